From an optimization exercise on the open Yosys and OpenROAD flow, aimed at small area, a short achievable clock period and few clock cycles per item; shortcuts taken in it are not production practice.
At most, simulation tests tie the RTL to the original design; equivalence was not proved.
Order is by start time. A run may have started before the one above it ended, and the first run may already hold edits.
Not every run is shown, and edits may drop behaviour that the tests do not exercise.
Function not checked in runs 5, 7 to 10 and 16: the RTL went through the layout flow alone.
Power figures rest on the tool's default switching activity, not on a simulated workload.

<file path="design/flow/run.sh">
#!/bin/bash
# synth_recipe.tcl (not shown) runs the flow's synth.tcl, then flattens the netlist and writes it again
# the make line also repeats each setting of config.mk as NAME=value (left out here)
make -C /OpenROAD-flow-scripts/flow DESIGN_CONFIG=/design/flow/config.mk WORK_HOME=/design/flow/orfs CLKGATE_MAP_FILE= SYNTH_SCRIPT=/design/flow/synth_recipe.tcl finish
</file>
<file path="design/flow/config.mk">
export PLATFORM = sky130hd
export DESIGN_NAME = hbs_sha256
export DESIGN_NICKNAME = hbs_sha256
export VERILOG_FILES = /design/flow/design.v
export SDC_FILE = /design/flow/constraint.sdc
export NUM_CORES = 4
export LEC_CHECK = 0
export CAP_MARGIN = 20
export CORE_MARGIN = 2
export CORE_UTILIZATION = 40
export SLEW_MARGIN = 20
</file>
<file path="design/flow/constraint.sdc">
create_clock -name core_clock -period 10.0 [get_ports {clk}]
set_input_delay 2.0000 -clock core_clock [delete_from_list [all_inputs] [get_ports {clk}]]
set_output_delay 2.0000 -clock core_clock [all_outputs]
set_load 0.01 [all_outputs]
</file>
<file path="design/flow/design.v">
module hbs_sha256 (
    input  wire         clk,
    input  wire         rst_n,
    input  wire         in_valid,
    output wire         in_ready,
    input  wire [31:0]  in_data,
    input  wire         in_last,
    input  wire [1:0]   in_nbytes,
    output wire         out_valid,
    input  wire         out_ready,
    output wire [255:0] out_digest
);
    localparam [2:0] S_LOAD = 3'd0,    
                     S_PAD  = 3'd1,    
                     S_COMP = 3'd2,    
                     S_ADD  = 3'd3,    
                     S_DONE = 3'd4;    
    reg [2:0]  state;
    reg [3:0]  widx;         
    reg [5:0]  round;
    reg [31:0] nbytes;       
    reg        ended;        
    reg        pad80;        
    reg        lenhere;      
    reg [31:0] H0, H1, H2, H3, H4, H5, H6, H7;
    reg [31:0] a, b, c, d, e, f, g, h;
    reg [31:0] W [0:15];
    wire [5:0] k_idx = round;
    reg [31:0] k_t;      
    always @(*) begin
        case (k_idx)
            6'd0:  k_t = 32'h428a2f98; 6'd1:  k_t = 32'h71374491;
            6'd2:  k_t = 32'hb5c0fbcf; 6'd3:  k_t = 32'he9b5dba5;
            6'd4:  k_t = 32'h3956c25b; 6'd5:  k_t = 32'h59f111f1;
            6'd6:  k_t = 32'h923f82a4; 6'd7:  k_t = 32'hab1c5ed5;
            6'd8:  k_t = 32'hd807aa98; 6'd9:  k_t = 32'h12835b01;
            6'd10: k_t = 32'h243185be; 6'd11: k_t = 32'h550c7dc3;
            6'd12: k_t = 32'h72be5d74; 6'd13: k_t = 32'h80deb1fe;
            6'd14: k_t = 32'h9bdc06a7; 6'd15: k_t = 32'hc19bf174;
            6'd16: k_t = 32'he49b69c1; 6'd17: k_t = 32'hefbe4786;
            6'd18: k_t = 32'h0fc19dc6; 6'd19: k_t = 32'h240ca1cc;
            6'd20: k_t = 32'h2de92c6f; 6'd21: k_t = 32'h4a7484aa;
            6'd22: k_t = 32'h5cb0a9dc; 6'd23: k_t = 32'h76f988da;
            6'd24: k_t = 32'h983e5152; 6'd25: k_t = 32'ha831c66d;
            6'd26: k_t = 32'hb00327c8; 6'd27: k_t = 32'hbf597fc7;
            6'd28: k_t = 32'hc6e00bf3; 6'd29: k_t = 32'hd5a79147;
            6'd30: k_t = 32'h06ca6351; 6'd31: k_t = 32'h14292967;
            6'd32: k_t = 32'h27b70a85; 6'd33: k_t = 32'h2e1b2138;
            6'd34: k_t = 32'h4d2c6dfc; 6'd35: k_t = 32'h53380d13;
            6'd36: k_t = 32'h650a7354; 6'd37: k_t = 32'h766a0abb;
            6'd38: k_t = 32'h81c2c92e; 6'd39: k_t = 32'h92722c85;
            6'd40: k_t = 32'ha2bfe8a1; 6'd41: k_t = 32'ha81a664b;
            6'd42: k_t = 32'hc24b8b70; 6'd43: k_t = 32'hc76c51a3;
            6'd44: k_t = 32'hd192e819; 6'd45: k_t = 32'hd6990624;
            6'd46: k_t = 32'hf40e3585; 6'd47: k_t = 32'h106aa070;
            6'd48: k_t = 32'h19a4c116; 6'd49: k_t = 32'h1e376c08;
            6'd50: k_t = 32'h2748774c; 6'd51: k_t = 32'h34b0bcb5;
            6'd52: k_t = 32'h391c0cb3; 6'd53: k_t = 32'h4ed8aa4a;
            6'd54: k_t = 32'h5b9cca4f; 6'd55: k_t = 32'h682e6ff3;
            6'd56: k_t = 32'h748f82ee; 6'd57: k_t = 32'h78a5636f;
            6'd58: k_t = 32'h84c87814; 6'd59: k_t = 32'h8cc70208;
            6'd60: k_t = 32'h90befffa; 6'd61: k_t = 32'ha4506ceb;
            6'd62: k_t = 32'hbef9a3f7; default: k_t = 32'hc67178f2;
        endcase
    end
    wire [31:0] big_s0 = {a[1:0], a[31:2]} ^ {a[12:0], a[31:13]} ^ {a[21:0], a[31:22]};
    wire [31:0] big_s1 = {e[5:0], e[31:6]} ^ {e[10:0], e[31:11]} ^ {e[24:0], e[31:25]};
    wire [31:0] ch     = (e & f) ^ (~e & g);
    wire [31:0] maj    = (a & b) ^ (a & c) ^ (b & c);
    wire [31:0] t1     = h + big_s1 + ch + k_t + W[0];
    wire [31:0] t2     = big_s0 + maj;
    wire [31:0] sm_s0  = {W[1][6:0], W[1][31:7]} ^ {W[1][17:0], W[1][31:18]} ^ (W[1] >> 3);
    wire [31:0] sm_s1  = {W[14][16:0], W[14][31:17]} ^ {W[14][18:0], W[14][31:19]} ^ (W[14] >> 10);
    wire [31:0] w_next = sm_s1 + W[9] + sm_s0 + W[0];
    reg [31:0] in_word;
    always @(*) begin
        in_word = in_data;
        if (in_last) begin
            case (in_nbytes)
                2'd1: in_word = {in_data[31:24], 8'h80, 16'h0000};
                2'd2: in_word = {in_data[31:16], 8'h80, 8'h00};
                2'd3: in_word = {in_data[31:8], 8'h80};
                default: in_word = in_data;
            endcase
        end
    end
    wire [2:0]  in_bytes = (!in_last || in_nbytes == 2'd0) ? 3'd4 : {1'b0, in_nbytes};
    wire [63:0] bitlen   = {29'd0, nbytes, 3'b000};
    reg [31:0] pad_word;
    always @(*) begin
        if (!pad80)
            pad_word = 32'h80000000;
        else if (widx == 4'd14)
            pad_word = bitlen[63:32];
        else if (widx == 4'd15 && lenhere)
            pad_word = bitlen[31:0];
        else
            pad_word = 32'h00000000;
    end
    assign in_ready   = (state == S_LOAD);
    assign out_valid  = (state == S_DONE);
    assign out_digest = {H0, H1, H2, H3, H4, H5, H6, H7};
    integer i;
    always @(posedge clk) begin
        if (!rst_n) begin
            state   <= S_LOAD;
            widx    <= 4'd0;
            round   <= 6'd0;
            nbytes  <= 32'd0;
            ended   <= 1'b0;
            pad80   <= 1'b0;
            lenhere <= 1'b0;
        end else begin
            case (state)
                S_LOAD: if (in_valid) begin
                    widx   <= widx + 4'd1;
                    nbytes <= nbytes + {29'd0, in_bytes};
                    if (in_last) begin
                        ended <= 1'b1;
                        pad80 <= (in_bytes != 3'd4);
                        state <= (widx == 4'd15) ? S_COMP : S_PAD;
                    end else if (widx == 4'd15) begin
                        state <= S_COMP;
                    end
                end
                S_PAD: begin
                    widx <= widx + 4'd1;
                    if (!pad80)
                        pad80 <= 1'b1;
                    else if (widx == 4'd14)
                        lenhere <= 1'b1;
                    if (widx == 4'd15)
                        state <= S_COMP;
                end
                S_COMP: begin
                    round <= round + 6'd1;
                    if (round == 6'd63)
                        state <= S_ADD;
                end
                S_ADD: begin
                    if (lenhere)
                        state <= S_DONE;
                    else if (ended)
                        state <= S_PAD;
                    else
                        state <= S_LOAD;
                end
                S_DONE: if (out_ready) begin
                    state   <= S_LOAD;
                    nbytes  <= 32'd0;
                    ended   <= 1'b0;
                    pad80   <= 1'b0;
                    lenhere <= 1'b0;
                end
                default: state <= S_LOAD;
            endcase
        end
    end
    always @(posedge clk) begin
        if (!rst_n || (state == S_DONE && out_ready)) begin
            H0 <= 32'h6a09e667; H1 <= 32'hbb67ae85;
            H2 <= 32'h3c6ef372; H3 <= 32'ha54ff53a;
            H4 <= 32'h510e527f; H5 <= 32'h9b05688c;
            H6 <= 32'h1f83d9ab; H7 <= 32'h5be0cd19;
        end else if (state == S_ADD) begin
            H0 <= H0 + a; H1 <= H1 + b; H2 <= H2 + c; H3 <= H3 + d;
            H4 <= H4 + e; H5 <= H5 + f; H6 <= H6 + g; H7 <= H7 + h;
        end
    end
    wire start_comp = (state == S_LOAD && in_valid && widx == 4'd15) ||
                      (state == S_PAD && widx == 4'd15);
    always @(posedge clk) begin
        if (state == S_LOAD && in_valid)
            W[widx] <= in_word;
        else if (state == S_PAD)
            W[widx] <= pad_word;
        else if (state == S_COMP) begin
            for (i = 0; i < 15; i = i + 1)
                W[i] <= W[i + 1];
            W[15] <= w_next;
        end
        if (start_comp) begin
            a <= H0; b <= H1; c <= H2; d <= H3;
            e <= H4; f <= H5; g <= H6; h <= H7;
        end else if (state == S_COMP) begin
            h <= g; g <= f; f <= e; e <= d + t1;
            d <= c; c <= b; b <= a; a <= t1 + t2;
        end
    end
endmodule
</file>
==> summary.md, run 1 <==
The run finished with no timing, DRC or antenna violations. The run gives 12.0 mm as the detailed route wirelength on metal3. Summing every instance area after synthesis gives 70100 um2. The async set-or-reset flop fraction in the synthesized netlist was 0%. The largest net degree at the start of global routing was 225; the final setup skew was 0.0381 ns. The overall routed net length was 248 mm; the power density of the placed cells was 163 nW/um2. After floorplanning, the core was divided into 153 placement rows. The total of buffers placed on input and output ports was 296; the distinct cell type count after synthesis was 92. Cells with a size suffix above 1 make up 5.16% of the layout. The initial antenna violation count was 5. In this run the register-to-register setup slack is 1.04 ns. The most prevalent standard cell on the critical path was sky130_fd_sc_hd__fa_1. The logs give 40.3% for the initial standard-cell utilization of the core and 0 for the post-CTS repair timing setup buffer count. Beginning of the worst register-to-register path: e[26]. IR analysis of the VDD net gives a maximum drop of 0.000152 V.

The placer's final routability congestion estimate was 0.957. Measured against its own limit, the worst slew margin works out to 21.5%. The die covers 179000 um2.

The area added between synthesis and finish was 13.8%. The number of DRC violations after detailed-routing iteration 0 was 4964. The die is 423 um wide. The mean area per synthesized cell works out to 9.66 um2. Counting every sink on the clock net gives 1104. The tools report the final HPWL from detailed placement as 184 mm. In the synthesized netlist the dominant register cell turns out to be sky130_fd_sc_hd__edfxtp_1.

For this run, design rule violations remaining after detail routing come to 0. The maximum fanout count along the critical path came out at 7. The slowest cell on the critical path was sky130_fd_sc_hd__a2111oi_0. The number of nets produced by synthesis came out at 7888.

The tools report the clock tree root driver cell as sky130_fd_sc_hd__clkbuf_16. The start-to-end type of the worst setup path is flip-flop to flip-flop. At the pin with the least slew margin, the transition time is 1.18 ns.

On the final layout, the worst hold slack is 0.479 ns. At the later pin of the worst-skew pair, clock insertion delay measures 0.81 ns. After detailed routing, the number of vias per cell comes to 5.68. Measured against the total synthesized area, the mux share comes to 0.651%. Counting flops and latches in the post-synthesis netlist gives 1104. Worst endpoint data arrival time: 9.47 ns. In this run the worst setup path begins at e[26]. Across the run, the number of max-cap violations was 0. The tools report the pre-CTS setup slack as 1.28 ns.

In the global route stage, overall resource usage came out at 27.2%. In this run the remaining antenna-violating nets after routing total 0. The accumulated negative setup slack came out at 0 ns. The top cell types in the final layout, fill and taps aside, are sky130_fd_sc_hd__nand2_1 (1130), sky130_fd_sc_hd__edfxtp_1 (768), sky130_fd_sc_hd__a21o_1 (684). Clock-pin slew was measured on the worst setup and hold paths at 0.06 ns. The portion of the post-synthesis area used by sequential elements is 42.5%.

The logs give 104 mm for the met1 wire length and 34.5 nW for the static leakage. After detailed routing, the average wire length per cell comes to 25.2 um. In the detailed route, the total length drawn on met2 is 120 mm.

The tightest min-delay check is of the flip-flop to flip-flop type. The number of primary I/O pins came out at 297. For the worst setup path, the data required time is 10.51 ns. The instance count of the mapped netlist was 7257; the final count of negative-setup-slack endpoints was 0. The logs give 133 for the number of buffers created by CTS and 1 for the Yosys warning count.

The synthesized design contains 768 enable-type register cells. For the worst flop-to-flop path, the logic depth is 33. The highest routed metal layer was met4.

STA classifies the critical path startpoint as a flip-flop. Derived from the worst setup path, the maximum achievable clock frequency is 112 MHz. The logs give 1.04 ns for the setup slack of the critical path after layout and 174000 um2 for the total core area. Post-route clock period utilization: 89.6%.

The deepest clock path buffer count is 3. The tools report the H-tree depth as 4. Counting instances, the worst hold path has a depth of 2.

The highest cell delay on the worst timing path is 0.84 ns, and the post-cts sizing count is 0. The commonest non-fill, non-tap cell in the layout is sky130_fd_sc_hd__nand2_1. The post-synthesis share of cell area spent on full adders, half adders and majority gates was 13.0%; the leftover overflow at the end of global routing was 0. Of the total synthesized cell area, the portion taken by AND, OR, NAND and NOR gates is 12.3%. TritonCTS built the clock tree.

The startpoint identified for the worst hold timing path is ended. The clock period could shrink to 8.96 ns. The tools report the worst hold path endpoint as ended.

For this run, the detailed router's first-pass iteration total came to 6. The worst setup path is captured at a flip-flop. For the max-slew violation count, the log shows 0. The final count of hold timing violations is 0, and the count of hold-fix buffers inserted at cts is 0. The number of global-route vias before repair is 53700, and the first-pass GRT wire length is 364 mm.

Summing the areas of all compound-gate instances in the mapped netlist gives 20.0% of the synthesized area. The xor and xnor area share after synthesis works out to 7.28%. After synthesis, the largest family of logic cells by area is compound AO/OA/AOI/OAI gates.

Setup repair after global routing left no endpoint under its margin. Summing over every cut layer, the via total after detailed routing is 55800. The endpoint identified for the worst register-to-register timing path is a[29]. The design draws 0.0130 W.

Measured along the y axis, the die boundary spans 423 um. In the final design database the tool counted 8024 nets.
-- per-stage QoR --
stage | instances | utilization, % | area, um2
6_report | 9834 | 45.9 | 79800
5_1_grt | 9834 | 45.9 | 79800
2_1_floorplan | 7257 | - | 70100
3_3_place_gp | 9581 | 43.3 | 75300
3_5_place_dp | 9582 | 43.3 | 75300
4_1_cts | 9829 | 45.8 | 79800
-- per-layer routing --
metal | vias to the layer above | track usage [%]
li1 | 26000 | -
met1 | 27600 | 35.0
met2 | 1806 | 45.6
met3 | 421 | 3.40
met4 | 0 | 11.9
met5 | - | 0
-- flip-flops by register name, summed over array words and instances (netlist names), 3 cells and up --
signal	cells
k_t	32
g	32
nbytes	32
H1	32
H0	32
a	32
b	32
state	3
H6	32
W	512
H5	32
H3	32
H2	32
h	32
c	32
d	32
round	6
f	32
widx	4
e	32
H7	32
H4	32
-- cell families (layout without fill, tap and decap cells) --
family / count (synthesis) / after routing
compound gates: 2117 / 2117
simple gates: 2005 / 2005
flops: 1104 / 1104
buf+inv: 791 / 1039
fa+ha+maj: 615 / 615
xor+xnor: 583 / 583
mux: 42 / 42
other cells: 0 / 4
-- cell usage after synthesis, drive strengths merged (38+ instances only) --
cell type / number / area [um2]
a211oi: 39 / 305
a21o: 684 / 5130
a21oi: 543 / 2730
a22oi: 38 / 285
a31oi: 48 / 315
and3: 51 / 324
buf: 42 / 178
clkbuf: 342 / 1280
dfxtp: 336 / 6730
edfxtp: 768 / 23100
fa: 196 / 3920
ha: 396 / 4950
inv: 403 / 1510
nand2: 1135 / 4260
nand2b: 61 / 382
nand3: 126 / 631
nor2: 356 / 1340
nor2b: 53 / 332
nor3: 77 / 385
o211ai: 102 / 766
o21ai: 332 / 1670
o21bai: 51 / 383
xnor2: 395 / 3460
xor2: 188 / 1650
-- area by class of cell --
cell class / instances / area [um2]
multi-input combinational: 5362 / 37400
timing repair buffer: 385 / 3690
inverter: 407 / 1530
sequential: 1104 / 29800
clock inverter: 65 / 737
antenna: 4 / 10.0
tap: 2325 / 2910
clock buffer: 182 / 3720
fill: 16300 / 94200
-- worst max-delay path: cells and delay by family, from the launching register on --
| kind | cells | cell delay, ns |
|---|---|---|
| buffers and inverters | 3 | 0.34 |
| XOR/XNOR | 4 | 1.05 |
| AND/OR/NAND/NOR | 5 | 0.85 |
| adder cells (fa/ha/maj) | 7 | 2.93 |
| flip-flops | 1 | 0.36 |
| AO/OA/AOI/OAI | 14 | 3.17 |
-- power breakdown --
part           switching, W  internal, W
logic               0.00172      0.00120
clock network       0.00209      0.00292
registers         0.0000770      0.00503
total               0.00389      0.00914
-- how the worst max path moves through the flow --
stage            end  depth (start not counted)
3_5_place_dp   a[29]                         33
4_1_cts        a[29]                         33
3_3_place_gp   a[29]                         33
2_1_floorplan   a[0]                          7
5_1_grt        a[29]                         33
6_report       a[29]                         33
Testbench counts, summed over its fixed seeds: cycles 81,759, bytes 56,871.
==> run 2, diff against run 1 <==
==> design/flow/design.v (replaced) <==
module hbs_sha256 (
    input  wire         clk,
    input  wire         rst_n,
    input  wire         in_valid,
    output wire         in_ready,
    input  wire [31:0]  in_data,
    input  wire         in_last,
    input  wire [1:0]   in_nbytes,
    output wire         out_valid,
    input  wire         out_ready,
    output wire [255:0] out_digest
);
    localparam [255:0] IV = {32'h6a09e667, 32'hbb67ae85, 32'h3c6ef372, 32'ha54ff53a,
                             32'h510e527f, 32'h9b05688c, 32'h1f83d9ab, 32'h5be0cd19};
    localparam [1:0] E_IDLE = 2'd0,    
                     E_RUN  = 2'd1,    
                     E_BND  = 2'd2;    
    reg        buf_full;
    reg [31:0] buf_data;
    reg        buf_last;
    reg [1:0]  buf_nb;
    reg        pad_mode;     
    reg        msg_start;    
    reg [3:0]  widx;         
    reg [31:0] nbytes;       
    reg        pad80;        
    reg        lenhere;      
    wire       avail = pad_mode | buf_full;
    reg [31:0] msg_word;
    always @(*) begin
        msg_word = buf_data;
        if (buf_last) begin
            case (buf_nb)
                2'd1: msg_word = {buf_data[31:24], 8'h80, 16'h0000};
                2'd2: msg_word = {buf_data[31:16], 8'h80, 8'h00};
                2'd3: msg_word = {buf_data[31:8], 8'h80};
                default: msg_word = buf_data;
            endcase
        end
    end
    wire [2:0] buf_bytes = (!buf_last || buf_nb == 2'd0) ? 3'd4 : {1'b0, buf_nb};
    reg [31:0] pad_word;
    always @(*) begin
        if (!pad80)
            pad_word = 32'h80000000;
        else if (widx == 4'd14)
            pad_word = {29'd0, nbytes[31:29]};
        else if (widx == 4'd15 && lenhere)
            pad_word = {nbytes[28:0], 3'b000};
        else
            pad_word = 32'h00000000;
    end
    wire [31:0] src_word = pad_mode ? pad_word : msg_word;
    reg [1:0]  est;
    reg [5:0]  k;            
    reg        bfirst;       
    reg        blast;        
    reg        ovalid;
    reg [31:0] a, b, c, d, e, f, g, h;
    reg [31:0] H0, H1, H2, H3, H4, H5, H6, H7;
    reg [31:0] hkw;
    reg [31:0] wn;
    reg [31:0] W [0:15];
    wire run      = (est == E_RUN);
    wire bnd      = (est == E_BND);
    wire idle     = (est == E_IDLE);
    wire need_src = run && (k != 6'd0) && (k[5:4] == 2'b00);    
    wire stall    = need_src && !avail;
    wire step     = run && !stall;
    wire bnd_go   = bnd && !ovalid;
    wire take     = avail && (need_src || bnd_go || idle);
    wire take_buf = take && !pad_mode;
    assign in_ready   = !buf_full || take_buf;
    assign out_valid  = ovalid;
    assign out_digest = {H0, H1, H2, H3, H4, H5, H6, H7};
    wire [5:0] k_idx = run ? k : 6'd0;
    reg [31:0] k_t;
    always @(*) begin
        case (k_idx)
            6'd0:  k_t = 32'h428a2f98; 6'd1:  k_t = 32'h71374491;
            6'd2:  k_t = 32'hb5c0fbcf; 6'd3:  k_t = 32'he9b5dba5;
            6'd4:  k_t = 32'h3956c25b; 6'd5:  k_t = 32'h59f111f1;
            6'd6:  k_t = 32'h923f82a4; 6'd7:  k_t = 32'hab1c5ed5;
            6'd8:  k_t = 32'hd807aa98; 6'd9:  k_t = 32'h12835b01;
            6'd10: k_t = 32'h243185be; 6'd11: k_t = 32'h550c7dc3;
            6'd12: k_t = 32'h72be5d74; 6'd13: k_t = 32'h80deb1fe;
            6'd14: k_t = 32'h9bdc06a7; 6'd15: k_t = 32'hc19bf174;
            6'd16: k_t = 32'he49b69c1; 6'd17: k_t = 32'hefbe4786;
            6'd18: k_t = 32'h0fc19dc6; 6'd19: k_t = 32'h240ca1cc;
            6'd20: k_t = 32'h2de92c6f; 6'd21: k_t = 32'h4a7484aa;
            6'd22: k_t = 32'h5cb0a9dc; 6'd23: k_t = 32'h76f988da;
            6'd24: k_t = 32'h983e5152; 6'd25: k_t = 32'ha831c66d;
            6'd26: k_t = 32'hb00327c8; 6'd27: k_t = 32'hbf597fc7;
            6'd28: k_t = 32'hc6e00bf3; 6'd29: k_t = 32'hd5a79147;
            6'd30: k_t = 32'h06ca6351; 6'd31: k_t = 32'h14292967;
            6'd32: k_t = 32'h27b70a85; 6'd33: k_t = 32'h2e1b2138;
            6'd34: k_t = 32'h4d2c6dfc; 6'd35: k_t = 32'h53380d13;
            6'd36: k_t = 32'h650a7354; 6'd37: k_t = 32'h766a0abb;
            6'd38: k_t = 32'h81c2c92e; 6'd39: k_t = 32'h92722c85;
            6'd40: k_t = 32'ha2bfe8a1; 6'd41: k_t = 32'ha81a664b;
            6'd42: k_t = 32'hc24b8b70; 6'd43: k_t = 32'hc76c51a3;
            6'd44: k_t = 32'hd192e819; 6'd45: k_t = 32'hd6990624;
            6'd46: k_t = 32'hf40e3585; 6'd47: k_t = 32'h106aa070;
            6'd48: k_t = 32'h19a4c116; 6'd49: k_t = 32'h1e376c08;
            6'd50: k_t = 32'h2748774c; 6'd51: k_t = 32'h34b0bcb5;
            6'd52: k_t = 32'h391c0cb3; 6'd53: k_t = 32'h4ed8aa4a;
            6'd54: k_t = 32'h5b9cca4f; 6'd55: k_t = 32'h682e6ff3;
            6'd56: k_t = 32'h748f82ee; 6'd57: k_t = 32'h78a5636f;
            6'd58: k_t = 32'h84c87814; 6'd59: k_t = 32'h8cc70208;
            6'd60: k_t = 32'h90befffa; 6'd61: k_t = 32'ha4506ceb;
            6'd62: k_t = 32'hbef9a3f7; default: k_t = 32'hc67178f2;
        endcase
    end
    wire [31:0] big_s0 = {a[1:0], a[31:2]} ^ {a[12:0], a[31:13]} ^ {a[21:0], a[31:22]};
    wire [31:0] big_s1 = {e[5:0], e[31:6]} ^ {e[10:0], e[31:11]} ^ {e[24:0], e[31:25]};
    wire [31:0] ch     = (e & f) ^ (~e & g);
    wire [31:0] maj    = (a & b) ^ (a & c) ^ (b & c);
    wire [31:0] x1 = hkw ^ big_s1 ^ ch;
    wire [31:0] y1 = {(hkw[30:0] & big_s1[30:0]) | (hkw[30:0] & ch[30:0]) | (big_s1[30:0] & ch[30:0]), 1'b0};
    wire [31:0] xe = d ^ x1 ^ y1;
    wire [31:0] ye = {(d[30:0] & x1[30:0]) | (d[30:0] & y1[30:0]) | (x1[30:0] & y1[30:0]), 1'b0};
    wire [31:0] e_new = xe + ye;
    wire [31:0] x2 = x1 ^ y1 ^ big_s0;
    wire [31:0] y2 = {(x1[30:0] & y1[30:0]) | (x1[30:0] & big_s0[30:0]) | (y1[30:0] & big_s0[30:0]), 1'b0};
    wire [31:0] x3 = x2 ^ y2 ^ maj;
    wire [31:0] y3 = {(x2[30:0] & y2[30:0]) | (x2[30:0] & maj[30:0]) | (y2[30:0] & maj[30:0]), 1'b0};
    wire [31:0] a_new = x3 + y3;
    wire [255:0] base = bfirst ? IV : {H0, H1, H2, H3, H4, H5, H6, H7};
    wire [31:0] n0 = base[255:224] + a;
    wire [31:0] n1 = base[223:192] + b;
    wire [31:0] n2 = base[191:160] + c;
    wire [31:0] n3 = base[159:128] + d;
    wire [31:0] n4 = base[127:96]  + e;
    wire [31:0] n5 = base[95:64]   + f;
    wire [31:0] n6 = base[63:32]   + g;
    wire [31:0] n7 = base[31:0]    + h;
    wire [31:0] sm_s0 = {W[2][6:0], W[2][31:7]} ^ {W[2][17:0], W[2][31:18]} ^ (W[2] >> 3);
    wire [31:0] sm_s1 = {W[15][16:0], W[15][31:17]} ^ {W[15][18:0], W[15][31:19]} ^ (W[15] >> 10);
    wire [31:0] w_next = sm_s1 + W[10] + sm_s0 + W[1];
    wire        use_src = !run || need_src;
    wire [31:0] w_cur   = use_src ? src_word : wn;
    wire [31:0] ha = msg_start ? (run ? 32'd0 : IV[31:0]) : (bnd ? base[31:0] : 32'd0);
    wire [31:0] hb = run ? g : (msg_start ? 32'd0 : h);
    wire [31:0] hkw_next = ha + hb + k_t + w_cur;
    wire adv = step || (take && !run);    
    integer i;
    always @(posedge clk) begin
        if (!rst_n) begin
            buf_full  <= 1'b0;
            pad_mode  <= 1'b0;
            msg_start <= 1'b1;
            widx      <= 4'd0;
            nbytes    <= 32'd0;
            pad80     <= 1'b0;
            lenhere   <= 1'b0;
            est       <= E_IDLE;
            k         <= 6'd0;
            bfirst    <= 1'b0;
            blast     <= 1'b0;
            ovalid    <= 1'b0;
        end else begin
            if (in_ready)
                buf_full <= in_valid;
            if (take) begin
                widx <= widx + 4'd1;
                if (widx == 4'd15)
                    blast <= pad_mode && lenhere;
                if (!pad_mode) begin
                    msg_start <= 1'b0;
                    nbytes    <= nbytes + {29'd0, buf_bytes};
                    if (buf_last) begin
                        pad_mode <= 1'b1;
                        pad80    <= (buf_bytes != 3'd4);
                    end
                end else begin
                    if (!pad80)
                        pad80 <= 1'b1;
                    else if (widx == 4'd14)
                        lenhere <= 1'b1;
                    if (widx == 4'd15 && lenhere) begin
                        pad_mode  <= 1'b0;
                        msg_start <= 1'b1;
                        nbytes    <= 32'd0;
                        pad80     <= 1'b0;
                        lenhere   <= 1'b0;
                    end
                end
            end
            if (ovalid && out_ready)
                ovalid <= 1'b0;
            case (est)
                E_IDLE: if (take) begin
                    est    <= E_RUN;
                    k      <= 6'd1;
                    bfirst <= msg_start;
                end
                E_RUN: if (step) begin
                    k <= k + 6'd1;
                    if (k == 6'd0)
                        est <= E_BND;
                end
                E_BND: if (bnd_go) begin
                    ovalid <= blast;
                    if (take) begin
                        est    <= E_RUN;
                        k      <= 6'd1;
                        bfirst <= msg_start;
                    end else begin
                        est    <= E_IDLE;
                        bfirst <= 1'b0;
                    end
                end
                default: est <= E_IDLE;
            endcase
        end
    end
    always @(posedge clk) begin
        if (in_ready) begin
            buf_data <= in_data;
            buf_last <= in_last;
            buf_nb   <= in_nbytes;
        end
        if (bnd_go) begin
            H0 <= n0; H1 <= n1; H2 <= n2; H3 <= n3;
            H4 <= n4; H5 <= n5; H6 <= n6; H7 <= n7;
        end
        if (adv) begin
            for (i = 0; i < 15; i = i + 1)
                W[i] <= W[i + 1];
            W[15] <= w_cur;
            wn    <= w_next;
            hkw   <= hkw_next;
        end
        if (step) begin
            h <= g; g <= f; f <= e; e <= e_new;
            d <= c; c <= b; b <= a; a <= a_new;
        end else if ((bnd_go || idle) && take && msg_start) begin
            {a, b, c, d, e, f, g, h} <= IV;
        end else if (bnd_go) begin
            a <= n0; b <= n1; c <= n2; d <= n3;
            e <= n4; f <= n5; g <= n6; h <= n7;
        end
    end
endmodule
==> run 2 against run 1 <==
Critical path type unchanged. Via count down 9.7%. Maximum frequency up 17%. Worst setup slack improved by 1.3 ns. Global-route usage grew 0.41 points.
==> summary.md, run 2 <==
The largest net degree at the start of global routing is 202 (was 225). Post-route clock period utilization: 76.8% (was 89.6%). The run gives 179000 um2 (about the same) as the die footprint. The setup slack of the critical path after layout was 2.32 ns (was 1.04 ns). The ratio of routed vias to standard cells was 5.72 (was 5.68); the number of global-route vias before repair was 49600 (was 53700). Most frequently used flop master after synthesis: sky130_fd_sc_hd__edfxtp_1 (unchanged). The async set-or-reset flop fraction in the synthesized netlist was 0% (unchanged); the instance count of the mapped netlist was 6141 (was 7257).

The leading area contributor after synthesis was sky130_fd_sc_hd__edfxtp_1 (unchanged). The tools report the beginning of the worst register-to-register path as est[0] (was e[26]). The tools report the number of nets produced by synthesis as 6833 (was 7888). Number of placed instances, taps included: 8563 (was 9582). The count of hold-fix buffers inserted at cts is 0 (unchanged), and the area added between synthesis and finish is 14.2% (was 13.8%).

The placer's final routability congestion estimate is 0.965 (was 0.957), and the layout cell share with drive strength beyond 1 is 7.44% (was 5.16%). The required time of the worst setup path was 10.50 ns (was 10.51 ns); the via count was 50400 (was 55800). The number of rows in the core area is 153 (unchanged), and the number of DRC violations after detailed-routing iteration 0 is 4848 (was 4964). The total number of nets in the final design is 7066 (was 8024), and the total global routing track utilization is 27.6% (was 27.2%).

The number of buffers created by CTS was 133 (unchanged). The H-tree depth came out at 4 (unchanged). The clock tree root driver cell was sky130_fd_sc_hd__clkbuf_16 (unchanged). The run gives 356 mm (was 364 mm) as the first-pass GRT wire length. Commonest cells in the netlist: sky130_fd_sc_hd__edfxtp_1 (1091), sky130_fd_sc_hd__xnor2_1 (456), sky130_fd_sc_hd__a21oi_1 (442) (was sky130_fd_sc_hd__nand2_1 (1135), sky130_fd_sc_hd__edfxtp_1 (768), sky130_fd_sc_hd__a21o_1 (684)). The final count of hold timing violations came out at 0 (unchanged). Top library cells by usage in the layout, fill and taps aside: sky130_fd_sc_hd__edfxtp_1 (1091), sky130_fd_sc_hd__xnor2_1 (456), sky130_fd_sc_hd__a21oi_1 (441) (was sky130_fd_sc_hd__nand2_1 (1130), sky130_fd_sc_hd__edfxtp_1 (768), sky130_fd_sc_hd__a21o_1 (684)).

The worst endpoint data arrival time is 8.18 ns (was 9.47 ns). The post-cts sizing count is 0 (unchanged), and the number of flops mapped to enable cells by yosys is 1091 (was 768). The start-to-end type of the worst setup path was flip-flop to flip-flop (unchanged). The logs give 33800 um2 (was 37400 um2) for the area occupied by multi-input gates and 8806 (was 9834) for the post-route non-filler standard cell count.

The Yosys warning count is 2 (was 1). The worst min-delay path class is flip-flop to flip-flop (unchanged). The tools report the peak clock frequency supported by timing as 130 MHz (was 112 MHz). Most common cell in the netlist: sky130_fd_sc_hd__edfxtp_1 (was sky130_fd_sc_hd__nand2_1). The portion of the post-synthesis area used by sequential elements is 48.2% (was 42.5%), and the distinct cell type count after synthesis is 99 (was 92).

The leftover overflow at the end of global routing is 0 (unchanged), and the clock sink count is 1143 (was 1104). The launching element type of the critical path was a flip-flop (unchanged). The run gives 40.3% (about the same) as the initial standard-cell utilization of the core.

The clock transition time at the flip-flop clock pins of the worst setup and hold paths is 0.06 ns (about the same). The flow ran to the end and the layout has no timing, DRC or antenna violations. The run gives 187 mm (was 184 mm) as the final HPWL from detailed placement. The transition time at the pin with the least slew margin came out at 1.08 ns (was 1.18 ns). TritonCTS built the clock tree.

The deepest clock path buffer count is 3 (unchanged), and the maximum fanout count along the critical path is 16 (was 7). The clock latency on the worst-skew pair is 0.78 ns (was 0.81 ns). The final routed DRC violation total came out at 0 (unchanged). The startpoint of the tightest hold check path was W[6][22] (was ended). The per-cell routed wire length was 28.5 um (was 25.2 um).

The length of the first detailed-routing pass in iterations was 6 (unchanged). Die height: 423 um (about the same). The start point of the critical path was est[0] (was e[26]). The accumulated negative setup slack was 0 ns (unchanged).

The tools report the initial antenna violation count as 6 (was 5). The max-slew violation count was 0 (unchanged). The commonest non-fill, non-tap cell in the layout was sky130_fd_sc_hd__edfxtp_1 (was sky130_fd_sc_hd__nand2_1). For the flip-flop and latch area, the log shows 33800 um2 (was 29800 um2). Area share of the largest cell type after synthesis: 46.7% (was 32.9%).

The run gives 70100 um2 (about the same) as the netlist area before placement. The clock period minus final worst setup slack is 7.68 ns (was 8.96 ns). Biggest area contributors in the synthesized netlist: sky130_fd_sc_hd__edfxtp_1 (47%), sky130_fd_sc_hd__fa_1 (7.3%), sky130_fd_sc_hd__ha_1 (7.1%) (was sky130_fd_sc_hd__edfxtp_1 (33%), sky130_fd_sc_hd__dfxtp_1 (9.6%), sky130_fd_sc_hd__a21o_1 (7.3%)). Max capacitance violation total: 0 (unchanged). The total of buffers placed on input and output ports is 296 (unchanged), and the fill cell instance count of the final layout is 15900 (was 16300).

The run gives 0 (unchanged) as the number of nets still failing antenna checks after routing. The total core area is 174000 um2 (unchanged). The run gives 251 mm (was 248 mm) as the overall routed net length.

The tools report the endpoint kind of the worst setup timing path as a flip-flop (unchanged). The flip-flop count of the largest register after layout is 480 (was 512). The die outline width was 423 um (about the same). The register ranked first by flip-flop count was W (unchanged). The count of state elements after synthesis was 1143 (was 1104).

The logs give 0 (unchanged) for the final count of negative-setup-slack endpoints and 297 (unchanged) for the number of primary I/O pins. The pre-CTS setup slack was 2.35 ns (was 1.28 ns). Setup repair after global routing left no endpoint under its margin. The mean area per synthesized cell is 11.4 um2 (was 9.66 um2), and the post-CTS repair timing setup buffer count is 0 (unchanged). The final setup skew is 0.0287 ns (was 0.0381 ns). The worst slew slack as a fraction of its limit came out at 27.9% (was 21.5%).
run 2: cell count changes in the layout (fill, tap and decap cells not counted), sizes merged, moves of 108 or more:
cell / previous run / this run
or2: 12 / 133
o22a: 3 / 111
a21o: 684 / 176
nand2: 1135 / 285
nor2b: 53 / 165
dfxtp: 336 / 52
edfxtp: 768 / 1091
run 2: per-layer routing:
layer | vias to the layer above | GRT usage, % | wire (um)
li1 | 22700 | - | -
met1 | 25200 | 34.1 | 98600
met2 | 1996 | 47.2 | 124000
met3 | 467 | 4.29 | 15500
met4 | 2 | 12.7 | 12800
met5 | - | 0 | 13
run 2: final timing paths:
kind | endpoint | slack, ns | cells past startpoint
max reg2reg | hkw[31] | 2.32 | 24
max | hkw[31] | 2.32 | 24
min reg2reg | W[5][22] | 0.41 | 0
min | W[5][22] | 0.41 | 0
run 2: area by class of cell:
type	count	area share [%]
repair buffers	375	4.61
multi-input cells	4317	42.2
well taps	2325	3.63
clock inverters	83	1.01
clock buffers	158	4.43
flip-flops and latches	1143	42.2
diodes	1	0.00312
inverters	404	1.89
run 2: metrics by stage:
stage	cell area (um2)	utilization, %	hold slack, ns
after floorplan	70100	-	0.400
after global routing	80100	46.0	0.411
after detailed placement	75700	43.5	0.405
final	80100	46.0	0.407
after global placement	75700	43.5	0.401
after CTS	80100	46.0	0.411
run 2: worst max-delay path: stages, from the launching register on:
cell	delay, ns
sky130_fd_sc_hd__dfxtp_1	0.48
sky130_fd_sc_hd__nor2b_4	0.21
sky130_fd_sc_hd__nand2_1	0.43
sky130_fd_sc_hd__inv_1	0.57
sky130_fd_sc_hd__ha_1	0.59
sky130_fd_sc_hd__nand2_1	0.21
sky130_fd_sc_hd__and3_1	0.29
sky130_fd_sc_hd__a211oi_1	0.22
sky130_fd_sc_hd__a311oi_1	0.09
sky130_fd_sc_hd__a21oi_1	0.25
sky130_fd_sc_hd__fa_1	0.47
sky130_fd_sc_hd__fa_1	0.45
sky130_fd_sc_hd__ha_1	0.23
sky130_fd_sc_hd__fa_1	0.48
sky130_fd_sc_hd__a211oi_1	0.33
sky130_fd_sc_hd__o21ai_1	0.13
sky130_fd_sc_hd__a31o_2	0.29
sky130_fd_sc_hd__a31o_1	0.23
sky130_fd_sc_hd__o31a_1	0.36
sky130_fd_sc_hd__a221oi_2	0.28
sky130_fd_sc_hd__nor4b_2	0.29
sky130_fd_sc_hd__o31ai_1	0.16
sky130_fd_sc_hd__a21oi_1	0.16
sky130_fd_sc_hd__o21bai_1	0.08
sky130_fd_sc_hd__xnor2_1	0.13
run 2: cell families (layout without fill, tap and decap cells):
logic type	after synthesis	count (layout)	share of synthesized area, %
simple gates	1396	1396	9.90
compound gates	1585	1585	15.1
fa+ha+maj	685	685	14.8
xor+xnor	612	612	7.64
buf+inv	681	1020	3.71
other cells	0	1	0
mux	39	39	0.605
flops	1143	1143	48.2
Testbench counts for the RTL of run 2, summed over its fixed seeds: cycles 65,479, bytes 56,871.
Power of run 2 is not shown: default switching activity piles up to over one toggle a cycle in this logic, so the estimate is an artifact.
==> run 3, diff against run 2 <==
--- a/design/flow/design.v
+++ b/design/flow/design.v
@@ -59,3 +59,2 @@
     reg [31:0] a, b, c, d, e, f, g, h;
-    reg [31:0] H0, H1, H2, H3, H4, H5, H6, H7;
     reg [31:0] hkw;
@@ -67,5 +66,7 @@
     wire need_src = run && (k != 6'd0) && (k[5:4] == 2'b00);    
-    wire stall    = need_src && !avail;
+    wire hwait    = run && (k == 6'd62) && ovalid;                
+    wire stall    = (need_src && !avail) || hwait;
     wire step     = run && !stall;
-    wire bnd_go   = bnd && !ovalid;
+    wire bnd_go   = bnd;
+    wire hadd     = bnd || (step && (k == 6'd62 || k == 6'd63 || k == 6'd0));
     wire take     = avail && (need_src || bnd_go || idle);
@@ -74,4 +75,4 @@
     assign out_valid  = ovalid;
-    assign out_digest = {H0, H1, H2, H3, H4, H5, H6, H7};
-    wire [5:0] k_idx = run ? k : 6'd0;
+    assign out_digest = {qa3, qa2, qa1, qa0, qe3, qe2, qe1, qe0};
+    wire [5:0] k_idx = k;    
     reg [31:0] k_t;
@@ -127,11 +128,14 @@
     wire [31:0] a_new = x3 + y3;
-    wire [255:0] base = bfirst ? IV : {H0, H1, H2, H3, H4, H5, H6, H7};
-    wire [31:0] n0 = base[255:224] + a;
-    wire [31:0] n1 = base[223:192] + b;
-    wire [31:0] n2 = base[191:160] + c;
-    wire [31:0] n3 = base[159:128] + d;
-    wire [31:0] n4 = base[127:96]  + e;
-    wire [31:0] n5 = base[95:64]   + f;
-    wire [31:0] n6 = base[63:32]   + g;
-    wire [31:0] n7 = base[31:0]    + h;
+    reg [31:0] qa0, qa1, qa2, qa3, qe0, qe1, qe2, qe3;
+    reg [31:0] iva, ive;
+    always @(*) begin
+        case (bnd ? 2'b01 : k[1:0])
+            2'b10:   begin iva = IV[159:128]; ive = IV[31:0];  end   
+            2'b11:   begin iva = IV[191:160]; ive = IV[63:32]; end   
+            2'b00:   begin iva = IV[223:192]; ive = IV[95:64]; end   
+            default: begin iva = IV[255:224]; ive = IV[127:96]; end  
+        endcase
+    end
+    wire [31:0] sum_a = (bfirst ? iva : qa0) + a;
+    wire [31:0] sum_e = (bfirst ? ive : qe0) + e;
     wire [31:0] sm_s0 = {W[2][6:0], W[2][31:7]} ^ {W[2][17:0], W[2][31:18]} ^ (W[2] >> 3);
@@ -141,5 +145,4 @@
     wire [31:0] w_cur   = use_src ? src_word : wn;
-    wire [31:0] ha = msg_start ? (run ? 32'd0 : IV[31:0]) : (bnd ? base[31:0] : 32'd0);
-    wire [31:0] hb = run ? g : (msg_start ? 32'd0 : h);
-    wire [31:0] hkw_next = ha + hb + k_t + w_cur;
+    wire [31:0] hsel = run ? g : (msg_start ? IV[31:0] : (bnd ? qe1 : h));
+    wire [31:0] hkw_next = hsel + k_t + w_cur;
     wire adv = step || (take && !run);    
@@ -197,5 +200,6 @@
                 E_RUN: if (step) begin
-                    k <= k + 6'd1;
                     if (k == 6'd0)
                         est <= E_BND;
+                    else
+                        k <= k + 6'd1;
                 end
@@ -222,5 +226,5 @@
         end
-        if (bnd_go) begin
-            H0 <= n0; H1 <= n1; H2 <= n2; H3 <= n3;
-            H4 <= n4; H5 <= n5; H6 <= n6; H7 <= n7;
+        if (hadd) begin
+            qa0 <= qa1; qa1 <= qa2; qa2 <= qa3; qa3 <= sum_a;
+            qe0 <= qe1; qe1 <= qe2; qe2 <= qe3; qe3 <= sum_e;
         end
@@ -239,4 +243,4 @@
         end else if (bnd_go) begin
-            a <= n0; b <= n1; c <= n2; d <= n3;
-            e <= n4; f <= n5; g <= n6; h <= n7;
+            a <= sum_a; b <= qa3; c <= qa2; d <= qa1;
+            e <= sum_e; f <= qe3; g <= qe2; h <= qe1;
         end
--- a/design/flow/config.mk
+++ b/design/flow/config.mk
@@ -9,3 +9,5 @@
 export CORE_MARGIN = 2
-export CORE_UTILIZATION = 40
+export CORE_UTILIZATION = 55
+export PLACE_DENSITY = 0.7
+export SETUP_SLACK_MARGIN = 5
 export SLEW_MARGIN = 20
==> run 3 against run 2 <==
Clock skew increased by 0.061 ns. Critical path type unchanged. Wire length decreased by 23%. Count of clock-buffer cells in the layout decreased by 7. Sequential share of layout area increased by 5.2 points. First-iteration DRC count decreased by 1.2%. Highest routed layer is now met4. Area after synthesis decreased by 13%. Largest cell class is now registers. Still clean on timing, DRC and antenna.
==> summary.md, run 3 <==
The flow ran to the end and the layout has no timing, DRC or antenna violations. The deepest clock path buffer count came out at 3 (unchanged). The tools report the number of global-route vias before repair as 40800 (was 49600). The portion of the post-synthesis area used by sequential elements is 56.1% (was 48.2%), and the setup slack of the critical path after layout is 4.77 ns (was 2.32 ns).

The post-route clock period utilization is 52.3% (was 76.8%), and the transition time at the pin with the least slew margin is 1.13 ns (was 1.08 ns). The H-tree depth is 3 (was 4). The logs give 0 (unchanged) for the leftover overflow at the end of global routing and 26100 um2 (was 33800 um2) for the area occupied by multi-input gates. The run gives 65100 um2 (was 75700 um2) as the cell area after placement.

The number of DRC violations after detailed-routing iteration 0 came out at 4792 (was 4848). The area share of the largest cell type after synthesis is 52.3% (was 46.7%), and the required time of the worst setup path is 10.40 ns (was 10.50 ns). The final count of hold timing violations was 0 (unchanged); the worst endpoint data arrival time was 5.63 ns (was 8.18 ns). The run gives 0 (unchanged) as the final routed DRC violation total.

The netlist area before placement came out at 60800 um2 (was 70100 um2). For the initial antenna violation count, the log shows 2 (was 6). Die height: 337 um (was 423 um).

The launching element type of the critical path is a flip-flop (unchanged). The tools report the worst slew slack as a fraction of its limit as 24.7% (was 27.9%). The die outline width is 337 um (was 423 um), and the instance count of the mapped netlist is 4891 (was 6141). The final count of negative-setup-slack endpoints was 0 (unchanged); the final HPWL from detailed placement was 139 mm (was 187 mm). Commonest cells in the netlist: sky130_fd_sc_hd__edfxtp_1 (1059), sky130_fd_sc_hd__inv_1 (320), sky130_fd_sc_hd__a21oi_1 (310) (was sky130_fd_sc_hd__edfxtp_1 (1091), sky130_fd_sc_hd__xnor2_1 (456), sky130_fd_sc_hd__a21oi_1 (442)). The accumulated negative setup slack is 0 ns (unchanged). The logs give 194 mm (was 251 mm) for the overall routed net length and 0.0900 ns (was 0.0287 ns) for the final setup skew. The total of buffers placed on input and output ports was 296 (unchanged). The start-to-end type of the worst setup path is flip-flop to flip-flop (unchanged).

The tools report the largest net degree at the start of global routing as 196 (was 202). Biggest area contributors in the synthesized netlist: sky130_fd_sc_hd__edfxtp_1 (52%), sky130_fd_sc_hd__fa_1 (6.3%), sky130_fd_sc_hd__ha_1 (5.0%) (was sky130_fd_sc_hd__edfxtp_1 (47%), sky130_fd_sc_hd__fa_1 (7.3%), sky130_fd_sc_hd__ha_1 (7.1%)). The count of hold-fix buffers inserted at cts is 0 (unchanged), and the via count is 42400 (was 50400). The most frequently used flop master after synthesis is sky130_fd_sc_hd__edfxtp_1 (unchanged).

The count of state elements after synthesis is 1175 (was 1143), and the total core area is 109000 um2 (was 174000 um2). The clock transition time at the flip-flop clock pins of the worst setup and hold paths came out at 0.06 ns (about the same). The worst min-delay path class was flip-flop to flip-flop (unchanged).

The ratio of routed vias to standard cells works out to 6.20 (was 5.72). The pre-CTS setup slack was 3.75 ns (was 2.35 ns). The most common cell in the netlist is sky130_fd_sc_hd__edfxtp_1 (unchanged). The tools report the endpoint kind of the worst setup timing path as a flip-flop (unchanged).

The max capacitance violation total is 0 (unchanged), and the max-slew violation count is 0 (unchanged). The flip-flop count of the largest register after layout was 480 (unchanged); the number of rows in the core area was 121 (was 153). The run gives 113000 um2 (was 179000 um2) as the die footprint.

The leading area contributor after synthesis is sky130_fd_sc_hd__edfxtp_1 (unchanged). The clock tree root driver cell is sky130_fd_sc_hd__clkbuf_16 (unchanged). The number of placed instances, taps included is 6457 (was 8563).

Number of flops mapped to enable cells by yosys: 1059 (was 1091). The logs give 5367 (was 6833) for the number of nets produced by synthesis and 1175 (was 1143) for the clock sink count. The total inserted antenna cells is 0 (was 1), and the peak clock frequency supported by timing is 191 MHz (was 130 MHz). The tools report the total number of nets in the final design as 5739 (was 7066).

Top library cells by usage in the layout, fill and taps aside: sky130_fd_sc_hd__edfxtp_1 (1059), sky130_fd_sc_hd__inv_1 (311), sky130_fd_sc_hd__a21oi_1 (295), sky130_fd_sc_hd__clkdlybuf4s50_1 (295) (was sky130_fd_sc_hd__edfxtp_1 (1091), sky130_fd_sc_hd__xnor2_1 (456), sky130_fd_sc_hd__a21oi_1 (441)). The logs give 83 (was 99) for the distinct cell type count after synthesis and 55.6% (was 40.3%) for the initial standard-cell utilization of the core. The area added between synthesis and finish is 18.4% (was 14.2%), and the Yosys warning count is 2 (unchanged). The commonest non-fill, non-tap cell in the layout is sky130_fd_sc_hd__edfxtp_1 (unchanged). The post-route non-filler standard cell count is 6838 (was 8806). The maximum fanout count along the critical path was 6 (was 16); the first-pass GRT wire length was 277 mm (was 356 mm).

The async set-or-reset flop fraction in the synthesized netlist came out at 0% (unchanged). The layout cell share with drive strength beyond 1 is 13.1% (was 7.44%), and the number of buffers created by CTS is 119 (was 133). The tools report the fill cell instance count of the final layout as 8265 (was 15900). The register ranked first by flip-flop count is W (unchanged).

The placer's final routability congestion estimate is 1.01 (was 0.965), and the mean area per synthesized cell is 12.4 um2 (was 11.4 um2). The run gives 34100 um2 (was 33800 um2) as the flip-flop and latch area. The number of primary I/O pins is 297 (unchanged).

The number of nets still failing antenna checks after routing is 0 (unchanged), and the clock latency on the worst-skew pair is 0.77 ns (was 0.78 ns). The total global routing track utilization is 33.8% (was 27.6%). Per-cell routed wire length: 28.4 um (was 28.5 um). Setup repair after global routing could not meet its margin everywhere. TritonCTS built the clock tree. The clock period minus final worst setup slack was 5.23 ns (was 7.68 ns). The length of the first detailed-routing pass in iterations was 8 (was 6); the final cell area excluding filler cells was 72000 um2 (was 80100 um2).
## run 3: metrics by stage
stage / utilization [%] / hold WS (ns)
2_1_floorplan: - / 0.400
4_1_cts: 64.4 / 0.377
5_1_grt: 65.9 / 0.391
3_3_place_gp: 59.6 / 0.400
6_report: 65.9 / 0.395
3_5_place_dp: 59.6 / 0.405
## run 3: cells by family (layout without fill, tap and decap cells)
kind of cell / Yosys count / after routing / synth area share (%)
flops: 1175 / 1175 / 56.1
buf+inv: 572 / 1042 / 3.66
fa+ha+maj: 468 / 468 / 11.9
mux: 87 / 87 / 1.53
compound gates: 1254 / 1254 / 13.7
simple gates: 869 / 870 / 6.41
xor+xnor: 466 / 466 / 6.71
## run 3: critical path: stages, from the launching register on
cell	delay (ns)
sky130_fd_sc_hd__edfxtp_1	0.42
sky130_fd_sc_hd__buf_4	0.16
sky130_fd_sc_hd__buf_4	0.15
sky130_fd_sc_hd__xnor2_1	0.14
sky130_fd_sc_hd__xnor2_1	0.28
sky130_fd_sc_hd__fa_2	0.57
sky130_fd_sc_hd__ha_4	0.20
sky130_fd_sc_hd__o21bai_1	0.18
sky130_fd_sc_hd__fa_1	0.62
sky130_fd_sc_hd__ha_4	0.24
sky130_fd_sc_hd__a21oi_2	0.15
sky130_fd_sc_hd__o21ai_2	0.11
sky130_fd_sc_hd__a221oi_4	0.35
sky130_fd_sc_hd__a211oi_2	0.16
sky130_fd_sc_hd__or3_4	0.39
sky130_fd_sc_hd__a211oi_2	0.21
sky130_fd_sc_hd__nor3_1	0.09
sky130_fd_sc_hd__a21oi_1	0.19
sky130_fd_sc_hd__xor2_1	0.21
sky130_fd_sc_hd__a2bb2oi_1	0.09
## run 3: routing by layer
layer  track usage [%]  wire (um)  vias up
li1                  -          -    18600
met1              45.6      76600    21200
met2              53.5      90500     2192
met3              5.76      16800      431
met4              15.8      10600        0
met5                 0          0        -
## run 3: area by class of cell
class	count	share of cell area, %
Clock buffer	151	4.34
Clock inverter	69	1.12
Inverter	326	1.70
Multi-Input combinational cell	3145	36.3
Sequential cell	1175	47.4
Tap cell	1476	2.56
Timing Repair Buffer	496	6.58
## run 3: repair_timing
| item | CTS | global route |
|---|---|---|
| gates cloned | 3 | 3 |
| pin swaps | 56 | 93 |
| setup buffers | 86 | 68 |
| endpoints found under the setup margin | 191 | 75 |
| gates resized for setup | 144 | 201 |
## run 3: path summary, 6_finish.rpt
path              slack [ns]  depth (start not counted)   endpoint      start
setup / recovery        4.77                         19      a[30]      e[12]
hold / removal          0.40                          0  W[13][18]  W[14][18]
setup reg to reg        4.77                         19      a[30]      e[12]
hold reg to reg         0.40                          0  W[13][18]  W[14][18]
Testbench counts for the RTL of run 3, summed over its fixed seeds: cycles 65,479, bytes 56,871.
Power of run 3 is left out for the same reason.
==> run 4, diff against run 3 <==
--- a/design/flow/config.mk
+++ b/design/flow/config.mk
@@ -9,4 +9,5 @@
 export CORE_MARGIN = 2
-export CORE_UTILIZATION = 55
-export PLACE_DENSITY = 0.7
+export CORE_UTILIZATION = 40
+export CTS_BUF_LIST = sky130_fd_sc_hd__clkbuf_4 sky130_fd_sc_hd__clkbuf_8
+export CTS_CLUSTER_SIZE = 30
 export SETUP_SLACK_MARGIN = 5
==> run 4 against run 3 <==
Still clean. Area after synthesis stayed put. First-iteration DRC count is 13% lower. Maximum frequency is 0.64% lower. Synthesized cell count stayed put. Non-clock buffer count is 28 higher. Via count is 0.42% lower. Die area is 37% higher. Count of clock-buffer cells in the layout is 126 higher. Critical path depth is 3 higher. Design area is 1.7% higher. Critical endpoint is now a[31].
==> summary.md, run 4 <==
The flow ran to the end and the layout has no timing, DRC or antenna violations. Biggest area contributors in the synthesized netlist: sky130_fd_sc_hd__edfxtp_1 (52%), sky130_fd_sc_hd__fa_1 (6.3%), sky130_fd_sc_hd__ha_1 (5.0%) (unchanged). The number of primary I/O pins is 297 (unchanged), and the clock transition time at the flip-flop clock pins of the worst setup and hold paths is 0.07 ns (was 0.06 ns). The register ranked first by flip-flop count is W (unchanged). The distinct cell type count after synthesis was 83 (unchanged).

The via count came out at 42200 (was 42400). The leading area contributor after synthesis is sky130_fd_sc_hd__edfxtp_1 (unchanged). The ratio of routed vias to standard cells was 5.57 (was 6.20); the instance count of the mapped netlist was 4891 (unchanged). The mean area per synthesized cell is 12.4 um2 (unchanged), and the smallest hold slack is 0.400 ns (was 0.395 ns).

Startpoint of the tightest hold check path: W[3][20] (was W[14][18]). The run gives 2 (unchanged) as the Yosys warning count. The main combinational cell family by area after synthesis was compound AO/OA/AOI/OAI gates (unchanged). The slowest cell on the critical path is sky130_fd_sc_hd__fa_2 (was sky130_fd_sc_hd__fa_1). The logs give 25.2% (was 33.8%) for the total global routing track utilization and 0 (unchanged) for the count of hold-fix buffers inserted at cts. The async set-or-reset flop fraction in the synthesized netlist is 0% (unchanged). The per-cell routed wire length is 26.5 um (was 28.4 um). The gate family responsible for the most delay along the worst path was adder cells (unchanged).

Cells along the critical path: buf_6 > xnor2_4 > xnor2_2 > fa_2 > ha_4 > xor2_2 > fa_1 > inv_2 > ha_4 > inv_2 > fa_2 > nor2b_4 > o31ai_4 > a31oi_4 > a311oi_4 > buf_4 > o211ai_1 > nand4_1 > a21boi_2 > a31oi_1 > xnor2_1 > o2bb2ai_1 (was buf_4 > buf_4 > xnor2_1 > xnor2_1 > fa_2 > ha_4 > o21bai_1 > fa_1 > ha_4 > a21oi_2 > o21ai_2 > a221oi_4 > a211oi_2 > or3_4 > a211oi_2 > nor3_1 > a21oi_1 > xor2_1 > a2bb2oi_1). The area added between synthesis and finish came out at 20.5% (was 18.4%). The logs give 0 (unchanged) for the max-slew violation count and 7 (was 8) for the length of the first detailed-routing pass in iterations.

The worst hold path endpoint is W[2][20] (was W[13][18]). For the utilization after layout, the log shows 48.3% (was 65.9%). The count of state elements after synthesis is 1175 (unchanged).

The post-synthesis share of cell area spent on full adders, half adders and majority gates works out to 11.9% (unchanged). Setup repair after global routing could not meet its margin everywhere. Final HPWL from detailed placement: 143 mm (was 139 mm). Die outline width: 394 um (was 337 um).

The xor and xnor area share after synthesis works out to 6.71% (unchanged). The layout cell share with drive strength beyond 1 was 16.1% (was 13.1%). The required time of the worst setup path was 10.63 ns (was 10.40 ns); the accumulated negative setup slack was 0 ns (unchanged). The logs give 0 (unchanged) for the final count of hold timing violations and 152000 um2 (was 109000 um2) for the total core area. Largest net degree at the start of global routing: 168 (was 196). The tools report the max capacitance violation total as 0 (unchanged). Number of stages on the worst setup path: 22 (was 19). The complex-gate fraction of the synthesized area is 13.7% (unchanged). Clock tree root driver cell: sky130_fd_sc_hd__clkbuf_8 (was sky130_fd_sc_hd__clkbuf_16). The tools report the number of nets still failing antenna checks after routing as 0 (unchanged).

The worst min-delay path class was flip-flop to flip-flop (unchanged). The wire length on met2 was 95.8 mm (was 90.5 mm); the number of global-route vias before repair was 41500 (was 40800). The start-to-end type of the worst setup path is flip-flop to flip-flop (unchanged). The critical register-to-register path endpoint was a[31] (was a[30]).

Die height: 394 um (was 337 um). The flip-flop count of the largest register after layout was 480 (unchanged); the final setup skew was 0.0471 ns (was 0.0900 ns). The commonest non-fill, non-tap cell in the layout was sky130_fd_sc_hd__edfxtp_1 (unchanged). Total number of nets in the final design: 5851 (was 5739). The register-to-register setup slack was 4.74 ns (was 4.77 ns); the number of DRC violations after detailed-routing iteration 0 was 4170 (was 4792). The logs give 3 (unchanged) for the deepest clock path buffer count and 12.8 mm (was 16.8 mm) for the detailed route wirelength on metal3. The maximum fanout count along the critical path is 3 (was 6), and the transition time at the pin with the least slew margin is 1.19 ns (was 1.13 ns). The die footprint is 155000 um2 (was 113000 um2). The met1 wire length came out at 82.6 mm (was 76.6 mm). The run gives 1175 (unchanged) as the clock sink count. Netlist area before placement: 60800 um2 (unchanged).

Commonest cells in the netlist: sky130_fd_sc_hd__edfxtp_1 (1059), sky130_fd_sc_hd__inv_1 (320), sky130_fd_sc_hd__a21oi_1 (310) (unchanged). The clock period minus final worst setup slack is 5.26 ns (was 5.23 ns). The peak clock frequency supported by timing was 190 MHz (was 191 MHz).

The final routed DRC violation total is 0 (unchanged). The post-route clock period utilization works out to 52.6% (was 52.3%). The run gives 0 (unchanged) as the leftover overflow at the end of global routing. TritonCTS built the clock tree.

The fraction of the mapped netlist area in simple logic gates came out at 6.41% (unchanged). The initial standard-cell utilization of the core was 40.1% (was 55.6%). The most common cell in the netlist is sky130_fd_sc_hd__edfxtp_1 (unchanged). The number of nets produced by synthesis was 5367 (unchanged).

Endpoint kind of the worst setup timing path: a flip-flop (unchanged). The placer's final routability congestion estimate was 0.924 (was 1.01); the area share of the largest cell type after synthesis was 52.3% (unchanged). The initial antenna violation count came out at 5 (was 2). The final count of negative-setup-slack endpoints is 0 (unchanged), and the H-tree depth is 4 (was 3). The run gives 56.1% (unchanged) as the portion of the post-synthesis area used by sequential elements. Highest routed metal layer: met5 (was met4). The multiplexer area fraction after synthesis is 1.53% (unchanged). The most frequently used flop master after synthesis was sky130_fd_sc_hd__edfxtp_1 (unchanged). Number of rows in the core area: 143 (was 121). The logs give 20.7% (was 24.7%) for the worst slew slack as a fraction of its limit and 0.92 ns (was 0.77 ns) for the clock latency on the worst-skew pair.

Launching element type of the critical path: a flip-flop (unchanged). The number of buffers created by CTS came out at 202 (was 119). The beginning of the worst register-to-register path is e[26] (was e[12]). The number of flops mapped to enable cells by yosys is 1059 (unchanged).

The number of cells on the worst hold path is 0 (unchanged), and the worst endpoint data arrival time is 5.89 ns (was 5.63 ns). Top library cells by usage in the layout, fill and taps aside: sky130_fd_sc_hd__edfxtp_1 (1059), sky130_fd_sc_hd__inv_1 (307), sky130_fd_sc_hd__clkdlybuf4s50_1 (295) (was sky130_fd_sc_hd__edfxtp_1 (1059), sky130_fd_sc_hd__inv_1 (311), sky130_fd_sc_hd__a21oi_1 (295), sky130_fd_sc_hd__clkdlybuf4s50_1 (295)). Number of buffers and inverters on the critical path: 4 (was 2). First-pass GRT wire length: 288 mm (was 277 mm). The total of buffers placed on input and output ports was 296 (unchanged); the overall routed net length was 201 mm (was 194 mm). Fill cell instance count of the final layout: 13600 (was 8265). The cell depth of the worst flop-to-flop path was 22 (was 19); the highest cell delay on the worst timing path was 0.58 ns (was 0.62 ns).
[run 4: cells by family (layout without fill, tap and decap cells)]
kind of cell,Yosys count,in the layout
buffers and inverters,572,1218
AND/OR/NAND/NOR,869,871
multiplexers,87,87
XOR/XNOR,466,466
adder cells (fa/ha/maj),468,468
AO/OA/AOI/OAI,1254,1254
flip-flops,1175,1175
other,0,2
[run 4: final cells by class]
class / instances / area [um2] / share of cell area [%]
well taps: 2030 / 2540 / 3.47
diodes: 2 / 5.00 / 0.00683
flip-flops and latches: 1175 / 34100 / 46.6
clock buffers: 277 / 3410 / 4.65
multi-input cells: 3146 / 26300 / 35.8
inverters: 326 / 1220 / 1.67
clock inverters: 91 / 792 / 1.08
repair buffers: 524 / 4900 / 6.69
[run 4: per-layer routing]
metal,up-vias,global-route usage [%]
met2,1693,41.2
met5,-,0
li1,18900,-
met3,350,4.26
met1,21300,33.0
met4,2,10.9
[run 4: worst max-delay path by stage]
stage                  end  slack [ns]  startpoint
global placement     a[28]        3.42      est[1]
global route         a[31]        4.62       e[26]
finish               a[31]        4.74       e[26]
CTS                  a[21]        4.60       e[26]
detailed placement   a[28]        3.36      est[1]
floorplan           qa0[0]        3.82        k[0]
[run 4: per-stage QoR]
stage          cell area [um2]  setup slack, ns  cells
5_1_grt                  73300             4.62   7570
2_1_floorplan            60900             3.82   4891
3_5_place_dp             65900             3.36   7028
4_1_cts                  71500             4.60   7459
6_report                 73300             4.74   7571
3_3_place_gp             65900             3.42   7027
[run 4: repair_timing]
item / CTS / global route
gates cloned: 3 / 1
pin swaps: 77 / 97
gates resized for setup: 180 / 183
setup buffers: 60 / 109
endpoints found under the setup margin: 181 / 113
Power of run 4 is left out for the same reason.
==> run 5, diff against run 4 <==
--- a/design/flow/design.v
+++ b/design/flow/design.v
@@ -118,12 +118,4 @@
     wire [31:0] maj    = (a & b) ^ (a & c) ^ (b & c);
-    wire [31:0] x1 = hkw ^ big_s1 ^ ch;
-    wire [31:0] y1 = {(hkw[30:0] & big_s1[30:0]) | (hkw[30:0] & ch[30:0]) | (big_s1[30:0] & ch[30:0]), 1'b0};
-    wire [31:0] xe = d ^ x1 ^ y1;
-    wire [31:0] ye = {(d[30:0] & x1[30:0]) | (d[30:0] & y1[30:0]) | (x1[30:0] & y1[30:0]), 1'b0};
-    wire [31:0] e_new = xe + ye;
-    wire [31:0] x2 = x1 ^ y1 ^ big_s0;
-    wire [31:0] y2 = {(x1[30:0] & y1[30:0]) | (x1[30:0] & big_s0[30:0]) | (y1[30:0] & big_s0[30:0]), 1'b0};
-    wire [31:0] x3 = x2 ^ y2 ^ maj;
-    wire [31:0] y3 = {(x2[30:0] & y2[30:0]) | (x2[30:0] & maj[30:0]) | (y2[30:0] & maj[30:0]), 1'b0};
-    wire [31:0] a_new = x3 + y3;
+    wire [31:0] e_new = d + hkw + big_s1 + ch;
+    wire [31:0] a_new = hkw + big_s1 + ch + big_s0 + maj;
     reg [31:0] qa0, qa1, qa2, qa3, qe0, qe1, qe2, qe3;
--- a/design/flow/config.mk
+++ b/design/flow/config.mk
@@ -10,4 +10,2 @@
 export CORE_UTILIZATION = 40
-export CTS_BUF_LIST = sky130_fd_sc_hd__clkbuf_4 sky130_fd_sc_hd__clkbuf_8
-export CTS_CLUSTER_SIZE = 30
 export SETUP_SLACK_MARGIN = 5
==> run 5 against run 4 <==
Still clean on timing, DRC and antenna. Final cell count fell by 2.2%. Die area rose by 0.82%. Global-route usage rose by 0.71 points. First-iteration DRC count rose by 19%. Sequential cell count did not move. Critical path depth fell by 2. Register-to-register slack got worse by 0.29 ns. Design area barely moved. Critical endpoint unchanged. Highest routed layer is now met4.
==> summary.md, run 5 <==
The area share of the largest cell type after synthesis is 51.9% (was 52.3%), and the number of nets still failing antenna checks after routing is 0 (unchanged). The overall routed net length is 206 mm (was 201 mm), and the total of buffers placed on input and output ports is 296 (unchanged). The H-tree depth is 4 (unchanged).

Register ranked first by flip-flop count: W (unchanged). The clock period minus final worst setup slack works out to 5.55 ns (was 5.26 ns). The tools report the leftover overflow at the end of global routing as 0 (unchanged). The area added between synthesis and finish is 19.5% (was 20.5%). The logs give 86 (was 83) for the distinct cell type count after synthesis and 209 (was 168) for the largest net degree at the start of global routing.

Clock tree root driver cell: sky130_fd_sc_hd__clkbuf_16 (was sky130_fd_sc_hd__clkbuf_8). The number of DRC violations after detailed-routing iteration 0 is 4949 (was 4170). Number of placed instances, taps included: 7012 (was 7028).

The run gives 41100 (was 41500) as the number of global-route vias before repair. The most frequently used flop master after synthesis was sky130_fd_sc_hd__edfxtp_1 (unchanged). Mean area per synthesized cell: 12.5 um2 (was 12.4 um2).

The number of flops mapped to enable cells by yosys came out at 1059 (unchanged). The tools report the total inserted antenna cells as 0 (was 2). The maximum fanout count along the critical path works out to 3 (unchanged).

Number of primary I/O pins: 297 (unchanged). Biggest area contributors in the synthesized netlist: sky130_fd_sc_hd__edfxtp_1 (52%), sky130_fd_sc_hd__fa_1 (8.2%), sky130_fd_sc_hd__xnor2_1 (4.5%) (was sky130_fd_sc_hd__edfxtp_1 (52%), sky130_fd_sc_hd__fa_1 (6.3%), sky130_fd_sc_hd__ha_1 (5.0%)). The count of state elements after synthesis is 1175 (unchanged).

The logs give 10.48 ns (was 10.63 ns) for the required time of the worst setup path and 143 (unchanged) for the number of rows in the core area. For the initial antenna violation count, the log shows 7 (was 5). Cells along the critical path: xnor2_2 > xnor2_2 > fa_1 > inv_2 > fa_1 > inv_1 > fa_1 > ha_2 > inv_2 > fa_2 > nor2b_1 > o21ai_1 > a21o_1 > a2111oi_4 > o211ai_1 > a311oi_2 > buf_4 > and3_4 > mux2i_1 > o221ai_1 (was buf_6 > xnor2_4 > xnor2_2 > fa_2 > ha_4 > xor2_2 > fa_1 > inv_2 > ha_4 > inv_2 > fa_2 > nor2b_4 > o31ai_4 > a31oi_4 > a311oi_4 > buf_4 > o211ai_1 > nand4_1 > a21boi_2 > a31oi_1 > xnor2_1 > o2bb2ai_1).

The run gives 131 (was 202) as the number of buffers created by CTS. The run gives 1175 (unchanged) as the clock sink count. The accumulated negative setup slack came out at 0 ns (unchanged). Most common cell in the netlist: sky130_fd_sc_hd__edfxtp_1 (unchanged).

For the total global routing track utilization, the log shows 25.9% (was 25.2%). For the die footprint, the log shows 156000 um2 (was 155000 um2). The logs give 0 (unchanged) for the final count of negative-setup-slack endpoints and 13500 (was 13600) for the fill cell instance count of the final layout. Setup repair after global routing could not meet its margin everywhere. The setup slack of the critical path after layout is 4.45 ns (was 4.74 ns). The initial standard-cell utilization of the core came out at 40.3% (was 40.1%). The count of hold-fix buffers inserted at cts is 0 (unchanged). The flip-flop count of the largest register after layout came out at 480 (unchanged). The transition time at the pin with the least slew margin works out to 1.08 ns (was 1.19 ns). Clock latency on the worst-skew pair: 0.78 ns (was 0.92 ns). The leading area contributor after synthesis is sky130_fd_sc_hd__edfxtp_1 (unchanged).

Top library cells by usage in the layout, fill and taps aside: sky130_fd_sc_hd__edfxtp_1 (1059), sky130_fd_sc_hd__nand2_1 (313), sky130_fd_sc_hd__nor2_1 (309) (was sky130_fd_sc_hd__edfxtp_1 (1059), sky130_fd_sc_hd__inv_1 (307), sky130_fd_sc_hd__clkdlybuf4s50_1 (295)). The endpoint kind of the worst setup timing path is a flip-flop (unchanged). The logs give 3 (unchanged) for the deepest clock path buffer count and 5395 (was 5367) for the number of nets produced by synthesis. The commonest non-fill, non-tap cell in the layout was sky130_fd_sc_hd__edfxtp_1 (unchanged).

The worst min-delay path class was flip-flop to flip-flop (unchanged). The length of the first detailed-routing pass in iterations was 6 (was 7); the highest cell delay on the worst timing path was 0.53 ns (was 0.58 ns). The tools report the final count of hold timing violations as 0 (unchanged). The flow ran to the end and the layout has no timing, DRC or antenna violations.

The tools report the via count as 42400 (was 42200). The portion of the post-synthesis area used by sequential elements is 55.6% (was 56.1%). The post-route non-filler standard cell count is 7401 (was 7571), and the pre-CTS setup slack is 3.62 ns (was 3.36 ns). The instance count of the mapped netlist was 4888 (was 4891).

The die outline width came out at 396 um (was 394 um). Async set-or-reset flop fraction in the synthesized netlist: 0% (unchanged). The tools report the final setup skew as 0.0370 ns (was 0.0471 ns).

The run gives 2 (unchanged) as the Yosys warning count. The worst endpoint data arrival time was 6.03 ns (was 5.89 ns); the final routed DRC violation total was 0 (unchanged). The run gives 180 MHz (was 190 MHz) as the peak clock frequency supported by timing. The max capacitance violation total is 0 (unchanged), and the per-cell routed wire length is 27.9 um (was 26.5 um). For the total core area, the log shows 152000 um2 (about the same). Among the stages of the critical path, the cell type that occurs most often is sky130_fd_sc_hd__fa_1. The start-to-end type of the worst setup path was flip-flop to flip-flop (unchanged). The slowest cell on the critical path is sky130_fd_sc_hd__fa_1 (was sky130_fd_sc_hd__fa_2).

The tools report the launching element type of the critical path as a flip-flop (unchanged). The final HPWL from detailed placement is 148 mm (was 143 mm). The run gives 0 (unchanged) as the max-slew violation count. The run gives 28.0% (was 20.7%) as the worst slew slack as a fraction of its limit. The post-route clock period utilization works out to 55.5% (was 52.6%). First-pass GRT wire length: 294 mm (was 288 mm).

The ratio of routed vias to standard cells is 5.73 (was 5.57), and the total number of nets in the final design is 5773 (was 5851). The clock transition time at the flip-flop clock pins of the worst setup and hold paths came out at 0.06 ns (was 0.07 ns). TritonCTS built the clock tree.

The layout cell share with drive strength beyond 1 was 12.6% (was 16.1%); the netlist area before placement was 61300 um2 (was 60800 um2). The die height was 396 um (was 394 um); the placer's final routability congestion estimate was 0.956 (was 0.924). Commonest cells in the netlist: sky130_fd_sc_hd__edfxtp_1 (1059), sky130_fd_sc_hd__nand2_1 (326), sky130_fd_sc_hd__xnor2_1 (318) (was sky130_fd_sc_hd__edfxtp_1 (1059), sky130_fd_sc_hd__inv_1 (320), sky130_fd_sc_hd__a21oi_1 (310)).
run 5: cell types whose count changed in the layout (fill, tap and decap cells not counted), sizes merged, moves of 15 or more:
cell and delta:
clkbuf -117, nor2 +28, buf -25, inv -74
ha -28, xor2 -52, clkinv -15, fa +59
nand2 +39, a21o -21
run 5: final timing paths:
kind / startpoint / end / slack (ns) / cells past startpoint
worst max-delay path: a[3] / a[31] / 4.45 / 20
worst min-delay path: W[4][21] / W[3][21] / 0.40 / 0
worst max register to register: a[3] / a[31] / 4.45 / 20
worst min register to register: W[4][21] / W[3][21] / 0.40 / 0
run 5: timing repair:
action / CTS / global route
endpoints found under the setup margin: 104 / 47
setup buffers: 63 / 78
cloned: 4 / 4
pin swaps: 26 / 49
resized for setup: 135 / 126
run 5: worst max-delay path, delay by kind of cell (launching register included):
kind | cells | cell delay (ns)
buf+inv | 4 | 0.32
xor+xnor | 2 | 0.40
flops | 1 | 0.52
simple gates | 2 | 0.32
mux | 1 | 0.22
compound gates | 6 | 1.44
fa+ha+maj | 5 | 2.02
run 5: routing by layer:
| metal | wire length [um] | track usage, % | share of wire, % | up-vias |
|---|---|---|---|---|
| met4 | 6720 | 7.94 | 3.3 | 0 |
| met3 | 18200 | 5.37 | 8.8 | 317 |
| met5 | 0 | 0 | 0 | - |
| met2 | 93800 | 40.0 | 45 | 1907 |
| li1 | - | - | - | 18700 |
| met1 | 87800 | 36.6 | 43 | 21500 |
run 5: kinds of logic after synthesis:
| kind of cell | after synthesis | share of synthesized area (%) |
|---|---|---|
| compound gates | 1239 | 13.4 |
| flops | 1175 | 55.6 |
| simple gates | 959 | 7.06 |
| buf+inv | 506 | 3.20 |
| fa+ha+maj | 499 | 13.1 |
| xor+xnor | 423 | 6.04 |
| mux | 87 | 1.51 |
run 5: area by class of cell:
type                            count  area [um2]  area share (%)
Clock buffer                      157        3460            4.72
Clock inverter                     81         865            1.18
Inverter                          247         930            1.27
Multi-Input combinational cell   3208       26500            36.1
Sequential cell                  1175       34100            46.6
Tap cell                         2030        2540            3.47
Timing Repair Buffer              503        4890            6.67
run 5: through the flow:
stage | utilization [%] | hold slack (ns) | area, um2
detailed placement | 43.7 | 0.405 | 66500
global route | 48.2 | 0.409 | 73300
CTS | 47.4 | 0.409 | 72000
global placement | 43.7 | 0.401 | 66500
floorplan | - | 0.400 | 61400
finish | 48.2 | 0.401 | 73300
Power of run 5 is left out for the same reason.
==> run 6, diff against run 5 <==
--- a/design/flow/design.v
+++ b/design/flow/design.v
@@ -118,4 +118,12 @@
     wire [31:0] maj    = (a & b) ^ (a & c) ^ (b & c);
-    wire [31:0] e_new = d + hkw + big_s1 + ch;
-    wire [31:0] a_new = hkw + big_s1 + ch + big_s0 + maj;
+    wire [31:0] x1 = hkw ^ big_s1 ^ ch;
+    wire [31:0] y1 = {(hkw[30:0] & big_s1[30:0]) | (hkw[30:0] & ch[30:0]) | (big_s1[30:0] & ch[30:0]), 1'b0};
+    wire [31:0] xe = d ^ x1 ^ y1;
+    wire [31:0] ye = {(d[30:0] & x1[30:0]) | (d[30:0] & y1[30:0]) | (x1[30:0] & y1[30:0]), 1'b0};
+    wire [31:0] e_new = xe + ye;
+    wire [31:0] x2 = x1 ^ y1 ^ big_s0;
+    wire [31:0] y2 = {(x1[30:0] & y1[30:0]) | (x1[30:0] & big_s0[30:0]) | (y1[30:0] & big_s0[30:0]), 1'b0};
+    wire [31:0] x3 = x2 ^ y2 ^ maj;
+    wire [31:0] y3 = {(x2[30:0] & y2[30:0]) | (x2[30:0] & maj[30:0]) | (y2[30:0] & maj[30:0]), 1'b0};
+    wire [31:0] a_new = x3 + y3;
     reg [31:0] qa0, qa1, qa2, qa3, qe0, qe1, qe2, qe3;
--- a/design/flow/config.mk
+++ b/design/flow/config.mk
@@ -12 +12,2 @@
 export SLEW_MARGIN = 20
+export TNS_END_PERCENT = 5
==> run 6 against run 5 <==
Still clean on timing, DRC and antenna. Worst setup slack improved by 0.29 ns. Register-to-register slack improved by 0.32 ns. Wire length fell by 4.6%. Non-clock buffer count is 69 lower. Hold slack worse by 0.0021 ns. Via count shrank 2.6%. First-iteration DRC count is 15% lower. Global-route usage shrank 1.1 points. Synthesized cell count about the same. Die area shrank 0.81%. Area after synthesis down 0.82%. Critical endpoint is now k_t[27]. Largest cell class unchanged.
==> summary.md, run 6 <==
The number of primary I/O pins was 297 (unchanged); the area added between synthesis and finish was 18.6% (was 19.5%). The fill cell instance count of the final layout is 13500 (about the same). The distinct cell type count after synthesis was 83 (was 86). Flip-flop count of the largest register after layout: 480 (unchanged). The number of nets still failing antenna checks after routing is 0 (unchanged).

The accumulated negative setup slack is 0 ns (unchanged). The portion of the post-synthesis area used by sequential elements is 56.1% (was 55.6%). The run gives 4.74 ns (was 4.45 ns) as the setup slack of the critical path after layout. The final routed DRC violation total was 0 (unchanged). The tools report the clock sink count as 1175 (unchanged). The run gives 0 (unchanged) as the final count of hold timing violations.

The largest net degree at the start of global routing is 165 (was 209), and the number of buffers created by CTS is 135 (was 131). The run gives 7021 (was 7012) as the number of placed instances, taps included. Commonest cells in the netlist: sky130_fd_sc_hd__edfxtp_1 (1059), sky130_fd_sc_hd__inv_1 (320), sky130_fd_sc_hd__a21oi_1 (310) (was sky130_fd_sc_hd__edfxtp_1 (1059), sky130_fd_sc_hd__nand2_1 (326), sky130_fd_sc_hd__xnor2_1 (318)). For the flip-flop and latch area, the log shows 34100 um2 (about the same). The run gives 155000 um2 (was 156000 um2) as the die footprint. The maximum fanout count along the critical path is 41 (was 3), and the number of rows in the core area is 143 (unchanged). The run gives 5367 (was 5395) as the number of nets produced by synthesis. Leading area contributor after synthesis: sky130_fd_sc_hd__edfxtp_1 (unchanged). Length of the first detailed-routing pass in iterations: 8 (was 6). The run gives 3.45 ns (was 3.62 ns) as the pre-CTS setup slack. Final HPWL from detailed placement: 142 mm (was 148 mm). The tools report the launching element type of the critical path as a primary input (was a flip-flop). The run gives 41300 (was 42400) as the via count. Mean area per synthesized cell: 12.4 um2 (was 12.5 um2). The Yosys warning count is 2 (unchanged), and the clock period minus final worst setup slack is 5.26 ns (was 5.55 ns). The logs give 0 (unchanged) for the leftover overflow at the end of global routing and 282 mm (was 294 mm) for the first-pass GRT wire length. The register ranked first by flip-flop count is W (unchanged). The tools report the initial antenna violation count as 1 (was 7). The commonest non-fill, non-tap cell in the layout was sky130_fd_sc_hd__edfxtp_1 (unchanged). The tools report the max-slew violation count as 0 (unchanged).

The total number of nets in the final design came out at 5693 (was 5773). For the area occupied by multi-input gates, the log shows 25600 um2 (was 26500 um2). The async set-or-reset flop fraction in the synthesized netlist is 0% (unchanged).

The ratio of routed vias to standard cells was 5.62 (was 5.73). The flow ran to the end and the layout has no timing, DRC or antenna violations. The logs give 40.1% (was 40.3%) for the initial standard-cell utilization of the core and 4891 (was 4888) for the instance count of the mapped netlist.

The logs give 0 (unchanged) for the max capacitance violation total and 60800 um2 (was 61300 um2) for the netlist area before placement. The total of buffers placed on input and output ports is 296 (unchanged). Worst min-delay path class: flip-flop to flip-flop (unchanged). Worst slew slack as a fraction of its limit: 21.7% (was 28.0%). For the total global routing track utilization, the log shows 24.8% (was 25.9%). The run gives 152000 um2 (about the same) as the total core area. The total inserted antenna cells is 0 (unchanged). The number of global-route vias before repair was 40700 (was 41100). The per-cell routed wire length was 26.8 um (was 27.9 um). Number of flops mapped to enable cells by yosys: 1059 (unchanged). The clock tree root driver cell is sky130_fd_sc_hd__clkbuf_16 (unchanged).

The worst endpoint data arrival time was 5.86 ns (was 6.03 ns). Biggest area contributors in the synthesized netlist: sky130_fd_sc_hd__edfxtp_1 (52%), sky130_fd_sc_hd__fa_1 (6.3%), sky130_fd_sc_hd__ha_1 (5.0%) (was sky130_fd_sc_hd__edfxtp_1 (52%), sky130_fd_sc_hd__fa_1 (8.2%), sky130_fd_sc_hd__xnor2_1 (4.5%)). The clock latency on the worst-skew pair is 0.77 ns (was 0.78 ns).

The overall routed net length is 197 mm (was 206 mm), and the count of hold-fix buffers inserted at cts is 0 (unchanged). The endpoint kind of the worst setup timing path was a flip-flop (unchanged). The H-tree depth was 4 (unchanged); the die height was 394 um (was 396 um). The peak clock frequency supported by timing came out at 190 MHz (was 180 MHz).

Start-to-end type of the worst setup path: primary input to flip-flop (was flip-flop to flip-flop). Number of DRC violations after detailed-routing iteration 0: 4216 (was 4949). Post-route non-filler standard cell count: 7352 (was 7401). Most frequently used flop master after synthesis: sky130_fd_sc_hd__edfxtp_1 (unchanged).

The run gives 0.0255 ns (was 0.0370 ns) as the final setup skew. The post-route clock period utilization came out at 52.6% (was 55.5%). The die outline width came out at 394 um (was 396 um). The deepest clock path buffer count was 3 (unchanged). Final count of negative-setup-slack endpoints: 0 (unchanged). Layout cell share with drive strength beyond 1: 11.0% (was 12.6%). For the required time of the worst setup path, the log shows 10.59 ns (was 10.48 ns).

TritonCTS built the clock tree. For the placer's final routability congestion estimate, the log shows 0.957 (was 0.956). The count of state elements after synthesis was 1175 (unchanged); the area share of the largest cell type after synthesis was 52.3% (was 51.9%).

The clock transition time at the flip-flop clock pins of the worst setup and hold paths was 0.06 ns (about the same). Most common cell in the netlist: sky130_fd_sc_hd__edfxtp_1 (unchanged). Setup repair after global routing could not meet its margin everywhere. The transition time at the pin with the least slew margin came out at 1.17 ns (was 1.08 ns).

Top library cells by usage in the layout, fill and taps aside: sky130_fd_sc_hd__edfxtp_1 (1059), sky130_fd_sc_hd__inv_1 (312), sky130_fd_sc_hd__a21oi_1 (297) (was sky130_fd_sc_hd__edfxtp_1 (1059), sky130_fd_sc_hd__nand2_1 (313), sky130_fd_sc_hd__nor2_1 (309)).
==> run 6: layout make-up <==
type / count / area share (%)
clock buffers: 162 / 5.04
clock inverters: 80 / 1.10
inverters: 326 / 1.71
multi-input cells: 3145 / 35.4
flip-flops and latches: 1175 / 47.3
well taps: 2030 / 3.52
repair buffers: 434 / 5.86
==> run 6: path summary, 6_finish.rpt <==
| check | startpoint | to | slack (ns) | cells after the start |
|---|---|---|---|---|
| min | W[12][12] | W[11][12] | 0.40 | 0 |
| min reg2reg | W[12][12] | W[11][12] | 0.40 | 0 |
| max | rst_n | k_t[27] | 4.74 | 12 |
| max reg2reg | e[26] | a[31] | 4.77 | 22 |
==> run 6: routing by layer <==
metal | GRT usage, % | vias to the layer above | routed length, um
li1 | - | 18500 | -
met1 | 32.7 | 20700 | 80600
met2 | 40.6 | 1660 | 93600
met3 | 4.06 | 352 | 13000
met4 | 10.8 | 0 | 9670
met5 | 0 | - | 0
==> run 6: repair_timing <==
action                                  CTS  global route
gates cloned                              2             2
gates resized for setup                 119           104
pin swaps                                46            55
setup buffers                            55            30
endpoints found under the setup margin  139           100
==> run 6: critical path, cell delays in order <==
cell and delay [ns]:
sky130_fd_sc_hd__clkdlybuf4s50_1 0.62, sky130_fd_sc_hd__inv_1 0.13, sky130_fd_sc_hd__buf_4 0.44, sky130_fd_sc_hd__a21o_1 0.14, sky130_fd_sc_hd__buf_4 0.31, sky130_fd_sc_hd__clkinvlp_4 0.43, sky130_fd_sc_hd__ha_1 0.32, sky130_fd_sc_hd__buf_4 0.23
sky130_fd_sc_hd__nand2_1 0.24, sky130_fd_sc_hd__a21oi_1 0.10, sky130_fd_sc_hd__a2111oi_0 0.64, sky130_fd_sc_hd__o22ai_1 0.22
==> run 6: cells by family after synthesis <==
logic type                 after synthesis  share of synthesized area, %
buffers and inverters                  572                          3.66
adders and majority gates              468                          11.9
muxes                                   87                          1.53
DFF                                   1175                          56.1
and+or+nand+nor                        869                          6.41
xor gates and xnor gates               466                          6.71
AOI/OAI and AO/OA                     1254                          13.7
==> run 6: through the flow <==
stage / utilization (%) / hold slack (ns) / instance area, um2
after floorplan: - / 0.400 / 60900
after global placement: 43.5 / 0.401 / 65900
after detailed placement: 43.5 / 0.405 / 65900
after CTS: 47.1 / 0.407 / 71400
after global routing: 47.6 / 0.416 / 72100
final: 47.6 / 0.399 / 72100
Testbench counts for the RTL of run 6, summed over its fixed seeds: cycles 65,479, bytes 56,871.
Power of run 6 is left out for the same reason.
==> run 7, diff against run 6 <==
--- a/design/flow/design.v
+++ b/design/flow/design.v
@@ -57,5 +57,11 @@
     reg        blast;        
+    reg        post;         
+    reg        pfirst;       
+    reg        plast;        
     reg        ovalid;
-    reg [31:0] a, b, c, d, e, f, g, h;
-    reg [31:0] hkw;
+    reg [31:0] a0, a1, a2;   
+    reg [31:0] e0, e1, e2;   
+    reg [31:0] t1;           
+    reg [31:0] hkw;          
+    reg [31:0] dlt;          
     reg [31:0] wn;
@@ -69,6 +75,6 @@
     wire step     = run && !stall;
-    wire bnd_go   = bnd;
-    wire hadd     = bnd || (step && (k == 6'd62 || k == 6'd63 || k == 6'd0));
-    wire take     = avail && (need_src || bnd_go || idle);
+    wire take     = avail && (need_src || bnd || (idle && !post));
     wire take_buf = take && !pad_mode;
+    wire first    = msg_start;       
+    wire s1       = step && (k == 6'd1);
     assign in_ready   = !buf_full || take_buf;
@@ -114,16 +120,9 @@
     end
-    wire [31:0] big_s0 = {a[1:0], a[31:2]} ^ {a[12:0], a[31:13]} ^ {a[21:0], a[31:22]};
-    wire [31:0] big_s1 = {e[5:0], e[31:6]} ^ {e[10:0], e[31:11]} ^ {e[24:0], e[31:25]};
-    wire [31:0] ch     = (e & f) ^ (~e & g);
-    wire [31:0] maj    = (a & b) ^ (a & c) ^ (b & c);
-    wire [31:0] x1 = hkw ^ big_s1 ^ ch;
-    wire [31:0] y1 = {(hkw[30:0] & big_s1[30:0]) | (hkw[30:0] & ch[30:0]) | (big_s1[30:0] & ch[30:0]), 1'b0};
-    wire [31:0] xe = d ^ x1 ^ y1;
-    wire [31:0] ye = {(d[30:0] & x1[30:0]) | (d[30:0] & y1[30:0]) | (x1[30:0] & y1[30:0]), 1'b0};
-    wire [31:0] e_new = xe + ye;
-    wire [31:0] x2 = x1 ^ y1 ^ big_s0;
-    wire [31:0] y2 = {(x1[30:0] & y1[30:0]) | (x1[30:0] & big_s0[30:0]) | (y1[30:0] & big_s0[30:0]), 1'b0};
-    wire [31:0] x3 = x2 ^ y2 ^ maj;
-    wire [31:0] y3 = {(x2[30:0] & y2[30:0]) | (x2[30:0] & maj[30:0]) | (y2[30:0] & maj[30:0]), 1'b0};
-    wire [31:0] a_new = x3 + y3;
+    wire [31:0] big_s0 = {a0[1:0], a0[31:2]} ^ {a0[12:0], a0[31:13]} ^ {a0[21:0], a0[31:22]};
+    wire [31:0] big_s1 = {e0[5:0], e0[31:6]} ^ {e0[10:0], e0[31:11]} ^ {e0[24:0], e0[31:25]};
+    wire [31:0] ch     = (e0 & e1) ^ (~e0 & e2);
+    wire [31:0] maj    = (a0 & a1) ^ (a0 & a2) ^ (a1 & a2);
+    wire [31:0] e_new  = dlt + big_s1 + ch;
+    wire [31:0] t1_new = hkw + big_s1 + ch;
+    wire [31:0] a_new  = t1 + big_s0 + maj;
     reg [31:0] qa0, qa1, qa2, qa3, qe0, qe1, qe2, qe3;
@@ -132,10 +131,19 @@
         case (bnd ? 2'b01 : k[1:0])
-            2'b10:   begin iva = IV[159:128]; ive = IV[31:0];  end   
-            2'b11:   begin iva = IV[191:160]; ive = IV[63:32]; end   
-            2'b00:   begin iva = IV[223:192]; ive = IV[95:64]; end   
-            default: begin iva = IV[255:224]; ive = IV[127:96]; end  
+            2'b10:   ive = IV[31:0];     
+            2'b11:   ive = IV[63:32];    
+            2'b00:   ive = IV[95:64];    
+            default: ive = IV[127:96];   
         endcase
-    end
-    wire [31:0] sum_a = (bfirst ? iva : qa0) + a;
-    wire [31:0] sum_e = (bfirst ? ive : qe0) + e;
+        case (post ? 2'b10 : (bnd ? 2'b01 : k[1:0]))
+            2'b11:   iva = IV[159:128];  
+            2'b00:   iva = IV[191:160];  
+            2'b01:   iva = IV[223:192];  
+            default: iva = IV[255:224];  
+        endcase
+    end
+    wire        afirst = post ? pfirst : bfirst;
+    wire [31:0] sum_a  = (afirst ? iva : qa0) + a0;
+    wire [31:0] sum_e  = (bfirst ? ive : qe0) + e0;
+    wire        hadd_e = bnd || (step && (k == 6'd62 || k == 6'd63 || k == 6'd0));
+    wire        hadd_a = post || bnd || (step && (k == 6'd63 || k == 6'd0));
     wire [31:0] sm_s0 = {W[2][6:0], W[2][31:7]} ^ {W[2][17:0], W[2][31:18]} ^ (W[2] >> 3);
@@ -145,4 +153,11 @@
     wire [31:0] w_cur   = use_src ? src_word : wn;
-    wire [31:0] hsel = run ? g : (msg_start ? IV[31:0] : (bnd ? qe1 : h));
-    wire [31:0] hkw_next = hsel + k_t + w_cur;
+    wire [31:0] c_init  = bfirst ? IV[191:160] : (post ? qa2 : a2);    
+    wire [31:0] hsel = run ? e2 : (first ? IV[31:0]   : (bnd ? qe1 : qe0));
+    wire [31:0] dsel = run ? ((k == 6'd1) ? c_init : a1)
+                           : (first ? IV[159:128] : (bnd ? qa2 : qa0));
+    wire [31:0] hk_x = hsel ^ k_t ^ w_cur;
+    wire [31:0] hk_y = {(hsel[30:0] & k_t[30:0]) | (hsel[30:0] & w_cur[30:0]) |
+                        (k_t[30:0] & w_cur[30:0]), 1'b0};
+    wire [31:0] hkw_next = hk_x + hk_y;
+    wire [31:0] dlt_next = hk_x + hk_y + dsel;
     wire adv = step || (take && !run);    
@@ -162,2 +177,5 @@
             blast     <= 1'b0;
+            post      <= 1'b0;
+            pfirst    <= 1'b0;
+            plast     <= 1'b0;
             ovalid    <= 1'b0;
@@ -191,3 +209,10 @@
             end
-            if (ovalid && out_ready)
+            post <= bnd;
+            if (bnd) begin
+                pfirst <= bfirst;
+                plast  <= blast;
+            end
+            if (post)
+                ovalid <= plast;
+            else if (ovalid && out_ready)
                 ovalid <= 1'b0;
@@ -197,3 +222,3 @@
                     k      <= 6'd1;
-                    bfirst <= msg_start;
+                    bfirst <= first;
                 end
@@ -205,4 +230,3 @@
                 end
-                E_BND: if (bnd_go) begin
-                    ovalid <= blast;
+                E_BND: begin
                     if (take) begin
@@ -210,6 +234,5 @@
                         k      <= 6'd1;
-                        bfirst <= msg_start;
+                        bfirst <= first;
                     end else begin
                         est    <= E_IDLE;
-                        bfirst <= 1'b0;
                     end
@@ -226,4 +249,6 @@
         end
-        if (hadd) begin
+        if (hadd_a) begin
             qa0 <= qa1; qa1 <= qa2; qa2 <= qa3; qa3 <= sum_a;
+        end
+        if (hadd_e) begin
             qe0 <= qe1; qe1 <= qe2; qe2 <= qe3; qe3 <= sum_e;
@@ -236,11 +261,22 @@
             hkw   <= hkw_next;
+            dlt   <= dlt_next;
         end
         if (step) begin
-            h <= g; g <= f; f <= e; e <= e_new;
-            d <= c; c <= b; b <= a; a <= a_new;
-        end else if ((bnd_go || idle) && take && msg_start) begin
-            {a, b, c, d, e, f, g, h} <= IV;
-        end else if (bnd_go) begin
-            a <= sum_a; b <= qa3; c <= qa2; d <= qa1;
-            e <= sum_e; f <= qe3; g <= qe2; h <= qe1;
+            e0 <= e_new; e1 <= e0; e2 <= e1;
+            t1 <= t1_new;
+        end else if (take) begin
+            if (first) begin
+                e0 <= IV[127:96]; e1 <= IV[95:64]; e2 <= IV[63:32];
+            end else if (bnd) begin
+                e0 <= sum_e; e1 <= qe3; e2 <= qe2;
+            end else begin
+                e0 <= qe3; e1 <= qe2; e2 <= qe1;
+            end
+        end
+        if (s1 && bfirst) begin
+            a0 <= IV[255:224]; a1 <= IV[223:192]; a2 <= IV[191:160];
+        end else if (post) begin
+            a0 <= sum_a; a1 <= qa3; a2 <= qa2;
+        end else if ((step && k != 6'd1) || bnd) begin
+            a0 <= a_new; a1 <= a0; a2 <= a1;
         end
--- a/design/flow/config.mk
+++ b/design/flow/config.mk
@@ -12,2 +12 @@
 export SLEW_MARGIN = 20
-export TNS_END_PERCENT = 5
==> run 7 against run 6 <==
Still clean on timing, DRC and antenna. Non-clock buffer count up 171. Die area up 8.8%. Clock skew up 0.013 ns. Global-route usage up 2.8 points. Final cell count up 17%. Sequential share of layout area down 5.6 points. Sequential cell count up 3. Maximum frequency down 17%. Count of clock-buffer cells in the layout up 8. Wire length up 22%. Critical path depth up 21. Hold slack better by 0.0095 ns. Largest cell class unchanged.
==> summary.md, run 7 <==
The run finished with no timing, DRC or antenna violations. The instance count of the mapped netlist was 5898 (was 4891). The critical register-to-register path endpoint was dlt[29] (was a[31]). The portion of the post-synthesis area used by sequential elements came out at 50.6% (was 56.1%). The Yosys warning count is 2 (unchanged).

The ratio of routed vias to standard cells was 5.79 (was 5.62). TritonCTS built the clock tree. The async set-or-reset flop fraction in the synthesized netlist is 0% (unchanged).

The per-cell routed wire length works out to 27.9 um (was 26.8 um). Number of rows in the core area: 149 (was 143). Setup repair after global routing could not meet its margin everywhere. The number of buffers created by CTS is 137 (was 135).

The clock sink count is 1178 (was 1175). Commonest cells in the netlist: sky130_fd_sc_hd__edfxtp_1 (995), sky130_fd_sc_hd__nand2_1 (515), sky130_fd_sc_hd__a21oi_1 (388) (was sky130_fd_sc_hd__edfxtp_1 (1059), sky130_fd_sc_hd__inv_1 (320), sky130_fd_sc_hd__a21oi_1 (310)). The netlist area before placement came out at 66300 um2 (was 60800 um2).

The startpoint of the tightest hold check path was W[11][16] (was W[12][12]). The area added between synthesis and finish was 21.4% (was 18.6%); the total number of nets in the final design was 6834 (was 5693). For the die footprint, the log shows 169000 um2 (was 155000 um2). Post-route clock period utilization: 63.5% (was 52.6%).

The largest net degree at the start of global routing is 181 (was 165). The tools report the launching element type of the critical path as a flip-flop (was a primary input). The beginning of the worst register-to-register path is k[3] (was e[26]). The register ranked first by flip-flop count was W (unchanged). The endpoint kind of the worst setup timing path is a flip-flop (unchanged). The first-pass GRT wire length was 339 mm (was 282 mm).

Biggest area contributors in the synthesized netlist: sky130_fd_sc_hd__edfxtp_1 (45%), sky130_fd_sc_hd__fa_1 (5.9%), sky130_fd_sc_hd__dfxtp_1 (5.5%) (was sky130_fd_sc_hd__edfxtp_1 (52%), sky130_fd_sc_hd__fa_1 (6.3%), sky130_fd_sc_hd__ha_1 (5.0%)). The number of DRC violations after detailed-routing iteration 0 was 6086 (was 4216). The register-to-register setup slack was 3.65 ns (was 4.77 ns); the cell depth of the worst flop-to-flop path was 33 (was 22). The xor and xnor area share after synthesis came out at 6.55% (was 6.71%). The initial antenna violation count is 6 (was 1).

The most frequently used flop master after synthesis is sky130_fd_sc_hd__edfxtp_1 (unchanged). The tools report the initial standard-cell utilization of the core as 40.2% (was 40.1%). The fraction of the mapped netlist area in simple logic gates was 9.12% (was 6.41%); the distinct cell type count after synthesis was 101 (was 83).

The highest cell delay on the worst timing path came out at 0.55 ns (was 0.64 ns). The layout cell share with drive strength beyond 1 works out to 15.1% (was 11.0%). The deepest clock path buffer count came out at 3 (unchanged).

The die outline width came out at 411 um (was 394 um). The placer's final routability congestion estimate is 1.01 (was 0.957), and the die height is 411 um (was 394 um). The final count of hold timing violations was 0 (unchanged); the final setup skew was 0.0386 ns (was 0.0255 ns).

The most prevalent standard cell on the critical path was sky130_fd_sc_hd__buf_6 (was sky130_fd_sc_hd__buf_4). The multiplexer area fraction after synthesis was 3.77% (was 1.53%). The number of flops mapped to enable cells by yosys is 995 (was 1059).

The mean area per synthesized cell was 11.2 um2 (was 12.4 um2); the max capacitance violation total was 0 (unchanged). The peak clock frequency supported by timing was 157 MHz (was 190 MHz). The tools report the via count as 49900 (was 41300).

Clock transition time at the flip-flop clock pins of the worst setup and hold paths: 0.06 ns (about the same). The area share of the largest cell type after synthesis is 45.1% (was 52.3%), and the number of nets still failing antenna checks after routing is 0 (unchanged). The flip-flop count of the largest register after layout came out at 480 (unchanged).

The H-tree depth is 4 (unchanged). The number of cells on the worst hold path was 0 (unchanged). The tools report the clock tree root driver cell as sky130_fd_sc_hd__clkbuf_16 (unchanged).

The maximum fanout count along the critical path is 6 (was 41). The logs give 14800 (was 13500) for the fill cell instance count of the final layout and 0 (unchanged) for the leftover overflow at the end of global routing. Overall routed net length: 240 mm (was 197 mm). The clock latency on the worst-skew pair came out at 0.79 ns (was 0.77 ns). The worst slew slack as a fraction of its limit was 20.7% (was 21.7%). The tools report the required time of the worst setup path as 10.52 ns (was 10.59 ns). Leading area contributor after synthesis: sky130_fd_sc_hd__edfxtp_1 (unchanged). Commonest non-fill, non-tap cell in the layout: sky130_fd_sc_hd__edfxtp_1 (unchanged). The final count of negative-setup-slack endpoints is 0 (unchanged). Top library cells by usage in the layout, fill and taps aside: sky130_fd_sc_hd__edfxtp_1 (995), sky130_fd_sc_hd__nand2_1 (492), sky130_fd_sc_hd__a21oi_1 (340) (was sky130_fd_sc_hd__edfxtp_1 (1059), sky130_fd_sc_hd__inv_1 (312), sky130_fd_sc_hd__a21oi_1 (297)). The logs give 33600 um2 (was 34100 um2) for the flip-flop and latch area and 0 ns (unchanged) for the accumulated negative setup slack. The tools report the final routed DRC violation total as 0 (unchanged).

The count of state elements after synthesis is 1178 (was 1175), and the area occupied by multi-input gates is 32500 um2 (was 25600 um2). The number of nets produced by synthesis came out at 6409 (was 5367). The max-slew violation count is 0 (unchanged), and the clock period minus final worst setup slack is 6.35 ns (was 5.26 ns).

The logs give 165000 um2 (was 152000 um2) for the total core area and 297 (unchanged) for the number of primary I/O pins. The total global routing track utilization was 27.7% (was 24.8%). The complex-gate fraction of the synthesized area is 14.4% (was 13.7%), and the number of global-route vias before repair is 47500 (was 40700). The pre-CTS setup slack is 2.72 ns (was 3.45 ns), and the length of the first detailed-routing pass in iterations is 6 (was 8). Main combinational cell family by area after synthesis: compound AO/OA/AOI/OAI gates (unchanged). Worst hold path endpoint: W[10][16] (was W[11][12]).

The total of buffers placed on input and output ports is 296 (unchanged). The final HPWL from detailed placement is 172 mm (was 142 mm). The slowest cell on the critical path was sky130_fd_sc_hd__fa_1 (was sky130_fd_sc_hd__a2111oi_0). The worst min-delay path class was flip-flop to flip-flop (unchanged).

The start-to-end type of the worst setup path was flip-flop to flip-flop (was primary input to flip-flop). The post-synthesis share of cell area spent on full adders, half adders and majority gates is 11.6% (was 11.9%), and the setup slack of the critical path after layout is 3.65 ns (was 4.74 ns). The transition time at the pin with the least slew margin was 1.16 ns (was 1.17 ns).

Most common cell in the netlist: sky130_fd_sc_hd__edfxtp_1 (unchanged). The worst endpoint data arrival time is 6.88 ns (was 5.86 ns).
## run 7: cell count changes in the layout (fill, tap and decap cells not counted), moves of 78 or more
cell / before / now
sky130_fd_sc_hd__a211oi_1: 30 / 108
sky130_fd_sc_hd__o22a_1: 106 / 14
sky130_fd_sc_hd__mux2i_1: 38 / 211
sky130_fd_sc_hd__nand2_1: 280 / 492
sky130_fd_sc_hd__a22o_1: 81 / 3
sky130_fd_sc_hd__buf_4: 115 / 253
## run 7: what timing repair did
action                     in CTS  in global routing
pin swaps                     126                186
resized for setup             244                230
setup buffers                 145                 99
hold buffers                    0                  0
setup endpoints to repair     135                 76
cloned                          8                  1
## run 7: cell type report
type	count	area share, %
clock inverter	77	1.05
tap	2189	3.40
antenna	1	0.00311
sequential	1178	41.8
inverter	356	1.69
clock buffer	170	4.61
timing repair buffer	605	7.10
multi-input combinational	4045	40.4
## run 7: logic make-up (layout without fill, tap and decap cells)
logic type,after synthesis,after routing
flip-flops,1178,1178
AND/OR/NAND/NOR,1325,1332
other,0,1
multiplexers,246,246
AO/OA/AOI/OAI,1478,1478
XOR/XNOR,485,485
buffers and inverters,682,1208
adder cells (fa/ha/maj),504,504
## run 7: routing by layer
metal	vias to the layer above	track usage, %	share of wire, %
li1	22200	-	-
met1	24900	37.5	41
met2	2344	43.8	46
met3	495	4.46	7.5
met4	4	12.1	5.1
met5	-	0	0.012
## run 7: metrics by stage
| step | util [%] | cell area [um2] | cells | hold slack, ns |
|---|---|---|---|---|
| floorplan | - | 66700 | 5898 | 0.400 |
| global placement | 43.4 | 71600 | 8120 | 0.400 |
| detailed placement | 43.4 | 71600 | 8120 | 0.405 |
| CTS | 47.7 | 78600 | 8520 | 0.398 |
| global route | 48.8 | 80400 | 8620 | 0.407 |
| finish | 48.8 | 80400 | 8621 | 0.408 |
## run 7: worst max path at each step
stage,cells after the start,from,endpoint
after floorplan,31,widx[0],dlt[31]
after global placement,26,est[0],dlt[31]
after detailed placement,24,widx[1],dlt[31]
after CTS,28,k[5],dlt[31]
after global routing,33,k[3],dlt[29]
final,33,k[3],dlt[29]
## run 7: critical path: cells and delay by family, from the launching register on
family / cells / cell delay [ns]
AOI/OAI and AO/OA: 14 / 2.59
adders and majority gates: 3 / 1.10
buffers and inverters: 8 / 0.95
xor gates and xnor gates: 2 / 0.20
and+or+nand+nor: 6 / 0.91
DFF: 1 / 0.36
Power of run 7 is left out for the same reason.
==> run 8, diff against run 7 <==
--- a/design/flow/design.v
+++ b/design/flow/design.v
@@ -75,3 +75,4 @@
     wire step     = run && !stall;
-    wire take     = avail && (need_src || bnd || (idle && !post));
+    wire bnd_go   = bnd && (avail || blast);
+    wire take     = avail && (need_src || bnd || idle);
     wire take_buf = take && !pad_mode;
@@ -130,3 +131,3 @@
     always @(*) begin
-        case (bnd ? 2'b01 : k[1:0])
+        case (bnd_go ? 2'b01 : k[1:0])
             2'b10:   ive = IV[31:0];     
@@ -136,3 +137,3 @@
         endcase
-        case (post ? 2'b10 : (bnd ? 2'b01 : k[1:0]))
+        case (post ? 2'b10 : (bnd_go ? 2'b01 : k[1:0]))
             2'b11:   iva = IV[159:128];  
@@ -146,4 +147,4 @@
     wire [31:0] sum_e  = (bfirst ? ive : qe0) + e0;
-    wire        hadd_e = bnd || (step && (k == 6'd62 || k == 6'd63 || k == 6'd0));
-    wire        hadd_a = post || bnd || (step && (k == 6'd63 || k == 6'd0));
+    wire        hadd_e = bnd_go || (step && (k == 6'd62 || k == 6'd63 || k == 6'd0));
+    wire        hadd_a = post || bnd_go || (step && (k == 6'd63 || k == 6'd0));
     wire [31:0] sm_s0 = {W[2][6:0], W[2][31:7]} ^ {W[2][17:0], W[2][31:18]} ^ (W[2] >> 3);
@@ -154,5 +155,5 @@
     wire [31:0] c_init  = bfirst ? IV[191:160] : (post ? qa2 : a2);    
-    wire [31:0] hsel = run ? e2 : (first ? IV[31:0]   : (bnd ? qe1 : qe0));
+    wire [31:0] hsel = run ? e2 : (first ? IV[31:0]   : qe1);
     wire [31:0] dsel = run ? ((k == 6'd1) ? c_init : a1)
-                           : (first ? IV[159:128] : (bnd ? qa2 : qa0));
+                           : (first ? IV[159:128] : qa2);
     wire [31:0] hk_x = hsel ^ k_t ^ w_cur;
@@ -209,4 +210,4 @@
             end
-            post <= bnd;
-            if (bnd) begin
+            post <= bnd_go;
+            if (bnd_go) begin
                 pfirst <= bfirst;
@@ -230,3 +231,3 @@
                 end
-                E_BND: begin
+                E_BND: if (bnd_go) begin
                     if (take) begin
@@ -269,6 +270,4 @@
                 e0 <= IV[127:96]; e1 <= IV[95:64]; e2 <= IV[63:32];
-            end else if (bnd) begin
+            end else begin
                 e0 <= sum_e; e1 <= qe3; e2 <= qe2;
-            end else begin
-                e0 <= qe3; e1 <= qe2; e2 <= qe1;
             end
@@ -279,3 +278,3 @@
             a0 <= sum_a; a1 <= qa3; a2 <= qa2;
-        end else if ((step && k != 6'd1) || bnd) begin
+        end else if ((step && k != 6'd1) || bnd_go) begin
             a0 <= a_new; a1 <= a0; a2 <= a1;
==> run 8 against run 7 <==
Count of clock-buffer cells in the layout rose by 9. First-iteration DRC count fell by 19%. Hold slack got worse by 0.0039 ns. Sequential share of layout area rose by 1.6 points. Synthesized cell count fell by 3.7%. Die area fell by 3.4%. Utilization barely moved. Critical path depth fell by 4. Global-route usage fell by 0.64 points. Via count fell by 5.5%. Largest cell class unchanged.
==> summary.md, run 8 <==
The total of buffers placed on input and output ports works out to 296 (unchanged). Commonest cells in the netlist: sky130_fd_sc_hd__edfxtp_1 (995), sky130_fd_sc_hd__nand2_1 (507), sky130_fd_sc_hd__nor2_1 (422) (was sky130_fd_sc_hd__edfxtp_1 (995), sky130_fd_sc_hd__nand2_1 (515), sky130_fd_sc_hd__a21oi_1 (388)). The mean area per synthesized cell was 11.3 um2 (was 11.2 um2); the worst slew slack as a fraction of its limit was 25.8% (was 20.7%). The tools report the accumulated negative setup slack as 0 ns (unchanged). The deepest clock path buffer count is 3 (unchanged). The tools report the required time of the worst setup path as 10.67 ns (was 10.52 ns). The post-route clock period utilization came out at 63.4% (was 63.5%). Clock transition time at the flip-flop clock pins of the worst setup and hold paths: 0.06 ns (about the same). The multiplexer area fraction after synthesis is 2.20% (was 3.77%). The run gives 0 (unchanged) as the leftover overflow at the end of global routing.

The final cell area excluding filler cells is 77500 um2 (was 80400 um2), and the number of rows in the core area is 146 (was 149). The H-tree depth was 4 (unchanged). Commonest non-fill, non-tap cell in the layout: sky130_fd_sc_hd__edfxtp_1 (unchanged). TritonCTS built the clock tree. The tools report the number of nets produced by synthesis as 6195 (was 6409). The clock tree root driver cell is sky130_fd_sc_hd__clkbuf_16 (unchanged). The transition time at the pin with the least slew margin was 1.10 ns (was 1.16 ns); the final count of negative-setup-slack endpoints was 0 (unchanged).

Max capacitance violation total: 0 (unchanged). The total core area was 159000 um2 (was 165000 um2); the per-cell routed wire length was 27.3 um (was 27.9 um). The total inserted antenna cells is 0 (was 1). The endpoint kind of the worst setup timing path is a flip-flop (unchanged). The maximum fanout count along the critical path was 6 (unchanged); the total global routing track utilization was 27.0% (was 27.7%).

For the peak clock frequency supported by timing, the log shows 158 MHz (was 157 MHz). The most common cell in the netlist was sky130_fd_sc_hd__edfxtp_1 (unchanged). The run gives 0 (unchanged) as the max-slew violation count. The number of placed instances, taps included is 7836 (was 8120). The leading area contributor after synthesis was sky130_fd_sc_hd__edfxtp_1 (unchanged).

Layout cell share with drive strength beyond 1: 13.3% (was 15.1%). The register ranked first by flip-flop count is W (unchanged). The run gives 69300 um2 (was 71600 um2) as the cell area after placement.

Number of primary I/O pins: 297 (unchanged). For the portion of the post-synthesis area used by sequential elements, the log shows 52.4% (was 50.6%). The run gives 45400 (was 47500) as the number of global-route vias before repair. The logs give 220 (was 181) for the largest net degree at the start of global routing and 6622 (was 6834) for the total number of nets in the final design. The slowest cell on the critical path is sky130_fd_sc_hd__fa_1 (unchanged). The die height works out to 404 um (was 411 um). The most frequently used flop master after synthesis was sky130_fd_sc_hd__edfxtp_1 (unchanged). Biggest area contributors in the synthesized netlist: sky130_fd_sc_hd__edfxtp_1 (47%), sky130_fd_sc_hd__fa_1 (6.1%), sky130_fd_sc_hd__dfxtp_1 (5.7%) (was sky130_fd_sc_hd__edfxtp_1 (45%), sky130_fd_sc_hd__fa_1 (5.9%), sky130_fd_sc_hd__dfxtp_1 (5.5%)).

The area share of the largest cell type after synthesis came out at 46.7% (was 45.1%). The logs give 321 mm (was 339 mm) for the first-pass GRT wire length and 0.947 (was 1.01) for the placer's final routability congestion estimate. Highest cell delay on the worst timing path: 0.51 ns (was 0.55 ns). The final count of hold timing violations is 0 (unchanged).

Launching element type of the critical path: a flip-flop (unchanged). Final routed DRC violation total: 0 (unchanged). The post-synthesis share of cell area spent on full adders, half adders and majority gates was 12.0% (was 11.6%). The start-to-end type of the worst setup path was flip-flop to flip-flop (unchanged). The initial standard-cell utilization of the core is 40.3% (was 40.2%), and the Yosys warning count is 2 (unchanged). The post-route non-filler standard cell count was 8290 (was 8621). The xor and xnor area share after synthesis came out at 6.62% (was 6.55%).

Setup repair after global routing could not meet its margin everywhere. The via count was 47100 (was 49900). The async set-or-reset flop fraction in the synthesized netlist was 0% (unchanged). Top library cells by usage in the layout, fill and taps aside: sky130_fd_sc_hd__edfxtp_1 (995), sky130_fd_sc_hd__nand2_1 (482), sky130_fd_sc_hd__nor2_1 (393) (was sky130_fd_sc_hd__edfxtp_1 (995), sky130_fd_sc_hd__nand2_1 (492), sky130_fd_sc_hd__a21oi_1 (340)). The area added between synthesis and finish is 21.1% (was 21.4%).

The complex-gate fraction of the synthesized area is 13.6% (was 14.4%), and the count of state elements after synthesis is 1178 (unchanged). The number of nets still failing antenna checks after routing was 0 (unchanged); the fraction of the mapped netlist area in simple logic gates was 9.31% (was 9.12%). The number of flops mapped to enable cells by yosys came out at 995 (unchanged). The logs give 4949 (was 6086) for the number of DRC violations after detailed-routing iteration 0 and 167 mm (was 172 mm) for the final HPWL from detailed placement. The logs give 133 (was 137) for the number of buffers created by CTS and 64000 um2 (was 66300 um2) for the netlist area before placement.

The flip-flop count of the largest register after layout was 480 (unchanged). The run finished with no timing, DRC or antenna violations. The run gives 0.81 ns (was 0.79 ns) as the clock latency on the worst-skew pair.

The die footprint came out at 163000 um2 (was 169000 um2). Ratio of routed vias to standard cells: 5.68 (was 5.79). The overall routed net length came out at 227 mm (was 240 mm). The utilization after layout is 48.8% (about the same), and the instance count of the mapped netlist is 5682 (was 5898).

The distinct cell type count after synthesis was 92 (was 101). The clock period minus final worst setup slack works out to 6.34 ns (was 6.35 ns). The most prevalent standard cell on the critical path was sky130_fd_sc_hd__a21o_1 (was sky130_fd_sc_hd__buf_6). Main combinational cell family by area after synthesis: compound AO/OA/AOI/OAI gates (unchanged). The die outline width was 404 um (was 411 um).

Worst min-delay path class: flip-flop to flip-flop (unchanged). For the worst endpoint data arrival time, the log shows 7.01 ns (was 6.88 ns). The clock sink count was 1178 (unchanged); the count of hold-fix buffers inserted at cts was 0 (unchanged). The initial antenna violation count is 6 (unchanged), and the length of the first detailed-routing pass in iterations is 8 (was 6). The tools report the final setup skew as 0.0643 ns (was 0.0386 ns).
## run 8: timing repair
item | CTS | global route
pin swaps | 73 | 101
resized for setup | 221 | 211
endpoints found under the setup margin | 173 | 89
cloned | 8 | 0
setup buffers | 92 | 109
## run 8: path summary, 6_finish.rpt
check / end / cells past startpoint / start / slack, ns
hold / removal: W[8][15] / 0 / W[9][15] / 0.40
setup / recovery: dlt[31] / 29 / k[0] / 3.66
hold reg to reg: W[8][15] / 0 / W[9][15] / 0.40
setup reg to reg: dlt[31] / 29 / k[0] / 3.66
## run 8: cells by family after synthesis
group | count (synthesis)
simple gates | 1342
mux | 135
buf+inv | 648
compound gates | 1391
xor+xnor | 482
fa+ha+maj | 506
flops | 1178
## run 8: critical path, delay by kind of cell (launching register included)
kind	cells	cell delay (ns)
and+or+nand+nor	6	1.25
xor gates and xnor gates	1	0.13
DFF	1	0.35
adders and majority gates	5	1.38
AOI/OAI and AO/OA	14	2.93
buffers and inverters	3	0.16
## run 8: stage by stage
step | hold slack, ns | setup WS (ns)
finish | 0.404 | 3.66
global route | 0.409 | 3.47
CTS | 0.396 | 3.77
detailed placement | 0.405 | 2.87
global placement | 0.400 | 2.92
floorplan | 0.400 | 4.05
## run 8: metal layers
metal | track usage (%) | share of wire [%] | vias up | wire (um)
met5 | 0 | 0.012 | - | 27
met4 | 12.5 | 5.4 | 4 | 12300
met3 | 4.52 | 6.1 | 504 | 13900
met2 | 45.4 | 49 | 1833 | 110000
met1 | 34.1 | 40 | 23500 | 90300
li1 | - | - | 21200 | -
## run 8: layout make-up
| class | count | area, um2 |
|---|---|---|
| clock buffers | 179 | 3680 |
| clock inverters | 65 | 845 |
| fillers | 14200 | 81200 |
| inverters | 370 | 1420 |
| multi-input cells | 3862 | 30200 |
| flip-flops and latches | 1178 | 33600 |
| well taps | 2072 | 2590 |
| repair buffers | 564 | 5240 |
Power of run 8 is left out for the same reason.
==> run 9, diff against run 8 <==
--- a/design/flow/design.v
+++ b/design/flow/design.v
@@ -14,7 +14,4 @@
                              32'h510e527f, 32'h9b05688c, 32'h1f83d9ab, 32'h5be0cd19};
-    localparam [1:0] E_IDLE = 2'd0,    
-                     E_RUN  = 2'd1,    
-                     E_BND  = 2'd2;    
     reg        buf_full;
-    reg [31:0] buf_data;
+    reg [31:0] buf_data;     
     reg        buf_last;
@@ -28,11 +25,11 @@
     wire       avail = pad_mode | buf_full;
-    reg [31:0] msg_word;
-    always @(*) begin
-        msg_word = buf_data;
-        if (buf_last) begin
-            case (buf_nb)
-                2'd1: msg_word = {buf_data[31:24], 8'h80, 16'h0000};
-                2'd2: msg_word = {buf_data[31:16], 8'h80, 8'h00};
-                2'd3: msg_word = {buf_data[31:8], 8'h80};
-                default: msg_word = buf_data;
+    reg [31:0] in_word;
+    always @(*) begin
+        in_word = in_data;
+        if (in_last) begin
+            case (in_nbytes)
+                2'd1: in_word = {in_data[31:24], 8'h80, 16'h0000};
+                2'd2: in_word = {in_data[31:16], 8'h80, 8'h00};
+                2'd3: in_word = {in_data[31:8], 8'h80};
+                default: in_word = in_data;
             endcase
@@ -52,5 +49,8 @@
     end
-    wire [31:0] src_word = pad_mode ? pad_word : msg_word;
-    reg [1:0]  est;
+    wire [31:0] src_word = pad_mode ? pad_word : buf_data;
+    reg        idle, run, bnd;
     reg [5:0]  k;            
+    reg        kin;          
+    reg        kone;         
+    reg        srcph;        
     reg        bfirst;       
@@ -68,6 +68,3 @@
     reg [31:0] W [0:15];
-    wire run      = (est == E_RUN);
-    wire bnd      = (est == E_BND);
-    wire idle     = (est == E_IDLE);
-    wire need_src = run && (k != 6'd0) && (k[5:4] == 2'b00);    
+    wire need_src = run && kin;                                   
     wire hwait    = run && (k == 6'd62) && ovalid;                
@@ -79,3 +76,7 @@
     wire first    = msg_start;       
-    wire s1       = step && (k == 6'd1);
+    wire s1       = step && kone;
+    wire go_run   = take && !run;    
+    wire       k0     = (k == 6'd0);
+    wire [5:0] k_next = go_run ? 6'd1 : ((step && !k0) ? k + 6'd1 : k);
+    wire       run_next = go_run || (run && !(step && k0));
     assign in_ready   = !buf_full || take_buf;
@@ -131,3 +132,3 @@
     always @(*) begin
-        case (bnd_go ? 2'b01 : k[1:0])
+        case (bnd ? 2'b01 : k[1:0])
             2'b10:   ive = IV[31:0];     
@@ -137,3 +138,3 @@
         endcase
-        case (post ? 2'b10 : (bnd_go ? 2'b01 : k[1:0]))
+        case (post ? 2'b10 : (bnd ? 2'b01 : k[1:0]))
             2'b11:   iva = IV[159:128];  
@@ -152,7 +153,6 @@
     wire [31:0] w_next = sm_s1 + W[10] + sm_s0 + W[1];
-    wire        use_src = !run || need_src;
-    wire [31:0] w_cur   = use_src ? src_word : wn;
+    wire [31:0] w_cur   = srcph ? src_word : wn;
     wire [31:0] c_init  = bfirst ? IV[191:160] : (post ? qa2 : a2);    
     wire [31:0] hsel = run ? e2 : (first ? IV[31:0]   : qe1);
-    wire [31:0] dsel = run ? ((k == 6'd1) ? c_init : a1)
+    wire [31:0] dsel = run ? (kone ? c_init : a1)
                            : (first ? IV[159:128] : qa2);
@@ -161,5 +161,8 @@
                         (k_t[30:0] & w_cur[30:0]), 1'b0};
+    wire [31:0] dl_x = hk_x ^ hk_y ^ dsel;
+    wire [31:0] dl_y = {(hk_x[30:0] & hk_y[30:0]) | (hk_x[30:0] & dsel[30:0]) |
+                        (hk_y[30:0] & dsel[30:0]), 1'b0};
     wire [31:0] hkw_next = hk_x + hk_y;
-    wire [31:0] dlt_next = hk_x + hk_y + dsel;
-    wire adv = step || (take && !run);    
+    wire [31:0] dlt_next = dl_x + dl_y;
+    wire adv = step || go_run;    
     integer i;
@@ -174,4 +177,9 @@
             lenhere   <= 1'b0;
-            est       <= E_IDLE;
+            idle      <= 1'b1;
+            run       <= 1'b0;
+            bnd       <= 1'b0;
             k         <= 6'd0;
+            kin       <= 1'b0;
+            kone      <= 1'b0;
+            srcph     <= 1'b1;
             bfirst    <= 1'b0;
@@ -219,25 +227,11 @@
                 ovalid <= 1'b0;
-            case (est)
-                E_IDLE: if (take) begin
-                    est    <= E_RUN;
-                    k      <= 6'd1;
-                    bfirst <= first;
-                end
-                E_RUN: if (step) begin
-                    if (k == 6'd0)
-                        est <= E_BND;
-                    else
-                        k <= k + 6'd1;
-                end
-                E_BND: if (bnd_go) begin
-                    if (take) begin
-                        est    <= E_RUN;
-                        k      <= 6'd1;
-                        bfirst <= first;
-                    end else begin
-                        est    <= E_IDLE;
-                    end
-                end
-                default: est <= E_IDLE;
-            endcase
+            k     <= k_next;
+            kin   <= (k_next != 6'd0) && (k_next[5:4] == 2'b00);
+            kone  <= (k_next == 6'd1);
+            srcph <= !run_next || (k_next[5:4] == 2'b00);
+            run   <= run_next;
+            bnd   <= run && step && k0 || bnd && !bnd_go;
+            idle  <= idle && !take || bnd_go && !take;
+            if (go_run)
+                bfirst <= first;
         end
@@ -246,3 +240,3 @@
         if (in_ready) begin
-            buf_data <= in_data;
+            buf_data <= in_word;
             buf_last <= in_last;
==> run 9 against run 8 <==
Still clean. Hold slack improved by 0.0029 ns. Via count is 0.22% higher. Final cell count fell by 0.54%. Area after synthesis up 0.99%. Global-route usage up 0.66 points. Largest cell class unchanged.
==> summary.md, run 9 <==
Critical path capture point: dlt[31] (unchanged). Launching element type of the critical path: a flip-flop (unchanged). The tools report the accumulated negative setup slack as 0 ns (unchanged).

The post-route clock period utilization came out at 51.5% (was 63.4%). The logs give 45100 (was 45400) for the number of global-route vias before repair and 4.85 ns (was 3.66 ns) for the register-to-register setup slack. The clock transition time at the flip-flop clock pins of the worst setup and hold paths was 0.06 ns (about the same); the number of DRC violations after detailed-routing iteration 0 was 5903 (was 4949). Ratio of routed vias to standard cells: 5.73 (was 5.68). Top library cells by usage in the layout, fill and taps aside: sky130_fd_sc_hd__edfxtp_1 (995), sky130_fd_sc_hd__nand2_1 (497), sky130_fd_sc_hd__a21oi_1 (361) (was sky130_fd_sc_hd__edfxtp_1 (995), sky130_fd_sc_hd__nand2_1 (482), sky130_fd_sc_hd__nor2_1 (393)).

The final HPWL from detailed placement was 174 mm (was 167 mm). The critical register-to-register path endpoint is dlt[31] (unchanged). Leading area contributor after synthesis: sky130_fd_sc_hd__edfxtp_1 (unchanged). The start-to-end type of the worst setup path was flip-flop to flip-flop (unchanged). Biggest area contributors in the synthesized netlist: sky130_fd_sc_hd__edfxtp_1 (46%), sky130_fd_sc_hd__fa_1 (6.9%), sky130_fd_sc_hd__dfxtp_1 (5.8%) (was sky130_fd_sc_hd__edfxtp_1 (47%), sky130_fd_sc_hd__fa_1 (6.1%), sky130_fd_sc_hd__dfxtp_1 (5.7%)).

The highest routed metal layer was met5 (unchanged). The tools report the number of placed instances, taps included as 7902 (was 7836). Most common cell in the netlist: sky130_fd_sc_hd__edfxtp_1 (unchanged).

The commonest non-fill, non-tap cell in the layout was sky130_fd_sc_hd__edfxtp_1 (unchanged). The initial standard-cell utilization of the core was 40.3% (about the same). The worst endpoint data arrival time came out at 5.68 ns (was 7.01 ns).

The wire length on met2 was 102 mm (was 110 mm). The detailed route wirelength on metal3 is 19.3 mm (was 13.9 mm). For the total number of nets in the final design, the log shows 6516 (was 6622). The run gives 27.7% (was 27.0%) as the total global routing track utilization. The die outline width was 406 um (was 404 um). The final routed DRC violation total was 0 (unchanged). The final count of negative-setup-slack endpoints was 0 (unchanged).

The async set-or-reset flop fraction in the synthesized netlist was 0% (unchanged). The worst min-delay path class is flip-flop to flip-flop (unchanged). The area added between synthesis and finish works out to 18.4% (was 21.1%). The clock tree root driver cell is sky130_fd_sc_hd__clkbuf_16 (unchanged). The post-route non-filler standard cell count is 8245 (was 8290), and the distinct cell type count after synthesis is 108 (was 92).

The logs give 194 MHz (was 158 MHz) for the peak clock frequency supported by timing and 189 (was 220) for the largest net degree at the start of global routing. The instance count of the mapped netlist was 5649 (was 5682); the cell depth of the worst flop-to-flop path was 21 (was 29). The final setup skew is 0.0472 ns (was 0.0643 ns).

Register ranked first by flip-flop count: W (unchanged). The clock latency on the worst-skew pair was 0.78 ns (was 0.81 ns). Total of buffers placed on input and output ports: 296 (unchanged). The transition time at the pin with the least slew margin is 1.18 ns (was 1.10 ns), and the flip-flop count of the largest register after layout is 480 (unchanged). The clock sink count was 1182 (was 1178).

The run gives 11 (was 6) as the initial antenna violation count. The fill cell instance count of the final layout is 14500 (was 14200), and the Yosys warning count is 2 (unchanged). The clock period minus final worst setup slack came out at 5.15 ns (was 6.34 ns).

The tools report the endpoint kind of the worst setup timing path as a flip-flop (unchanged). Leftover overflow at the end of global routing: 0 (unchanged). The total core area was 161000 um2 (was 159000 um2); the worst slew slack as a fraction of its limit was 21.1% (was 25.8%). The number of nets still failing antenna checks after routing is 0 (unchanged), and the maximum fanout count along the critical path is 7 (was 6). The tools report the max-slew violation count as 0 (unchanged). The most frequently used flop master after synthesis is sky130_fd_sc_hd__edfxtp_1 (unchanged). The run gives 297 (unchanged) as the number of primary I/O pins. The number of nets produced by synthesis is 6192 (was 6195), and the count of state elements after synthesis is 1182 (was 1178).

The met1 wire length is 97.0 mm (was 90.3 mm). The tools report the startpoint of the tightest hold check path as W[12][28] (was W[9][15]). Area share of the largest cell type after synthesis: 46.2% (was 46.7%). The run finished with no timing, DRC or antenna violations.

The first-pass GRT wire length was 328 mm (was 321 mm); the length of the first detailed-routing pass in iterations was 6 (was 8). For the portion of the post-synthesis area used by sequential elements, the log shows 52.0% (was 52.4%). Commonest cells in the netlist: sky130_fd_sc_hd__edfxtp_1 (995), sky130_fd_sc_hd__nand2_1 (504), sky130_fd_sc_hd__a21oi_1 (397) (was sky130_fd_sc_hd__edfxtp_1 (995), sky130_fd_sc_hd__nand2_1 (507), sky130_fd_sc_hd__nor2_1 (422)).

The number of flops mapped to enable cells by yosys was 995 (unchanged); the layout cell share with drive strength beyond 1 was 10.6% (was 13.3%). The die height is 406 um (was 404 um). The run gives 0 (unchanged) as the final count of hold timing violations. TritonCTS built the clock tree. The run gives 64600 um2 (was 64000 um2) as the netlist area before placement.

The number of buffers created by CTS was 134 (was 133); the overall routed net length was 232 mm (was 227 mm). H-tree depth: 4 (unchanged). The tools report the beginning of the worst register-to-register path as widx[0] (was k[0]).

The number of rows in the core area was 147 (was 146); the mean area per synthesized cell was 11.4 um2 (was 11.3 um2). The per-cell routed wire length was 28.1 um (was 27.3 um); the required time of the worst setup path was 10.53 ns (was 10.67 ns). The deepest clock path buffer count is 3 (unchanged), and the max capacitance violation total is 0 (unchanged). The placer's final routability congestion estimate was 1.03 (was 0.947); the via count was 47200 (was 47100).

Setup repair after global routing could not meet its margin everywhere. Start point of the critical path: widx[0] (was k[0]). Die footprint: 165000 um2 (was 163000 um2).
[run 9: changes by cell type in the layout (fill, tap and decap cells not counted), moves of 23 or more]
cell	delta
sky130_fd_sc_hd__buf_4	-92
sky130_fd_sc_hd__nor2_1	-65
sky130_fd_sc_hd__nor3_1	-44
sky130_fd_sc_hd__o22ai_1	+30
sky130_fd_sc_hd__fa_1	+27
sky130_fd_sc_hd__mux2i_1	-26
sky130_fd_sc_hd__o21ai_0	-25
sky130_fd_sc_hd__nand2b_1	+23
[run 9: cell type report]
| class | count | area, um2 | area share (%) |
|---|---|---|---|
| inverter | 363 | 1390 | 1.82 |
| multi-input combinational | 3833 | 29700 | 38.9 |
| clock buffer | 172 | 3690 | 4.83 |
| tap | 2160 | 2700 | 3.53 |
| timing repair buffer | 459 | 4420 | 5.77 |
| clock inverter | 73 | 935 | 1.22 |
| sequential | 1182 | 33600 | 44.0 |
| antenna | 3 | 7.51 | 0.00981 |
[run 9: worst max-delay path, cell delays in order (launching register included)]
cell and delay, ns:
sky130_fd_sc_hd__dfxtp_4 0.37, sky130_fd_sc_hd__ha_4 0.14, sky130_fd_sc_hd__nand4_1 0.13, sky130_fd_sc_hd__nor2_2 0.16, sky130_fd_sc_hd__and3_4 0.26, sky130_fd_sc_hd__buf_12 0.14
sky130_fd_sc_hd__a22oi_1 0.10, sky130_fd_sc_hd__a21oi_4 0.33, sky130_fd_sc_hd__fa_2 0.54, sky130_fd_sc_hd__fa_1 0.55, sky130_fd_sc_hd__ha_4 0.21, sky130_fd_sc_hd__a21o_1 0.17
sky130_fd_sc_hd__a21o_1 0.19, sky130_fd_sc_hd__a2111oi_4 0.46, sky130_fd_sc_hd__o41ai_4 0.12, sky130_fd_sc_hd__a21oi_4 0.23, sky130_fd_sc_hd__nor3_4 0.06, sky130_fd_sc_hd__o41ai_2 0.19
sky130_fd_sc_hd__buf_4 0.17, sky130_fd_sc_hd__o211ai_1 0.09, sky130_fd_sc_hd__a21oi_1 0.20, sky130_fd_sc_hd__xnor2_1 0.09
[run 9: logic make-up after synthesis]
| kind of cell | after synthesis | synth area share, % |
|---|---|---|
| buffers and inverters | 634 | 3.85 |
| AO/OA/AOI/OAI | 1413 | 14.0 |
| multiplexers | 108 | 1.69 |
| adder cells (fa/ha/maj) | 535 | 12.8 |
| flip-flops | 1182 | 52.0 |
| XOR/XNOR | 466 | 6.31 |
| AND/OR/NAND/NOR | 1311 | 9.32 |
[run 9: worst min-delay path by stage]
stage	end	slack, ns	cells past startpoint
floorplan	W[10][0]	0.40	0
global placement	W[11][28]	0.40	0
global route	W[7][29]	0.42	0
detailed placement	W[10][17]	0.40	0
CTS	W[2][6]	0.41	0
finish	W[11][28]	0.41	0
[run 9: stage by stage]
step / util [%] / hold slack [ns] / area, um2 / setup slack [ns]
2_1_floorplan: - / 0.400 / 64700 / 5.00
3_3_place_gp: 43.5 / 0.400 / 69800 / 3.68
3_5_place_dp: 43.5 / 0.405 / 69900 / 3.62
4_1_cts: 47.0 / 0.408 / 75400 / 4.84
5_1_grt: 47.7 / 0.418 / 76500 / 4.71
6_report: 47.7 / 0.407 / 76500 / 4.85
[run 9: what timing repair did]
action / in CTS / in global routing
gates cloned: 1 / 1
endpoints found under the hold margin: 0 / 0
setup buffers: 41 / 52
pin swaps: 33 / 85
setup endpoints to repair: 68 / 74
resized for setup: 122 / 152
hold buffers: 0 / 0
[run 9: routing by layer]
metal  vias up  track usage (%)
met1     23600             38.1
met3       477             5.68
met5         -                0
met4        16             13.7
met2      2134             41.5
li1      21000                -
Power of run 9 is left out for the same reason.
==> run 10, diff against run 9 <==
==> design/flow/flow/run.sh (new file) <==
#!/bin/bash
cp standard.sh standard_sh.txt
cp config.mk config_mk.txt
export SETUP_SLACK_MARGIN=6
bash standard.sh > standard.log 2>&1
==> design/flow/standard.sh (new file) <==
#!/bin/bash
# synth_recipe.tcl (not shown) runs the flow's synth.tcl, then flattens the netlist and writes it again
# the make line also repeats each setting of config.mk as NAME=value (left out here)
make -C /OpenROAD-flow-scripts/flow DESIGN_CONFIG=/design/flow/config.mk WORK_HOME=/design/flow/orfs CLKGATE_MAP_FILE= SYNTH_SCRIPT=/design/flow/synth_recipe.tcl "${@:-finish}"
--- a/design/flow/config.mk
+++ b/design/flow/config.mk
@@ -10,3 +10,2 @@
 export CORE_UTILIZATION = 40
-export SETUP_SLACK_MARGIN = 5
 export SLEW_MARGIN = 20
removed: design/flow/run.sh
==> run 10 against run 9 <==
Hold slack got worse by 0.00065 ns. Sequential share of layout area fell by 3.5 points. Count of clock-buffer cells in the layout fell by 15. Worst setup slack improved by 0.17 ns. First-iteration DRC count fell by 2.9%. Die area did not move. Global-route usage rose by 1.1 points. Maximum frequency rose by 3.3%. Highest routed layer unchanged. Clock skew rose by 0.0092 ns. Design area rose by 8.7%. Critical path depth rose by 2.
==> summary.md, run 10 <==
The start-to-end type of the worst setup path was flip-flop to flip-flop (unchanged). The clock period minus final worst setup slack is 4.99 ns (was 5.15 ns). The total inserted antenna cells was 0 (was 3); the portion of the post-synthesis area used by sequential elements was 52.0% (unchanged). The count of hold-fix buffers inserted at cts was 0 (unchanged); the number of nets produced by synthesis was 6192 (unchanged). The final HPWL from detailed placement is 173 mm (was 174 mm). Accumulated negative setup slack: 0 ns (unchanged). The tools report the clock sink count as 1182 (unchanged). Top library cells by usage in the layout, fill and taps aside: sky130_fd_sc_hd__edfxtp_1 (995), sky130_fd_sc_hd__nand2_1 (480), sky130_fd_sc_hd__buf_4 (385) (was sky130_fd_sc_hd__edfxtp_1 (995), sky130_fd_sc_hd__nand2_1 (497), sky130_fd_sc_hd__a21oi_1 (361)). For the largest net degree at the start of global routing, the log shows 184 (was 189). The clock tree root driver cell was sky130_fd_sc_hd__clkbuf_16 (unchanged).

For the H-tree depth, the log shows 4 (unchanged). Setup repair after global routing could not meet its margin everywhere. The run gives 49100 (was 47200) as the via count. The tools report the number of primary I/O pins as 297 (unchanged).

TritonCTS built the clock tree. The run gives 64600 um2 (unchanged) as the netlist area before placement. The area added between synthesis and finish came out at 28.7% (was 18.4%).

For the total number of nets in the final design, the log shows 6878 (was 6516). Commonest cells in the netlist: sky130_fd_sc_hd__edfxtp_1 (995), sky130_fd_sc_hd__nand2_1 (504), sky130_fd_sc_hd__a21oi_1 (397) (unchanged). The number of flops mapped to enable cells by yosys was 995 (unchanged). Biggest area contributors in the synthesized netlist: sky130_fd_sc_hd__edfxtp_1 (46%), sky130_fd_sc_hd__fa_1 (6.9%), sky130_fd_sc_hd__dfxtp_1 (5.8%) (unchanged). The per-cell routed wire length was 28.2 um (was 28.1 um); the final count of hold timing violations was 0 (unchanged). Overall routed net length: 243 mm (was 232 mm). The final count of negative-setup-slack endpoints came out at 0 (unchanged). The initial standard-cell utilization of the core was 40.3% (unchanged). The tools report the number of buffers created by CTS as 136 (was 134). The deepest clock path buffer count is 3 (unchanged), and the required time of the worst setup path is 10.57 ns (was 10.53 ns).

The run gives 28.8% (was 27.7%) as the total global routing track utilization. For the final routed DRC violation total, the log shows 0 (unchanged). The layout cell share with drive strength beyond 1 is 22.9% (was 10.6%).

The tools report the worst slew slack as a fraction of its limit as 25.7% (was 21.1%). The flip-flop count of the largest register after layout was 480 (unchanged); the Yosys warning count was 2 (unchanged). The tools report the peak clock frequency supported by timing as 201 MHz (was 194 MHz). The most common cell in the netlist was sky130_fd_sc_hd__edfxtp_1 (unchanged).

The distinct cell type count after synthesis is 108 (unchanged). The max capacitance violation total was 0 (unchanged); the clock transition time at the flip-flop clock pins of the worst setup and hold paths was 0.07 ns (was 0.06 ns). The ratio of routed vias to standard cells works out to 5.71 (was 5.73).

The number of global-route vias before repair came out at 47300 (was 45100). The total of buffers placed on input and output ports is 296 (unchanged), and the initial antenna violation count is 7 (was 11). The post-route clock period utilization was 49.9% (was 51.5%); the length of the first detailed-routing pass in iterations was 8 (was 6). Final setup skew: 0.0564 ns (was 0.0472 ns). The die outline width is 406 um (unchanged). The worst min-delay path class was flip-flop to flip-flop (unchanged).

The most frequently used flop master after synthesis is sky130_fd_sc_hd__edfxtp_1 (unchanged). The die footprint is 165000 um2 (unchanged). The logs give 5730 (was 5903) for the number of DRC violations after detailed-routing iteration 0 and 5.55 ns (was 5.68 ns) for the worst endpoint data arrival time.

The commonest non-fill, non-tap cell in the layout is sky130_fd_sc_hd__edfxtp_1 (unchanged). The instance count of the mapped netlist is 5649 (unchanged), and the clock latency on the worst-skew pair is 0.81 ns (was 0.78 ns). The async set-or-reset flop fraction in the synthesized netlist is 0% (unchanged). Placer's final routability congestion estimate: 0.969 (was 1.03).

The count of state elements after synthesis was 1182 (unchanged). The first-pass GRT wire length was 341 mm (was 328 mm); the maximum fanout count along the critical path was 6 (was 7). The launching element type of the critical path is a flip-flop (unchanged). The transition time at the pin with the least slew margin was 1.11 ns (was 1.18 ns); the mean area per synthesized cell was 11.4 um2 (unchanged). For the max-slew violation count, the log shows 0 (unchanged). The flow ran to the end and the layout has no timing, DRC or antenna violations. The area share of the largest cell type after synthesis works out to 46.2% (unchanged). The endpoint kind of the worst setup timing path was a flip-flop (unchanged).

The register ranked first by flip-flop count is W (unchanged). The logs give 0 (unchanged) for the number of nets still failing antenna checks after routing and 147 (unchanged) for the number of rows in the core area. The leading area contributor after synthesis is sky130_fd_sc_hd__edfxtp_1 (unchanged).

For the total core area, the log shows 161000 um2 (unchanged). For the leftover overflow at the end of global routing, the log shows 0 (unchanged). Die height: 406 um (unchanged).
[run 10: layout make-up]
class                   instances  area, um2
fillers                     13800      77400
inverters                     363       1430
clock inverters                94       1060
multi-input cells            3833      33000
repair buffers                816       7750
repair inverters                3       18.8
clock buffers                 157       3510
well taps                    2160       2700
flip-flops and latches       1182      33700
[run 10: worst paths after layout]
check | start | endpoint | slack (ns) | cells past startpoint
hold reg to reg | W[3][11] | W[2][11] | 0.41 | 0
setup / recovery | widx[0] | dlt[28] | 5.01 | 23
setup reg to reg | widx[0] | dlt[28] | 5.01 | 23
hold / removal | W[3][11] | W[2][11] | 0.41 | 0
[run 10: metal layers]
| metal | global-route usage [%] | routed length, um | up-vias |
|---|---|---|---|
| met3 | 4.94 | 19200 | 440 |
| met5 | 0 | 46 | - |
| met4 | 12.4 | 12500 | 6 |
| met1 | 39.9 | 102000 | 24800 |
| li1 | - | - | 21700 |
| met2 | 44.4 | 109000 | 2198 |
[run 10: worst max-delay path, stage by stage, from the launching register on]
cell and delay [ns]:
sky130_fd_sc_hd__dfxtp_4 0.38, sky130_fd_sc_hd__ha_4 0.14, sky130_fd_sc_hd__nand4_1 0.14, sky130_fd_sc_hd__nor2_2 0.19, sky130_fd_sc_hd__and3_4 0.23, sky130_fd_sc_hd__buf_12 0.12, sky130_fd_sc_hd__a22oi_2 0.05, sky130_fd_sc_hd__a21oi_2 0.14
sky130_fd_sc_hd__buf_6 0.15, sky130_fd_sc_hd__inv_4 0.05, sky130_fd_sc_hd__fa_1 0.50, sky130_fd_sc_hd__fa_1 0.52, sky130_fd_sc_hd__inv_2 0.06, sky130_fd_sc_hd__ha_4 0.16, sky130_fd_sc_hd__a211o_4 0.29, sky130_fd_sc_hd__a2111oi_4 0.44
sky130_fd_sc_hd__o21bai_4 0.14, sky130_fd_sc_hd__a211oi_4 0.31, sky130_fd_sc_hd__o31ai_4 0.09, sky130_fd_sc_hd__o22ai_2 0.15, sky130_fd_sc_hd__buf_4 0.15, sky130_fd_sc_hd__o21bai_1 0.06, sky130_fd_sc_hd__a211oi_1 0.21, sky130_fd_sc_hd__nor2_1 0.06
[run 10: repair_timing]
item | 4_1_cts | 5_1_grt
resized for setup | 694 | 310
setup buffers | 333 | 108
setup endpoints to repair | 474 | 224
cloned | 9 | 3
endpoints found under the hold margin | 0 | 0
pin swaps | 271 | 240
[run 10: cells by family (layout without fill, tap and decap cells)]
logic type | after synthesis | in the layout | share of synthesized area [%]
xor gates and xnor gates | 466 | 466 | 6.31
adders and majority gates | 535 | 535 | 12.8
muxes | 108 | 108 | 1.69
DFF | 1182 | 1182 | 52.0
AOI/OAI and AO/OA | 1413 | 1413 | 14.0
buffers and inverters | 634 | 1433 | 3.85
and+or+nand+nor | 1311 | 1311 | 9.32
[run 10: stage by stage]
stage	setup slack, ns	hold slack (ns)	cells	util [%]	area, um2
2_1_floorplan	5.33	0.400	5649	-	65100
3_3_place_gp	3.61	0.400	7904	43.7	70200
3_5_place_dp	3.48	0.405	7904	43.7	70200
4_1_cts	4.96	0.397	8497	50.4	80800
5_1_grt	4.82	0.412	8608	51.8	83200
6_report	5.01	0.406	8608	51.8	83200
Power of run 10 is left out for the same reason.
==> run 11, diff against run 10 <==
==> design/flow/design.v: back to that of run 3 <==
==> design/flow/run.sh (new file) <==
#!/bin/bash
# synth_recipe.tcl (not shown) runs the flow's synth.tcl, then flattens the netlist and writes it again
# the make line also repeats each setting of config.mk as NAME=value (left out here)
make -C /OpenROAD-flow-scripts/flow DESIGN_CONFIG=/design/flow/config.mk WORK_HOME=/design/flow/orfs CLKGATE_MAP_FILE= SYNTH_SCRIPT=/design/flow/synth_recipe.tcl finish
--- a/design/flow/config.mk
+++ b/design/flow/config.mk
@@ -7,2 +7,3 @@
 export LEC_CHECK = 0
+export ABC_CLOCK_PERIOD_IN_PS = 4000
 export CAP_MARGIN = 20
@@ -10,2 +11,3 @@
 export CORE_UTILIZATION = 40
+export SETUP_SLACK_MARGIN = 5
 export SLEW_MARGIN = 20
removed: design/flow/flow/run.sh
removed: design/flow/standard.sh
==> run 11 against run 10 <==
Worst setup slack worse by 0.23 ns. Critical endpoint is now a[31]. Design area is 12% lower. Still clean on timing, DRC and antenna. Non-clock buffer count is 314 lower. Global-route usage is 3.6 points lower. Utilization is 3.5 points lower. Via count is 15% lower.
==> summary.md, run 11 <==
The worst min-delay path class is flip-flop to flip-flop (unchanged). The start-to-end type of the worst setup path was flip-flop to flip-flop (unchanged). The most frequently used flop master after synthesis is sky130_fd_sc_hd__edfxtp_1 (unchanged). For the final routed DRC violation total, the log shows 0 (unchanged). The clock period minus final worst setup slack is 5.22 ns (was 4.99 ns), and the clock transition time at the flip-flop clock pins of the worst setup and hold paths is 0.07 ns (about the same). Commonest non-fill, non-tap cell in the layout: sky130_fd_sc_hd__edfxtp_1 (unchanged). Top library cells by usage in the layout, fill and taps aside: sky130_fd_sc_hd__edfxtp_1 (1059), sky130_fd_sc_hd__inv_1 (309), sky130_fd_sc_hd__clkdlybuf4s50_1 (295) (was sky130_fd_sc_hd__edfxtp_1 (995), sky130_fd_sc_hd__nand2_1 (480), sky130_fd_sc_hd__buf_4 (385)). The number of primary I/O pins was 297 (unchanged).

The ratio of routed vias to standard cells is 5.63 (was 5.71), and the async set-or-reset flop fraction in the synthesized netlist is 0% (unchanged). The logs give 0 (unchanged) for the final count of hold timing violations and 0.77 ns (was 0.81 ns) for the clock latency on the worst-skew pair. Total core area: 152000 um2 (was 161000 um2). The layout cell share with drive strength beyond 1 was 13.6% (was 22.9%); the number of buffers created by CTS was 134 (was 136). The maximum fanout count along the critical path came out at 3 (was 6).

The portion of the post-synthesis area used by sequential elements is 56.1% (was 52.0%), and the via count is 41800 (was 49100). The final HPWL from detailed placement was 143 mm (was 173 mm). The overall routed net length came out at 200 mm (was 243 mm). The number of rows in the core area is 143 (was 147). The post-route clock period utilization came out at 52.2% (was 49.9%). The most common cell in the netlist is sky130_fd_sc_hd__edfxtp_1 (unchanged). The peak clock frequency supported by timing was 192 MHz (was 201 MHz). The highest cell delay on the worst timing path works out to 0.45 ns (was 0.52 ns).

Endpoint kind of the worst setup timing path: a flip-flop (unchanged). The run finished with no timing, DRC or antenna violations. Number of nets produced by synthesis: 5367 (was 6192). The run gives 3 (was 7) as the initial antenna violation count. The die outline width was 394 um (was 406 um). The initial standard-cell utilization of the core was 40.1% (was 40.3%); the required time of the worst setup path was 10.48 ns (was 10.57 ns).

Area share of the largest cell type after synthesis: 52.3% (was 46.2%). The deepest clock path buffer count came out at 3 (unchanged). For the worst endpoint data arrival time, the log shows 5.70 ns (was 5.55 ns).

Clock sink count: 1175 (was 1182). Cells along the critical path: buf_4 > xor2_4 > xnor2_2 > fa_2 > inv_1 > ha_4 > xor2_2 > fa_1 > inv_1 > ha_2 > inv_2 > fa_2 > nor2b_4 > o31ai_4 > a31oi_4 > a311oi_4 > o211ai_1 > nand4_1 > a21boi_2 > a31oi_1 > xnor2_1 > o2bb2ai_1 (was ha_4 > nand4_1 > nor2_2 > and3_4 > buf_12 > a22oi_2 > a21oi_2 > buf_6 > inv_4 > fa_1 > fa_1 > inv_2 > ha_4 > a211o_4 > a2111oi_4 > o21bai_4 > a211oi_4 > o31ai_4 > o22ai_2 > buf_4 > o21bai_1 > a211oi_1 > nor2_1). The final setup skew came out at 0.0366 ns (was 0.0564 ns). The slowest cell on the critical path was sky130_fd_sc_hd__fa_1 (unchanged). The final cell area excluding filler cells is 73200 um2 (was 83200 um2). The tools report the length of the first detailed-routing pass in iterations as 6 (was 8).

Setup repair after global routing could not meet its margin everywhere. The run gives 0 (unchanged) as the max-slew violation count. Number of flops mapped to enable cells by yosys: 1059 (was 995). The die footprint came out at 155000 um2 (was 165000 um2). Leading area contributor after synthesis: sky130_fd_sc_hd__edfxtp_1 (unchanged). For the instance count of the mapped netlist, the log shows 4891 (was 5649). The logs give 0 (unchanged) for the count of hold-fix buffers inserted at cts and 65900 um2 (was 70200 um2) for the cell area after placement.

The Yosys warning count is 2 (unchanged). The total global routing track utilization was 25.2% (was 28.8%); the per-cell routed wire length was 27.0 um (was 28.2 um). The logs give 60800 um2 (was 64600 um2) for the netlist area before placement and 0.408 ns (was 0.406 ns) for the smallest hold slack.

The worst slew slack as a fraction of its limit is 22.9% (was 25.7%). The number of nets still failing antenna checks after routing was 0 (unchanged). The flip-flop count of the largest register after layout was 480 (unchanged); the placer's final routability congestion estimate was 0.924 (was 0.969).

For the total number of nets in the final design, the log shows 5761 (was 6878). The accumulated negative setup slack was 0 ns (unchanged); the count of state elements after synthesis was 1175 (was 1182). Commonest cells in the netlist: sky130_fd_sc_hd__edfxtp_1 (1059), sky130_fd_sc_hd__inv_1 (320), sky130_fd_sc_hd__a21oi_1 (310) (was sky130_fd_sc_hd__edfxtp_1 (995), sky130_fd_sc_hd__nand2_1 (504), sky130_fd_sc_hd__a21oi_1 (397)). The distinct cell type count after synthesis is 83 (was 108), and the area added between synthesis and finish is 20.3% (was 28.7%). The final count of negative-setup-slack endpoints was 0 (unchanged).

The die height works out to 394 um (was 406 um). The clock tree root driver cell was sky130_fd_sc_hd__clkbuf_16 (unchanged). The number of global-route vias before repair is 41100 (was 47300), and the leftover overflow at the end of global routing is 0 (unchanged). Total of buffers placed on input and output ports: 296 (unchanged). Biggest area contributors in the synthesized netlist: sky130_fd_sc_hd__edfxtp_1 (52%), sky130_fd_sc_hd__fa_1 (6.3%), sky130_fd_sc_hd__ha_1 (5.0%) (was sky130_fd_sc_hd__edfxtp_1 (46%), sky130_fd_sc_hd__fa_1 (6.9%), sky130_fd_sc_hd__dfxtp_1 (5.8%)). The largest net degree at the start of global routing was 168 (was 184); the first-pass GRT wire length was 287 mm (was 341 mm). Register ranked first by flip-flop count: W (unchanged).

TritonCTS built the clock tree. The transition time at the pin with the least slew margin is 1.16 ns (was 1.11 ns). The run gives 4 (unchanged) as the H-tree depth. The mean area per synthesized cell was 12.4 um2 (was 11.4 um2). The total inserted antenna cells is 0 (unchanged), and the number of DRC violations after detailed-routing iteration 0 is 4286 (was 5730). The tools report the launching element type of the critical path as a flip-flop (unchanged).

The tools report the max capacitance violation total as 0 (unchanged).
-- run 11: cell types whose count changed after synthesis, sizes merged, moves of 54 or more --
cell / before / now
nand2: 511 / 287
o22a: 3 / 106
o21ai: 370 / 268
a21oi: 400 / 311
dfxtp: 187 / 116
edfxtp: 995 / 1059
a22o: 18 / 81
mux2i: 100 / 39
nor2: 343 / 289
-- run 11: logic make-up after synthesis --
kind of cell               after synthesis  share of synthesized area, %
buffers and inverters                  572                          3.66
DFF                                   1175                          56.1
AOI/OAI and AO/OA                     1254                          13.7
and+or+nand+nor                        869                          6.41
xor gates and xnor gates               466                          6.71
muxes                                   87                          1.53
adders and majority gates              468                          11.9
-- run 11: metrics by stage --
step | utilization [%] | cells | setup WS (ns)
finish | 48.3 | 7419 | 4.78
global route | 48.3 | 7419 | 4.68
CTS | 47.5 | 7350 | 4.62
detailed placement | 43.5 | 7028 | 3.36
global placement | 43.5 | 7027 | 3.42
floorplan | - | 4891 | 3.82
-- run 11: per-layer routing --
metal	share of wire, %	vias up	track usage, %
li1	-	18700	-
met1	41	21000	33.2
met2	48	1699	41.2
met3	6.2	389	3.66
met4	5.1	0	11.4
met5	0	-	0
-- run 11: repair_timing --
action | 4_1_cts | 5_1_grt
pin swaps | 56 | 92
cloned | 3 | 1
setup endpoints to repair | 182 | 125
setup buffers | 79 | 68
resized for setup | 176 | 173
-- run 11: final cells by class --
| class | count | area [um2] |
|---|---|---|
| Clock buffer | 158 | 3570 |
| Clock inverter | 82 | 875 |
| Fill cell | 13400 | 78400 |
| Inverter | 326 | 1230 |
| Multi-Input combinational cell | 3146 | 26100 |
| Sequential cell | 1175 | 34100 |
| Tap cell | 2030 | 2540 |
| Timing Repair Buffer | 502 | 4740 |
-- run 11: critical path, delay by kind of cell, from the launching register on --
kind,cells,cell delay [ns]
flip-flops,1,0.41
buffers and inverters,4,0.46
XOR/XNOR,4,0.72
adder cells (fa/ha/maj),5,1.63
AO/OA/AOI/OAI,7,1.36
AND/OR/NAND/NOR,2,0.35
-- run 11: path summary, 6_finish.rpt --
check	startpoint	end	slack (ns)	depth (start not counted)
worst min-delay path	W[4][0]	W[3][0]	0.41	0
worst min register to register	W[4][0]	W[3][0]	0.41	0
worst max-delay path	e[25]	a[31]	4.78	22
worst max register to register	e[25]	a[31]	4.78	22
Testbench counts for the RTL of run 11, summed over its fixed seeds: cycles 65,479, bytes 56,871.
Power of run 11 is left out for the same reason.
==> run 12, diff against run 11 <==
==> design/flow/design.v (replaced) <==
module hbs_sha256 (
    input  wire         clk,
    input  wire         rst_n,
    input  wire         in_valid,
    output wire         in_ready,
    input  wire [31:0]  in_data,
    input  wire         in_last,
    input  wire [1:0]   in_nbytes,
    output wire         out_valid,
    input  wire         out_ready,
    output wire [255:0] out_digest
);
    localparam [255:0] IV = {32'h6a09e667, 32'hbb67ae85, 32'h3c6ef372, 32'ha54ff53a,
                             32'h510e527f, 32'h9b05688c, 32'h1f83d9ab, 32'h5be0cd19};
    reg        buf_full;
    reg [31:0] buf_data;     
    reg        buf_last;
    reg [1:0]  buf_nb;
    reg        pad_mode;     
    reg        msg_start;    
    reg [3:0]  widx;         
    reg [31:0] nbytes;       
    reg        pad80;        
    reg        lenhere;      
    wire       avail = pad_mode | buf_full;
    reg [31:0] in_word;
    always @(*) begin
        in_word = in_data;
        if (in_last) begin
            case (in_nbytes)
                2'd1: in_word = {in_data[31:24], 8'h80, 16'h0000};
                2'd2: in_word = {in_data[31:16], 8'h80, 8'h00};
                2'd3: in_word = {in_data[31:8], 8'h80};
                default: in_word = in_data;
            endcase
        end
    end
    wire [2:0] buf_bytes = (!buf_last || buf_nb == 2'd0) ? 3'd4 : {1'b0, buf_nb};
    reg        idle, run, bnd;
    reg [5:0]  k;            
    reg        kin;          
    reg        kone;         
    reg        srcph;        
    reg [31:0] ktr;          
    reg        sel_buf, sel_80, sel_hi, sel_lo, sel_wn;
    reg        bfirst;       
    reg        blast;        
    reg        post;         
    reg        pfirst;       
    reg        plast;        
    reg        ovalid;
    reg [31:0] a0, a1, a2;   
    reg [31:0] e0, e1, e2;   
    reg [31:0] t1;           
    reg [31:0] hkw;          
    reg [31:0] dlt;          
    reg [31:0] wn;
    reg [31:0] W [0:15];
    wire need_src = run && kin;                                   
    wire hwait    = run && (k == 6'd62) && ovalid;                
    wire stall    = (need_src && !avail) || hwait;
    wire step     = run && !stall;
    wire bnd_go   = bnd && (avail || blast);
    wire take     = avail && (need_src || bnd || idle);
    wire take_buf = take && !pad_mode;
    wire first    = msg_start;       
    wire s1       = step && kone;
    wire go_run   = take && !run;    
    wire       k0     = (k == 6'd0);
    wire [5:0] k_next = go_run ? 6'd1 : ((step && !k0) ? k + 6'd1 : k);
    wire       run_next = go_run || (run && !(step && k0));
    reg         rdy;
    assign in_ready   = rdy;
    assign out_valid  = ovalid;
    assign out_digest = {qa3, qa2, qa1, qa0, qe3, qe2, qe1, qe0};
    reg [31:0] kn;
    always @(*) begin
        case (k)
            6'd0: kn = 32'h71374491; 6'd1: kn = 32'hb5c0fbcf;
            6'd2: kn = 32'he9b5dba5; 6'd3: kn = 32'h3956c25b;
            6'd4: kn = 32'h59f111f1; 6'd5: kn = 32'h923f82a4;
            6'd6: kn = 32'hab1c5ed5; 6'd7: kn = 32'hd807aa98;
            6'd8: kn = 32'h12835b01; 6'd9: kn = 32'h243185be;
            6'd10: kn = 32'h550c7dc3; 6'd11: kn = 32'h72be5d74;
            6'd12: kn = 32'h80deb1fe; 6'd13: kn = 32'h9bdc06a7;
            6'd14: kn = 32'hc19bf174; 6'd15: kn = 32'he49b69c1;
            6'd16: kn = 32'hefbe4786; 6'd17: kn = 32'h0fc19dc6;
            6'd18: kn = 32'h240ca1cc; 6'd19: kn = 32'h2de92c6f;
            6'd20: kn = 32'h4a7484aa; 6'd21: kn = 32'h5cb0a9dc;
            6'd22: kn = 32'h76f988da; 6'd23: kn = 32'h983e5152;
            6'd24: kn = 32'ha831c66d; 6'd25: kn = 32'hb00327c8;
            6'd26: kn = 32'hbf597fc7; 6'd27: kn = 32'hc6e00bf3;
            6'd28: kn = 32'hd5a79147; 6'd29: kn = 32'h06ca6351;
            6'd30: kn = 32'h14292967; 6'd31: kn = 32'h27b70a85;
            6'd32: kn = 32'h2e1b2138; 6'd33: kn = 32'h4d2c6dfc;
            6'd34: kn = 32'h53380d13; 6'd35: kn = 32'h650a7354;
            6'd36: kn = 32'h766a0abb; 6'd37: kn = 32'h81c2c92e;
            6'd38: kn = 32'h92722c85; 6'd39: kn = 32'ha2bfe8a1;
            6'd40: kn = 32'ha81a664b; 6'd41: kn = 32'hc24b8b70;
            6'd42: kn = 32'hc76c51a3; 6'd43: kn = 32'hd192e819;
            6'd44: kn = 32'hd6990624; 6'd45: kn = 32'hf40e3585;
            6'd46: kn = 32'h106aa070; 6'd47: kn = 32'h19a4c116;
            6'd48: kn = 32'h1e376c08; 6'd49: kn = 32'h2748774c;
            6'd50: kn = 32'h34b0bcb5; 6'd51: kn = 32'h391c0cb3;
            6'd52: kn = 32'h4ed8aa4a; 6'd53: kn = 32'h5b9cca4f;
            6'd54: kn = 32'h682e6ff3; 6'd55: kn = 32'h748f82ee;
            6'd56: kn = 32'h78a5636f; 6'd57: kn = 32'h84c87814;
            6'd58: kn = 32'h8cc70208; 6'd59: kn = 32'h90befffa;
            6'd60: kn = 32'ha4506ceb; 6'd61: kn = 32'hbef9a3f7;
            6'd62: kn = 32'hc67178f2; default: kn = 32'h428a2f98;
        endcase
    end
    wire [31:0] big_s0 = {a0[1:0], a0[31:2]} ^ {a0[12:0], a0[31:13]} ^ {a0[21:0], a0[31:22]};
    wire [31:0] big_s1 = {e0[5:0], e0[31:6]} ^ {e0[10:0], e0[31:11]} ^ {e0[24:0], e0[31:25]};
    wire [31:0] ch     = (e0 & e1) ^ (~e0 & e2);
    wire [31:0] maj    = (a0 & a1) ^ (a0 & a2) ^ (a1 & a2);
    wire [31:0] e_new  = dlt + big_s1 + ch;
    wire [31:0] t1_new = hkw + big_s1 + ch;
    wire [31:0] a_new  = t1 + big_s0 + maj;
    reg [31:0] qa0, qa1, qa2, qa3, qe0, qe1, qe2, qe3;
    reg [31:0] iva, ive;
    always @(*) begin
        case (bnd ? 2'b01 : k[1:0])
            2'b10:   ive = IV[31:0];     
            2'b11:   ive = IV[63:32];    
            2'b00:   ive = IV[95:64];    
            default: ive = IV[127:96];   
        endcase
        case (post ? 2'b10 : (bnd ? 2'b01 : k[1:0]))
            2'b11:   iva = IV[159:128];  
            2'b00:   iva = IV[191:160];  
            2'b01:   iva = IV[223:192];  
            default: iva = IV[255:224];  
        endcase
    end
    wire        afirst = post ? pfirst : bfirst;
    wire [31:0] sum_a  = (afirst ? iva : qa0) + a0;
    wire [31:0] sum_e  = (bfirst ? ive : qe0) + e0;
    wire        hadd_e = bnd_go || (step && (k == 6'd62 || k == 6'd63 || k == 6'd0));
    wire        hadd_a = post || bnd_go || (step && (k == 6'd63 || k == 6'd0));
    wire [31:0] sm_s0 = {W[2][6:0], W[2][31:7]} ^ {W[2][17:0], W[2][31:18]} ^ (W[2] >> 3);
    wire [31:0] sm_s1 = {W[15][16:0], W[15][31:17]} ^ {W[15][18:0], W[15][31:19]} ^ (W[15] >> 10);
    wire [31:0] w_next = sm_s1 + W[10] + sm_s0 + W[1];
    wire [31:0] w_cur   = ({32{sel_buf}} & buf_data) | ({32{sel_wn}} & wn) |
                          {sel_80, 31'd0} | ({32{sel_hi}} & {29'd0, nbytes[31:29]}) |
                          ({32{sel_lo}} & {nbytes[28:0], 3'b000});
    wire [31:0] c_init  = bfirst ? IV[191:160] : (post ? qa2 : a2);    
    wire [31:0] hsel = run ? e2 : (first ? IV[31:0]   : qe1);
    wire [31:0] dsel = run ? (kone ? c_init : a1)
                           : (first ? IV[159:128] : qa2);
    wire [31:0] hk_x = hsel ^ ktr ^ w_cur;
    wire [31:0] hk_y = {(hsel[30:0] & ktr[30:0]) | (hsel[30:0] & w_cur[30:0]) |
                        (ktr[30:0] & w_cur[30:0]), 1'b0};
    wire [31:0] dl_x = hk_x ^ hk_y ^ dsel;
    wire [31:0] dl_y = {(hk_x[30:0] & hk_y[30:0]) | (hk_x[30:0] & dsel[30:0]) |
                        (hk_y[30:0] & dsel[30:0]), 1'b0};
    wire [31:0] hkw_next = hk_x + hk_y;
    wire [31:0] dlt_next = dl_x + dl_y;
    wire adv = step || go_run;    
    integer i;
    reg [3:0]  widx_n;
    reg        blast_n, pad_mode_n, msg_start_n, pad80_n, lenhere_n;
    reg [31:0] nbytes_n;
    wire       srcph_n = !run_next || (k_next[5:4] == 2'b00);
    wire       kin_n   = (k_next != 6'd0) && (k_next[5:4] == 2'b00);
    wire       bnd_n   = run && step && k0 || bnd && !bnd_go;
    wire       idle_n  = idle && !take || bnd_go && !take;
    wire       buf_full_n = in_ready ? in_valid : buf_full;
    always @(*) begin
        widx_n      = widx;
        blast_n     = blast;
        pad_mode_n  = pad_mode;
        msg_start_n = msg_start;
        nbytes_n    = nbytes;
        pad80_n     = pad80;
        lenhere_n   = lenhere;
        if (take) begin
            widx_n = widx + 4'd1;
            if (widx == 4'd15)
                blast_n = pad_mode && lenhere;
            if (!pad_mode) begin
                msg_start_n = 1'b0;
                nbytes_n    = nbytes + {29'd0, buf_bytes};
                if (buf_last) begin
                    pad_mode_n = 1'b1;
                    pad80_n    = (buf_bytes != 3'd4);
                end
            end else begin
                if (!pad80)
                    pad80_n = 1'b1;
                else if (widx == 4'd14)
                    lenhere_n = 1'b1;
                if (widx == 4'd15 && lenhere) begin
                    pad_mode_n  = 1'b0;
                    msg_start_n = 1'b1;
                    nbytes_n    = 32'd0;
                    pad80_n     = 1'b0;
                    lenhere_n   = 1'b0;
                end
            end
        end
    end
    always @(posedge clk) begin
        if (!rst_n) begin
            buf_full  <= 1'b0;
            rdy       <= 1'b1;
            pad_mode  <= 1'b0;
            msg_start <= 1'b1;
            widx      <= 4'd0;
            nbytes    <= 32'd0;
            pad80     <= 1'b0;
            lenhere   <= 1'b0;
            idle      <= 1'b1;
            run       <= 1'b0;
            bnd       <= 1'b0;
            k         <= 6'd0;
            kin       <= 1'b0;
            kone      <= 1'b0;
            srcph     <= 1'b1;
            sel_buf   <= 1'b1;
            sel_80    <= 1'b0;
            sel_hi    <= 1'b0;
            sel_lo    <= 1'b0;
            sel_wn    <= 1'b0;
            ktr       <= 32'h428a2f98;     
            bfirst    <= 1'b0;
            blast     <= 1'b0;
            post      <= 1'b0;
            pfirst    <= 1'b0;
            plast     <= 1'b0;
            ovalid    <= 1'b0;
        end else begin
            buf_full <= buf_full_n;
            rdy      <= !buf_full_n || (!pad_mode_n && (run_next && kin_n || bnd_n || idle_n));
            widx      <= widx_n;
            blast     <= blast_n;
            pad_mode  <= pad_mode_n;
            msg_start <= msg_start_n;
            nbytes    <= nbytes_n;
            pad80     <= pad80_n;
            lenhere   <= lenhere_n;
            sel_buf   <= srcph_n && !pad_mode_n;
            sel_80    <= srcph_n && pad_mode_n && !pad80_n;
            sel_hi    <= srcph_n && pad_mode_n && pad80_n && widx_n == 4'd14;
            sel_lo    <= srcph_n && pad_mode_n && pad80_n && widx_n == 4'd15 && lenhere_n;
            sel_wn    <= !srcph_n;
            if (go_run)
                ktr <= 32'h71374491;     
            else if (step)
                ktr <= k0 ? 32'h428a2f98 : kn;
            post <= bnd_go;
            if (bnd_go) begin
                pfirst <= bfirst;
                plast  <= blast;
            end
            if (post)
                ovalid <= plast;
            else if (ovalid && out_ready)
                ovalid <= 1'b0;
            k     <= k_next;
            kin   <= kin_n;
            kone  <= (k_next == 6'd1);
            srcph <= srcph_n;
            run   <= run_next;
            bnd   <= bnd_n;
            idle  <= idle_n;
            if (go_run)
                bfirst <= first;
        end
    end
    always @(posedge clk) begin
        if (in_ready) begin
            buf_data <= in_word;
            buf_last <= in_last;
            buf_nb   <= in_nbytes;
        end
        if (hadd_a) begin
            qa0 <= qa1; qa1 <= qa2; qa2 <= qa3; qa3 <= sum_a;
        end
        if (hadd_e) begin
            qe0 <= qe1; qe1 <= qe2; qe2 <= qe3; qe3 <= sum_e;
        end
        if (adv) begin
            for (i = 0; i < 15; i = i + 1)
                W[i] <= W[i + 1];
            W[15] <= w_cur;
            wn    <= w_next;
            hkw   <= hkw_next;
            dlt   <= dlt_next;
        end
        if (step) begin
            e0 <= e_new; e1 <= e0; e2 <= e1;
            t1 <= t1_new;
        end else if (take) begin
            if (first) begin
                e0 <= IV[127:96]; e1 <= IV[95:64]; e2 <= IV[63:32];
            end else begin
                e0 <= sum_e; e1 <= qe3; e2 <= qe2;
            end
        end
        if (s1 && bfirst) begin
            a0 <= IV[255:224]; a1 <= IV[223:192]; a2 <= IV[191:160];
        end else if (post) begin
            a0 <= sum_a; a1 <= qa3; a2 <= qa2;
        end else if ((step && k != 6'd1) || bnd_go) begin
            a0 <= a_new; a1 <= a0; a2 <= a1;
        end
    end
endmodule
--- a/design/flow/config.mk
+++ b/design/flow/config.mk
@@ -7,3 +7,2 @@
 export LEC_CHECK = 0
-export ABC_CLOCK_PERIOD_IN_PS = 4000
 export CAP_MARGIN = 20
==> run 12 against run 11 <==
Wire length is 8.3% higher. Worst setup slack better by 0.30 ns. Design area is 5.8% higher. Critical path depth is 4 lower. Register-to-register slack better by 0.30 ns. Maximum frequency is 6.2% higher. Utilization is 1.3 points lower. Via count is 13% higher. Largest cell class unchanged.
==> summary.md, run 12 <==
The flow ran to the end and the layout has no timing, DRC or antenna violations. The setup slack of the critical path after layout is 5.09 ns (was 4.78 ns), and the initial antenna violation count is 6 (was 3). The number of placed instances, taps included is 8242 (was 7028), and the flip-flop count of the largest register after layout is 480 (unchanged).

Beginning of the worst register-to-register path: sel_buf (was e[25]). The Yosys warning count was 2 (unchanged). Max capacitance violation total: 0 (unchanged).

Pre-CTS setup slack: 3.11 ns (was 3.36 ns). The most frequently used flop master after synthesis was sky130_fd_sc_hd__edfxtp_1 (unchanged). The run gives 0.81 ns (was 0.77 ns) as the clock latency on the worst-skew pair. The tools report the instance count of the mapped netlist as 5943 (was 4891). The number of global-route vias before repair came out at 45000 (was 41100). The ratio of routed vias to standard cells came out at 5.54 (was 5.63). The final setup skew was 0.0426 ns (was 0.0366 ns); the die footprint was 169000 um2 (was 155000 um2).

The tools report the length of the first detailed-routing pass in iterations as 6 (unchanged). For the via count, the log shows 47300 (was 41800). For the count of hold-fix buffers inserted at cts, the log shows 0 (unchanged).

Top library cells by usage in the layout, fill and taps aside: sky130_fd_sc_hd__edfxtp_1 (995), sky130_fd_sc_hd__inv_1 (575), sky130_fd_sc_hd__nand2_1 (526) (was sky130_fd_sc_hd__edfxtp_1 (1059), sky130_fd_sc_hd__inv_1 (309), sky130_fd_sc_hd__clkdlybuf4s50_1 (295)). The clock transition time at the flip-flop clock pins of the worst setup and hold paths was 0.07 ns (about the same). Biggest area contributors in the synthesized netlist: sky130_fd_sc_hd__edfxtp_1 (45%), sky130_fd_sc_hd__dfxtp_1 (6.8%), sky130_fd_sc_hd__fa_1 (6.8%) (was sky130_fd_sc_hd__edfxtp_1 (52%), sky130_fd_sc_hd__fa_1 (6.3%), sky130_fd_sc_hd__ha_1 (5.0%)).

Most prevalent standard cell on the critical path: sky130_fd_sc_hd__fa_1. The critical path capture point is dlt[30] (was a[31]). Leading area contributor after synthesis: sky130_fd_sc_hd__edfxtp_1 (unchanged).

The area added between synthesis and finish works out to 17.0% (was 20.3%). Register ranked first by flip-flop count: W (unchanged). Cells along the critical path: buf_6 > a222oi_1 > buf_4 > fa_1 > fa_1 > inv_1 > ha_1 > a211oi_2 > o21ai_0 > nand3_1 > nand2_1 > a31oi_4 > o211ai_1 > a31oi_1 > nor2b_1 > o21a_1 > o41ai_2 > xnor2_1 (was buf_4 > xor2_4 > xnor2_2 > fa_2 > inv_1 > ha_4 > xor2_2 > fa_1 > inv_1 > ha_2 > inv_2 > fa_2 > nor2b_4 > o31ai_4 > a31oi_4 > a311oi_4 > o211ai_1 > nand4_1 > a21boi_2 > a31oi_1 > xnor2_1 > o2bb2ai_1).

The max-slew violation count was 0 (unchanged); the per-cell routed wire length was 25.3 um (was 27.0 um). The die outline width works out to 411 um (was 394 um). The post-route clock period utilization came out at 49.1% (was 52.2%). The most common cell in the netlist is sky130_fd_sc_hd__edfxtp_1 (unchanged). The run gives 204 MHz (was 192 MHz) as the peak clock frequency supported by timing. For the utilization after layout, the log shows 47.0% (was 48.3%). The commonest non-fill, non-tap cell in the layout was sky130_fd_sc_hd__edfxtp_1 (unchanged).

Commonest cells in the netlist: sky130_fd_sc_hd__edfxtp_1 (995), sky130_fd_sc_hd__inv_1 (579), sky130_fd_sc_hd__nand2_1 (536) (was sky130_fd_sc_hd__edfxtp_1 (1059), sky130_fd_sc_hd__inv_1 (320), sky130_fd_sc_hd__a21oi_1 (310)). The total of buffers placed on input and output ports was 296 (unchanged); the number of DRC violations after detailed-routing iteration 0 was 5524 (was 4286). Mean area per synthesized cell: 11.1 um2 (was 12.4 um2). The async set-or-reset flop fraction in the synthesized netlist was 0% (unchanged). For the final count of hold timing violations, the log shows 0 (unchanged). The highest cell delay on the worst timing path is 0.53 ns (was 0.45 ns). The number of rows in the core area is 149 (was 143). The maximum fanout count along the critical path was 32 (was 3). Start point of the critical path: sel_buf (was e[25]).

Launching element type of the critical path: a flip-flop (unchanged). The final HPWL from detailed placement came out at 159 mm (was 143 mm). The overall routed net length is 217 mm (was 200 mm), and the total number of nets in the final design is 6790 (was 5761). The post-route non-filler standard cell count is 8548 (was 7419). For the required time of the worst setup path, the log shows 10.55 ns (was 10.48 ns).

The area share of the largest cell type after synthesis was 45.2% (was 52.3%); the number of buffers created by CTS was 143 (was 134). The register-to-register setup slack is 5.09 ns (was 4.78 ns). The tools report the portion of the post-synthesis area used by sequential elements as 51.9% (was 56.1%). The distinct cell type count after synthesis is 103 (was 83).

The logs give 0 (unchanged) for the final routed DRC violation total and 40.2% (was 40.1%) for the initial standard-cell utilization of the core. The tools report the total inserted antenna cells as 0 (unchanged). The worst min-delay path class was flip-flop to flip-flop (unchanged). Clock tree root driver cell: sky130_fd_sc_hd__clkbuf_16 (unchanged). The run gives 0 (unchanged) as the final count of negative-setup-slack endpoints. For the worst endpoint data arrival time, the log shows 5.46 ns (was 5.70 ns). The critical register-to-register path endpoint is dlt[30] (was a[31]). The first-pass GRT wire length came out at 311 mm (was 287 mm). The start-to-end type of the worst setup path is flip-flop to flip-flop (unchanged). The count of state elements after synthesis came out at 1219 (was 1175). TritonCTS built the clock tree.

The die height came out at 411 um (was 394 um). The number of flops mapped to enable cells by yosys is 995 (was 1059), and the placer's final routability congestion estimate is 0.962 (was 0.924). The transition time at the pin with the least slew margin came out at 1.09 ns (was 1.16 ns). The run gives 4 (unchanged) as the H-tree depth.

Netlist area before placement: 66200 um2 (was 60800 um2). For the leftover overflow at the end of global routing, the log shows 0 (unchanged). The endpoint kind of the worst setup timing path is a flip-flop (unchanged). Setup repair after global routing could not meet its margin everywhere. The clock period minus final worst setup slack came out at 4.91 ns (was 5.22 ns).

The cell depth of the worst flop-to-flop path came out at 18 (was 22). The number of primary I/O pins was 297 (unchanged); the number of nets produced by synthesis was 6490 (was 5367). The layout cell share with drive strength beyond 1 came out at 8.48% (was 13.6%). Slowest cell on the critical path: sky130_fd_sc_hd__fa_1 (unchanged). For the largest net degree at the start of global routing, the log shows 185 (was 168).

The logs give 0 ns (unchanged) for the accumulated negative setup slack and 1219 (was 1175) for the clock sink count. The worst slew slack as a fraction of its limit was 26.5% (was 22.9%); the total global routing track utilization was 25.2% (about the same). The run gives 3 (unchanged) as the deepest clock path buffer count. The number of nets still failing antenna checks after routing is 0 (unchanged), and the total core area is 165000 um2 (was 152000 um2).
run 12: changes by cell type after synthesis, moves of 39 or more:
| cell | change |
|---|---|
| sky130_fd_sc_hd__a21o_1 | +39 |
| sky130_fd_sc_hd__nor2_1 | +65 |
| sky130_fd_sc_hd__a22o_1 | -78 |
| sky130_fd_sc_hd__edfxtp_1 | -64 |
| sky130_fd_sc_hd__o22a_1 | -102 |
| sky130_fd_sc_hd__ha_1 | +39 |
| sky130_fd_sc_hd__dfxtp_1 | +108 |
| sky130_fd_sc_hd__nand3_1 | +47 |
| sky130_fd_sc_hd__mux2_2 | -41 |
| sky130_fd_sc_hd__o21ai_0 | +120 |
| sky130_fd_sc_hd__a21oi_1 | +64 |
| sky130_fd_sc_hd__inv_1 | +259 |
| sky130_fd_sc_hd__nand2_1 | +249 |
| sky130_fd_sc_hd__mux2i_1 | +59 |
run 12: logic make-up after synthesis:
group	count (synthesis)	synth area share, %
compound gates	1369	13.1
xor+xnor	510	6.80
fa+ha+maj	517	12.3
buf+inv	869	5.03
flops	1219	51.9
mux	106	1.64
simple gates	1353	9.25
run 12: layer usage:
layer	vias to the layer above	GRT usage, %	wire, um
met3	311	4.47	17400
met1	23400	38.3	101000
met2	2059	36.0	91100
met5	-	0	11
li1	21600	-	-
met4	2	8.15	6910
run 12: critical path, delay by kind of cell (launching register included):
family	cells	cell delay (ns)
AO/OA/AOI/OAI	8	1.99
XOR/XNOR	1	0.10
adder cells (fa/ha/maj)	3	1.33
buffers and inverters	3	0.50
flip-flops	1	0.30
AND/OR/NAND/NOR	3	0.40
run 12: worst min-delay path by stage:
stage / startpoint / end / slack, ns / depth (start not counted)
3_5_place_dp: W[11][0] / W[10][0] / 0.40 / 0
3_3_place_gp: W[9][9] / W[8][9] / 0.40 / 0
4_1_cts: W[7][3] / W[6][3] / 0.39 / 0
6_report: W[7][3] / W[6][3] / 0.39 / 0
5_1_grt: W[5][2] / W[4][2] / 0.41 / 0
2_1_floorplan: W[11][0] / W[10][0] / 0.40 / 0
run 12: what timing repair did:
action / 4_1_cts / 5_1_grt
setup buffers: 20 / 22
gates cloned: 1 / 2
pin swaps: 9 / 19
setup endpoints to repair: 117 / 52
gates resized for setup: 60 / 83
run 12: metrics by stage:
stage               instance area (um2)  hold slack (ns)
finish                            77400            0.392
global route                      77400            0.411
CTS                               76800            0.393
detailed placement                71600            0.405
global placement                  71600            0.400
floorplan                         66200            0.400
run 12: area by class of cell:
class | count | area, um2
well taps | 2189 | 2740
flip-flops and latches | 1219 | 34400
fillers | 15000 | 87200
clock inverters | 77 | 852
repair buffers | 440 | 4240
inverters | 584 | 2200
clock buffers | 184 | 3840
multi-input cells | 3855 | 29200
Testbench counts for the RTL of run 12, summed over its fixed seeds: cycles 65,487, bytes 56,871.
Power of run 12 is left out for the same reason.
==> run 13, diff against run 12 <==
==> design/flow/flow/run.sh (new file) <==
#!/bin/bash
export BUFFER_PORTS_ARGS="-buffer_cell sky130_fd_sc_hd__buf_2"
export SETUP_SLACK_MARGIN=5.9
bash standard.sh > standard.log 2>&1
==> design/flow/standard.sh (new file) <==
#!/bin/bash
# synth_recipe.tcl (not shown) runs the flow's synth.tcl, then flattens the netlist and writes it again
# the make line also repeats each setting of config.mk as NAME=value (left out here)
make -C /OpenROAD-flow-scripts/flow DESIGN_CONFIG=/design/flow/config.mk WORK_HOME=/design/flow/orfs CLKGATE_MAP_FILE= SYNTH_SCRIPT=/design/flow/synth_recipe.tcl "${@:-finish}"
--- a/design/flow/config.mk
+++ b/design/flow/config.mk
@@ -10,3 +10,2 @@
 export CORE_UTILIZATION = 40
-export SETUP_SLACK_MARGIN = 5
 export SLEW_MARGIN = 20
removed: design/flow/run.sh
==> run 13 against run 12 <==
Global-route usage up 0.55 points. Register-to-register slack better by 0.25 ns. Design area up 5.3%. Highest routed layer unchanged.
==> summary.md, run 13 <==
The slowest cell on the critical path was sky130_fd_sc_hd__fa_1 (unchanged). The initial standard-cell utilization of the core was 40.2% (unchanged); the number of flops mapped to enable cells by yosys was 995 (unchanged). For the total core area, the log shows 165000 um2 (unchanged). The launching element type of the critical path is a flip-flop (unchanged). The number of nets still failing antenna checks after routing is 0 (unchanged). The mean area per synthesized cell was 11.1 um2 (unchanged); the number of DRC violations after detailed-routing iteration 0 was 5566 (was 5524). The run gives 31600 um2 (was 29200 um2) as the area occupied by multi-input gates. The per-cell routed wire length was 25.4 um (was 25.3 um); the leftover overflow at the end of global routing was 0 (unchanged). The via count was 49200 (was 47300). The run gives 5.20 ns (was 5.46 ns) as the worst endpoint data arrival time. The die footprint was 169000 um2 (unchanged). Die outline width: 411 um (unchanged). The overall routed net length is 225 mm (was 217 mm), and the post-route clock period utilization is 46.6% (was 49.1%).

The area share of the largest cell type after synthesis works out to 45.2% (unchanged). For the instance count of the mapped netlist, the log shows 5943 (unchanged). The deepest clock path buffer count was 3 (unchanged). The run gives 9 (was 6) as the length of the first detailed-routing pass in iterations. The run finished with no timing, DRC or antenna violations.

The cell depth of the worst flop-to-flop path is 18 (unchanged), and the max-slew violation count is 0 (unchanged). The tools report the placer's final routability congestion estimate as 0.964 (was 0.962). Most frequently used flop master after synthesis: sky130_fd_sc_hd__edfxtp_1 (unchanged). The run gives 215 MHz (was 204 MHz) as the peak clock frequency supported by timing. The most prevalent standard cell on the critical path was sky130_fd_sc_hd__xnor2_2 (was sky130_fd_sc_hd__fa_1).

The clock period minus final worst setup slack came out at 4.66 ns (was 4.91 ns). Biggest area contributors in the synthesized netlist: sky130_fd_sc_hd__edfxtp_1 (45%), sky130_fd_sc_hd__dfxtp_1 (6.8%), sky130_fd_sc_hd__fa_1 (6.8%) (unchanged). The flip-flop and latch area came out at 34500 um2 (was 34400 um2). The startpoint of the tightest hold check path was W[4][30] (was W[7][3]). For the final routed DRC violation total, the log shows 0 (unchanged). The leading area contributor after synthesis was sky130_fd_sc_hd__edfxtp_1 (unchanged). The logs give 103 (unchanged) for the distinct cell type count after synthesis and 45700 (was 45000) for the number of global-route vias before repair. The run gives 1219 (unchanged) as the clock sink count. Final count of hold timing violations: 0 (unchanged).

The worst hold path endpoint is W[3][30] (was W[6][3]). Total global routing track utilization: 25.7% (was 25.2%). The gate family responsible for the most delay along the worst path is compound AO/OA/AOI/OAI gates (unchanged). The number of rows in the core area was 149 (unchanged); the area added between synthesis and finish was 23.2% (was 17.0%). The count of hold-fix buffers inserted at cts came out at 0 (unchanged).

The commonest non-fill, non-tap cell in the layout was sky130_fd_sc_hd__edfxtp_1 (unchanged). The first-pass GRT wire length was 317 mm (was 311 mm); the accumulated negative setup slack was 0 ns (unchanged). For the register-to-register setup slack, the log shows 5.34 ns (was 5.09 ns).

Endpoint kind of the worst setup timing path: a flip-flop (unchanged). The total of buffers placed on input and output ports works out to 296 (unchanged). The number of nets produced by synthesis came out at 6490 (unchanged). The ratio of routed vias to standard cells was 5.56 (was 5.54). The worst min-delay path class was flip-flop to flip-flop (unchanged).

The transition time at the pin with the least slew margin is 0.953 ns (was 1.09 ns), and the clock transition time at the flip-flop clock pins of the worst setup and hold paths is 0.06 ns (was 0.07 ns). The run gives 139 (was 143) as the number of buffers created by CTS. Maximum fanout count along the critical path: 4 (was 32). The final setup skew came out at 0.0357 ns (was 0.0426 ns).

The clock tree root driver cell was sky130_fd_sc_hd__clkbuf_16 (unchanged). Commonest cells in the netlist: sky130_fd_sc_hd__edfxtp_1 (995), sky130_fd_sc_hd__inv_1 (579), sky130_fd_sc_hd__nand2_1 (536) (unchanged). The register ranked first by flip-flop count is W (unchanged). For the portion of the post-synthesis area used by sequential elements, the log shows 51.9% (unchanged).

Setup repair after global routing could not meet its margin everywhere. The tools report the worst slew slack as a fraction of its limit as 36.5% (was 26.5%). The highest cell delay on the worst timing path works out to 0.56 ns (was 0.53 ns). The number of primary I/O pins is 297 (unchanged).

Largest net degree at the start of global routing: 191 (was 185). The initial antenna violation count is 7 (was 6). The netlist area before placement is 66200 um2 (unchanged). The count of state elements after synthesis is 1219 (unchanged). The beginning of the worst register-to-register path was W[15][20] (was sel_buf). TritonCTS built the clock tree. Layout cell share with drive strength beyond 1: 22.9% (was 8.48%). For the max capacitance violation total, the log shows 0 (unchanged). For the final count of negative-setup-slack endpoints, the log shows 0 (unchanged). The most common cell in the netlist was sky130_fd_sc_hd__edfxtp_1 (unchanged).

The tools report the final HPWL from detailed placement as 158 mm (was 159 mm). Cells along the critical path: buf_6 > xnor2_2 > xnor2_2 > fa_1 > fa_1 > ha_4 > nor2b_1 > o21ai_1 > nand2b_1 > a21o_1 > a21oi_4 > o31ai_4 > a211o_1 > a41o_4 > buf_6 > o21a_1 > nor2_2 > xnor2_2 (was buf_6 > a222oi_1 > buf_4 > fa_1 > fa_1 > inv_1 > ha_1 > a211oi_2 > o21ai_0 > nand3_1 > nand2_1 > a31oi_4 > o211ai_1 > a31oi_1 > nor2b_1 > o21a_1 > o41ai_2 > xnor2_1). The async set-or-reset flop fraction in the synthesized netlist came out at 0% (unchanged).

The tools report the critical register-to-register path endpoint as wn[23] (was dlt[30]). The number of cells on the worst hold path was 0 (unchanged). Top library cells by usage in the layout, fill and taps aside: sky130_fd_sc_hd__edfxtp_1 (995), sky130_fd_sc_hd__inv_1 (546), sky130_fd_sc_hd__nand2_1 (512) (was sky130_fd_sc_hd__edfxtp_1 (995), sky130_fd_sc_hd__inv_1 (575), sky130_fd_sc_hd__nand2_1 (526)). The tools report the required time of the worst setup path as 10.54 ns (was 10.55 ns). The H-tree depth was 4 (unchanged); the die height was 411 um (unchanged).

The clock latency on the worst-skew pair is 0.82 ns (was 0.81 ns), and the total number of nets in the final design is 7084 (was 6790). The fill cell instance count of the final layout is 14500 (was 15000), and the number of buffers and inverters on the critical path is 2 (was 3). Yosys warning count: 2 (unchanged).

Start-to-end type of the worst setup path: flip-flop to flip-flop (unchanged). The flip-flop count of the largest register after layout was 480 (unchanged).
-- run 13: cell counts after synthesis --
Identical to the previous run, type by type.
-- run 13: routing by layer --
layer | global-route usage (%) | wire length [um] | vias to the layer above
met3 | 4.67 | 18300 | 395
met4 | 9.55 | 9470 | 4
li1 | - | - | 22200
met1 | 38.6 | 102000 | 24300
met2 | 36.8 | 94300 | 2277
met5 | 0 | 23 | -
-- run 13: stage by stage --
| stage | hold WS, ns | utilization (%) | cell area [um2] | instances | setup WS (ns) |
|---|---|---|---|---|---|
| detailed placement | 0.405 | 42.7 | 70300 | 8231 | 3.84 |
| global placement | 0.400 | 42.7 | 70300 | 8228 | 3.95 |
| finish | 0.393 | 49.5 | 81500 | 8844 | 5.34 |
| floorplan | 0.400 | - | 66600 | 5943 | 5.90 |
| CTS | 0.401 | 48.0 | 79000 | 8719 | 5.43 |
| global route | 0.409 | 49.5 | 81500 | 8843 | 5.22 |
-- run 13: cell type report --
type                    instances  share of cell area [%]
repair buffers                733                    6.92
repair inverters                3                  0.0322
inverters                     584                    2.80
flip-flops and latches       1219                    42.3
clock buffers                 164                    4.51
multi-input cells            3857                    38.8
well taps                    2189                    3.36
clock inverters                94                    1.31
diodes                          1                 0.00307
-- run 13: logic make-up (layout without fill, tap and decap cells) --
logic type / after synthesis / after routing / share of synthesized area (%)
buffers and inverters: 869 / 1578 / 5.03
adders and majority gates: 517 / 517 / 12.3
DFF: 1219 / 1219 / 51.9
muxes: 106 / 107 / 1.64
and+or+nand+nor: 1353 / 1354 / 9.25
AOI/OAI and AO/OA: 1369 / 1369 / 13.1
other: 0 / 1 / 0
xor gates and xnor gates: 510 / 510 / 6.80
-- run 13: how the worst max path moves through the flow --
stage,start,end,slack [ns],depth (start not counted)
4_1_cts,sel_buf,dlt[31],5.43,19
5_1_grt,W[15][20],wn[23],5.22,19
6_report,W[15][20],wn[23],5.34,18
3_3_place_gp,rst_n,kn[22],3.95,12
3_5_place_dp,rst_n,kn[22],3.84,12
2_1_floorplan,rst_n,kn[29],5.90,11
-- run 13: repair_timing --
item,4_1_cts,5_1_grt
gates cloned,14,4
gates resized for setup,430,319
setup buffers,216,120
pin swaps,219,208
endpoints found under the setup margin,402,310
-- run 13: worst register-to-register path: stages (launching register included) --
cell and delay, ns:
sky130_fd_sc_hd__edfxtp_1 0.50, sky130_fd_sc_hd__buf_6 0.17, sky130_fd_sc_hd__xnor2_2 0.14, sky130_fd_sc_hd__xnor2_2 0.21, sky130_fd_sc_hd__fa_1 0.48, sky130_fd_sc_hd__fa_1 0.56
sky130_fd_sc_hd__ha_4 0.22, sky130_fd_sc_hd__nor2b_1 0.13, sky130_fd_sc_hd__o21ai_1 0.13, sky130_fd_sc_hd__nand2b_1 0.12, sky130_fd_sc_hd__a21o_1 0.25, sky130_fd_sc_hd__a21oi_4 0.19
sky130_fd_sc_hd__o31ai_4 0.08, sky130_fd_sc_hd__a211o_1 0.37, sky130_fd_sc_hd__a41o_4 0.26, sky130_fd_sc_hd__buf_6 0.12, sky130_fd_sc_hd__o21a_1 0.17, sky130_fd_sc_hd__nor2_2 0.15
sky130_fd_sc_hd__xnor2_2 0.11
Power of run 13 is left out for the same reason.
==> run 14, diff against run 13 <==
==> design/flow/flow/run.sh (replaced) <==
#!/bin/bash
export BUFFER_PORTS_ARGS="-buffer_cell sky130_fd_sc_hd__buf_2"
bash standard.sh > standard.log 2>&1
--- a/design/flow/config.mk
+++ b/design/flow/config.mk
@@ -10,2 +10,3 @@
 export CORE_UTILIZATION = 40
+export SETUP_SLACK_MARGIN = 5
 export SLEW_MARGIN = 20
==> run 14 against run 13 <==
Global-route usage is 0.71 points lower. Die area stayed put. Area after synthesis stayed put. Hold slack worse by 0.0015 ns. Critical endpoint is now a0[28]. Clock skew is 0.012 ns higher. Critical path type unchanged. First-iteration DRC count is 7.6% lower. Maximum frequency is 3.8% lower. Register-to-register slack worse by 0.18 ns. Final cell count is 3.5% lower. Utilization is 3.4 points lower. Via count is 3.4% lower.
==> summary.md, run 14 <==
Length of the first detailed-routing pass in iterations: 8 (was 9). The number of stages on the worst setup path was 15 (was 18). The logs give 47500 (was 49200) for the via count and 0 (unchanged) for the max-slew violation count. The count of hold-fix buffers inserted at cts was 0 (unchanged).

The clock period minus final worst setup slack works out to 4.85 ns (was 4.66 ns). The gate family responsible for the most delay along the worst path is compound AO/OA/AOI/OAI gates (unchanged). The run gives 0.392 ns (was 0.393 ns) as the smallest hold slack. The logs give 0 (unchanged) for the number of nets still failing antenna checks after routing and 0 (unchanged) for the final routed DRC violation total.

The flip-flop count of the largest register after layout was 480 (unchanged); the die footprint was 169000 um2 (unchanged). The run gives 51.9% (unchanged) as the portion of the post-synthesis area used by sequential elements. Start-to-end type of the worst setup path: flip-flop to flip-flop (unchanged).

The worst endpoint data arrival time was 5.50 ns (was 5.20 ns); the final setup skew was 0.0482 ns (was 0.0357 ns). The tools report the startpoint of the tightest hold check path as W[12][23] (was W[4][30]). The number of global-route vias before repair is 44600 (was 45700), and the maximum fanout count along the critical path is 7 (was 4). Largest net degree at the start of global routing: 203 (was 191). Total number of nets in the final design: 6777 (was 7084). The tools report the instance count of the mapped netlist as 5943 (unchanged).

Top library cells by usage in the layout, fill and taps aside: sky130_fd_sc_hd__edfxtp_1 (995), sky130_fd_sc_hd__inv_1 (573), sky130_fd_sc_hd__nand2_1 (529) (was sky130_fd_sc_hd__edfxtp_1 (995), sky130_fd_sc_hd__inv_1 (546), sky130_fd_sc_hd__nand2_1 (512)). The die outline width was 411 um (unchanged); the cell depth of the worst flop-to-flop path was 15 (was 18). The run gives 0 ns (unchanged) as the accumulated negative setup slack. The mean area per synthesized cell was 11.1 um2 (unchanged).

The tools report the beginning of the worst register-to-register path as a0[24] (was W[15][20]). The tools report the first-pass GRT wire length as 309 mm (was 317 mm). The number of flops mapped to enable cells by yosys is 995 (unchanged), and the final count of hold timing violations is 0 (unchanged).

For the total global routing track utilization, the log shows 25.0% (was 25.7%). The worst hold path endpoint is W[11][23] (was W[3][30]). The fill cell instance count of the final layout was 15200 (was 14500).

The initial standard-cell utilization of the core is 40.2% (unchanged), and the distinct cell type count after synthesis is 103 (unchanged). Most frequently used flop master after synthesis: sky130_fd_sc_hd__edfxtp_1 (unchanged). Biggest area contributors in the synthesized netlist: sky130_fd_sc_hd__edfxtp_1 (45%), sky130_fd_sc_hd__dfxtp_1 (6.8%), sky130_fd_sc_hd__fa_1 (6.8%) (unchanged). The run gives 20.0% (was 36.5%) as the worst slew slack as a fraction of its limit. The number of nets produced by synthesis is 6490 (unchanged), and the leftover overflow at the end of global routing is 0 (unchanged). The highest cell delay on the worst timing path is 0.69 ns (was 0.56 ns), and the count of state elements after synthesis is 1219 (unchanged).

Required time of the worst setup path: 10.66 ns (was 10.54 ns). The launching element type of the critical path was a flip-flop (unchanged). The clock tree root driver cell is sky130_fd_sc_hd__clkbuf_16 (unchanged).

The logs give 2 (unchanged) for the Yosys warning count and 8 (was 7) for the initial antenna violation count. Flip-flop and latch area: 34400 um2 (was 34500 um2). Setup repair after global routing could not meet its margin everywhere.

The tools report the clock latency on the worst-skew pair as 0.80 ns (was 0.82 ns). Register ranked first by flip-flop count: W (unchanged). TritonCTS built the clock tree.

The placer's final routability congestion estimate came out at 0.961 (was 0.964). The commonest non-fill, non-tap cell in the layout was sky130_fd_sc_hd__edfxtp_1 (unchanged). The tools report the critical register-to-register path endpoint as a0[28] (was wn[23]). The per-cell routed wire length works out to 25.3 um (was 25.4 um).

Leading area contributor after synthesis: sky130_fd_sc_hd__edfxtp_1 (unchanged). The slowest cell on the critical path is sky130_fd_sc_hd__dfxtp_1 (was sky130_fd_sc_hd__fa_1). Worst min-delay path class: flip-flop to flip-flop (unchanged).

The logs give 0 (unchanged) for the max capacitance violation total and 29100 um2 (was 31600 um2) for the area occupied by multi-input gates. The peak clock frequency supported by timing is 206 MHz (was 215 MHz). Commonest cells in the netlist: sky130_fd_sc_hd__edfxtp_1 (995), sky130_fd_sc_hd__inv_1 (579), sky130_fd_sc_hd__nand2_1 (536) (unchanged).

The ratio of routed vias to standard cells was 5.56 (about the same). The logs give 5.15 ns (was 5.34 ns) for the register-to-register setup slack and 4 (unchanged) for the H-tree depth. The total core area was 165000 um2 (unchanged). The tools report the number of rows in the core area as 149 (unchanged).

The area share of the largest cell type after synthesis was 45.2% (unchanged); the die height was 411 um (unchanged). The number of buffers and inverters on the critical path came out at 1 (was 2). The most common cell in the netlist was sky130_fd_sc_hd__edfxtp_1 (unchanged). The deepest clock path buffer count is 3 (unchanged).

The most prevalent standard cell on the critical path was sky130_fd_sc_hd__a211oi_1 (was sky130_fd_sc_hd__xnor2_2). Number of cells on the worst hold path: 0 (unchanged). For the final HPWL from detailed placement, the log shows 158 mm (about the same). The post-route clock period utilization is 48.5% (was 46.6%), and the number of primary I/O pins is 297 (unchanged).

Cells along the critical path: xor2_1 > xnor2_1 > fa_1 > inv_1 > ha_1 > a211oi_1 > nor2_1 > o31ai_1 > a21oi_1 > a21oi_2 > o211ai_1 > a31oi_1 > o21ai_0 > o41ai_1 > a211oi_1 (was buf_6 > xnor2_2 > xnor2_2 > fa_1 > fa_1 > ha_4 > nor2b_1 > o21ai_1 > nand2b_1 > a21o_1 > a21oi_4 > o31ai_4 > a211o_1 > a41o_4 > buf_6 > o21a_1 > nor2_2 > xnor2_2). The flow ran to the end and the layout has no timing, DRC or antenna violations. The endpoint kind of the worst setup timing path is a flip-flop (unchanged). The layout cell share with drive strength beyond 1 was 12.8% (was 22.9%); the area added between synthesis and finish was 14.8% (was 23.2%). The run gives 5141 (was 5566) as the number of DRC violations after detailed-routing iteration 0.

The final count of negative-setup-slack endpoints was 0 (unchanged). The total of buffers placed on input and output ports works out to 296 (unchanged). The transition time at the pin with the least slew margin was 1.20 ns (was 0.953 ns); the number of buffers created by CTS was 140 (was 139). The overall routed net length was 216 mm (was 225 mm). The clock sink count was 1219 (unchanged); the clock transition time at the flip-flop clock pins of the worst setup and hold paths was 0.06 ns (about the same).

The netlist area before placement is 66200 um2 (unchanged). The async set-or-reset flop fraction in the synthesized netlist came out at 0% (unchanged).
-- run 14: logic make-up after synthesis --
logic type                 count (synthesis)  share of synthesized area (%)
AOI/OAI and AO/OA                       1369                           13.1
and+or+nand+nor                         1353                           9.25
DFF                                     1219                           51.9
buffers and inverters                    869                           5.03
adders and majority gates                517                           12.3
xor gates and xnor gates                 510                           6.80
muxes                                    106                           1.64
-- run 14: how the worst max path moves through the flow --
stage / end / start / slack (ns)
2_1_floorplan: kn[16] / rst_n / 5.17
3_3_place_gp: kn[14] / rst_n / 3.19
3_5_place_dp: kn[14] / rst_n / 3.11
4_1_cts: dlt[30] / sel_buf / 5.00
5_1_grt: a0[28] / k[1] / 4.87
6_report: a0[28] / a0[24] / 5.15
-- run 14: what timing repair did --
item,in CTS,in global routing
pin swaps,3,16
gates resized for setup,62,71
gates cloned,3,2
endpoints found under the setup margin,89,56
setup buffers,14,29
-- run 14: routing by layer --
metal / global-route usage (%) / vias to the layer above / share of wire, %
met5: 0 / - / 0.013
met4: 9.41 / 4 / 3.8
met3: 4.02 / 336 / 7.6
met2: 35.2 / 2092 / 41
met1: 38.2 / 23500 / 47
li1: - / 21500 / -
-- run 14: stage by stage --
stage	setup slack, ns	util (%)	cell area (um2)	cells
floorplan	5.17	-	66200	5943
global placement	3.19	42.6	70100	8227
detailed placement	3.11	42.6	70100	8229
CTS	5.00	45.8	75400	8500
global route	4.87	46.1	75900	8531
finish	5.15	46.1	75900	8532
-- run 14: layout make-up --
cell class                      count  share of cell area (%)
Tap cell                         2189                    3.61
Clock inverter                     78                    1.25
Timing Repair Buffer              429                    3.56
Antenna cell                        1                 0.00330
Sequential cell                  1219                    45.3
Clock buffer                      176                    5.07
Multi-Input combinational cell   3856                    38.3
Inverter                          584                    2.91
Power of run 14 is left out for the same reason.
==> run 15, diff against run 14 <==
--- a/design/flow/design.v
+++ b/design/flow/design.v
@@ -55,3 +55,2 @@
     reg [31:0] hkw;          
-    reg [31:0] dlt;          
     reg [31:0] wn;
@@ -116,4 +115,12 @@
     wire [31:0] maj    = (a0 & a1) ^ (a0 & a2) ^ (a1 & a2);
-    wire [31:0] e_new  = dlt + big_s1 + ch;
-    wire [31:0] t1_new = hkw + big_s1 + ch;
+    wire [31:0] d0_init = bfirst ? IV[159:128] : (post ? qa1 : qa0);      
+    wire [31:0] dsel    = kone ? d0_init : a2;
+    wire [31:0] r_x   = hkw ^ big_s1 ^ ch;
+    wire [31:0] r_y   = {(hkw[30:0] & big_s1[30:0]) | (hkw[30:0] & ch[30:0]) |
+                         (big_s1[30:0] & ch[30:0]), 1'b0};
+    wire [31:0] re_x  = r_x ^ r_y ^ dsel;
+    wire [31:0] re_y  = {(r_x[30:0] & r_y[30:0]) | (r_x[30:0] & dsel[30:0]) |
+                         (r_y[30:0] & dsel[30:0]), 1'b0};
+    wire [31:0] t1_new = r_x + r_y;
+    wire [31:0] e_new  = re_x + re_y;
     wire [31:0] a_new  = t1 + big_s0 + maj;
@@ -146,6 +153,3 @@
                           ({32{sel_lo}} & {nbytes[28:0], 3'b000});
-    wire [31:0] c_init  = bfirst ? IV[191:160] : (post ? qa2 : a2);    
-    wire [31:0] hsel = run ? e2 : (first ? IV[31:0]   : qe1);
-    wire [31:0] dsel = run ? (kone ? c_init : a1)
-                           : (first ? IV[159:128] : qa2);
+    wire [31:0] hsel = run ? e2 : (first ? IV[31:0] : qe1);
     wire [31:0] hk_x = hsel ^ ktr ^ w_cur;
@@ -153,7 +157,3 @@
                         (ktr[30:0] & w_cur[30:0]), 1'b0};
-    wire [31:0] dl_x = hk_x ^ hk_y ^ dsel;
-    wire [31:0] dl_y = {(hk_x[30:0] & hk_y[30:0]) | (hk_x[30:0] & dsel[30:0]) |
-                        (hk_y[30:0] & dsel[30:0]), 1'b0};
     wire [31:0] hkw_next = hk_x + hk_y;
-    wire [31:0] dlt_next = dl_x + dl_y;
     wire adv = step || go_run;    
@@ -288,3 +288,2 @@
             hkw   <= hkw_next;
-            dlt   <= dlt_next;
         end
==> run 15 against run 14 <==
Final cell count shrank 8.5%. Highest routed layer unchanged. Still clean. Utilization grew 0.17 points. Wire length shrank 4.2%. First-iteration DRC count grew 6.9%.
==> summary.md, run 15 <==
The run finished with no timing, DRC or antenna violations. The final HPWL from detailed placement was 151 mm (was 158 mm); the number of buffers created by CTS was 135 (was 140). Most common cell in the netlist: sky130_fd_sc_hd__edfxtp_1 (unchanged).

The logs give 25.5% (was 25.0%) for the total global routing track utilization and 1187 (was 1219) for the clock sink count. For the netlist area before placement, the log shows 62000 um2 (was 66200 um2). The start-to-end type of the worst setup path is flip-flop to flip-flop (unchanged). The worst slew slack as a fraction of its limit was 26.6% (was 20.0%). The accumulated negative setup slack is 0 ns (unchanged). The run gives 0.0470 ns (was 0.0482 ns) as the final setup skew. The post-route clock period utilization was 50.2% (was 48.5%). The logs give 0 (unchanged) for the final count of negative-setup-slack endpoints and 3 (unchanged) for the deepest clock path buffer count. The run gives 2 (unchanged) as the Yosys warning count. The instance count of the mapped netlist is 5341 (was 5943).

H-tree depth: 4 (unchanged). The placer's final routability congestion estimate was 0.969 (was 0.961); the transition time at the pin with the least slew margin was 1.10 ns (was 1.20 ns). Count of hold-fix buffers inserted at cts: 0 (unchanged).

The mean area per synthesized cell is 11.6 um2 (was 11.1 um2), and the max-slew violation count is 0 (unchanged). The final routed DRC violation total is 0 (unchanged). TritonCTS built the clock tree. For the number of rows in the core area, the log shows 144 (was 149).

The leading area contributor after synthesis was sky130_fd_sc_hd__edfxtp_1 (unchanged). The highest cell delay on the worst timing path works out to 0.61 ns (was 0.69 ns). The die footprint came out at 158000 um2 (was 169000 um2). The total core area was 154000 um2 (was 165000 um2).

The length of the first detailed-routing pass in iterations was 10 (was 8); the clock transition time at the flip-flop clock pins of the worst setup and hold paths was 0.06 ns (about the same). The register ranked first by flip-flop count was W (unchanged). The flip-flop count of the largest register after layout was 480 (unchanged). The portion of the post-synthesis area used by sequential elements was 53.9% (was 51.9%).

Commonest cells in the netlist: sky130_fd_sc_hd__edfxtp_1 (963), sky130_fd_sc_hd__nand2_1 (509), sky130_fd_sc_hd__o21ai_0 (355) (was sky130_fd_sc_hd__edfxtp_1 (995), sky130_fd_sc_hd__inv_1 (579), sky130_fd_sc_hd__nand2_1 (536)). The distinct cell type count after synthesis was 90 (was 103); the via count was 44300 (was 47500). The worst endpoint data arrival time was 5.52 ns (was 5.50 ns). For the number of global-route vias before repair, the log shows 42200 (was 44600). Area occupied by multi-input gates: 26700 um2 (was 29100 um2). Ratio of routed vias to standard cells: 5.68 (was 5.56).

The most prevalent standard cell on the critical path is sky130_fd_sc_hd__xnor2_1 (was sky130_fd_sc_hd__a211oi_1). The clock tree root driver cell is sky130_fd_sc_hd__clkbuf_16 (unchanged). The total number of nets in the final design is 6132 (was 6777). The launching element type of the critical path was a flip-flop (unchanged).

The async set-or-reset flop fraction in the synthesized netlist came out at 0% (unchanged). Worst min-delay path class: flip-flop to flip-flop (unchanged). Setup repair after global routing could not meet its margin everywhere. Number of nets produced by synthesis: 5826 (was 6490).

The total of buffers placed on input and output ports came out at 296 (unchanged). Slowest cell on the critical path: sky130_fd_sc_hd__fa_1 (was sky130_fd_sc_hd__dfxtp_1). The smallest hold slack is 0.401 ns (was 0.392 ns), and the clock period minus final worst setup slack is 5.02 ns (was 4.85 ns).

The area share of the largest cell type after synthesis was 46.7% (was 45.2%); the required time of the worst setup path was 10.50 ns (was 10.66 ns). The max capacitance violation total is 0 (unchanged). The clock latency on the worst-skew pair was 0.79 ns (was 0.80 ns); the initial antenna violation count was 7 (was 8). Biggest area contributors in the synthesized netlist: sky130_fd_sc_hd__edfxtp_1 (47%), sky130_fd_sc_hd__dfxtp_1 (7.2%), sky130_fd_sc_hd__fa_1 (6.2%) (was sky130_fd_sc_hd__edfxtp_1 (45%), sky130_fd_sc_hd__dfxtp_1 (6.8%), sky130_fd_sc_hd__fa_1 (6.8%)).

The per-cell routed wire length was 26.5 um (was 25.3 um); the layout cell share with drive strength beyond 1 was 14.1% (was 12.8%). For the largest net degree at the start of global routing, the log shows 201 (was 203). Number of primary I/O pins: 297 (unchanged). The maximum fanout count along the critical path was 5 (was 7). Endpoint kind of the worst setup timing path: a flip-flop (unchanged). The overall routed net length came out at 206 mm (was 216 mm). Initial standard-cell utilization of the core: 40.3% (was 40.2%).

The number of flops mapped to enable cells by yosys is 963 (was 995). The commonest non-fill, non-tap cell in the layout is sky130_fd_sc_hd__edfxtp_1 (unchanged). The most frequently used flop master after synthesis is sky130_fd_sc_hd__edfxtp_1 (unchanged). The number of nets still failing antenna checks after routing was 0 (unchanged); the area added between synthesis and finish was 15.0% (was 14.8%).

The count of state elements after synthesis came out at 1187 (was 1219). Top library cells by usage in the layout, fill and taps aside: sky130_fd_sc_hd__edfxtp_1 (963), sky130_fd_sc_hd__nand2_1 (504), sky130_fd_sc_hd__o21ai_0 (346) (was sky130_fd_sc_hd__edfxtp_1 (995), sky130_fd_sc_hd__inv_1 (573), sky130_fd_sc_hd__nand2_1 (529)). The tools report the leftover overflow at the end of global routing as 0 (unchanged). The number of DRC violations after detailed-routing iteration 0 is 5498 (was 5141).

The run gives 33400 um2 (was 34400 um2) as the flip-flop and latch area. For the peak clock frequency supported by timing, the log shows 199 MHz (was 206 MHz). First-pass GRT wire length: 295 mm (was 309 mm). The logs give 0 (unchanged) for the final count of hold timing violations and 14200 (was 15200) for the fill cell instance count of the final layout. The die height was 398 um (was 411 um). The die outline width is 398 um (was 411 um).

Cells along the critical path: buf_4 > xnor2_1 > xnor2_1 > fa_1 > fa_1 > ha_1 > and3_1 > a221oi_1 > o21ai_2 > a2111o_1 > o221ai_2 > o21bai_2 > a41o_1 > a31oi_1 > xnor2_1 > o2bb2ai_1 (was xor2_1 > xnor2_1 > fa_1 > inv_1 > ha_1 > a211oi_1 > nor2_1 > o31ai_1 > a21oi_1 > a21oi_2 > o211ai_1 > a31oi_1 > o21ai_0 > o41ai_1 > a211oi_1).
==> run 15: area by class of cell <==
| cell class | instances | area share (%) |
|---|---|---|
| Antenna cell | 3 | 0.0105 |
| Clock buffer | 162 | 5.00 |
| Inverter | 354 | 1.90 |
| Sequential cell | 1187 | 46.9 |
| Timing Repair inverter | 1 | 0.00702 |
| Multi-Input combinational cell | 3530 | 37.5 |
| Tap cell | 2044 | 3.59 |
| Timing Repair Buffer | 438 | 3.74 |
| Clock inverter | 85 | 1.32 |
==> run 15: worst max-delay path: cells and delay by family, from the launching register on <==
kind	cells	cell delay [ns]
AOI/OAI and AO/OA	8	1.88
buffers and inverters	1	0.23
and+or+nand+nor	1	0.23
xor gates and xnor gates	3	0.44
adders and majority gates	3	1.43
DFF	1	0.52
==> run 15: path summary, 6_finish.rpt <==
| check | start | endpoint | slack [ns] | cells after the start |
|---|---|---|---|---|
| setup / recovery | e0[28] | e0[31] | 4.98 | 16 |
| hold / removal | W[11][29] | W[10][29] | 0.40 | 0 |
| setup reg to reg | e0[28] | e0[31] | 4.98 | 16 |
| hold reg to reg | W[11][29] | W[10][29] | 0.40 | 0 |
==> run 15: cells by family after synthesis <==
kind of cell / synth area share, %
adders and majority gates: 11.5
DFF: 53.9
buffers and inverters: 3.84
xor gates and xnor gates: 6.80
AOI/OAI and AO/OA: 12.7
and+or+nand+nor: 8.88
muxes: 2.41
==> run 15: layer usage <==
| layer | up-vias | GRT usage (%) | wire length [um] | part of all wire (%) |
|---|---|---|---|---|
| li1 | 19800 | - | - | - |
| met1 | 22200 | 36.4 | 88300 | 43 |
| met2 | 2043 | 38.9 | 92800 | 45 |
| met3 | 345 | 4.92 | 18000 | 8.7 |
| met4 | 2 | 8.91 | 7340 | 3.6 |
| met5 | - | 0 | 13 | 0.0063 |
==> run 15: what timing repair did <==
action / in CTS / in global routing
resized for setup: 39 / 75
cloned: 1 / 0
setup buffers: 31 / 41
pin swaps: 5 / 35
endpoints found under the setup margin: 46 / 56
==> run 15: stage by stage <==
step	setup WS, ns	util (%)	area (um2)	cells
floorplan	5.16	-	62000	5341
global placement	4.05	42.6	65600	7477
detailed placement	4.02	42.6	65600	7480
CTS	4.88	45.9	70600	7759
global route	4.86	46.3	71200	7801
finish	4.98	46.3	71300	7804
Testbench counts for the RTL of run 15, summed over its fixed seeds: cycles 65,487, bytes 56,871.
Power of run 15 is left out for the same reason.
==> run 16, diff against run 15 <==
--- a/design/flow/design.v
+++ b/design/flow/design.v
@@ -120,5 +120,8 @@
                          (big_s1[30:0] & ch[30:0]), 1'b0};
-    wire [31:0] re_x  = r_x ^ r_y ^ dsel;
-    wire [31:0] re_y  = {(r_x[30:0] & r_y[30:0]) | (r_x[30:0] & dsel[30:0]) |
-                         (r_y[30:0] & dsel[30:0]), 1'b0};
+    wire [31:0] q_x   = hkw ^ dsel ^ ch;
+    wire [31:0] q_y   = {(hkw[30:0] & dsel[30:0]) | (hkw[30:0] & ch[30:0]) |
+                         (dsel[30:0] & ch[30:0]), 1'b0};
+    wire [31:0] re_x  = q_x ^ q_y ^ big_s1;
+    wire [31:0] re_y  = {(q_x[30:0] & q_y[30:0]) | (q_x[30:0] & big_s1[30:0]) |
+                         (q_y[30:0] & big_s1[30:0]), 1'b0};
     wire [31:0] t1_new = r_x + r_y;
==> run 16 against run 15 <==
First-iteration DRC count fell by 12%. Sequential share of layout area decreased by 1.4 points. Maximum frequency decreased by 1.1%. Die area up 2.8%. Utilization rose by 0.070 points.
==> summary.md, run 16 <==
The run finished with no timing, DRC or antenna violations. The tools report the Yosys warning count as 2 (unchanged). The number of flops mapped to enable cells by yosys works out to 963 (unchanged). Die outline width: 403 um (was 398 um).

The number of buffers and inverters on the critical path was 4 (was 1). The maximum fanout count along the critical path is 5 (unchanged), and the post-synthesis share of cell area spent on full adders, half adders and majority gates is 12.2% (was 11.5%). The run gives 6385 (was 6132) as the total number of nets in the final design. Final routed DRC violation total: 0 (unchanged).

The largest net degree at the start of global routing came out at 163 (was 201). Count of hold-fix buffers inserted at cts: 0 (unchanged). Endpoint kind of the worst setup timing path: a flip-flop (unchanged). The post-route clock period utilization was 50.8% (was 50.2%); the distinct cell type count after synthesis was 106 (was 90).

The area share of the largest cell type after synthesis is 45.4% (was 46.7%). Leading area contributor after synthesis: sky130_fd_sc_hd__edfxtp_1 (unchanged). The area added between synthesis and finish is 15.2% (was 15.0%).

The total global routing track utilization is 25.5% (about the same), and the clock transition time at the flip-flop clock pins of the worst setup and hold paths is 0.06 ns (about the same). The worst slew slack as a fraction of its limit was 20.6% (was 26.6%). The logs give 0 ns (unchanged) for the accumulated negative setup slack and 0 (unchanged) for the final count of negative-setup-slack endpoints.

The utilization after layout is 46.4% (was 46.3%), and the instance count of the mapped netlist is 5570 (was 5341). The highest cell delay on the worst timing path was 0.48 ns (was 0.61 ns); the total of buffers placed on input and output ports was 296 (unchanged). The async set-or-reset flop fraction in the synthesized netlist was 0% (unchanged). The commonest non-fill, non-tap cell in the layout was sky130_fd_sc_hd__edfxtp_1 (unchanged). The peak clock frequency supported by timing is 197 MHz (was 199 MHz). The number of nets produced by synthesis came out at 6086 (was 5826).

The fill cell instance count of the final layout is 14500 (was 14200), and the portion of the post-synthesis area used by sequential elements is 52.4% (was 53.9%). Clock period minus final worst setup slack: 5.08 ns (was 5.02 ns). The placer's final routability congestion estimate came out at 0.950 (was 0.969).

Deepest clock path buffer count: 3 (unchanged). The flip-flop count of the largest register after layout is 480 (unchanged), and the number of DRC violations after detailed-routing iteration 0 is 4818 (was 5498). The main combinational cell family by area after synthesis is compound AO/OA/AOI/OAI gates (unchanged). The overall routed net length was 211 mm (was 206 mm).

The detailed route wirelength on metal3 is 16.9 mm (was 18.0 mm), and the total inserted antenna cells is 0 (was 3). The met1 wire length was 93.6 mm (was 88.3 mm). For the initial standard-cell utilization of the core, the log shows 40.2% (was 40.3%).

The ratio of routed vias to standard cells works out to 5.64 (was 5.68). The most common cell in the netlist was sky130_fd_sc_hd__edfxtp_1 (unchanged). The die height was 403 um (was 398 um). Most frequently used flop master after synthesis: sky130_fd_sc_hd__edfxtp_1 (unchanged). The max-slew violation count was 0 (unchanged); the number of global-route vias before repair was 43500 (was 42200). The count of state elements after synthesis works out to 1187 (unchanged). For the clock sink count, the log shows 1187 (unchanged).

Worst min-delay path class: flip-flop to flip-flop (unchanged). TritonCTS built the clock tree. Cells along the critical path: buf_8 > mux2_4 > o22ai_4 > fa_1 > inv_1 > fa_1 > ha_2 > inv_1 > fa_2 > nor2b_1 > o31a_1 > o211a_1 > o211ai_1 > buf_4 > a31oi_2 > o21a_1 > or3b_1 > a21oi_2 > xor2_1 > o21ai_1 (was buf_4 > xnor2_1 > xnor2_1 > fa_1 > fa_1 > ha_1 > and3_1 > a221oi_1 > o21ai_2 > a2111o_1 > o221ai_2 > o21bai_2 > a41o_1 > a31oi_1 > xnor2_1 > o2bb2ai_1). First-pass GRT wire length: 303 mm (was 295 mm). The tools report the number of rows in the core area as 146 (was 144). The launching element type of the critical path was a flip-flop (unchanged).

The gate family responsible for the most delay along the worst path was compound AO/OA/AOI/OAI gates (unchanged). Commonest cells in the netlist: sky130_fd_sc_hd__edfxtp_1 (963), sky130_fd_sc_hd__nand2_1 (511), sky130_fd_sc_hd__inv_1 (478) (was sky130_fd_sc_hd__edfxtp_1 (963), sky130_fd_sc_hd__nand2_1 (509), sky130_fd_sc_hd__o21ai_0 (355)). The run gives 0 (unchanged) as the final count of hold timing violations. The logs give 158000 um2 (was 154000 um2) for the total core area and 7738 (was 7480) for the number of placed instances, taps included. The netlist area before placement came out at 63700 um2 (was 62000 um2).

The fraction of the mapped netlist area in simple logic gates was 9.10% (was 8.88%). The xor and xnor area share after synthesis works out to 6.42% (was 6.80%). Setup repair after global routing could not meet its margin everywhere.

Top library cells by usage in the layout, fill and taps aside: sky130_fd_sc_hd__edfxtp_1 (963), sky130_fd_sc_hd__nand2_1 (506), sky130_fd_sc_hd__inv_1 (475) (was sky130_fd_sc_hd__edfxtp_1 (963), sky130_fd_sc_hd__nand2_1 (504), sky130_fd_sc_hd__o21ai_0 (346)). The pre-CTS setup slack was 3.08 ns (was 4.02 ns). Slowest cell on the critical path: sky130_fd_sc_hd__fa_1 (unchanged). Required time of the worst setup path: 10.49 ns (was 10.50 ns). The setup slack of the critical path after layout came out at 4.92 ns (was 4.98 ns). The transition time at the pin with the least slew margin was 1.19 ns (was 1.10 ns); the mean area per synthesized cell was 11.4 um2 (was 11.6 um2). Biggest area contributors in the synthesized netlist: sky130_fd_sc_hd__edfxtp_1 (45%), sky130_fd_sc_hd__dfxtp_1 (7.0%), sky130_fd_sc_hd__fa_1 (7.0%) (was sky130_fd_sc_hd__edfxtp_1 (47%), sky130_fd_sc_hd__dfxtp_1 (7.2%), sky130_fd_sc_hd__fa_1 (6.2%)).

The register ranked first by flip-flop count is W (unchanged). The start-to-end type of the worst setup path is flip-flop to flip-flop (unchanged). Highest routed metal layer: met5 (unchanged).

The logs give 155 mm (was 151 mm) for the final HPWL from detailed placement and 4 (unchanged) for the H-tree depth. The via count is 45400 (was 44300). The die footprint was 163000 um2 (was 158000 um2).

The clock tree root driver cell is sky130_fd_sc_hd__clkbuf_16 (unchanged). The clock latency on the worst-skew pair is 0.81 ns (was 0.79 ns). The layout cell share with drive strength beyond 1 is 13.9% (was 14.1%).

The logs give 5.57 ns (was 5.52 ns) for the worst endpoint data arrival time and 135 (unchanged) for the number of buffers created by CTS. The max capacitance violation total was 0 (unchanged). The run gives 8 (was 7) as the initial antenna violation count. Number of primary I/O pins: 297 (unchanged). For the final setup skew, the log shows 0.0453 ns (was 0.0470 ns).

The multiplexer area fraction after synthesis works out to 2.38% (was 2.41%). The number of nets still failing antenna checks after routing came out at 0 (unchanged). The per-cell routed wire length is 26.2 um (was 26.5 um). The complex-gate fraction of the synthesized area is 12.9% (was 12.7%), and the post-route non-filler standard cell count is 8053 (was 7804). The wire length on met2 is 93.0 mm (was 92.8 mm), and the length of the first detailed-routing pass in iterations is 8 (was 10). The leftover overflow at the end of global routing is 0 (unchanged).
-- run 16: changes by cell type after synthesis, moves of 15 or more --
cell / before / now
sky130_fd_sc_hd__buf_2: 16 / 33
sky130_fd_sc_hd__o21ai_0: 355 / 314
sky130_fd_sc_hd__xnor2_1: 346 / 320
sky130_fd_sc_hd__inv_1: 352 / 478
sky130_fd_sc_hd__o22ai_1: 13 / 31
sky130_fd_sc_hd__o211ai_1: 16 / 31
sky130_fd_sc_hd__fa_1: 192 / 223
-- run 16: kinds of logic after synthesis --
group | count (synthesis)
buf+inv | 753
mux | 148
xor+xnor | 465
compound gates | 1261
flops | 1187
fa+ha+maj | 493
simple gates | 1263
-- run 16: final timing paths --
path / slack, ns / endpoint / depth (start not counted) / from
worst max-delay path: 4.92 / e0[27] / 20 / post
worst min-delay path: 0.39 / W[12][1] / 0 / W[13][1]
worst max register to register: 4.92 / e0[27] / 20 / post
worst min register to register: 0.39 / W[12][1] / 0 / W[13][1]
-- run 16: cell type report --
cell class / instances / area, um2 / area share [%]
clock buffers: 182 / 3710 / 5.05
clock inverters: 67 / 832 / 1.13
inverters: 486 / 1840 / 2.50
multi-input cells: 3630 / 28200 / 38.4
flip-flops and latches: 1187 / 33400 / 45.5
well taps: 2072 / 2590 / 3.53
repair buffers: 429 / 2850 / 3.88
-- run 16: per-stage QoR --
| step | area [um2] | hold WS (ns) |
|---|---|---|
| after floorplan | 63800 | 0.400 |
| after CTS | 72900 | 0.396 |
| after global routing | 73500 | 0.400 |
| final | 73500 | 0.395 |
| after detailed placement | 67400 | 0.405 |
| after global placement | 67400 | 0.400 |
-- run 16: worst reg2reg max path: stages, from the launching register on --
cell and delay (ns):
sky130_fd_sc_hd__dfxtp_4 0.47, sky130_fd_sc_hd__buf_8 0.18, sky130_fd_sc_hd__mux2_4 0.33, sky130_fd_sc_hd__o22ai_4 0.24
sky130_fd_sc_hd__fa_1 0.48, sky130_fd_sc_hd__inv_1 0.09, sky130_fd_sc_hd__fa_1 0.44, sky130_fd_sc_hd__ha_2 0.20
sky130_fd_sc_hd__inv_1 0.09, sky130_fd_sc_hd__fa_2 0.21, sky130_fd_sc_hd__nor2b_1 0.05, sky130_fd_sc_hd__o31a_1 0.31
sky130_fd_sc_hd__o211a_1 0.24, sky130_fd_sc_hd__o211ai_1 0.18, sky130_fd_sc_hd__buf_4 0.17, sky130_fd_sc_hd__a31oi_2 0.11
sky130_fd_sc_hd__o21a_1 0.23, sky130_fd_sc_hd__or3b_1 0.37, sky130_fd_sc_hd__a21oi_2 0.14, sky130_fd_sc_hd__xor2_1 0.18
sky130_fd_sc_hd__o21ai_1 0.07
-- run 16: repair_timing --
| action | 4_1_cts | 5_1_grt |
|---|---|---|
| gates resized for setup | 128 | 55 |
| endpoints found under the setup margin | 116 | 55 |
| pin swaps | 30 | 32 |
| setup buffers | 34 | 26 |
| gates cloned | 3 | 2 |
-- run 16: per-layer routing --
metal / up-vias / global-route usage [%]
li1: 20400 / -
met1: 22700 / 36.6
met2: 1928 / 38.4
met3: 333 / 5.04
met4: 2 / 8.68
met5: - / 0
Power of run 16 is left out for the same reason.
==> run 17, diff against run 16 <==
--- a/design/flow/design.v
+++ b/design/flow/design.v
@@ -120,8 +120,5 @@
                          (big_s1[30:0] & ch[30:0]), 1'b0};
-    wire [31:0] q_x   = hkw ^ dsel ^ ch;
-    wire [31:0] q_y   = {(hkw[30:0] & dsel[30:0]) | (hkw[30:0] & ch[30:0]) |
-                         (dsel[30:0] & ch[30:0]), 1'b0};
-    wire [31:0] re_x  = q_x ^ q_y ^ big_s1;
-    wire [31:0] re_y  = {(q_x[30:0] & q_y[30:0]) | (q_x[30:0] & big_s1[30:0]) |
-                         (q_y[30:0] & big_s1[30:0]), 1'b0};
+    wire [31:0] re_x  = r_x ^ r_y ^ dsel;
+    wire [31:0] re_y  = {(r_x[30:0] & r_y[30:0]) | (r_x[30:0] & dsel[30:0]) |
+                         (r_y[30:0] & dsel[30:0]), 1'b0};
     wire [31:0] t1_new = r_x + r_y;
==> design/flow/flow/run.sh (replaced) <==
#!/bin/bash
export BUFFER_PORTS_ARGS="-buffer_cell sky130_fd_sc_hd__buf_2"
export CTS_ARGS="-sink_clustering_enable -repair_clock_nets -dont_use_dummy_load"
bash standard.sh > standard.log 2>&1
==> run 17 against run 16 <==
First-iteration DRC count is 14% higher. Design area is 4.5% lower. Global-route usage hardly changed. Final cell count is 4.5% lower. Critical path depth is 3 lower. Critical endpoint is now hkw[31]. Still clean on timing, DRC and antenna. Synthesized cell count is 4.1% lower. Highest routed layer unchanged. Sequential cell count stayed put. Die area is 2.8% lower. Non-clock buffer count is 11 higher. Count of clock-buffer cells in the layout is 47 lower. Area after synthesis is 2.8% lower. Clock skew is 0.046 ns higher.
==> summary.md, run 17 <==
The flow ran to the end and the layout has no timing, DRC or antenna violations. The run gives 201 (was 163) as the largest net degree at the start of global routing. The clock tree root driver cell was sky130_fd_sc_hd__clkbuf_16 (unchanged). The logs give 0.969 (was 0.950) for the placer's final routability congestion estimate and 5826 (was 6086) for the number of nets produced by synthesis. For the flip-flop and latch area, the log shows 33400 um2 (about the same).

The number of cells on the worst hold path is 0 (unchanged), and the cell depth of the worst flop-to-flop path is 17 (was 20). The final count of hold timing violations came out at 0 (unchanged). The run gives 0 (unchanged) as the leftover overflow at the end of global routing. The mean area per synthesized cell is 11.6 um2 (was 11.4 um2), and the number of buffers created by CTS is 135 (unchanged). The flip-flop count of the largest register after layout works out to 480 (unchanged). The run gives 10.49 ns (about the same) as the required time of the worst setup path. For the worst endpoint data arrival time, the log shows 5.42 ns (was 5.57 ns).

Initial standard-cell utilization of the core: 40.3% (was 40.2%). The portion of the post-synthesis area used by sequential elements is 53.9% (was 52.4%). The number of primary I/O pins is 297 (unchanged). The final HPWL from detailed placement was 151 mm (was 155 mm); the count of state elements after synthesis was 1187 (unchanged). The worst hold path endpoint is W[12][6] (was W[12][1]). The clock latency on the worst-skew pair came out at 0.78 ns (was 0.81 ns). Biggest area contributors in the synthesized netlist: sky130_fd_sc_hd__edfxtp_1 (47%), sky130_fd_sc_hd__dfxtp_1 (7.2%), sky130_fd_sc_hd__fa_1 (6.2%) (was sky130_fd_sc_hd__edfxtp_1 (45%), sky130_fd_sc_hd__dfxtp_1 (7.0%), sky130_fd_sc_hd__fa_1 (7.0%)).

Setup repair after global routing could not meet its margin everywhere. Register ranked first by flip-flop count: W (unchanged). The run gives 0 (unchanged) as the final count of negative-setup-slack endpoints. The run gives 0.0916 ns (was 0.0453 ns) as the final setup skew.

The pre-CTS setup slack is 4.02 ns (was 3.08 ns). Beginning of the worst register-to-register path: run (was post). The tools report the endpoint kind of the worst setup timing path as a flip-flop (unchanged).

TritonCTS built the clock tree. The clock period minus final worst setup slack was 4.94 ns (was 5.08 ns). The start-to-end type of the worst setup path is flip-flop to flip-flop (unchanged). The tools report the instance count of the mapped netlist as 5341 (was 5570). The accumulated negative setup slack was 0 ns (unchanged).

The post-route clock period utilization was 49.4% (was 50.8%). The most common cell in the netlist is sky130_fd_sc_hd__edfxtp_1 (unchanged). The logs give 6 (was 8) for the length of the first detailed-routing pass in iterations and 9 (was 8) for the initial antenna violation count. The total global routing track utilization was 25.5% (about the same).

For the area occupied by multi-input gates, the log shows 26700 um2 (was 28200 um2). The Yosys warning count is 2 (unchanged). The via count was 44200 (was 45400); the number of placed instances, taps included was 7480 (was 7738). The deepest clock path buffer count was 3 (unchanged). The logs give 0 (unchanged) for the max capacitance violation total and 5.06 ns (was 4.92 ns) for the setup slack of the critical path after layout. Commonest cells in the netlist: sky130_fd_sc_hd__edfxtp_1 (963), sky130_fd_sc_hd__nand2_1 (509), sky130_fd_sc_hd__o21ai_0 (355) (was sky130_fd_sc_hd__edfxtp_1 (963), sky130_fd_sc_hd__nand2_1 (511), sky130_fd_sc_hd__inv_1 (478)). The final routed DRC violation total came out at 0 (unchanged). Worst min-delay path class: flip-flop to flip-flop (unchanged). The number of flops mapped to enable cells by yosys came out at 963 (unchanged). The clock transition time at the flip-flop clock pins of the worst setup and hold paths works out to 0.06 ns (about the same).

Leading area contributor after synthesis: sky130_fd_sc_hd__edfxtp_1 (unchanged). For the register-to-register setup slack, the log shows 5.06 ns (was 4.92 ns). The tools report the total inserted antenna cells as 0 (unchanged). The die footprint came out at 158000 um2 (was 163000 um2).

The area share of the largest cell type after synthesis works out to 46.7% (was 45.4%). Number of DRC violations after detailed-routing iteration 0: 5508 (was 4818). Distinct cell type count after synthesis: 90 (was 106). The fill cell instance count of the final layout was 14200 (was 14500); the ratio of routed vias to standard cells was 5.75 (was 5.64).

The overall routed net length was 206 mm (was 211 mm). For the clock sink count, the log shows 1187 (unchanged). The area added between synthesis and finish is 13.2% (was 15.2%), and the total core area is 154000 um2 (was 158000 um2). The tools report the first-pass GRT wire length as 294 mm (was 303 mm).

The tools report the startpoint of the tightest hold check path as W[13][6] (was W[13][1]). The maximum fanout count along the critical path was 16 (was 5); the transition time at the pin with the least slew margin was 1.12 ns (was 1.19 ns). The start point of the critical path is run (was post). The tools report the critical register-to-register path endpoint as hkw[31] (was e0[27]). Top library cells by usage in the layout, fill and taps aside: sky130_fd_sc_hd__edfxtp_1 (963), sky130_fd_sc_hd__nand2_1 (504), sky130_fd_sc_hd__inv_1 (346), sky130_fd_sc_hd__o21ai_0 (346), sky130_fd_sc_hd__xnor2_1 (328) (was sky130_fd_sc_hd__edfxtp_1 (963), sky130_fd_sc_hd__nand2_1 (506), sky130_fd_sc_hd__inv_1 (475)). The max-slew violation count was 0 (unchanged).

The tools report the peak clock frequency supported by timing as 203 MHz (was 197 MHz). The count of hold-fix buffers inserted at cts was 0 (unchanged). The number of nets still failing antenna checks after routing came out at 0 (unchanged).

The run gives 4 (unchanged) as the H-tree depth. The total of buffers placed on input and output ports came out at 296 (unchanged). The die height is 398 um (was 403 um). For the netlist area before placement, the log shows 62000 um2 (was 63700 um2). Commonest non-fill, non-tap cell in the layout: sky130_fd_sc_hd__edfxtp_1 (unchanged). The per-cell routed wire length came out at 26.8 um (was 26.2 um).

The async set-or-reset flop fraction in the synthesized netlist came out at 0% (unchanged). The total number of nets in the final design is 6134 (was 6385). The number of global-route vias before repair is 42000 (was 43500), and the layout cell share with drive strength beyond 1 is 13.4% (was 13.9%). The most frequently used flop master after synthesis was sky130_fd_sc_hd__edfxtp_1 (unchanged). The launching element type of the critical path was a flip-flop (unchanged). The die outline width is 398 um (was 403 um). The worst slew slack as a fraction of its limit is 25.5% (was 20.6%), and the number of rows in the core area is 144 (was 146). Post-route non-filler standard cell count: 7691 (was 8053).
[run 17: layer usage]
metal / wire [um] / vias up / GRT usage (%)
li1: - / 19700 / -
met1: 88100 / 22100 / 36.2
met2: 92000 / 2094 / 38.8
met3: 18200 / 339 / 5.17
met4: 7540 / 4 / 8.73
met5: 26 / - / 0
[run 17: cell families after synthesis]
family	synth area share [%]
mux	2.41
fa+ha+maj	11.5
compound gates	12.7
buf+inv	3.84
xor+xnor	6.80
simple gates	8.88
flops	53.9
[run 17: layout make-up]
cell class	instances	area share [%]
well taps	2044	3.65
multi-input cells	3530	38.1
repair inverters	1	0.00714
flip-flops and latches	1187	47.7
repair buffers	440	3.81
inverters	354	1.93
clock buffers	135	4.82
[run 17: how the worst max path moves through the flow]
stage | endpoint | slack [ns] | cells after the start
after floorplan | e0[31] | 5.16 | 17
after global placement | kn[28] | 4.05 | 12
after detailed placement | kn[12] | 4.02 | 12
after CTS | e0[31] | 4.96 | 16
after global routing | hkw[31] | 4.79 | 17
final | hkw[31] | 5.06 | 17
[run 17: critical path: stages, from the launching register on]
cell and delay [ns]:
sky130_fd_sc_hd__dfxtp_2 0.39, sky130_fd_sc_hd__nor2_1 0.12, sky130_fd_sc_hd__buf_4 0.35, sky130_fd_sc_hd__a22oi_1 0.18, sky130_fd_sc_hd__fa_1 0.51, sky130_fd_sc_hd__inv_1 0.04, sky130_fd_sc_hd__ha_1 0.24, sky130_fd_sc_hd__fa_1 0.49
sky130_fd_sc_hd__a211oi_1 0.25, sky130_fd_sc_hd__o21bai_1 0.13, sky130_fd_sc_hd__a21oi_2 0.27, sky130_fd_sc_hd__o21ai_0 0.28, sky130_fd_sc_hd__a311oi_2 0.34, sky130_fd_sc_hd__o21ai_1 0.24, sky130_fd_sc_hd__a2111oi_1 0.40, sky130_fd_sc_hd__o21bai_1 0.13
sky130_fd_sc_hd__a21oi_1 0.18, sky130_fd_sc_hd__xnor2_1 0.09
[run 17: what timing repair did]
item	CTS	global route
setup buffers	27	47
pin swaps	5	38
gates resized for setup	36	80
endpoints found under the setup margin	53	60
cloned	1	0
endpoints found under the hold margin	0	0
[run 17: through the flow]
stage	cell area (um2)	util, %	hold slack [ns]
6_report	70100	45.6	0.394
4_1_cts	69400	45.1	0.395
3_5_place_dp	65600	42.6	0.405
2_1_floorplan	62000	-	0.400
3_3_place_gp	65600	42.6	0.400
5_1_grt	70100	45.6	0.406
Testbench counts for the RTL of run 17, summed over its fixed seeds: cycles 65,487, bytes 56,871.
Power of run 17 is left out for the same reason.
==> run 18, diff against run 17 <==
==> design/flow/flow/run.sh (replaced) <==
#!/bin/bash
export BUFFER_PORTS_ARGS="-buffer_cell sky130_fd_sc_hd__buf_1"
export CTS_ARGS="-sink_clustering_enable -repair_clock_nets -dont_use_dummy_load"
bash standard.sh > standard.log 2>&1
==> run 18 against run 17 <==
Wire length fell by 0.84%. Utilization is 0.33 points lower. Clock skew fell by 0.012 ns. Still clean. Critical path depth decreased by 2. Final cell count is 0.18% lower.
==> summary.md, run 18 <==
The utilization after layout was 45.2% (was 45.6%); the clock sink count was 1187 (unchanged). The number of nets still failing antenna checks after routing is 0 (unchanged). The tools report the Yosys warning count as 2 (unchanged). The area share of the largest cell type after synthesis is 46.7% (unchanged).

The die outline width works out to 398 um (unchanged). Count of state elements after synthesis: 1187 (unchanged). The per-cell routed wire length was 26.6 um (was 26.8 um); the deepest clock path buffer count was 3 (unchanged).

Cells along the critical path: xnor2_1 > xnor2_2 > fa_1 > fa_1 > ha_1 > o21a_1 > o31a_1 > o311ai_2 > nand2_1 > a21o_1 > a21o_1 > a221o_1 > a21oi_1 > xor2_1 > a21oi_1 (was nor2_1 > buf_4 > a22oi_1 > fa_1 > inv_1 > ha_1 > fa_1 > a211oi_1 > o21bai_1 > a21oi_2 > o21ai_0 > a311oi_2 > o21ai_1 > a2111oi_1 > o21bai_1 > a21oi_1 > xnor2_1). For the first-pass GRT wire length, the log shows 290 mm (was 294 mm). Top library cells by usage in the layout, fill and taps aside: sky130_fd_sc_hd__edfxtp_1 (963), sky130_fd_sc_hd__nand2_1 (504), sky130_fd_sc_hd__o21ai_0 (348) (was sky130_fd_sc_hd__edfxtp_1 (963), sky130_fd_sc_hd__nand2_1 (504), sky130_fd_sc_hd__inv_1 (346), sky130_fd_sc_hd__o21ai_0 (346), sky130_fd_sc_hd__xnor2_1 (328)).

The instance count of the mapped netlist came out at 5341 (unchanged). Die height: 398 um (unchanged). Flip-flop count of the largest register after layout: 480 (unchanged). The transition time at the pin with the least slew margin was 1.13 ns (was 1.12 ns). The tools report the total core area as 154000 um2 (unchanged). For the setup slack of the critical path after layout, the log shows 5.05 ns (was 5.06 ns). The via count was 43700 (was 44200).

The logs give 24.8% (was 25.5%) for the worst slew slack as a fraction of its limit and 192 (was 201) for the largest net degree at the start of global routing. The flow ran to the end and the layout has no timing, DRC or antenna violations. For the distinct cell type count after synthesis, the log shows 90 (unchanged). The register ranked first by flip-flop count was W (unchanged). The clock latency on the worst-skew pair came out at 0.77 ns (was 0.78 ns).

The tools report the total inserted antenna cells as 0 (unchanged). The number of primary I/O pins is 297 (unchanged), and the leftover overflow at the end of global routing is 0 (unchanged). The total global routing track utilization is 25.3% (was 25.5%), and the area occupied by multi-input gates is 26700 um2 (about the same). The number of nets produced by synthesis was 5826 (unchanged).

The area added between synthesis and finish works out to 12.4% (was 13.2%). The clock period minus final worst setup slack was 4.95 ns (was 4.94 ns); the ratio of routed vias to standard cells was 5.69 (was 5.75). Biggest area contributors in the synthesized netlist: sky130_fd_sc_hd__edfxtp_1 (47%), sky130_fd_sc_hd__dfxtp_1 (7.2%), sky130_fd_sc_hd__fa_1 (6.2%) (unchanged). The accumulated negative setup slack came out at 0 ns (unchanged). Clock tree root driver cell: sky130_fd_sc_hd__clkbuf_16 (unchanged). The commonest non-fill, non-tap cell in the layout is sky130_fd_sc_hd__edfxtp_1 (unchanged). Total of buffers placed on input and output ports: 296 (unchanged).

Most common cell in the netlist: sky130_fd_sc_hd__edfxtp_1 (unchanged). Launching element type of the critical path: a flip-flop (unchanged). Placer's final routability congestion estimate: 0.975 (was 0.969).

The number of global-route vias before repair is 41500 (was 42000), and the final count of hold timing violations is 0 (unchanged). Commonest cells in the netlist: sky130_fd_sc_hd__edfxtp_1 (963), sky130_fd_sc_hd__nand2_1 (509), sky130_fd_sc_hd__o21ai_0 (355) (unchanged). The logs give 3.61 ns (was 4.02 ns) for the pre-CTS setup slack and 158000 um2 (unchanged) for the die footprint. The number of buffers and inverters on the critical path is 0 (was 2). Final count of negative-setup-slack endpoints: 0 (unchanged).

Count of hold-fix buffers inserted at cts: 0 (unchanged). Final routed DRC violation total: 0 (unchanged). The run gives 135 (unchanged) as the number of buffers created by CTS.

The gate family responsible for the most delay along the worst path is compound AO/OA/AOI/OAI gates (unchanged). The async set-or-reset flop fraction in the synthesized netlist was 0% (unchanged). Endpoint kind of the worst setup timing path: a flip-flop (unchanged). The length of the first detailed-routing pass in iterations is 9 (was 6). The most frequently used flop master after synthesis was sky130_fd_sc_hd__edfxtp_1 (unchanged). The total number of nets in the final design is 6120 (was 6134), and the max-slew violation count is 0 (unchanged). The highest cell delay on the worst timing path is 0.74 ns (was 0.51 ns). The tools report the peak clock frequency supported by timing as 202 MHz (was 203 MHz). The layout cell share with drive strength beyond 1 was 7.76% (was 13.4%); the final setup skew was 0.0794 ns (was 0.0916 ns).

The run gives 10.45 ns (was 10.49 ns) as the required time of the worst setup path. The clock transition time at the flip-flop clock pins of the worst setup and hold paths was 0.06 ns (about the same); the post-route clock period utilization was 49.5% (was 49.4%). TritonCTS built the clock tree. The max capacitance violation total came out at 0 (unchanged). For the flip-flop and latch area, the log shows 33400 um2 (unchanged). The initial antenna violation count was 10 (was 9). The slowest cell on the critical path was sky130_fd_sc_hd__edfxtp_1 (was sky130_fd_sc_hd__fa_1). Portion of the post-synthesis area used by sequential elements: 53.9% (unchanged).

The start-to-end type of the worst setup path is flip-flop to flip-flop (unchanged). The run gives 150 mm (was 151 mm) as the final HPWL from detailed placement. Setup repair after global routing could not meet its margin everywhere.

Number of flops mapped to enable cells by yosys: 963 (unchanged). The overall routed net length was 204 mm (was 206 mm); the worst endpoint data arrival time was 5.40 ns (was 5.42 ns). The worst min-delay path class is flip-flop to flip-flop (unchanged). The number of rows in the core area was 144 (unchanged). For the netlist area before placement, the log shows 62000 um2 (unchanged).

The maximum fanout count along the critical path is 6 (was 16). The leading area contributor after synthesis was sky130_fd_sc_hd__edfxtp_1 (unchanged). The mean area per synthesized cell works out to 11.6 um2 (unchanged). The H-tree depth came out at 4 (unchanged).

The initial standard-cell utilization of the core is 40.3% (unchanged), and the number of DRC violations after detailed-routing iteration 0 is 4787 (was 5508). The fill cell instance count of the final layout came out at 14200 (about the same).
run 18: cell count changes in the layout (fill, tap and decap cells not counted), sizes merged:
cell	delta
clkinvlp	+2
clkbuf	+1
inv	-1
bufinv	-1
buf	-15
run 18: per-layer routing:
layer,global-route usage [%],share of wire [%],vias up
met2,38.6,45,1999
met4,8.77,3.8,2
li1,-,-,19600
met5,0,0.0064,-
met3,4.75,8.3,347
met1,35.9,43,21700
run 18: area by class of cell:
cell class / count / area share, %
Inverter: 354 / 1.94
Timing Repair Buffer: 426 / 3.18
Sequential cell: 1187 / 48.0
Tap cell: 2044 / 3.67
Clock buffer: 135 / 4.85
Timing Repair inverter: 1 / 0.00719
Multi-Input combinational cell: 3530 / 38.3
run 18: worst paths after layout:
check,startpoint,cells past startpoint,slack [ns],end
max,e0[29],15,5.05,e0[19]
min,W[9][25],0,0.38,W[8][25]
max reg2reg,e0[29],15,5.05,e0[19]
min reg2reg,W[9][25],0,0.38,W[8][25]
run 18: what timing repair did:
action	in CTS	in global routing
gates cloned	0	2
setup buffers	28	29
pin swaps	3	13
resized for setup	50	65
setup endpoints to repair	69	58
run 18: through the flow:
stage	cells	area, um2	hold slack [ns]
after floorplan	5341	62000	0.400
after global placement	7481	65200	0.400
after detailed placement	7483	65300	0.405
after CTS	7646	69100	0.369
after global routing	7677	69600	0.381
final	7677	69600	0.377
run 18: worst reg2reg max path: stages (launching register included):
cell                       delay (ns)
sky130_fd_sc_hd__edfxtp_1        0.74
sky130_fd_sc_hd__xnor2_1         0.21
sky130_fd_sc_hd__xnor2_2         0.30
sky130_fd_sc_hd__fa_1            0.56
sky130_fd_sc_hd__fa_1            0.49
sky130_fd_sc_hd__ha_1            0.35
sky130_fd_sc_hd__o21a_1          0.20
sky130_fd_sc_hd__o31a_1          0.13
sky130_fd_sc_hd__o311ai_2        0.39
sky130_fd_sc_hd__nand2_1         0.15
sky130_fd_sc_hd__a21o_1          0.19
sky130_fd_sc_hd__a21o_1          0.21
sky130_fd_sc_hd__a221o_1         0.31
sky130_fd_sc_hd__a21oi_1         0.17
sky130_fd_sc_hd__xor2_1          0.18
sky130_fd_sc_hd__a21oi_1         0.08
run 18: kinds of logic after synthesis:
logic type               share of synthesized area, %
multiplexers                                     2.41
adder cells (fa/ha/maj)                          11.5
AO/OA/AOI/OAI                                    12.7
XOR/XNOR                                         6.80
AND/OR/NAND/NOR                                  8.88
buffers and inverters                            3.84
flip-flops                                       53.9
Power of run 18 is left out for the same reason.

[static timing again, ports no longer ideal]
The flow's constraints put no driver on any port. The routed layouts listed below were extracted and timed again, unchanged, in two steps.
Step 1 (the two cells are an assumption about what drives the block):
set clk [get_ports {clk}]
set_driving_cell -lib_cell sky130_fd_sc_hd__clkbuf_16 $clk
set_driving_cell -lib_cell sky130_fd_sc_hd__buf_2 [delete_from_list [all_inputs] $clk]
Step 2 also shifts input and output timing later by t, the mid clock arrival at the registers, as if the neighbouring blocks saw the same clock.
a / b / c = no drivers / after step 1 / after step 2; a / b = the first two.
run	shift t [ns]	setup slack, ns	clock arrival spread, ns	worst data-port slew with drivers (ns)
run 1	0.875	1.038 / 1.038 / 1.038	0.039 / 0.039	0.18
run 2	0.857	2.316 / 2.316 / 2.316	0.030 / 0.031	0.04
run 3	0.806	4.769 / 4.769 / 4.254	0.091 / 0.091	0.11
run 4	0.974	4.736 / 4.736 / 4.149	0.048 / 0.048	0.05
run 5	0.843	4.450 / 4.450 / 4.343	0.037 / 0.037	0.03
run 6	0.849	4.737 / 4.767 / 3.947	0.027 / 0.027	0.05
run 7	0.859	3.647 / 3.647 / 3.647	0.038 / 0.039	0.07
run 8	0.868	3.662 / 3.662 / 3.662	0.065 / 0.066	0.18
run 9	0.847	4.850 / 4.850 / 4.236	0.057 / 0.057	0.05
run 10	0.866	5.015 / 5.015 / 5.015	0.057 / 0.056	0.24
run 11	0.839	4.782 / 4.782 / 4.340	0.037 / 0.037	0.05
run 12	0.872	5.087 / 5.087 / 4.245	0.044 / 0.044	0.14
run 13	0.881	5.339 / 5.339 / 5.081	0.041 / 0.041	0.16
run 14	0.862	5.154 / 5.154 / 4.330	0.048 / 0.048	0.09
run 15	0.847	4.983 / 4.983 / 4.312	0.052 / 0.052	0.05
run 16	0.874	4.925 / 4.925 / 4.376	0.046 / 0.046	0.07
run 17	0.815	5.062 / 5.062 / 4.372	0.094 / 0.094	0.05
run 18	0.814	5.052 / 5.052 / 4.438	0.082 / 0.082	0.04
After both steps setup and hold are still met in every run listed. For run 12, which loses most, drivers alone change the setup slack by 0.000 ns; drivers and shift together by -0.842 ns.
